Context: an optimization exercise on an open-source flow, tuned for small area. The choices shown serve that exercise and are no tape-out recipe. RTL that was checked went through simulation tests only; none was proved equivalent to the original. The runs stand in the order in which they began. Some may have run side by side, so a run need not build on the results above it, and the first need not be the original design. Not every run is shown, and edits may drop behaviour that the tests do not exercise. No functional check of the RTL was part of runs 6 to 10. No driver is modelled on the clock port, so clocking that relies on it looks cheaper here than on a real chip. No activity file was given, so power comes from the tool's default toggle rates.

===== flow/run.sh =====
#!/bin/bash
# synth_recipe.tcl (not shown) runs the flow's synth.tcl, then flattens the netlist and writes it again
# the make line also repeats each setting of config.mk as NAME=value (left out here)
make -C /OpenROAD-flow-scripts/flow DESIGN_CONFIG=/design/flow/config.mk WORK_HOME=/design/flow/orfs CLKGATE_MAP_FILE= SYNTH_SCRIPT=/design/flow/synth_recipe.tcl finish

===== flow/config.mk =====
export PLATFORM = sky130hd
export DESIGN_NAME = deframer
export DESIGN_NICKNAME = deframer
export VERILOG_FILES = /design/flow/design.v
export SDC_FILE = /design/flow/constraint.sdc
export NUM_CORES = 4
export LEC_CHECK = 0
export CAP_MARGIN = 20
export CORE_MARGIN = 2
export CORE_UTILIZATION = 40
export SLEW_MARGIN = 20

===== flow/constraint.sdc =====
create_clock -name core_clock -period 10.0 [get_ports {clk}]
set_input_delay 2.0000 -clock core_clock [delete_from_list [all_inputs] [get_ports {clk}]]
set_output_delay 2.0000 -clock core_clock [all_outputs]
set_load 0.01 [all_outputs]

===== flow/design.v =====
module deframer #(
    parameter MAX_LEN = 128                    
) (
    input  wire                   clk,
    input  wire                   rst,             
    input  wire                   in_vld,
    input  wire                   in_bit,
    input  wire [15:0]            cfg_sync,
    input  wire                   cfg_has_crc,
    input  wire                   cfg_check_crc,
    input  wire [15:0]            cfg_poly,
    output reg                    ev_valid,
    output reg  [1:0]             ev_kind,         
    output reg                    ev_ok,
    output wire [7:0]             ev_len,
    output wire [8*MAX_LEN-1:0]   ev_data,         
    output reg  [15:0]            ev_crc_calc,
    output reg  [15:0]            ev_crc_recv
);
    localparam CAP   = 8 * MAX_LEN + 16;           
    localparam IDX_W = $clog2(CAP);
    localparam [1:0] ST_SEARCH = 2'd0,
                     ST_LENGTH = 2'd1,
                     ST_PAYLOAD = 2'd2;
    localparam [1:0] K_PACKET = 2'd0,
                     K_CRC_MISMATCH = 2'd1,
                     K_ALLOC_FAIL = 2'd2;
    reg  [1:0]       st;
    reg  [15:0]      sr;           
    reg  [IDX_W-1:0] idx;          
    reg  [7:0]       len;
    reg  [15:0]      crc;          
    reg  [CAP-1:0]   buf_bits;     
    function [15:0] crc_bit;
        input [15:0] r;
        input        d;
        input [15:0] poly;
        begin
            if (r[15] ^ d)
                crc_bit = {r[14:0], 1'b0} ^ poly;
            else
                crc_bit = {r[14:0], 1'b0};
        end
    endfunction
    wire [15:0]      shifted   = {sr[14:0], in_bit};
    wire [7:0]       len_field = shifted[7:0];
    wire             verify_en = cfg_has_crc & cfg_check_crc;
    wire [IDX_W-1:0] payload_bits = {len, 3'b000};
    wire [IDX_W-1:0] total_bits   = payload_bits + (cfg_has_crc ? 16 : 0);
    wire             last_bit     = (idx + 1'b1 == total_bits);
    wire [14:0]      trailer_head = buf_bits[payload_bits +: 15];
    reg  [15:0]      recv;
    integer j;
    always @(*) begin
        for (j = 0; j < 15; j = j + 1)
            recv[15 - j] = trailer_head[j];
        recv[0] = in_bit;
    end
    genvar k, b;
    generate
        for (k = 0; k < MAX_LEN; k = k + 1) begin : g_byte
            for (b = 0; b < 8; b = b + 1) begin : g_bit
                assign ev_data[8*k + 7 - b] = buf_bits[8*k + b];
            end
        end
    endgenerate
    assign ev_len = len;
    always @(posedge clk) begin
        if (rst) begin
            st       <= ST_SEARCH;
            sr       <= 16'd0;
            idx      <= {IDX_W{1'b0}};
            ev_valid <= 1'b0;
        end else begin
            ev_valid <= 1'b0;
            if (in_vld) begin
                case (st)
                    ST_SEARCH: begin
                        if (shifted == cfg_sync) begin
                            sr  <= 16'd0;
                            idx <= {IDX_W{1'b0}};
                            crc <= 16'hFFFF;
                            st  <= ST_LENGTH;
                        end else begin
                            sr <= shifted;
                        end
                    end
                    ST_LENGTH: begin
                        crc <= crc_bit(crc, in_bit, cfg_poly);
                        if (idx != 7) begin
                            sr  <= shifted;
                            idx <= idx + 1'b1;
                        end else begin
                            len <= len_field;
                            idx <= {IDX_W{1'b0}};
                            if (len_field > MAX_LEN) begin
                                ev_valid <= 1'b1;
                                ev_kind  <= K_ALLOC_FAIL;
                                ev_ok    <= 1'b0;
                                sr       <= 16'd0;
                                st       <= ST_SEARCH;
                            end else if (len_field == 8'd0 && !cfg_has_crc) begin
                                ev_valid <= 1'b1;
                                ev_kind  <= K_PACKET;
                                ev_ok    <= 1'b1;
                                sr       <= 16'd0;
                                st       <= ST_SEARCH;
                            end else begin
                                sr <= shifted;
                                st <= ST_PAYLOAD;
                            end
                        end
                    end
                    ST_PAYLOAD: begin
                        buf_bits[idx] <= in_bit;
                        if (idx < payload_bits)
                            crc <= crc_bit(crc, in_bit, cfg_poly);
                        if (last_bit) begin
                            ev_valid    <= 1'b1;
                            ev_crc_calc <= crc;
                            ev_crc_recv <= recv;
                            if (!verify_en || crc == recv) begin
                                ev_kind <= K_PACKET;
                                ev_ok   <= 1'b1;
                            end else begin
                                ev_kind <= K_CRC_MISMATCH;
                                ev_ok   <= 1'b0;
                            end
                            sr  <= 16'd0;
                            idx <= {IDX_W{1'b0}};
                            st  <= ST_SEARCH;
                        end else begin
                            idx <= idx + 1'b1;
                        end
                    end
                    default: st <= ST_SEARCH;
                endcase
            end
        end
    end
endmodule

==> summary.txt, run 1 <==
- Status: complete, no violations
- Htree depth: 4
- #FFs+latches synth: 1,128
- Sequential fraction of the synthesis area: 0.436
- Syn Inst Count: 7,788
- Avg Inst Size Synth: 9.88 um^2
- Max Cap Violations: 0
- Ys async rst share: 0
- Post-CTS Resized: 0
- CP Class: flop to flop
- Clock latency (worst-skew pair): 850 ps
- Post-synth EDFFs: 1,099
- Post-layout min period: 5940 ps
- Register-to-register setup slack: 4060 ps
- Slew @ Worst Pin: 1320 ps
- Initial Util: 0.404
- Max-slew headroom: 0.121
- Dpl hpwl: 303 mm
- Initial DRC count: 14,700
- Setup violators final: 0
- Layout cell share with drive strength beyond 1: 0.131
- Final hold slack: 511 ps
- Final setup TNS: 0 ps
- Post-Route WL: 445 mm
- CP Data Required Time: 10,590 ps
- Vias in the first global route: 63,800
- Core area: 191,000 um^2
- Ys flop type: edfxtp_1
- Syn Nets: 7,841
- Antenna Nets Post-Route: 0
- Unrepaired setup endpoints after global routing: no
- Via Count: 71,200
- Post-CTS setup buffer count: 0
- Warnings, synthesis: 1
- Placer Congestion: 1.01
- Area Growth Syn to Fin: 12.9%
- CP arrival: 6540 ps
- Final worst path period share: 0.594
- FP Rows: 160
- Clk root buf: clkbuf_16
- Io pins: 1,106
- HP Class: flop to flop
- Longest Clk Path Bufs: 3
- Largest net degree at the start of global routing: 214
- Mapped Area: 77,000 um^2
- Post-synth cell types: 91
- Chip height: 443 um
- Detailed Routing Iterations Pass 1: 8
- Avg WL per Cell: 43.9 um
- I/O Buffers: 1,105
- CP Launch Type: flop
- Worst Skew: 37.9 ps
- Die Wd: 443 um
- CTS tree: done
- Max Clk Rate: 0.168 GHz
- Die area: 196,000 um^2
- Global-route wire length before repair: 589 mm
- Cts bufs inserted: 140
- Nets: 7,527
- Total global routing overflow: 0
- Count of final hold-check violations: 0
- Antenna violations before repair: 38
- CTS Sinks: 1,128
- CP Max Fanout: 63
- Total GRT Usage: 0.437
- Post-CTS Hold Buffers: 0
- Clock transition at path regs: 60 ps
- Via-to-Cell Ratio: 7.03
- DRC violations left: 0
- Max Transition Viols Final: 0
- Crit path capture type: flop
[Yosys cell counts, types with 31 or more instances]
cell,count,area [um^2]
mux2_2,70,788
mux4_2,391,8810
edfxtp_1,1099,33000
buf_1,53,199
nand2_1,1316,4940
nand3_1,1074,5380
nor3_1,31,155
o22ai_1,56,350
a22oi_1,39,293
buf_4,1058,7940
xnor2_1,40,350
clkbuf_1,536,2010
o21ai_0,1082,5420
buf_2,56,280
a21oi_1,56,280
mux2i_1,155,1550
nor2_1,152,571
[stage by stage]
step / setup WS (ps) / area (um^2) / utilization / cells
floorplan: -8270 / 77000 / - / 7788
detailed placement: 3990 / 82400 / 0.432 / 9842
finish: 4060 / 86900 / 0.456 / 10100
global placement: 3990 / 82300 / 0.432 / 9837
CTS: 4260 / 86800 / 0.455 / 10100
global route: 4030 / 86800 / 0.456 / 10100
[layout by cell type (no fill, tap or decap), types with 70 or more instances in the layout]
master and count:
mux4_2 391, clkbuf_16 143, buf_4 165, o21ai_0 1082, nor2_1 94, mux2_2 70, edfxtp_1 1099, mux2i_1 155
nand3_1 1074, nand2_1 1268, clkdlybuf4s50_1 1104
[state kept, by name (all words and copies together) (netlist names)]
signal	cells
buf_bits	1040
crc	16
ev_crc_calc	16
ev_crc_recv	16
sr	15
idx	11
len	8
ev_kind	2
st	2
ev_ok	1
ev_valid	1
[cell type report]
type                       instances  area [um^2]
clock inverter                    74          631
timing repair buffer            1287        12600
multi-input combinational       4891        33000
clock buffer                     181         3760
sequential                      1128        33600
inverter                          26          104
antenna                           27         67.6
fill                           17700       104000
tap                             2511         3140
[worst max-delay path: stages, from the launching register on]
cell and delay [ps]:
edfxtp_1 500, buf_4 830, buf_4 860, mux4_2 430
mux2i_1 540, o22ai_1 310, a211oi_1 540, o21ai_0 420
a21oi_1 570, or3_1 190, nand4_1 140, o21ba_1 200
[worst paths after layout]
kind / start / cells past startpoint / to
max: len[1]$_DFFE_PP_ / 11 / ev_kind[0]$_SDFFCE_PN0P_
min: sr[7]$_SDFFE_PP0P_ / 2 / sr[7]$_SDFFE_PP0P_
max reg2reg: len[1]$_DFFE_PP_ / 11 / ev_kind[0]$_SDFFCE_PN0P_
min reg2reg: sr[7]$_SDFFE_PP0P_ / 2 / sr[7]$_SDFFE_PP0P_
[layer usage]
metal / GRT usage / share of wire
met1: 0.521 / 0.33
met2: 0.618 / 0.41
met3: 0.179 / 0.16
met4: 0.352 / 0.10
met5: 0 / 0.00030
[kinds of logic after synthesis]
kind of cell             Yosys count  synth area share
XOR/XNOR                          52           0.00592
buffers and inverters           1769             0.143
AO/OA/AOI/OAI                   1457             0.107
adder cells (fa/ha/maj)           15           0.00244
flip-flops                      1128             0.436
AND/OR/NAND/NOR                 2746             0.159
multiplexers                     621             0.146
Power of run 1 is not shown: the default activity estimate is doubtful for this run.
==> run 2: changes to the inputs <==
==> flow/design.v (replaced) <==
module deframer #(
    parameter MAX_LEN = 128                    
) (
    input  wire                   clk,
    input  wire                   rst,             
    input  wire                   in_vld,
    input  wire                   in_bit,
    input  wire [15:0]            cfg_sync,
    input  wire                   cfg_has_crc,
    input  wire                   cfg_check_crc,
    input  wire [15:0]            cfg_poly,
    output reg                    ev_valid,
    output reg  [1:0]             ev_kind,         
    output wire                   ev_ok,
    output wire [7:0]             ev_len,
    output wire [8*MAX_LEN-1:0]   ev_data,         
    output wire [15:0]            ev_crc_calc,
    output wire [15:0]            ev_crc_recv
);
    localparam [1:0] ST_SEARCH  = 2'd0,
                     ST_LENGTH  = 2'd1,
                     ST_PAYLOAD = 2'd2,
                     ST_TRAILER = 2'd3;
    localparam [1:0] K_PACKET = 2'd0,
                     K_CRC_MISMATCH = 2'd1,
                     K_ALLOC_FAIL = 2'd2;
    reg  [1:0]  st;
    reg  [15:0] sr;            
    reg  [2:0]  bcnt;          
    reg  [6:0]  kcnt;          
    reg  [7:0]  len;
    reg  [15:0] crc;           
    reg  [8*MAX_LEN-1:0] pbuf;
    wire [15:0] shifted   = {sr[14:0], in_bit};
    wire        byte_end  = (bcnt == 3'd7);
    wire [7:0]  kcnt_inc  = {1'b0, kcnt} + 8'd1;
    wire        last_byte = (kcnt_inc == len);
    wire        verify_en = cfg_has_crc & cfg_check_crc;
    wire        match = ev_valid ? ({15'd0, in_bit} == cfg_sync)
                                 : (shifted == cfg_sync);
    wire [15:0] crc_next = {crc[14:0], 1'b0} ^ (cfg_poly & {16{crc[15] ^ in_bit}});
    wire        step  = in_vld & ~rst;
    wire        wr    = step & (st == ST_PAYLOAD) & byte_end;
    genvar k;
    generate
        for (k = 0; k < MAX_LEN; k = k + 1) begin : g_byte
            always @(posedge clk)
                if (wr && kcnt == k)
                    pbuf[8*k +: 8] <= shifted[7:0];
        end
    endgenerate
    assign ev_data     = pbuf;
    assign ev_len      = len;
    assign ev_ok       = ~(ev_kind[0] | ev_kind[1]);
    assign ev_crc_calc = crc;
    assign ev_crc_recv = sr;
    always @(posedge clk) begin
        if (rst) begin
            st       <= ST_SEARCH;
            sr       <= 16'd0;
            ev_valid <= 1'b0;
        end else begin
            ev_valid <= 1'b0;
            if (ev_valid && !in_vld)
                sr <= 16'd0;
            if (in_vld) begin
                case (st)
                    ST_SEARCH: begin
                        sr   <= ev_valid ? {15'd0, in_bit} : shifted;
                        bcnt <= 3'd0;
                        if (match) begin
                            crc <= 16'hFFFF;
                            st  <= ST_LENGTH;
                        end
                    end
                    ST_LENGTH: begin
                        sr   <= shifted;
                        crc  <= crc_next;
                        bcnt <= bcnt + 3'd1;
                        kcnt <= 7'd0;
                        if (byte_end) begin
                            len <= shifted[7:0];
                            if (shifted[7:0] > MAX_LEN) begin
                                ev_valid <= 1'b1;
                                ev_kind  <= K_ALLOC_FAIL;
                                st       <= ST_SEARCH;
                            end else if (shifted[7:0] == 8'd0) begin
                                if (cfg_has_crc) begin
                                    st <= ST_TRAILER;
                                end else begin
                                    ev_valid <= 1'b1;
                                    ev_kind  <= K_PACKET;
                                    st       <= ST_SEARCH;
                                end
                            end else begin
                                st <= ST_PAYLOAD;
                            end
                        end
                    end
                    ST_PAYLOAD: begin
                        sr   <= shifted;
                        crc  <= crc_next;
                        bcnt <= bcnt + 3'd1;
                        if (byte_end) begin
                            if (last_byte) begin
                                kcnt <= 7'd0;
                                if (cfg_has_crc) begin
                                    st <= ST_TRAILER;
                                end else begin
                                    ev_valid <= 1'b1;
                                    ev_kind  <= K_PACKET;
                                    st       <= ST_SEARCH;
                                end
                            end else begin
                                kcnt <= kcnt_inc[6:0];
                            end
                        end
                    end
                    default: begin  
                        sr   <= shifted;
                        bcnt <= bcnt + 3'd1;
                        if (byte_end) begin
                            kcnt[0] <= 1'b1;
                            if (kcnt[0]) begin
                                ev_valid <= 1'b1;
                                ev_kind  <= (verify_en && crc != shifted)
                                            ? K_CRC_MISMATCH : K_PACKET;
                                st       <= ST_SEARCH;
                            end
                        end
                    end
                endcase
            end
        end
    end
endmodule
==> run 2 against run 1 <==
Compared with the run above: the flow now stops in 3_2_place_iop; area after synthesis down 55%; synthesized cell count fell by 81%.
==> summary.txt, run 2 <==
- Most common cell in the netlist: edfxtp_1
- Initial Util: 0.405
- Run Error: [ERROR PPL-0024] Number of IO pins (1106) exceeds maximum number of available positions (1074). Increase the die perimeter from 1192.42um to 1504.16um.
- FP Rows: 107
- Chip height: 298 um
- Stop stage: 3_2_place_iop
- Most frequent cells after synthesis: edfxtp_1 (1,060), nor2_1 (146), nand2_1 (27)
- Warnings, synthesis: 1
- Mapped Area: 34,600 um^2
- Ys async rst share: 0
- Share of the synthesized area in the top cell type: 0.920
- Largest cells by area after synthesis: edfxtp_1 (92%), nor2_1 (1.6%), dfxtp_1 (1.1%), xor2_1 (0.58%), a22o_1 (0.43%)
- Syn Nets: 1,556
- Sequential fraction of the synthesis area: 0.931
- Post-synth cell types: 52
- #FFs+latches synth: 1,079
- Status: stopped before the end
- Avg Inst Size Synth: 22.9 um^2
- Die Wd: 298 um
- Syn Inst Count: 1,508
- Post-synth EDFFs: 1,060
- Ys flop type: edfxtp_1
- Yosys top cell by area: edfxtp_1
[run 2: changes by cell type after synthesis, moves of 153 or more]
cell / delta
mux2i_1: -153
nand3_1: -1070
mux4_2: -391
buf_4: -1058
clkbuf_1: -512
nand2_1: -1289
o21ai_0: -1060
[run 2: cells by family after synthesis]
| logic type | count (synthesis) | synth area share |
|---|---|---|
| AO/OA/AOI/OAI | 84 | 0.0162 |
| XOR/XNOR | 34 | 0.00861 |
| adder cells (fa/ha/maj) | 10 | 0.00362 |
| buffers and inverters | 43 | 0.00539 |
| flip-flops | 1079 | 0.931 |
| multiplexers | 3 | 0.000904 |
| AND/OR/NAND/NOR | 255 | 0.0343 |
==> run 3: changes to the inputs <==
--- a/flow/config.mk
+++ b/flow/config.mk
@@ -7,5 +7,5 @@
 export LEC_CHECK = 0
 export CAP_MARGIN = 20
-export CORE_MARGIN = 2
-export CORE_UTILIZATION = 40
+export CORE_AREA = 2.3 2.72 457.7 147.28
+export DIE_AREA = 0 0 460 150
 export SLEW_MARGIN = 20
==> run 3 against run 2 <==
Compared with the run above: the run now finishes clean; area after synthesis unchanged; synthesized cell count is the same.
==> summary.txt, run 3 <==
- Clock transition at path regs: 80 ps
- Via-to-Cell Ratio: 5.54
- Post-CTS Hold Buffers: 0
- Multi-input gate area: 2220 um^2
- Global-route wire length before repair: 157 mm
- Max Cap Violations: 0
- Met2 demand-to-capacity share in global routing: 0.557
- Cts bufs inserted: 78
- Post-CTS Resized: 0
- Max Clk Rate: 0.220 GHz
- Flip-flop and latch area: 32,200 um^2
- I/O Buffers: 1,105
- Htree depth: 3
- Nets: 2,735
- Most used cell, CP: nor2_1
- Avg Inst Size Synth: 22.9 um^2
- Syn Nets: 1,556
- Detailed Routing Iterations Pass 1: 6
- Chip height: 150 um
- Post-synth EDFFs: 1,060
- Die area: 69,000 um^2
- Worst Skew: 29.9 ps
- Clock latency (worst-skew pair): 660 ps
- DRC violations left: 0
- Most common cell in the netlist: edfxtp_1
- Io pins: 1,106
- Yosys top cell by area: edfxtp_1
- Area Growth Syn to Fin: 43.1%
- Top Family by Delay on Critical Path: simple AND/OR/NAND/NOR gates
- Syn Inst Count: 1,508
- Share of the synthesized area in the top cell type: 0.920
- CTS Sinks: 1,079
- Most frequent cells after synthesis: edfxtp_1 (1,060), nor2_1 (146), nand2_1 (27)
- GR peak layer: met2
- Post-Route WL: 118 mm
- CP Data Required Time: 10,300 ps
- Die Wd: 460 um
- Initial Util: 0.527
- Met1 usage in global routing: 0.457
- Slew @ Worst Pin: 1070 ps
- Ys async rst share: 0
- Final hold slack: 496 ps
- Core area: 65,700 um^2
- Setup violators final: 0
- CTS tree: done
- Dpl hpwl: 81.1 mm
- Buf/Inv on CP: 1
- Critical path cell sequence: clkdlybuf4s50_1, nand2b_1, nor2_1, and2_1, nand2_1, nor2_1
- Post-place setup slack: 4890 ps
- FP Rows: 53
- Avg WL per Cell: 32.6 um
- Initial DRC count: 2,483
- Final worst path period share: 0.454
- Vias in the first global route: 19,200
- HP Class: flop to flop
- CP max stage delay: 750 ps
- Via Count: 20,100
- Slowest CP cell: nor2_1
- Post-DP Area: 46,800 um^2
- Commonest non-fill, non-tap cell in the layout: clkdlybuf4s50_1
- Met3 usage: 0.0773
- Mapped Area: 34,600 um^2
- Count of final hold-check violations: 0
- Clk root buf: clkbuf_16
- Layout cell share with drive strength beyond 1: 0.0564
- Placer Congestion: 0.974
- Unrepaired setup endpoints after global routing: no
- Post-layout min period: 4540 ps
- Final setup TNS: 0 ps
- # fillers: 3,813
- Total GRT Usage: 0.336
- Crit path capture type: flop
- CP Launch Type: primary input
- Longest Clk Path Bufs: 3
- CP Max Fanout: 8
- Post-CTS setup buffer count: 0
- Max FFs per register: 1,024
- Warnings, synthesis: 1
- Largest Register: pbuf
- Top Registers: pbuf (1024), crc (16), sr (16)
- #FFs+latches synth: 1,079
- Post-synth cell types: 52
- CP Class: primary input to flop
- Max-slew headroom: 0.288
- Total global routing overflow: 0
- Largest net degree at the start of global routing: 69
- Status: complete, no violations
- Ys flop type: edfxtp_1
- CP arrival: 4840 ps
- Max Transition Viols Final: 0
- Antenna Nets Post-Route: 0
- Antenna violations before repair: 5
- Largest cells by area after synthesis: edfxtp_1 (92%), nor2_1 (1.6%), dfxtp_1 (1.1%), xor2_1 (0.58%), a22o_1 (0.43%)
- Most frequent cells in the layout: clkdlybuf4s50_1 (1,104), edfxtp_1 (1,060), nor2_1 (146), clkbuf_16 (82), nand2_1 (27)
- Setup WS post-layout: 5460 ps
- Sequential fraction of the synthesis area: 0.931
- Fin area: 49,500 um^2
## run 3: cell counts after synthesis
No cell type changed its count.
## run 3: final cells by class
type	count	area share
inverters	13	0.000985
multi-input cells	386	0.0448
diodes	1	0.0000505
flip-flops and latches	1079	0.651
clock buffers	92	0.0422
repair buffers	1129	0.227
clock inverters	51	0.0118
well taps	880	0.0222
## run 3: worst paths after layout
path	startpoint	end	slack, ps	cells past startpoint
min reg2reg	sr[15]$_SDFFE_PP0P_	sr[15]$_SDFFE_PP0P_	500	1
max	rst	pbuf[1007]$_DFFE_PP_	5460	6
min	sr[15]$_SDFFE_PP0P_	sr[15]$_SDFFE_PP0P_	500	1
max reg2reg	kcnt[4]$_SDFFCE_PN0P_	ev_kind[0]$_DFFE_PP_	6320	6
## run 3: per-layer routing
metal | up-vias | wire (um)
met5 | - | 0
met4 | 0 | 2740
met3 | 162 | 10500
met2 | 1151 | 60200
met1 | 10500 | 45100
li1 | 8257 | -
## run 3: kinds of logic after synthesis
| group | synth area share |
|---|---|
| DFF | 0.931 |
| and+or+nand+nor | 0.0343 |
| AOI/OAI and AO/OA | 0.0162 |
| buffers and inverters | 0.00539 |
| xor gates and xnor gates | 0.00861 |
| adders and majority gates | 0.00362 |
| muxes | 0.000904 |
## run 3: stage by stage
stage | std cells | utilization
floorplan | 1508 | -
global placement | 3487 | 0.713
detailed placement | 3487 | 0.713
CTS | 3630 | 0.754
global route | 3630 | 0.754
finish | 3631 | 0.754
Power of run 3 is not shown: the default activity estimate is doubtful for this run.
==> run 4: changes to the inputs <==
==> flow/flow/run.sh (new file) <==
#!/bin/bash
# Standard ORFS layout (standard.sh), with the port buffers made
# from the smallest buffer cell and clock tree options set explicitly.
set -euo pipefail
bash standard.sh \
  'BUFFER_PORTS_ARGS=-buffer_cell sky130_fd_sc_hd__buf_1' \
  'CTS_ARGS=-sink_clustering_enable -repair_clock_nets -dont_use_dummy_load' \
  finish > flow_standard.log 2>&1
==> flow/standard.sh (new file) <==
#!/bin/bash
# synth_recipe.tcl (not shown) runs the flow's synth.tcl, then flattens the netlist and writes it again
# the make line also repeats each setting of config.mk as NAME=value (left out here)
make -C /OpenROAD-flow-scripts/flow DESIGN_CONFIG=/design/flow/config.mk WORK_HOME=/design/flow/orfs CLKGATE_MAP_FILE= SYNTH_SCRIPT=/design/flow/synth_recipe.tcl "${@:-finish}"
removed: flow/run.sh
==> run 4 against run 3 <==
Compared with the run above: critical endpoint is now crc[0]$_SDFFCE_PP1P_; non-clock buffer count stayed put; utilization is 12 points lower; register-to-register slack better by 60 ps; largest cell class unchanged; routed wire length is 6.4% lower; cell count is 1.6% lower; worst hold slack worse by 11 ps; fmax is 6.8% higher; area after synthesis stayed put; cell area is 15% lower; sequential share of layout area is 12 points higher; still clean.
==> summary.txt, run 4 <==
- Post-synth cell types: 52
- Critical path cell sequence: clkbuf_4, xor2_1, a2111oi_0, nor4b_1, nand4_1, mux2i_1, and2_1
- Max Clk Rate: 0.235 GHz
- Final worst path period share: 0.425
- Max Transition Viols Final: 0
- Setup violators final: 0
- Clock transition at path regs: 70 ps
- Io pins: 1,106
- Worst Skew: 42.8 ps
- Via Count: 19,700
- I/O Buffers: 1,105
- Most frequent cells in the layout: buf_1 (1,104), edfxtp_1 (1,060), nor2_1 (146), clkbuf_16 (80), nand2_1 (27)
- Largest Register: pbuf
- CTS tree: done
- Initial DRC count: 1,992
- Ys flop type: edfxtp_1
- Warnings, synthesis: 1
- CP Data Required Time: 10,230 ps
- Ys async rst share: 0
- Max FFs per register: 1,024
- Nets: 2,737
- Longest Clk Path Bufs: 3
- Unrepaired setup endpoints after global routing: no
- Core area: 65,700 um^2
- Buf/Inv on CP: 1
- Post-CTS Resized: 0
- Final hold slack: 485 ps
- FP Rows: 53
- Post-Route WL: 111 mm
- Antenna Nets Post-Route: 0
- Crit path capture type: flop
- Yosys top cell by area: edfxtp_1
- CP arrival: 4490 ps
- Post-layout min period: 4250 ps
- Syn Nets: 1,556
- Post-synth EDFFs: 1,060
- Finished Core Util: 0.639
- Chip height: 150 um
- CP Max Fanout: 31
- Max Cap Violations: 0
- Count of final hold-check violations: 0
- Antenna violations before repair: 10
- Area Growth Syn to Fin: 21.3%
- Avg WL per Cell: 31.0 um
- Dpl hpwl: 75.4 mm
- HP Class: flop to flop
- Avg Inst Size Synth: 22.9 um^2
- Die Wd: 460 um
- CP Launch Type: primary input
- CP max stage delay: 630 ps
- Sequential fraction of the synthesis area: 0.931
- Clock latency (worst-skew pair): 640 ps
- Detailed Routing Iterations Pass 1: 7
- Share of the synthesized area in the top cell type: 0.920
- Total global routing overflow: 0
- Htree depth: 3
- Clk root buf: clkbuf_16
- Syn Inst Count: 1,508
- Die area: 69,000 um^2
- Initial Util: 0.527
- Cts bufs inserted: 80
- Vias in the first global route: 18,200
- Top Registers: pbuf (1024), crc (16), sr (16)
- Largest cells by area after synthesis: edfxtp_1 (92%), nor2_1 (1.6%), dfxtp_1 (1.1%), xor2_1 (0.58%), a22o_1 (0.43%)
- Most common cell in the netlist: edfxtp_1
- DRC violations left: 0
- Total GRT Usage: 0.311
- CP Class: primary input to flop
- Largest net degree at the start of global routing: 71
- Most frequent cells after synthesis: edfxtp_1 (1,060), nor2_1 (146), nand2_1 (27)
- Final setup TNS: 0 ps
- Layout cell share with drive strength beyond 1: 0.0447
- Via-to-Cell Ratio: 5.53
- Mapped Area: 34,600 um^2
- Max-slew headroom: 0.284
- #FFs+latches synth: 1,079
- Slowest CP cell: and2_1
- Post-CTS Hold Buffers: 0
- Post-CTS setup buffer count: 0
- Status: complete, no violations
- Global-route wire length before repair: 147 mm
- Slew @ Worst Pin: 1070 ps
- CTS Sinks: 1,079
- Top Family by Delay on Critical Path: simple AND/OR/NAND/NOR gates
- Commonest non-fill, non-tap cell in the layout: buf_1
- Placer Congestion: 0.931
==> run 4: layout make-up <==
type | count | area, um^2
antenna | 6 | 15.0
clock buffer | 80 | 2000
fill | 4791 | 23700
inverter | 13 | 48.8
multi-input combinational | 386 | 2220
sequential | 1079 | 32200
tap | 880 | 1100
timing repair buffer | 1129 | 4330
==> run 4: cells by family (layout without fill, tap and decap cells) <==
family                     after synthesis  count (layout)  synth area share
DFF                                   1079            1079             0.931
adders and majority gates               10              10           0.00362
and+or+nand+nor                        255             255            0.0343
other                                    0               6                 0
AOI/OAI and AO/OA                       84              84            0.0162
muxes                                    3               3          0.000904
buffers and inverters                   43            1222           0.00539
xor gates and xnor gates                34              34           0.00861
==> run 4: worst paths after layout <==
check,start,depth (start not counted),slack [ps],endpoint
worst max register to register,kcnt[4]$_SDFFCE_PN0P_,6,6380,ev_kind[1]$_DFFE_PP_
worst min register to register,sr[15]$_SDFFE_PP0P_,1,490,sr[15]$_SDFFE_PP0P_
worst max-delay path,in_bit,7,5750,crc[0]$_SDFFCE_PP1P_
worst min-delay path,sr[15]$_SDFFE_PP0P_,1,490,sr[15]$_SDFFE_PP0P_
==> run 4: metal layers <==
layer  track usage  vias to the layer above  share of wire
li1              -                     8202              -
met1         0.418                    10300           0.39
met2         0.502                     1006           0.50
met3        0.0845                      185          0.082
met4        0.0985                        6          0.027
met5             0                        -        0.00043
==> run 4: stage by stage <==
step / worst slack (ps) / cells / area (um^2)
4_1_cts: 5840 / 3567 / 41900
5_1_grt: 5590 / 3568 / 41900
3_3_place_gp: 5220 / 3487 / 39900
6_report: 5750 / 3573 / 42000
2_1_floorplan: 5980 / 1508 / 34600
3_5_place_dp: 5210 / 3487 / 39900
Power of run 4 is not shown: the default activity estimate is doubtful for this run.
==> run 5: changes to the inputs <==
--- a/flow/flow/run.sh
+++ b/flow/flow/run.sh
@@ -5,4 +5,4 @@
 bash standard.sh \
   'BUFFER_PORTS_ARGS=-buffer_cell sky130_fd_sc_hd__buf_1' \
-  'CTS_ARGS=-sink_clustering_enable -repair_clock_nets -dont_use_dummy_load' \
+  'CTS_ARGS=-sink_clustering_enable -repair_clock_nets -dont_use_dummy_load -buf_list sky130_fd_sc_hd__clkbuf_4 -root_buf sky130_fd_sc_hd__clkbuf_16' \
   finish > flow_standard.log 2>&1
==> run 5 against run 4 <==
Compared with the run above: still clean on timing, DRC and antenna; via count increased by 2.3%; cell area decreased by 1.1%; fmax rose by 1.2%; count of clock-buffer cells in the layout increased by 125; critical path type unchanged; flip-flop and latch count stayed put; die area is the same.
==> summary.txt, run 5 <==
- Status: complete, no violations
- Slew @ Worst Pin: 1080 ps
- Post-CTS Resized: 0
- Worst Skew: 95.7 ps
- Syn Nets: 1,556
- Clock latency (worst-skew pair): 730 ps
- Chip height: 150 um
- CP Data Required Time: 10,330 ps
- Met3 usage: 0.100
- Core area: 65,700 um^2
- Placer Congestion: 0.931
- Post-synth EDFFs: 1,060
- Layout cell share with drive strength beyond 1: 0.0871
- Ys async rst share: 0
- CP Class: primary input to flop
- Initial Util: 0.527
- Die Wd: 460 um
- Yosys top cell by area: edfxtp_1
- Clk root buf: clkbuf_16
- Max-slew headroom: 0.281
- CTS Sinks: 1,079
- Via Count: 20,200
- Ys flop type: edfxtp_1
- Initial DRC count: 2,046
- Sequential fraction of the synthesis area: 0.931
- Most frequent cells after synthesis: edfxtp_1 (1,060), nor2_1 (146), nand2_1 (27)
- Vias in the first global route: 19,000
- CP Max Fanout: 8
- Mapped Area: 34,600 um^2
- Met1 usage in global routing: 0.425
- Antenna violations before repair: 11
- Warnings, synthesis: 1
- Avg WL per Cell: 30.5 um
- Avg Inst Size Synth: 22.9 um^2
- Post-layout min period: 4200 ps
- Unrepaired setup endpoints after global routing: no
- DRC violations left: 0
- Dpl hpwl: 75.4 mm
- Max Cap Violations: 0
- Post-synth cell types: 52
- Via-to-Cell Ratio: 5.46
- Io pins: 1,106
- CP arrival: 4530 ps
- Syn Inst Count: 1,508
- Share of the synthesized area in the top cell type: 0.920
- Setup WS post-layout: 5800 ps
- Slowest CP cell: nor2_1
- Largest net degree at the start of global routing: 71
- Largest cells by area after synthesis: edfxtp_1 (92%), nor2_1 (1.6%), dfxtp_1 (1.1%), xor2_1 (0.58%), a22o_1 (0.43%)
- Htree depth: 4
- FP Rows: 53
- Top Registers: pbuf (1024), crc (16), sr (16)
- Total global routing overflow: 0
- Critical path cell sequence: buf_1, nand2b_1, nor2_1, and2_1, nand2_1, nor2_1
- Longest Clk Path Bufs: 3
- Die area: 69,000 um^2
- HP Class: flop to flop
- Global-route wire length before repair: 150 mm
- Max Clk Rate: 0.238 GHz
- GR peak layer: met2
- Final setup TNS: 0 ps
- Antenna Nets Post-Route: 0
- Setup violators final: 0
- Post-Route WL: 113 mm
- Most used cell, CP: nor2_1
- Commonest non-fill, non-tap cell in the layout: buf_1
- Final worst path period share: 0.420
- Met2 demand-to-capacity share in global routing: 0.500
- Largest Register: pbuf
- Clock transition at path regs: 80 ps
- CP Launch Type: primary input
- CTS tree: done
- Detailed Routing Iterations Pass 1: 6
- Post-CTS setup buffer count: 0
- Most frequent cells in the layout: buf_1 (1,104), edfxtp_1 (1,060), clkbuf_4 (205), nor2_1 (146), nand2_1 (27)
- Nets: 2,862
- Max Transition Viols Final: 0
- Post-CTS Hold Buffers: 0
- Post-place setup slack: 5210 ps
- Most common cell in the netlist: edfxtp_1
- #FFs+latches synth: 1,079
- I/O Buffers: 1,105
- CP max stage delay: 830 ps
- Max FFs per register: 1,024
- Crit path capture type: flop
- Count of final hold-check violations: 0
- Buf/Inv on CP: 1
- Top Family by Delay on Critical Path: simple AND/OR/NAND/NOR gates
- Total GRT Usage: 0.317
- Area Growth Syn to Fin: 20.0%
- Cts bufs inserted: 205
-- run 5: cell counts after synthesis --
Identical to the previous run, type by type.
-- run 5: layout make-up --
cell class              instances  area [um^2]
repair buffers               1129         4330
inverters                      13         48.8
fillers                      4912        24100
clock buffers                 205         1560
flip-flops and latches       1079        32200
diodes                          5         12.5
well taps                     880         1100
multi-input cells             386         2220
-- run 5: per-stage QoR --
stage               area, um^2   util  cells  hold slack (ps)
finish                   41500  0.632   3697              489
global route             41500  0.632   3695              520
CTS                      41500  0.632   3692              485
detailed placement       39900  0.608   3487              467
global placement         39900  0.608   3487              465
floorplan                34600      -   1508              481
-- run 5: cell families (layout without fill, tap and decap cells) --
group,Yosys count,count (layout),synth area share
AO/OA/AOI/OAI,84,84,0.0162
XOR/XNOR,34,34,0.00861
adder cells (fa/ha/maj),10,10,0.00362
buffers and inverters,43,1347,0.00539
flip-flops,1079,1079,0.931
multiplexers,3,3,0.000904
other,0,5,0
AND/OR/NAND/NOR,255,255,0.0343
-- run 5: final timing paths --
kind	from	endpoint	slack, ps	cells past startpoint
max	rst	pbuf[876]$_DFFE_PP_	5800	6
min	sr[15]$_SDFFE_PP0P_	sr[15]$_SDFFE_PP0P_	490	1
max reg2reg	kcnt[4]$_SDFFCE_PN0P_	ev_kind[1]$_DFFE_PP_	6350	6
min reg2reg	sr[15]$_SDFFE_PP0P_	sr[15]$_SDFFE_PP0P_	490	1
-- run 5: worst reg2reg max path, delay by kind of cell (launching register included) --
kind / cells / cell delay [ps]
and+or+nand+nor: 4 / 1850
DFF: 1 / 590
AOI/OAI and AO/OA: 2 / 860
-- run 5: layer usage --
metal	up-vias	wire length, um
li1	8503	-
met1	10300	43700
met2	1174	55200
met3	182	10700
met4	4	3000
met5	-	29
Power of run 5 is not shown: the default activity estimate is doubtful for this run.
==> run 6: changes to the inputs <==
--- a/flow/design.v
+++ b/flow/design.v
@@ -11,5 +11,5 @@
     input  wire [15:0]            cfg_poly,
     output reg                    ev_valid,
-    output reg  [1:0]             ev_kind,         
+    output wire [1:0]             ev_kind,         
     output wire                   ev_ok,
     output wire [7:0]             ev_len,
@@ -22,7 +22,4 @@
                      ST_PAYLOAD = 2'd2,
                      ST_TRAILER = 2'd3;
-    localparam [1:0] K_PACKET = 2'd0,
-                     K_CRC_MISMATCH = 2'd1,
-                     K_ALLOC_FAIL = 2'd2;
     reg  [1:0]  st;
     reg  [15:0] sr;            
@@ -31,4 +28,5 @@
     reg  [7:0]  len;
     reg  [15:0] crc;           
+    reg         mism;          
     reg  [8*MAX_LEN-1:0] pbuf;
     wire [15:0] shifted   = {sr[14:0], in_bit};
@@ -42,15 +40,18 @@
     wire        step  = in_vld & ~rst;
     wire        wr    = step & (st == ST_PAYLOAD) & byte_end;
+    wire [7:0] even_byte = kcnt[0] ? shifted[15:8] : shifted[7:0];
     genvar k;
     generate
-        for (k = 0; k < MAX_LEN; k = k + 1) begin : g_byte
+        for (k = 0; k < MAX_LEN / 2; k = k + 1) begin : g_pair
             always @(posedge clk)
-                if (wr && kcnt == k)
-                    pbuf[8*k +: 8] <= shifted[7:0];
+                if (wr && kcnt[6:1] == k)
+                    pbuf[16*k +: 16] <= {shifted[7:0], even_byte};
         end
     endgenerate
     assign ev_data     = pbuf;
     assign ev_len      = len;
-    assign ev_ok       = ~(ev_kind[0] | ev_kind[1]);
+    wire   alloc_fail  = (len > MAX_LEN);
+    assign ev_kind     = {alloc_fail, mism};
+    assign ev_ok       = ~(alloc_fail | mism);
     assign ev_crc_calc = crc;
     assign ev_crc_recv = sr;
@@ -83,5 +84,5 @@
                             if (shifted[7:0] > MAX_LEN) begin
                                 ev_valid <= 1'b1;
-                                ev_kind  <= K_ALLOC_FAIL;
+                                mism     <= 1'b0;
                                 st       <= ST_SEARCH;
                             end else if (shifted[7:0] == 8'd0) begin
@@ -90,5 +91,5 @@
                                 end else begin
                                     ev_valid <= 1'b1;
-                                    ev_kind  <= K_PACKET;
+                                    mism     <= 1'b0;
                                     st       <= ST_SEARCH;
                                 end
@@ -109,5 +110,5 @@
                                 end else begin
                                     ev_valid <= 1'b1;
-                                    ev_kind  <= K_PACKET;
+                                    mism     <= 1'b0;
                                     st       <= ST_SEARCH;
                                 end
@@ -124,6 +125,5 @@
                             if (kcnt[0]) begin
                                 ev_valid <= 1'b1;
-                                ev_kind  <= (verify_en && crc != shifted)
-                                            ? K_CRC_MISMATCH : K_PACKET;
+                                mism     <= verify_en && crc != shifted;
                                 st       <= ST_SEARCH;
                             end
==> flow/flow/run.sh (replaced) <==
#!/bin/bash
# Standard ORFS layout (standard.sh), with the port buffers made
# from the smallest buffer cell and clock tree options set explicitly.
set -euo pipefail
bash standard.sh \
  'BUFFER_PORTS_ARGS=-buffer_cell sky130_fd_sc_hd__buf_1' \
  'CTS_ARGS=-sink_clustering_enable -repair_clock_nets -dont_use_dummy_load -buf_list sky130_fd_sc_hd__clkbuf_8' \
  finish > flow_standard.log 2>&1
==> run 6 against run 5 <==
Compared with the run above: largest cell class unchanged; still clean on timing, DRC and antenna; flip-flop and latch count shrank 1; critical endpoint is now ev_crc_recv[6]; utilization grew 0.95 points; worst hold slack improved by 3.4 ps.
==> summary.txt, run 6 <==
- Status: complete, no violations
- Unrepaired setup endpoints after global routing: no
- Ys async rst share: 0
- Antenna violations before repair: 7
- Clock latency (worst-skew pair): 740 ps
- Avg Inst Size Synth: 23.5 um^2
- Commonest non-fill, non-tap cell in the layout: buf_1
- CP Launch Type: flop
- Most common cell in the netlist: edfxtp_1
- DRC violations left: 0
- Most frequent cells in the layout: buf_1 (1,104), edfxtp_1 (1,059), clkbuf_8 (132), nor2_1 (76), buf_4 (71)
- Most frequent cells after synthesis: edfxtp_1 (1,059), nor2_1 (92), o21ai_0 (30)
- Total global routing overflow: 0
- #FFs+latches synth: 1,078
- Avg WL per Cell: 31.2 um
- Via Count: 20,000
- Area Growth Syn to Fin: 22.2%
- Largest Register: pbuf
- Final setup TNS: 0 ps
- CTS Sinks: 1,078
- Share of the synthesized area in the top cell type: 0.923
- Setup violators final: 0
- Warnings, synthesis: 1
- CP Data Required Time: 8000 ps
- Clock transition at path regs: 60 ps
- Ys flop type: edfxtp_1
- Post-CTS Hold Buffers: 0
- Placed cells: 3,495
- Max-slew headroom: 0.246
- I/O Buffers: 1,105
- Cts bufs inserted: 132
- Max Cap Violations: 0
- Post-DP Area: 40,200 um^2
- Post-synth cell types: 60
- Layout cell share with drive strength beyond 1: 0.0921
- Worst Skew: 44.7 ps
- Post-synth EDFFs: 1,059
- Slew @ Worst Pin: 1130 ps
- Syn Nets: 1,513
- Post-Route WL: 113 mm
- Clk root buf: clkbuf_8
- Initial DRC count: 2,497
- CP arrival: 2030 ps
- Syn Inst Count: 1,468
- Via-to-Cell Ratio: 5.50
- Longest Clk Path Bufs: 3
- Htree depth: 4
- Yosys top cell by area: edfxtp_1
- Final worst path period share: 0.403
- Dpl hpwl: 73.3 mm
- Vias in the first global route: 18,400
- Die area: 69,000 um^2
- Post-CTS setup buffer count: 0
- Met3 usage: 0.0797
- CP Class: flop to output pin
- Nets: 2,795
- Fin area: 42,100 um^2
- Die Wd: 460 um
- CTS tree: done
- Max Clk Rate: 0.248 GHz
- Antenna Nets Post-Route: 0
- Max Transition Viols Final: 0
- Met2 demand-to-capacity share in global routing: 0.527
- CP Max Fanout: 21
- Crit path capture type: output pin
- Mapped Area: 34,500 um^2
- Core area: 65,700 um^2
- Non-Filler Instances: 3,631
- HP Class: flop to flop
- Largest cells by area after synthesis: edfxtp_1 (92%), dfxtp_1 (1.1%), nor2_1 (1.0%), xor2_1 (0.58%), o21ai_0 (0.44%)
- Chip height: 150 um
- Count of final hold-check violations: 0
- Top Registers: pbuf (1024), crc (16), sr (16)
- Io pins: 1,106
- Largest net degree at the start of global routing: 65
- Initial Util: 0.525
- Global-route wire length before repair: 148 mm
- GR peak layer: met2
- Placer Congestion: 0.885
- FP Rows: 53
- Post-CTS Resized: 0
- Sequential fraction of the synthesis area: 0.934
- Max FFs per register: 1,024
- Detailed Routing Iterations Pass 1: 5
- Total GRT Usage: 0.318
- Post-layout min period: 4030 ps
- Met1 usage in global routing: 0.423
==> run 6: through the flow <==
stage / worst slack (ps) / utilization / hold WS [ps]
2_1_floorplan: 5290 / - / 506
3_3_place_gp: 5260 / 0.612 / 463
3_5_place_dp: 5180 / 0.613 / 464
4_1_cts: 5910 / 0.641 / 482
5_1_grt: 5850 / 0.642 / 507
6_report: 5970 / 0.642 / 492
==> run 6: routing by layer <==
layer  vias to the layer above  wire length [um]
li1                       8249                 -
met1                     10400             42400
met2                      1132             57900
met3                       187             10200
met4                         4              2700
met5                         -                14
==> run 6: path summary, 6_finish.rpt <==
kind / cells after the start / slack [ps] / endpoint / from
hold reg to reg: 1 / 490 / sr[15]$_SDFFE_PP0P_ / sr[15]$_SDFFE_PP0P_
setup reg to reg: 8 / 6870 / crc[7]$_SDFFCE_PP1P_ / sr[0]$_SDFFE_PP0P_
setup / recovery: 2 / 5970 / ev_crc_recv[6] / sr[6]$_SDFFE_PP0P_
hold / removal: 1 / 490 / sr[15]$_SDFFE_PP0P_ / sr[15]$_SDFFE_PP0P_
==> run 6: cell type report <==
cell class              count  area, um^2
multi-input cells         343        2190
fillers                  4728       23500
inverters                  15        56.3
diodes                      3        7.51
well taps                 880        1100
clock buffers             132        1820
repair buffers           1180        4750
flip-flops and latches   1078       32200
==> run 6: worst max-delay path, stage by stage (launching register included) <==
cell and delay (ps):
dfxtp_4 580, buf_4 440, buf_1 250
==> run 6: logic make-up (layout without fill, tap and decap cells) <==
| logic type | after synthesis | in the layout | share of synthesized area |
|---|---|---|---|
| compound gates | 94 | 94 | 0.0175 |
| xor+xnor | 32 | 32 | 0.00835 |
| fa+ha+maj | 7 | 7 | 0.00254 |
| buf+inv | 47 | 1327 | 0.00606 |
| flops | 1078 | 1078 | 0.934 |
| mux | 7 | 7 | 0.00236 |
| other cells | 0 | 3 | 0 |
| simple gates | 203 | 203 | 0.0295 |
Power of run 6 is not shown: the default activity estimate is doubtful for this run.
==> run 7: changes to the inputs <==
==> flow/flow/run.sh (replaced) <==
#!/bin/bash
# Standard ORFS layout (standard.sh), with the port buffers made
# from the smallest buffer cell and clock tree options set explicitly.
set -euo pipefail
bash standard.sh \
  'BUFFER_PORTS_ARGS=-buffer_cell sky130_fd_sc_hd__buf_1' \
  'CTS_ARGS=-sink_clustering_enable -repair_clock_nets -dont_use_dummy_load -buf_list sky130_fd_sc_hd__clkbuf_8 -sink_clustering_size 16 -sink_clustering_max_diameter 30' \
  finish > flow_standard.log 2>&1
==> run 7 against run 6 <==
Compared with the run above: fmax fell by 0.65%; cell count decreased by 1.2%; via count decreased by 0.85%; clock skew rose by 41 ps; synthesized cell count unchanged; worst hold slack got worse by 4.6 ps.
==> summary.txt, run 7 <==
- Status: complete, no violations
- Non-Filler Instances: 3,589
- Area Growth Syn to Fin: 20.6%
- Avg WL per Cell: 31.2 um
- CP Data Required Time: 8000 ps
- Warnings, synthesis: 1
- HP Class: flop to flop
- Die Wd: 460 um
- FP Rows: 53
- Final setup TNS: 0 ps
- CTS Sinks: 1,078
- Unrepaired setup endpoints after global routing: no
- Global-route wire length before repair: 146 mm
- Antenna violations before repair: 6
- Ys async rst share: 0
- Yosys top cell by area: edfxtp_1
- Top Family by Delay on Critical Path: buffers and inverters
- Max Transition Viols Final: 0
- Max Cap Violations: 0
- Critical path cell sequence: buf_4, buf_1
- Die area: 69,000 um^2
- Post-synth cell types: 60
- Final worst path period share: 0.406
- Commonest non-fill, non-tap cell in the layout: buf_1
- Most common cell in the netlist: edfxtp_1
- Io pins: 1,106
- Dpl hpwl: 73.3 mm
- Most frequent cells in the layout: buf_1 (1,104), edfxtp_1 (1,059), clkbuf_8 (90), nor2_1 (76), buf_4 (71)
- Max FFs per register: 1,024
- CTS tree: done
- Largest net degree at the start of global routing: 65
- Fin area: 41,500 um^2
- Via-to-Cell Ratio: 5.51
- Most frequent cells after synthesis: edfxtp_1 (1,059), nor2_1 (92), o21ai_0 (30)
- Largest cells by area after synthesis: edfxtp_1 (92%), dfxtp_1 (1.1%), nor2_1 (1.0%), xor2_1 (0.58%), o21ai_0 (0.44%)
- CP max stage delay: 580 ps
- Max-slew headroom: 0.259
- Chip height: 150 um
- Post-CTS Hold Buffers: 0
- Max Clk Rate: 0.247 GHz
- Placed cells: 3,495
- Top Registers: pbuf (1024), crc (16), sr (16)
- Slowest CP cell: dfxtp_4
- Sequential fraction of the synthesis area: 0.934
- Syn Inst Count: 1,468
- Post-CTS setup buffer count: 0
- Total GRT Usage: 0.314
- I/O Buffers: 1,105
- Clock latency (worst-skew pair): 750 ps
- Post-CTS Resized: 0
- CP Max Fanout: 21
- Core area: 65,700 um^2
- Initial Util: 0.525
- Slew @ Worst Pin: 1110 ps
- Crit path capture type: output pin
- Buf/Inv on CP: 2
- DRC violations left: 0
- Layout cell share with drive strength beyond 1: 0.0780
- Worst Skew: 85.8 ps
- Total global routing overflow: 0
- CP arrival: 2060 ps
- CP Class: flop to output pin
- Post-layout min period: 4060 ps
- #FFs+latches synth: 1,078
- Count of final hold-check violations: 0
- Setup violators final: 0
- Avg Inst Size Synth: 23.5 um^2
- Final hold slack: 488 ps
- Syn Nets: 1,513
- Clock transition at path regs: 100 ps
- Initial DRC count: 2,470
- Placer Congestion: 0.885
- Clk root buf: clkbuf_8
- # fillers: 4,772
- Ys flop type: edfxtp_1
- Longest Clk Path Bufs: 3
- Detailed Routing Iterations Pass 1: 5
- Antenna Nets Post-Route: 0
- CP Launch Type: flop
- Largest Register: pbuf
- Cts bufs inserted: 90
- Post-DP Area: 40,200 um^2
- Post-Route WL: 112 mm
- Htree depth: 3
- Vias in the first global route: 18,100
- Via Count: 19,800
- Nets: 2,753
- Share of the synthesized area in the top cell type: 0.923
- Post-synth EDFFs: 1,059
- Mapped Area: 34,500 um^2
run 7: area by class of cell:
| cell class | count | area, um^2 | area share |
|---|---|---|---|
| Inverter | 15 | 56.3 | 0.00136 |
| Tap cell | 880 | 1100 | 0.0265 |
| Timing Repair Buffer | 1180 | 4750 | 0.114 |
| Clock buffer | 90 | 1240 | 0.0298 |
| Antenna cell | 3 | 7.51 | 0.000181 |
| Sequential cell | 1078 | 32200 | 0.775 |
| Multi-Input combinational cell | 343 | 2190 | 0.0528 |
run 7: logic make-up after synthesis:
kind of cell	count (synthesis)	synth area share
buffers and inverters	47	0.00606
AO/OA/AOI/OAI	94	0.0175
adder cells (fa/ha/maj)	7	0.00254
multiplexers	7	0.00236
AND/OR/NAND/NOR	203	0.0295
XOR/XNOR	32	0.00835
flip-flops	1078	0.934
run 7: final timing paths:
kind                                           from                    to  slack (ps)  depth (start not counted)
worst max-delay path             sr[6]$_SDFFE_PP0P_        ev_crc_recv[6]        5940                          2
worst min-delay path            sr[15]$_SDFFE_PP0P_   sr[15]$_SDFFE_PP0P_         490                          1
worst max register to register   sr[0]$_SDFFE_PP0P_  crc[4]$_SDFFCE_PP1P_        6840                          8
worst min register to register  sr[15]$_SDFFE_PP0P_   sr[15]$_SDFFE_PP0P_         490                          1
run 7: metal layers:
layer	vias up	track usage	routed length, um
met5	-	0	7
li1	8159	-	-
met4	2	0.0921	2390
met1	10300	0.423	42300
met2	1129	0.527	58100
met3	154	0.0640	9310
run 7: worst register-to-register path, cell delays in order, from the launching register on:
cell and delay [ps]:
dfxtp_4 580, buf_4 860, nor2b_1 300, a2111oi_1 80, a21oi_1 160, o21ai_0 100
a31oi_1 450, nor3_2 90, buf_4 230
run 7: through the flow:
| step | setup WS, ps | utilization |
|---|---|---|
| floorplan | 5290 | - |
| global placement | 5260 | 0.612 |
| detailed placement | 5180 | 0.613 |
| CTS | 5870 | 0.632 |
| global route | 5840 | 0.633 |
| finish | 5940 | 0.633 |
Power of run 7 is not shown: the default activity estimate is doubtful for this run.
==> run 8: changes to the inputs <==
==> flow/flow/run.sh (replaced) <==
#!/bin/bash
# Standard ORFS layout (standard.sh), with the port buffers made
# from the smallest buffer cell and clock tree options set explicitly.
set -euo pipefail
bash standard.sh \
  'BUFFER_PORTS_ARGS=-buffer_cell sky130_fd_sc_hd__buf_1' \
  'CTS_ARGS=-sink_clustering_enable -repair_clock_nets -dont_use_dummy_load -buf_list {sky130_fd_sc_hd__clkbuf_8 sky130_fd_sc_hd__clkbuf_16} -sink_clustering_size 20 -sink_clustering_max_diameter 40' \
  finish > flow_standard.log 2>&1
==> run 8 against run 7 <==
Compared with the run above: critical path depth increased by 5; highest routed layer unchanged; count of clock-buffer cells in the layout decreased by 30; still clean on timing, DRC and antenna; register-to-register slack improved by 80 ps; non-clock buffer count unchanged.
==> summary.txt, run 8 <==
- Warnings, synthesis: 1
- Hold endpoint: sr[15]$_SDFFE_PP0P_
- Yosys top cell by area: edfxtp_1
- CP Launch Type: primary input
- Flip-flop and latch area: 32,200 um^2
- Max Cap Violations: 0
- Reg2reg path depth: 8
- Die Wd: 460 um
- Vias in the first global route: 17,900
- Sequential fraction of the synthesis area: 0.934
- Clk root buf: clkbuf_16
- Critical path cell sequence: buf_1, nand2b_1, inv_1, nand4_1, or2_2, buf_4, nor2_2
- Total GRT Usage: 0.311
- FP Rows: 53
- Setup violators final: 0
- Largest net degree at the start of global routing: 65
- Post-Route WL: 112 mm
- #FFs+latches synth: 1,078
- Count of final hold-check violations: 0
- Max Transition Viols Final: 0
- CTS Sinks: 1,078
- Die area: 69,000 um^2
- Via Count: 19,600
- Avg Inst Size Synth: 23.5 um^2
- Multi-input gate area: 2190 um^2
- Syn Inst Count: 1,468
- Avg WL per Cell: 31.4 um
- Total global routing overflow: 0
- Post-synth cell types: 60
- Ys flop type: edfxtp_1
- Detailed Routing Iterations Pass 1: 6
- Cts bufs inserted: 60
- Hold depth: 1
- Max-slew headroom: 0.268
- Slowest CP cell: nor2_2
- Post-synth EDFFs: 1,059
- Final worst path period share: 0.399
- Largest cells by area after synthesis: edfxtp_1 (92%), dfxtp_1 (1.1%), nor2_1 (1.0%), xor2_1 (0.58%), o21ai_0 (0.44%)
- Clock latency (worst-skew pair): 670 ps
- Crit path capture type: flop
- Global-route wire length before repair: 146 mm
- DRC violations left: 0
- Commonest non-fill, non-tap cell in the layout: buf_1
- Via-to-Cell Ratio: 5.50
- Register-to-register setup slack: 6920 ps
- Initial DRC count: 2,479
- Antenna violations before repair: 7
- Mapped Area: 34,500 um^2
- Max FFs per register: 1,024
- Dpl hpwl: 73.3 mm
- Post-CTS Hold Buffers: 0
- Core area: 65,700 um^2
- Min-delay src: sr[15]$_SDFFE_PP0P_
- Worst Skew: 54.8 ps
- Io pins: 1,106
- Post-layout min period: 3990 ps
- # fillers: 4,756
- CP Class: primary input to flop
- Most frequent cells in the layout: buf_1 (1,104), edfxtp_1 (1,059), nor2_1 (76), buf_4 (71), clkbuf_16 (60)
- Ys async rst share: 0
- Most common cell in the netlist: edfxtp_1
- Post-CTS Resized: 0
- CP max stage delay: 730 ps
- Longest Clk Path Bufs: 3
- CP arrival: 4240 ps
- Worst r2r src: sr[0]$_SDFFE_PP0P_
- Max Clk Rate: 0.251 GHz
- Layout cell share with drive strength beyond 1: 0.0676
- Htree depth: 2
- Share of the synthesized area in the top cell type: 0.923
- Status: complete, no violations
- Initial Util: 0.525
- Post-CTS setup buffer count: 0
- CP Data Required Time: 10,250 ps
- Top Registers: pbuf (1024), crc (16), sr (16)
- Antenna Nets Post-Route: 0
- Chip height: 150 um
- Final setup TNS: 0 ps
- Placer Congestion: 0.885
- CTS tree: done
- CP Max Fanout: 16
- Area Growth Syn to Fin: 21.3%
- FF-to-FF End: crc[14]$_SDFFCE_PP1P_
- Syn Nets: 1,513
- Slew @ Worst Pin: 1100 ps
- Clock transition at path regs: 80 ps
- Most frequent cells after synthesis: edfxtp_1 (1,059), nor2_1 (92), o21ai_0 (30)
- HP Class: flop to flop
- Unrepaired setup endpoints after global routing: no
- I/O Buffers: 1,105
- Nets: 2,723
- Largest Register: pbuf
[run 8: kinds of logic (layout without fill, tap and decap cells)]
logic type | Yosys count | in the layout | share of synthesized area
xor+xnor | 32 | 32 | 0.00835
fa+ha+maj | 7 | 7 | 0.00254
compound gates | 94 | 94 | 0.0175
buf+inv | 47 | 1255 | 0.00606
flops | 1078 | 1078 | 0.934
other cells | 0 | 1 | 0
mux | 7 | 7 | 0.00236
simple gates | 203 | 203 | 0.0295
[run 8: stage by stage]
stage               hold WS [ps]  instances  worst slack [ps]   util  area [um^2]
detailed placement           464       3495              5180  0.613        40200
global placement             463       3492              5260  0.612        40200
global route                 511       3557              5870  0.637        41800
CTS                          486       3555              5860  0.636        41700
floorplan                    506       1468              5290      -        34500
finish                       491       3557              6010  0.637        41800
[run 8: final cells by class]
| cell class | count | area share |
|---|---|---|
| Clock buffer | 60 | 0.0359 |
| Multi-Input combinational cell | 343 | 0.0524 |
| Antenna cell | 1 | 0.0000599 |
| Timing Repair Buffer | 1180 | 0.114 |
| Inverter | 15 | 0.00135 |
| Sequential cell | 1078 | 0.770 |
| Tap cell | 880 | 0.0263 |
[run 8: per-layer routing]
layer  wire length, um  track usage  part of all wire
met2             58100        0.530              0.52
met5                17            0           0.00015
met4              2170       0.0738             0.019
met3              9380       0.0669             0.084
met1             42000        0.417              0.38
[run 8: worst max path at each step]
stage | start | to | slack [ps] | cells after the start
floorplan | sr[6]$_SDFFE_PP0P_ | pbuf[1015]$_DFFE_PP_ | 5290 | 2
global placement | rst | pbuf[484]$_DFFE_PP_ | 5260 | 8
detailed placement | rst | pbuf[474]$_DFFE_PP_ | 5180 | 8
CTS | rst | pbuf[467]$_DFFE_PP_ | 5860 | 8
global route | rst | pbuf[953]$_DFFE_PP_ | 5870 | 7
finish | rst | pbuf[1023]$_DFFE_PP_ | 6010 | 7
[run 8: critical path, delay by kind of cell]
family	cells	cell delay, ps
buffers and inverters	3	680
AND/OR/NAND/NOR	4	1540
Power of run 8 is not shown: the default activity estimate is doubtful for this run.
==> run 9: changes to the inputs <==
==> flow/flow/run.sh (replaced) <==
#!/bin/bash
# Standard ORFS layout (standard.sh), with the port buffers made
# from the smallest buffer cell and clock tree options set explicitly.
set -euo pipefail
bash standard.sh \
  'BUFFER_PORTS_ARGS=-buffer_cell sky130_fd_sc_hd__buf_1' \
  'CTS_ARGS=-sink_clustering_enable -repair_clock_nets -dont_use_dummy_load -buf_list sky130_fd_sc_hd__clkbuf_8 -sink_clustering_size 18 -sink_clustering_max_diameter 50' \
  finish > flow_standard.log 2>&1
==> run 9 against run 8 <==
Compared with the run above: fmax down 2.4%; cell area shrank 1.3%; sequential share of layout area is 1.0 points higher; critical endpoint is now ev_crc_recv[6]; via count grew 0.22%; utilization decreased by 0.83 points.
==> summary.txt, run 9 <==
- FF-to-FF End: crc[7]$_SDFFCE_PP1P_
- Clk root buf: clkbuf_8
- Max Clk Rate: 0.245 GHz
- Post-place setup slack: 5180 ps
- Die area: 69,000 um^2
- FP Rows: 53
- Top Registers: pbuf (1024), crc (16), sr (16)
- Worst Skew: 30.4 ps
- Register-to-register setup slack: 6850 ps
- Commonest non-fill, non-tap cell in the layout: buf_1
- Setup WS post-layout: 5910 ps
- Final worst path period share: 0.409
- Area Growth Syn to Fin: 19.7%
- Final hold slack: 495 ps
- CP arrival: 2090 ps
- Total global routing overflow: 0
- Chip height: 150 um
- Max-slew headroom: 0.270
- Hold endpoint: sr[15]$_SDFFE_PP0P_
- Longest Clk Path Bufs: 3
- Share of the synthesized area in the top cell type: 0.923
- Reg2reg path depth: 8
- Count of final hold-check violations: 0
- #FFs+latches synth: 1,078
- Clock latency (worst-skew pair): 730 ps
- Via-to-Cell Ratio: 5.49
- Worst r2r src: sr[0]$_SDFFE_PP0P_
- Multi-input gate area: 2190 um^2
- Ys flop type: edfxtp_1
- Avg Inst Size Synth: 23.5 um^2
- Max Cap Violations: 0
- Ys async rst share: 0
- CP max stage delay: 590 ps
- CTS Sinks: 1,078
- CP Class: flop to output pin
- Total GRT Usage: 0.314
- Most frequent cells after synthesis: edfxtp_1 (1,059), nor2_1 (92), o21ai_0 (30)
- Critical path cell sequence: buf_4, buf_1
- Post-CTS Resized: 0
- Via Count: 19,600
- Htree depth: 3
- Nets: 2,732
- Mapped Area: 34,500 um^2
- Warnings, synthesis: 1
- Post-Route WL: 112 mm
- Max FFs per register: 1,024
- Hold depth: 1
- Setup violators final: 0
- Yosys top cell by area: edfxtp_1
- Clock transition at path regs: 110 ps
- CTS tree: done
- CP Data Required Time: 8000 ps
- Status: complete, no violations
- Largest cells by area after synthesis: edfxtp_1 (92%), dfxtp_1 (1.1%), nor2_1 (1.0%), xor2_1 (0.58%), o21ai_0 (0.44%)
- Cts bufs inserted: 69
- I/O Buffers: 1,105
- Largest Register: pbuf
- Syn Inst Count: 1,468
- CP Launch Type: flop
- Antenna Nets Post-Route: 0
- DRC violations left: 0
- Dpl hpwl: 73.3 mm
- Die Wd: 460 um
- Final setup TNS: 0 ps
- Detailed Routing Iterations Pass 1: 5
- Max Transition Viols Final: 0
- Post-synth EDFFs: 1,059
- Min-delay src: sr[15]$_SDFFE_PP0P_
- HP Class: flop to flop
- Most common cell in the netlist: edfxtp_1
- Crit path capture type: output pin
- Core area: 65,700 um^2
- Post-layout min period: 4090 ps
- Placer Congestion: 0.885
- Initial DRC count: 2,307
- Largest net degree at the start of global routing: 65
- Post-CTS setup buffer count: 0
- Post-CTS Hold Buffers: 0
- # fillers: 4,833
- Vias in the first global route: 18,000
- Antenna violations before repair: 6
- Slew @ Worst Pin: 1090 ps
- Most frequent cells in the layout: buf_1 (1,104), edfxtp_1 (1,059), nor2_1 (76), buf_4 (71), clkbuf_8 (69)
- Avg WL per Cell: 31.4 um
- Slowest CP cell: dfxtp_4
- Post-synth cell types: 60
- Sequential fraction of the synthesis area: 0.934
- Unrepaired setup endpoints after global routing: no
- Layout cell share with drive strength beyond 1: 0.0708
- Flip-flop and latch area: 32,200 um^2
- Global-route wire length before repair: 146 mm
- Io pins: 1,106
- Syn Nets: 1,513
- CP Max Fanout: 21
- Initial Util: 0.525
-- run 9: changes by cell type in the layout (fill, tap and decap cells not counted), sizes merged --
cell    change
diode       +3
clkbuf      +9
-- run 9: routing by layer --
metal | routed length [um] | vias up | track usage
met5 | 10 | - | 0
met4 | 2570 | 2 | 0.0905
met3 | 9100 | 167 | 0.0695
met2 | 58200 | 1033 | 0.527
met1 | 42100 | 10300 | 0.419
li1 | - | 8114 | -
-- run 9: kinds of logic after synthesis --
kind of cell	count (synthesis)	synth area share
multiplexers	7	0.00236
buffers and inverters	47	0.00606
AO/OA/AOI/OAI	94	0.0175
adder cells (fa/ha/maj)	7	0.00254
AND/OR/NAND/NOR	203	0.0295
XOR/XNOR	32	0.00835
flip-flops	1078	0.934
-- run 9: through the flow --
stage | cells | util | cell area [um^2]
after floorplan | 1468 | - | 34500
after global placement | 3492 | 0.612 | 40200
after detailed placement | 3495 | 0.613 | 40200
after CTS | 3564 | 0.627 | 41200
after global routing | 3565 | 0.628 | 41300
final | 3569 | 0.629 | 41300
-- run 9: worst max path at each step --
stage                       startpoint                    to  slack [ps]
global placement                   rst   pbuf[484]$_DFFE_PP_        5260
floorplan           sr[6]$_SDFFE_PP0P_  pbuf[1015]$_DFFE_PP_        5290
detailed placement                 rst   pbuf[474]$_DFFE_PP_        5180
global route          len[4]$_DFFE_PP_                 ev_ok        5850
finish              sr[6]$_SDFFE_PP0P_        ev_crc_recv[6]        5910
CTS                 sr[6]$_SDFFE_PP0P_        ev_crc_recv[6]        5870
-- run 9: critical path, delay by kind of cell (launching register included) --
family	cells	cell delay, ps
buffers and inverters	2	690
flip-flops	1	590
-- run 9: cell type report --
type	instances	area share
multi-input cells	343	0.0531
inverters	15	0.00136
well taps	880	0.0267
flip-flops and latches	1078	0.781
repair buffers	1180	0.115
diodes	4	0.000243
clock buffers	69	0.0230
Power of run 9 is not shown: the default activity estimate is doubtful for this run.
==> run 10: changes to the inputs <==
--- a/flow/config.mk
+++ b/flow/config.mk
@@ -7,5 +7,5 @@
 export LEC_CHECK = 0
 export CAP_MARGIN = 20
-export CORE_AREA = 2.3 2.72 457.7 147.28
-export DIE_AREA = 0 0 460 150
+export CORE_AREA = 2.3 2.72 477.7 97.28
+export DIE_AREA = 0 0 480 100
 export SLEW_MARGIN = 20
==> run 10 against run 9 <==
Compared with the run above: the flow now stops in 3_5_place_dp; synthesized cell count unchanged; area after synthesis did not move.
==> summary.txt, run 10 <==
- Ys async rst share: 0
- Run Error: [ERROR DPL-0033] detailed placement checks failed during check placement.
- Complex-gate fraction of the synthesized area: 0.0175
- Sequential fraction of the synthesis area: 0.934
- Stop stage: 3_5_place_dp
- FP Rows: 34
- Io pins: 1,106
- Yosys top cell by area: edfxtp_1
- Syn Inst Count: 1,468
- I/O Buffers: 1,105
- Post-synth EDFFs: 1,059
- Synthesized-area fraction occupied by adder cells: 0.00254
- Share of the synthesized area in the top cell type: 0.923
- Syn Nets: 1,513
- #FFs+latches synth: 1,078
- Mapped Area: 34,500 um^2
- Placer Congestion: 0.938
- Die Wd: 480 um
- Most frequent cells after synthesis: edfxtp_1 (1,059), nor2_1 (92), o21ai_0 (30)
- Largest cells by area after synthesis: edfxtp_1 (92%), dfxtp_1 (1.1%), nor2_1 (1.0%), xor2_1 (0.58%), o21ai_0 (0.44%)
- Ys flop type: edfxtp_1
- Dpl hpwl: 73.6 mm
- Initial Util: 0.784
- Status: stopped before the end
- Chip height: 100 um
- Mux contribution to synthesized area: 0.00236
- Main combinational cell family by area after synthesis: simple AND/OR/NAND/NOR gates
- XOR/XNOR share of the synthesized area: 0.00835
- Avg Inst Size Synth: 23.5 um^2
- Post-synth cell types: 60
- Simple-gate portion of the synthesized area: 0.0295
- Warnings, synthesis: 1
- Most common cell in the netlist: edfxtp_1
-- run 10: worst max path at each step --
stage	slack, ps	cells after the start	endpoint
global placement	4820	7	pbuf[161]$_DFFE_PP_
floorplan	5290	2	pbuf[1015]$_DFFE_PP_
-- run 10: kinds of logic after synthesis --
group | count (synthesis)
adders and majority gates | 7
xor gates and xnor gates | 32
and+or+nand+nor | 203
DFF | 1078
AOI/OAI and AO/OA | 94
muxes | 7
buffers and inverters | 47
-- run 10: power groups by stage --
stage	Clock (uW)	Combinational (uW)	Sequential, uW
floorplan	0	16.6	5010
global placement	0	48.6	5000
-- run 10: stage by stage --
step              std cells  power [uW]  area, um^2  worst slack, ps  hold WS (ps)
global placement       3204        5050       39700             4820           465
floorplan              1468        5020       34500             5290           506
==> run 11: changes to the inputs <==
--- a/flow/design.v
+++ b/flow/design.v
@@ -39,12 +39,18 @@
     wire [15:0] crc_next = {crc[14:0], 1'b0} ^ (cfg_poly & {16{crc[15] ^ in_bit}});
     wire        step  = in_vld & ~rst;
-    wire        wr    = step & (st == ST_PAYLOAD) & byte_end;
-    wire [7:0] even_byte = kcnt[0] ? shifted[15:8] : shifted[7:0];
+    wire        pay   = (st == ST_PAYLOAD);
+    wire        stb   = step & byte_end;
+    wire        wr    = stb & pay;
+    wire [7:0]  even_byte = kcnt[0] ? shifted[15:8] : shifted[7:0];
+    wire [15:0] pair_data = {shifted[7:0], even_byte};
     genvar k;
     generate
         for (k = 0; k < MAX_LEN / 2; k = k + 1) begin : g_pair
+            wire sel  = pay & (kcnt[6:1] == k);
+            wire hold = ~sel;
+            wire load = sel & stb;
             always @(posedge clk)
-                if (wr && kcnt[6:1] == k)
-                    pbuf[16*k +: 16] <= {shifted[7:0], even_byte};
+                pbuf[16*k +: 16] <= (pbuf[16*k +: 16] & {16{hold}})
+                                  | (pair_data & {16{load}});
         end
     endgenerate
--- a/flow/config.mk
+++ b/flow/config.mk
@@ -7,5 +7,5 @@
 export LEC_CHECK = 0
 export CAP_MARGIN = 20
-export CORE_AREA = 2.3 2.72 477.7 97.28
-export DIE_AREA = 0 0 480 100
+export CORE_AREA = 2.3 2.72 457.7 147.28
+export DIE_AREA = 0 0 460 150
 export SLEW_MARGIN = 20
==> run 11 against run 10 <==
Compared with the run above: synthesized cell count grew to 2.6 times the previous value; area after synthesis is 0.34% lower; now clean on timing, DRC and antenna.
==> summary.txt, run 11 <==
- Avg Inst Size Synth: 9.01 um^2
- Clock share of power: 0.306
- Comb power frac: 0.016
- Multi-input gate area: 11,300 um^2
- Largest net degree at the start of global routing: 65
- Share of total power in sequential cells: 0.678
- Max Cap Violations: 0
- Max FFs per register: 1,024
- Htree depth: 3
- Top Registers: pbuf (1024), crc (16), sr (16)
- Layout cell share with drive strength beyond 1: 0.0282
- Unrepaired setup endpoints after global routing: no
- Max Transition Viols Final: 0
- Worst r2r src: st[0]$_SDFFE_PP0P_
- Int Power: 5010 uW
- Count of final hold-check violations: 0
- FP Rows: 53
- Post-synth EDFFs: 35
- Share of the synthesized area in the top cell type: 0.608
- Via-to-Cell Ratio: 5.30
- Nets: 4,727
- #FFs+latches synth: 1,078
- Avg WL per Cell: 22.3 um
- CTS Sinks: 1,078
- CTS tree: done
- Pleak: 0.0201 uW
- Slowest CP cell: nor2_2
- Crit path capture type: flop
- HP Class: flop to flop
- Buf/Inv on CP: 1
- Clock transition at path regs: 110 ps
- Total global routing overflow: 0
- Reg2reg path depth: 5
- Critical path cell sequence: buf_1, xor2_1, a221o_1, or4_4, nor4_1, mux2i_1, nor2_2
- CP Class: primary input to flop
- Placer Congestion: 0.888
- Ys async rst share: 0
- Hold endpoint: pbuf[196]$_DFF_P_
- Chip height: 150 um
- Clk root buf: clkbuf_8
- Worst Skew: 58.0 ps
- Area Growth Syn to Fin: 15.5%
- Die area: 69,000 um^2
- Clock latency (worst-skew pair): 750 ps
- Sequential fraction of the synthesis area: 0.639
- Largest Register: pbuf
- Top Family by Delay on Critical Path: simple AND/OR/NAND/NOR gates
- Setup violators final: 0
- Dpl hpwl: 83.0 mm
- CP max stage delay: 680 ps
- CP Max Fanout: 16
- Post-Route WL: 124 mm
- I/O Buffers: 1,105
- Warnings, synthesis: 1
- FF-to-FF End: pbuf[414]$_DFF_P_
- NetSw: 1430 uW
- Post-layout min period: 4160 ps
- Hold depth: 2
- Peak VDD IR: 85.2 uV
- CP Launch Type: primary input
- Mapped Area: 34,300 um^2
- Via Count: 29,500
- Post-CTS Resized: 0
- Most frequent cells after synthesis: nand2_1 (1,117), dfxtp_1 (1,043), o21ai_0 (889)
- # fillers: 6,193
- Initial Util: 0.523
- Core area: 65,700 um^2
- Total GRT Usage: 0.343
- Initial DRC count: 2,512
- Final setup TNS: 0 ps
- PwrDens: 162 nW/um^2
- Min-delay src: pbuf[196]$_DFF_P_
- Flip-flop and latch area: 21,900 um^2
- Final Power: 6440 uW
- Switching share of power: 0.223
- Register-to-register setup slack: 6720 ps
- Detailed Routing Iterations Pass 1: 7
- Max Clk Rate: 0.240 GHz
- Post-CTS setup buffer count: 0
- Antenna violations before repair: 6
- Commonest non-fill, non-tap cell in the layout: buf_1
- Syn Inst Count: 3,814
- Largest cells by area after synthesis: dfxtp_1 (61%), o21ai_0 (13%), nand2_1 (12%), clkbuf_1 (3.3%), edfxtp_1 (3.1%)
- Post-CTS Hold Buffers: 0
- Max-slew headroom: 0.208
- Final worst path period share: 0.416
- Most frequent cells in the layout: buf_1 (1,105), nand2_1 (1,092), dfxtp_1 (1,043), o21ai_0 (889), o21ai_1 (156)
- Longest Clk Path Bufs: 3
- Vias in the first global route: 26,100
- Status: complete, no violations
- DRC violations left: 0
- Yosys top cell by area: dfxtp_1
- Io pins: 1,106
- Global-route wire length before repair: 175 mm
- Most common cell in the netlist: nand2_1
- CP Data Required Time: 10,340 ps
- Antenna Nets Post-Route: 0
- Slew @ Worst Pin: 1190 ps
- Syn Nets: 3,859
- Cts bufs inserted: 69
- Post-synth cell types: 61
- CP arrival: 4510 ps
- Die Wd: 460 um
- Ys flop type: dfxtp_1
==> run 11: cell count changes after synthesis, moves of 10 or more <==
| cell | before | now |
|---|---|---|
| dfxtp_1 | 19 | 1043 |
| edfxtp_1 | 1059 | 35 |
| o21ai_0 | 30 | 889 |
| buf_1 | 1 | 11 |
| nor2_1 | 92 | 33 |
| o21ai_1 | 1 | 156 |
| clkbuf_1 | 21 | 303 |
| nand2_1 | 27 | 1117 |
==> run 11: power by group through the flow <==
stage	Sequential, uW	Clock [uW]	Combinational [uW]
after floorplan	4480	0	35.4
after detailed placement	4460	0	104
after CTS	4360	1990	104
final	4370	1970	105
after global routing	4370	2160	114
after global placement	4460	0	102
==> run 11: worst max-delay path by stage <==
stage	from	end	slack [ps]	depth (start not counted)
final	in_bit	crc[15]$_SDFFCE_PP1P_	5840	7
after global routing	in_bit	crc[11]$_SDFFCE_PP1P_	5740	7
after CTS	len[3]$_DFFE_PP_	ev_ok	5850	4
after detailed placement	in_bit	crc[6]$_SDFFCE_PP1P_	5110	7
after global placement	in_bit	crc[7]$_SDFFCE_PP1P_	4800	7
after floorplan	in_bit	crc[0]$_SDFFCE_PP1P_	5580	7
==> run 11: cells by family (layout without fill, tap and decap cells) <==
kind of cell    count (synthesis)  count (layout)  share of synthesized area
simple gates                 1234            1234                      0.142
compound gates               1113            1113                      0.167
flops                        1078            1078                      0.639
buf+inv                       340            1206                     0.0382
xor+xnor                       33              33                    0.00842
mux                             9               9                    0.00288
fa+ha+maj                       7               7                    0.00255
other cells                     0               4                          0
==> run 11: worst min-delay path, delay by kind of cell, from the launching register on <==
family / cells / cell delay [ps]
and+or+nand+nor: 1 / 50
AOI/OAI and AO/OA: 1 / 50
DFF: 1 / 320
==> run 11: metrics by stage <==
stage	hold slack [ps]	utilization	area, um^2	setup WS [ps]	instances
after floorplan	474	-	34300	5580	3814
after global placement	431	0.588	38600	4800	5487
after detailed placement	440	0.588	38600	5110	5487
after CTS	455	0.602	39500	5850	5556
after global routing	474	0.604	39700	5740	5563
final	453	0.604	39700	5840	5564
==> run 11: metal layers <==
metal	GRT usage	up-vias	wire [um]
li1	-	14300	-
met1	0.435	14000	50600
met2	0.582	989	60200
met3	0.0717	246	8740
met4	0.128	0	4540
met5	0	-	0
==> run 11: layout make-up <==
class / instances / area share
timing repair buffer: 1125 / 0.110
tap: 880 / 0.0278
multi-input combinational: 2396 / 0.284
antenna: 4 / 0.000252
sequential: 1078 / 0.553
inverter: 12 / 0.00114
clock buffer: 69 / 0.0239
==> run 12: changes to the inputs <==
==> flow/flow/run.sh (replaced) <==
#!/bin/bash
# Standard ORFS layout (standard.sh) with:
#  - port buffers made from the smallest buffer cell,
#  - clock tree from clkbuf_8 leaves without dummy loads,
#  - leaf clock buffers with a high estimated clock-pin slew upsized
#    after CTS (flow/post_cts.tcl).
set -euo pipefail
here=$(pwd)
bash standard.sh \
  'BUFFER_PORTS_ARGS=-buffer_cell sky130_fd_sc_hd__buf_1' \
  'CTS_ARGS=-sink_clustering_enable -repair_clock_nets -dont_use_dummy_load -buf_list sky130_fd_sc_hd__clkbuf_8 -sink_clustering_size 20 -sink_clustering_max_diameter 40' \
  "POST_CTS_TCL=$here/flow/post_cts.tcl" \
  finish > flow_standard.log 2>&1
==> flow/flow/post_cts.tcl (new file) <==
# Upsize clock leaf buffers whose flip-flop clock pins have a high
# estimated slew, then legalize the placement again.
estimate_parasitics -placement
set limit 0.108
set worst [dict create]
foreach pin [all_registers -clock_pins -edge_triggered] {
  set w 0
  foreach e {rise fall} {
    foreach a {min max} {
      set s [get_property $pin slew_${a}_$e]
      if {$s > $w} { set w $s }
    }
  }
  set drv [get_pins -of_objects [get_nets -of_objects $pin] -filter "direction==output"]
  set inst [get_full_name [get_cells -of_objects $drv]]
  if {![dict exists $worst $inst] || [dict get $worst $inst] < $w} { dict set worst $inst $w }
}
set n 0
foreach inst [dict keys $worst] {
  set w [dict get $worst $inst]
  set master [get_property [get_cells $inst] ref_name]
  if {$w > $limit && $master ne "sky130_fd_sc_hd__clkbuf_16"} {
    puts "post_cts: $inst ($master) clock pin slew $w, upsized"
    replace_cell [get_cells $inst] sky130_fd_sc_hd__clkbuf_16
    incr n
  }
}
puts "post_cts: upsized $n clock buffers"
if {$n > 0} {
  detailed_placement
  check_placement -verbose
  estimate_parasitics -placement
}
--- a/flow/config.mk
+++ b/flow/config.mk
@@ -7,5 +7,5 @@
 export LEC_CHECK = 0
 export CAP_MARGIN = 20
-export CORE_AREA = 2.3 2.72 457.7 147.28
-export DIE_AREA = 0 0 460 150
+export CORE_AREA = 2.3 2.72 467.7 107.28
+export DIE_AREA = 0 0 470 110
 export SLEW_MARGIN = 20
==> run 12 against run 11 <==
Compared with the run above: critical endpoint is now ev_ok; fmax is 4.2% higher; power rose by 5.9%; routed wire length decreased by 5.4%; die area down 25%; cell area increased by 0.38%; critical path type is now flop to output pin; cell count down 4.3%; utilization grew 22 points.
==> summary.txt, run 12 <==
- Status: complete, no violations
- Dpl hpwl: 78.3 mm
- PwrDens: 171 nW/um^2
- Most frequent cells in the layout: buf_1 (1,105), nand2_1 (1,083), dfxtp_1 (1,043), o21ai_0 (889), o21ai_1 (156)
- Commonest non-fill, non-tap cell in the layout: buf_1
- DRC violations left: 0
- Peak VDD IR: 161 uV
- Syn Nets: 3,859
- Via Count: 31,200
- Max Cap Violations: 0
- Share of the synthesized area in the top cell type: 0.608
- Final worst path period share: 0.399
- Max Clk Rate: 0.250 GHz
- Max Transition Viols Final: 0
- Nets: 4,712
- Ys flop type: dfxtp_1
- Pleak: 0.0203 uW
- CP Data Required Time: 8000 ps
- Io pins: 1,106
- Sequential fraction of the synthesis area: 0.639
- Slew @ Worst Pin: 1220 ps
- Critical path cell sequence: nor4_1, a21boi_0, nor2_1, buf_1
- Final Power: 6820 uW
- Top Family by Delay on Critical Path: flip-flops
- Clock transition at path regs: 90 ps
- Placer Congestion: 0.926
- Post-DP Area: 38,200 um^2
- Final setup TNS: 0 ps
- Crit path capture type: output pin
- Max-slew headroom: 0.186
- Antenna Nets Post-Route: 0
- Non-Filler Instances: 5,325
- Most frequent cells after synthesis: nand2_1 (1,117), dfxtp_1 (1,043), o21ai_0 (889)
- Die Wd: 470 um
- Post-synth EDFFs: 35
- Total GRT Usage: 0.428
- Vias in the first global route: 27,000
- Register-to-register setup slack: 6550 ps
- Antenna diodes: 0
- Count of final hold-check violations: 0
- Finished Core Util: 0.828
- I/O Buffers: 1,105
- Die area: 51,700 um^2
- Top Registers: pbuf (1024), crc (16), sr (16)
- Antenna violations before repair: 1
- Unrepaired setup endpoints after global routing: no
- CP Class: flop to output pin
- Largest Register: pbuf
- Syn Inst Count: 3,814
- Ys async rst share: 0
- #FFs+latches synth: 1,078
- Warnings, synthesis: 1
- Total global routing overflow: 0
- Buf/Inv on CP: 1
- Slowest CP cell: edfxtp_1
- Placed cells: 5,261
- Worst Skew: 41.0 ps
- Core area: 48,100 um^2
- Initial DRC count: 3,993
- # fillers: 3,165
- CTS Sinks: 1,078
- Via-to-Cell Ratio: 5.87
- Post-synth cell types: 61
- Post-Route WL: 117 mm
- Avg Inst Size Synth: 9.01 um^2
- CP arrival: 1990 ps
- Clock latency (worst-skew pair): 790 ps
- Global-route wire length before repair: 167 mm
- CP Launch Type: flop
- Max FFs per register: 1,024
- Area Growth Syn to Fin: 15.9%
- HP Class: flop to flop
- Largest net degree at the start of global routing: 65
- Most common cell in the netlist: nand2_1
- Setup violators final: 0
- Layout cell share with drive strength beyond 1: 0.0264
- Post-layout min period: 3990 ps
- CP max stage delay: 510 ps
- CTS tree: done
- Yosys top cell by area: dfxtp_1
- Fin area: 39,800 um^2
- Avg WL per Cell: 22.1 um
- Initial Util: 0.715
- CP Max Fanout: 5
- Chip height: 110 um
- Largest cells by area after synthesis: dfxtp_1 (61%), o21ai_0 (13%), nand2_1 (12%), clkbuf_1 (3.3%), edfxtp_1 (3.1%)
- FP Rows: 38
- Detailed Routing Iterations Pass 1: 8
- Mapped Area: 34,300 um^2
==> run 12: cell count changes in the layout (fill, tap and decap cells not counted), sizes merged <==
cell	change
buf	-5
clkbuf	-10
diode	-4
==> run 12: final timing paths <==
kind,start,endpoint,depth (start not counted)
hold / removal,pbuf[537]$_DFF_P_,pbuf[537]$_DFF_P_,2
hold reg to reg,pbuf[537]$_DFF_P_,pbuf[537]$_DFF_P_,2
setup reg to reg,st[0]$_SDFFE_PP0P_,pbuf[170]$_DFF_P_,5
setup / recovery,len[4]$_DFFE_PP_,ev_ok,4
==> run 12: logic make-up (layout without fill, tap and decap cells) <==
group | count (synthesis) | after routing | synth area share
compound gates | 1113 | 1113 | 0.167
mux | 9 | 9 | 0.00288
xor+xnor | 33 | 33 | 0.00842
buf+inv | 340 | 1191 | 0.0382
fa+ha+maj | 7 | 7 | 0.00255
flops | 1078 | 1078 | 0.639
simple gates | 1234 | 1234 | 0.142
==> run 12: cell type report <==
type | instances | area (um^2) | area share
Clock buffer | 59 | 1420 | 0.0357
Inverter | 12 | 45.0 | 0.00113
Multi-Input combinational cell | 2396 | 11300 | 0.283
Sequential cell | 1078 | 21900 | 0.551
Tap cell | 660 | 826 | 0.0207
Timing Repair Buffer | 1120 | 4310 | 0.108
==> run 12: tightest hold or removal path: cells and delay by family, from the launching register on <==
family	cells	cell delay (ps)
simple gates	1	50
compound gates	1	50
flops	1	320
==> run 12: through the flow <==
step	worst slack, ps	hold WS (ps)
after global placement	5420	431
after detailed placement	5340	439
final	6010	451
after floorplan	5580	474
after global routing	5910	463
==> run 12: where the power goes <==
group	internal (uW)	switching (uW)	total [uW]
sequential	4340	20.4	4360
combinational	34.0	71.2	105
clock	990	1370	2360
==> run 12: routing by layer <==
metal  wire, um  vias up  GRT usage
met5          0        -          0
met4       5700        0      0.203
met3      12900      426      0.102
met2      53900     1884      0.690
met1      45000    14700      0.558
li1           -    14200          -
==> run 13: changes to the inputs <==
--- a/flow/config.mk
+++ b/flow/config.mk
@@ -7,5 +7,5 @@
 export LEC_CHECK = 0
 export CAP_MARGIN = 20
-export CORE_AREA = 2.3 2.72 467.7 107.28
-export DIE_AREA = 0 0 470 110
+export CORE_AREA = 2.3 2.72 463.7 117.28
+export DIE_AREA = 0 0 466 120
 export SLEW_MARGIN = 20
==> run 13 against run 12 <==
Compared with the run above: via count shrank 3.6%; utilization down 7.2 points; non-clock buffer count unchanged; critical path depth unchanged; critical endpoint unchanged; highest routed layer is now met5.
==> summary.txt, run 13 <==
- Detailed Routing Iterations Pass 1: 5
- Max FFs per register: 1,024
- HP Class: flop to flop
- Most frequent cells in the layout: buf_1 (1,105), nand2_1 (1,096), dfxtp_1 (1,043), o21ai_0 (889), o21ai_1 (156)
- Max Cap Violations: 0
- Max-slew headroom: 0.109
- Max Transition Viols Final: 0
- CP Launch Type: flop
- Largest cells by area after synthesis: dfxtp_1 (61%), o21ai_0 (13%), nand2_1 (12%), clkbuf_1 (3.3%), edfxtp_1 (3.1%)
- Post-Route WL: 117 mm
- Antenna violations before repair: 0
- CTS tree: done
- Sequential fraction of the synthesis area: 0.639
- CP Class: flop to output pin
- Via-to-Cell Ratio: 5.59
- Multi-input gate area: 11,200 um^2
- #FFs+latches synth: 1,078
- I/O Buffers: 1,105
- Yosys top cell by area: dfxtp_1
- Nets: 4,712
- Warnings, synthesis: 1
- Avg WL per Cell: 21.7 um
- Top Registers: pbuf (1024), crc (16), sr (16)
- Syn Inst Count: 3,814
- Core area: 52,700 um^2
- Chip height: 120 um
- Buf/Inv on CP: 1
- Mapped Area: 34,300 um^2
- Worst Skew: 58.8 ps
- Critical path cell sequence: nor4_1, a21boi_0, nor2_1, buf_1
- Final setup TNS: 0 ps
- Setup violators final: 0
- Io pins: 1,106
- Post-synth cell types: 61
- Slowest CP cell: edfxtp_1
- Syn Nets: 3,859
- CP arrival: 2060 ps
- # fillers: 4,132
- Most frequent cells after synthesis: nand2_1 (1,117), dfxtp_1 (1,043), o21ai_0 (889)
- Die Wd: 466 um
- Total global routing overflow: 0
- Max Clk Rate: 0.247 GHz
- Antenna Nets Post-Route: 0
- DRC violations left: 0
- Clock latency (worst-skew pair): 810 ps
- Ys flop type: dfxtp_1
- Top Family by Delay on Critical Path: flip-flops
- Ys async rst share: 0
- Unrepaired setup endpoints after global routing: no
- Status: complete, no violations
- Clock transition at path regs: 80 ps
- Peak VDD IR: 115 uV
- Final worst path period share: 0.406
- Largest Register: pbuf
- Die area: 55,900 um^2
- CTS Sinks: 1,078
- Commonest non-fill, non-tap cell in the layout: buf_1
- CP Data Required Time: 8000 ps
- Crit path capture type: output pin
- Initial DRC count: 3,055
- Vias in the first global route: 26,400
- Pleak: 0.0203 uW
- Largest net degree at the start of global routing: 65
- Dpl hpwl: 77.8 mm
- Avg Inst Size Synth: 9.01 um^2
- FP Rows: 42
- Global-route wire length before repair: 169 mm
- Layout cell share with drive strength beyond 1: 0.0238
- Post-synth EDFFs: 35
- Count of final hold-check violations: 0
- CP Max Fanout: 5
- Placer Congestion: 0.921
- CP max stage delay: 530 ps
- Slew @ Worst Pin: 1330 ps
- Via Count: 30,100
- Area Growth Syn to Fin: 16.0%
- Share of the synthesized area in the top cell type: 0.608
- Final Power: 6830 uW
- Flip-flop and latch area: 21,900 um^2
- PwrDens: 171 nW/um^2
- Initial Util: 0.652
- Most common cell in the netlist: nand2_1
- Total GRT Usage: 0.402
- Post-layout min period: 4060 ps
- Antenna diodes: 0
run 13: routing by layer:
layer  vias to the layer above  wire length (um)  share of wire  global-route usage
met5                         -                41        0.00035                   0
met4                         2              4320          0.037               0.148
met3                       315             11300          0.096               0.118
met2                      1322             54600           0.47               0.657
met1                     14200             46800           0.40               0.510
li1                      14200                 -              -                   -
run 13: layout make-up:
class | instances | area share
clock buffers | 59 | 0.0356
inverters | 12 | 0.00113
multi-input cells | 2396 | 0.282
flip-flops and latches | 1078 | 0.550
well taps | 726 | 0.0228
repair buffers | 1120 | 0.108
run 13: logic make-up after synthesis:
logic type,share of synthesized area
compound gates,0.167
mux,0.00288
simple gates,0.142
fa+ha+maj,0.00255
flops,0.639
xor+xnor,0.00842
buf+inv,0.0382
run 13: path summary, 6_finish.rpt:
path | start | end | slack [ps] | depth (start not counted)
worst max-delay path | len[4]$_DFFE_PP_ | ev_ok | 5940 | 4
worst min-delay path | pbuf[210]$_DFF_P_ | pbuf[210]$_DFF_P_ | 450 | 2
worst max register to register | kcnt[2]$_SDFFCE_PN0P_ | pbuf[22]$_DFF_P_ | 6590 | 5
worst min register to register | pbuf[210]$_DFF_P_ | pbuf[210]$_DFF_P_ | 450 | 2
run 13: power by group:
part           total [uW]  switching (uW)  internal (uW)
Combinational         105            70.9           34.0
Sequential           4360            19.7           4340
Clock                2360            1370            990
run 13: worst min-delay path, delay by kind of cell, from the launching register on:
family             cells  cell delay [ps]
DFF                    1              320
and+or+nand+nor        1               50
AOI/OAI and AO/OA      1               50
run 13: per-stage QoR:
stage / worst slack [ps] / hold WS, ps / std cells / instance area [um^2] / utilization
6_report: 5940 / 450 / 5391 / 39800 / 0.756
5_1_grt: 5830 / 466 / 5391 / 39800 / 0.756
3_5_place_dp: 5260 / 440 / 5329 / 38300 / 0.728
3_3_place_gp: 4980 / 431 / 5329 / 38300 / 0.728
2_1_floorplan: 5580 / 474 / 3814 / 34300 / -
==> run 14: changes to the inputs <==
--- a/flow/flow/run.sh
+++ b/flow/flow/run.sh
@@ -9,5 +9,5 @@
 bash standard.sh \
   'BUFFER_PORTS_ARGS=-buffer_cell sky130_fd_sc_hd__buf_1' \
-  'CTS_ARGS=-sink_clustering_enable -repair_clock_nets -dont_use_dummy_load -buf_list sky130_fd_sc_hd__clkbuf_8 -sink_clustering_size 20 -sink_clustering_max_diameter 40' \
+  'CTS_ARGS=-sink_clustering_enable -repair_clock_nets -dont_use_dummy_load -buf_list sky130_fd_sc_hd__clkbuf_8 -sink_clustering_size 18 -sink_clustering_max_diameter 50' \
   "POST_CTS_TCL=$here/flow/post_cts.tcl" \
   finish > flow_standard.log 2>&1
--- a/flow/flow/post_cts.tcl
+++ b/flow/flow/post_cts.tcl
@@ -2,5 +2,5 @@
 # estimated slew, then legalize the placement again.
 estimate_parasitics -placement
-set limit 0.108
+set limit 0.115
 set worst [dict create]
 foreach pin [all_registers -clock_pins -edge_triggered] {
--- a/flow/config.mk
+++ b/flow/config.mk
@@ -7,5 +7,5 @@
 export LEC_CHECK = 0
 export CAP_MARGIN = 20
-export CORE_AREA = 2.3 2.72 463.7 117.28
-export DIE_AREA = 0 0 466 120
+export CORE_AREA = 2.3 2.72 467.7 107.28
+export DIE_AREA = 0 0 470 110
 export SLEW_MARGIN = 20
==> run 14 against run 13 <==
Compared with the run above: cell area decreased by 1.2%; area after synthesis unchanged; global-route usage increased by 2.2 points; combinational power about the same; synthesized cell count unchanged; clock power decreased by 17%; cell count decreased by 1.0%; power decreased by 5.9%; clock skew increased by 3.3 ps.
==> summary.txt, run 14 <==
- Share of the synthesized area in the top cell type: 0.608
- Hold depth: 2
- CP arrival: 4440 ps
- Total global routing overflow: 0
- CP Max Fanout: 16
- Post-synth EDFFs: 35
- Global-route wire length before repair: 165 mm
- DRC violations left: 0
- Slew @ Worst Pin: 1200 ps
- Max FFs per register: 1,024
- Largest net degree at the start of global routing: 65
- Final setup TNS: 0 ps
- # fillers: 3,303
- Reg2reg path depth: 6
- Placer Congestion: 0.926
- Largest cells by area after synthesis: dfxtp_1 (61%), o21ai_0 (13%), nand2_1 (12%), clkbuf_1 (3.3%), edfxtp_1 (3.1%)
- Worst r2r src: st[0]$_SDFFE_PP0P_
- Avg WL per Cell: 21.8 um
- Post-Route WL: 117 mm
- FF-to-FF End: pbuf[164]$_DFF_P_
- Antenna diodes: 0
- Most common cell in the netlist: nand2_1
- Syn Inst Count: 3,814
- CTS tree: done
- Warnings, synthesis: 1
- Finished Core Util: 0.819
- Hold endpoint: pbuf[73]$_DFF_P_
- CP Class: primary input to flop
- Clock share of power: 0.304
- Largest Register: pbuf
- CTS Sinks: 1,078
- Area Growth Syn to Fin: 14.6%
- Sequential fraction of the synthesis area: 0.639
- Initial Util: 0.715
- Multi-input gate area: 11,300 um^2
- CP Data Required Time: 10,360 ps
- FP Rows: 38
- Core area: 48,100 um^2
- Initial DRC count: 3,910
- Clock latency (worst-skew pair): 720 ps
- Antenna Nets Post-Route: 0
- Die Wd: 470 um
- Setup violators final: 0
- Peak VDD IR: 117 uV
- Nets: 4,724
- Final worst path period share: 0.407
- PwrDens: 163 nW/um^2
- Comb power frac: 0.016
- Yosys top cell by area: dfxtp_1
- Die area: 51,700 um^2
- Commonest non-fill, non-tap cell in the layout: buf_1
- Switching share of power: 0.219
- Via Count: 31,300
- Post-layout min period: 4070 ps
- Max Cap Violations: 0
- Flip-flop and latch area: 21,900 um^2
- Ys flop type: dfxtp_1
- Max Clk Rate: 0.246 GHz
- I/O Buffers: 1,105
- #FFs+latches synth: 1,078
- Mapped Area: 34,300 um^2
- Status: complete, no violations
- Max-slew headroom: 0.199
- Total GRT Usage: 0.425
- Detailed Routing Iterations Pass 1: 6
- Pleak: 0.0201 uW
- Layout cell share with drive strength beyond 1: 0.0282
- Max Transition Viols Final: 0
- Most frequent cells in the layout: buf_1 (1,105), nand2_1 (1,086), dfxtp_1 (1,043), o21ai_0 (889), o21ai_1 (156)
- Most frequent cells after synthesis: nand2_1 (1,117), dfxtp_1 (1,043), o21ai_0 (889)
- Post-synth cell types: 61
- Ys async rst share: 0
- CP Launch Type: primary input
- Crit path capture type: flop
- Top Registers: pbuf (1024), crc (16), sr (16)
- Syn Nets: 3,859
- Worst Skew: 62.0 ps
- Min-delay src: pbuf[73]$_DFF_P_
- Unrepaired setup endpoints after global routing: no
- Share of total power in sequential cells: 0.680
- Dpl hpwl: 78.3 mm
- Count of final hold-check violations: 0
- Io pins: 1,106
- Clock transition at path regs: 110 ps
- HP Class: flop to flop
- Register-to-register setup slack: 6610 ps
- NetSw: 1410 uW
- Chip height: 110 um
- Int Power: 5020 uW
- Via-to-Cell Ratio: 5.87
- Avg Inst Size Synth: 9.01 um^2
- Antenna violations before repair: 2
- Vias in the first global route: 26,600
-- run 14: cell count changes in the layout (fill, tap and decap cells not counted), sizes merged --
cell,previous run,this run
buf,1120,1122
clkbuf,59,69
-- run 14: kinds of logic after synthesis --
logic type | synth area share
fa+ha+maj | 0.00255
xor+xnor | 0.00842
buf+inv | 0.0382
mux | 0.00288
simple gates | 0.142
flops | 0.639
compound gates | 0.167
-- run 14: routing by layer --
metal / wire (um) / part of all wire / track usage / vias up
met5: 8 / 0.000069 / 0 / -
met4: 5470 / 0.047 / 0.195 / 2
met3: 12300 / 0.11 / 0.0950 / 418
met2: 53200 / 0.46 / 0.681 / 1896
met1: 45600 / 0.39 / 0.562 / 14700
li1: - / - / - / 14300
-- run 14: worst max-delay path: stages --
cell     delay, ps
buf_1          540
xor2_1         140
a221o_1        290
or4_4          560
nor4_1         190
mux2i_1        120
nor2_1         270
buf_4          310
-- run 14: worst max-delay path by stage --
| stage | end | cells after the start | slack [ps] | start |
|---|---|---|---|---|
| finish | crc[13]$_SDFFCE_PP1P_ | 8 | 5930 | in_bit |
| global route | crc[13]$_SDFFCE_PP1P_ | 8 | 5850 | in_bit |
| detailed placement | crc[10]$_SDFFCE_PP1P_ | 8 | 5340 | in_bit |
| global placement | crc[0]$_SDFFCE_PP1P_ | 8 | 5420 | in_bit |
| floorplan | crc[0]$_SDFFCE_PP1P_ | 7 | 5580 | in_bit |
-- run 14: power by group through the flow --
stage                     combinational (uW)  clock (uW)  sequential [uW]
after detailed placement                 103           0             4460
after global routing                     114        2090             4370
after global placement                   100           0             4460
after floorplan                         35.4           0             4480
final                                    105        1950             4370
-- run 14: cell type report --
type / count / area share
clock buffers: 69 / 0.0244
inverters: 12 / 0.00114
multi-input cells: 2396 / 0.286
flip-flops and latches: 1078 / 0.557
well taps: 660 / 0.0210
repair buffers: 1122 / 0.111
-- run 14: per-stage QoR --
step | instance area (um^2) | hold WS [ps] | total power (uW) | worst slack (ps) | instances
floorplan | 34300 | 474 | 4510 | 5580 | 3814
finish | 39400 | 454 | 6420 | 5930 | 5337
global route | 39400 | 467 | 6580 | 5850 | 5337
detailed placement | 38200 | 439 | 4570 | 5340 | 5261
global placement | 38200 | 431 | 4560 | 5420 | 5261
==> run 15: changes to the inputs <==
--- a/flow/flow/run.sh
+++ b/flow/flow/run.sh
@@ -9,5 +9,5 @@
 bash standard.sh \
   'BUFFER_PORTS_ARGS=-buffer_cell sky130_fd_sc_hd__buf_1' \
-  'CTS_ARGS=-sink_clustering_enable -repair_clock_nets -dont_use_dummy_load -buf_list sky130_fd_sc_hd__clkbuf_8 -sink_clustering_size 18 -sink_clustering_max_diameter 50' \
+  'CTS_ARGS=-sink_clustering_enable -repair_clock_nets -dont_use_dummy_load -buf_list sky130_fd_sc_hd__clkbuf_8 -sink_clustering_size 16 -sink_clustering_max_diameter 50' \
   "POST_CTS_TCL=$here/flow/post_cts.tcl" \
   finish > flow_standard.log 2>&1
==> run 15 against run 14 <==
Compared with the run above: critical path depth stayed put; worst hold slack hardly changed; clock power is 5% higher; global-route usage is 0.17 points higher; area after synthesis stayed put; clock skew is 5.5 ps lower; highest routed layer is now met4.
==> summary.txt, run 15 <==
- Status: complete, no violations
- HP Class: flop to flop
- Area Growth Syn to Fin: 14.7%
- Ys flop type: dfxtp_1
- Layout cell share with drive strength beyond 1: 0.0301
- Detailed Routing Iterations Pass 1: 6
- # fillers: 3,274
- Crit path capture type: flop
- Dpl hpwl: 78.3 mm
- PwrDens: 165 nW/um^2
- Yosys top cell by area: dfxtp_1
- Max Cap Violations: 0
- CP Data Required Time: 10,390 ps
- Post-synth cell types: 61
- Largest Register: pbuf
- Pleak: 0.0201 uW
- Die Wd: 470 um
- CP arrival: 4400 ps
- Largest net degree at the start of global routing: 65
- Syn Inst Count: 3,814
- Syn Nets: 3,859
- Post-place setup slack: 5340 ps
- Antenna diodes: 0
- I/O Buffers: 1,105
- Max FFs per register: 1,024
- Die area: 51,700 um^2
- Setup violators final: 0
- Most common cell in the netlist: nand2_1
- Share of the synthesized area in the top cell type: 0.608
- Ys async rst share: 0
- Initial Util: 0.715
- Antenna violations before repair: 1
- CP Launch Type: primary input
- CTS Sinks: 1,078
- Max Clk Rate: 0.249 GHz
- Post-synth EDFFs: 35
- Core area: 48,100 um^2
- Post-layout min period: 4010 ps
- Total global routing overflow: 0
- CTS tree: done
- Via Count: 31,200
- Mapped Area: 34,300 um^2
- Count of final hold-check violations: 0
- FP Rows: 38
- Vias in the first global route: 26,800
- Unrepaired setup endpoints after global routing: no
- Peak VDD IR: 119 uV
- Top Registers: pbuf (1024), crc (16), sr (16)
- Initial DRC count: 3,976
- Most frequent cells after synthesis: nand2_1 (1,117), dfxtp_1 (1,043), o21ai_0 (889)
- #FFs+latches synth: 1,078
- Antenna Nets Post-Route: 0
- CP Max Fanout: 16
- Clock latency (worst-skew pair): 710 ps
- Slew @ Worst Pin: 1190 ps
- Nets: 4,729
- Most frequent cells in the layout: buf_1 (1,105), nand2_1 (1,082), dfxtp_1 (1,043), o21ai_0 (889), o21ai_1 (156)
- Clock transition at path regs: 100 ps
- Avg WL per Cell: 21.8 um
- Largest cells by area after synthesis: dfxtp_1 (61%), o21ai_0 (13%), nand2_1 (12%), clkbuf_1 (3.3%), edfxtp_1 (3.1%)
- Commonest non-fill, non-tap cell in the layout: buf_1
- CP Class: primary input to flop
- Avg Inst Size Synth: 9.01 um^2
- Post-Route WL: 116 mm
- Warnings, synthesis: 1
- Final setup TNS: 0 ps
- Setup WS post-layout: 5990 ps
- DRC violations left: 0
- Placer Congestion: 0.926
- Max-slew headroom: 0.203
- Max Transition Viols Final: 0
- Via-to-Cell Ratio: 5.84
- Global-route wire length before repair: 166 mm
- Io pins: 1,106
- Chip height: 110 um
- Sequential fraction of the synthesis area: 0.639
- Worst Skew: 56.5 ps
- Total GRT Usage: 0.426
- Final worst path period share: 0.401
==> run 15: where the power goes <==
| part | internal (uW) | total (uW) | switching [uW] |
|---|---|---|---|
| Sequential | 4340 | 4370 | 20.2 |
| Combinational | 34.0 | 105 | 70.9 |
| Clock | 696 | 2040 | 1340 |
==> run 15: logic make-up (layout without fill, tap and decap cells) <==
logic type | Yosys count | after routing | share of synthesized area
xor+xnor | 33 | 33 | 0.00842
buf+inv | 340 | 1208 | 0.0382
simple gates | 1234 | 1234 | 0.142
flops | 1078 | 1078 | 0.639
fa+ha+maj | 7 | 7 | 0.00255
mux | 9 | 9 | 0.00288
compound gates | 1113 | 1113 | 0.167
==> run 15: final timing paths <==
check                startpoint                    end  slack (ps)  depth (start not counted)
max                      in_bit  crc[14]$_SDFFCE_PP1P_        5990                          8
min           pbuf[539]$_DFF_P_      pbuf[539]$_DFF_P_         450                          2
max reg2reg  st[0]$_SDFFE_PP0P_      pbuf[242]$_DFF_P_        6460                          6
min reg2reg   pbuf[539]$_DFF_P_      pbuf[539]$_DFF_P_         450                          2
==> run 15: final cells by class <==
type,count,area (um^2),area share
clock buffer,77,1060,0.0269
inverter,12,45.0,0.00114
multi-input combinational,2396,11300,0.286
sequential,1078,21900,0.556
tap,660,826,0.0210
timing repair buffer,1119,4280,0.109
==> run 15: per-layer routing <==
layer  vias up  share of wire  wire, um  global-route usage
li1      14300              -         -                   -
met5         -              0         0                   0
met3       407           0.10     12100              0.0950
met1     14700           0.39     45700               0.564
met4         0          0.048      5600               0.200
met2      1835           0.46     53100               0.683
==> run 15: critical path, cell delays in order <==
cell	delay, ps
buf_1	510
xor2_1	140
a221o_1	290
or4_4	560
nor4_1	180
mux2i_1	120
nor2_1	270
buf_4	300
==> run 15: per-stage QoR <==
stage | cells | util | power (uW) | cell area (um^2) | hold WS, ps
2_1_floorplan | 3814 | - | 4510 | 34300 | 474
3_3_place_gp | 5261 | 0.796 | 4560 | 38200 | 431
3_5_place_dp | 5261 | 0.796 | 4570 | 38200 | 439
5_1_grt | 5342 | 0.820 | 6670 | 39400 | 466
6_report | 5342 | 0.820 | 6510 | 39400 | 453
==> run 16: changes to the inputs <==
--- a/flow/flow/run.sh
+++ b/flow/flow/run.sh
@@ -2,5 +2,5 @@
 # Standard ORFS layout (standard.sh) with:
 #  - port buffers made from the smallest buffer cell,
-#  - clock tree from clkbuf_8 leaves without dummy loads,
+#  - clock tree from clkbuf_8 leaves (up to 16 sinks) without dummy loads,
 #  - leaf clock buffers with a high estimated clock-pin slew upsized
 #    after CTS (flow/post_cts.tcl).
--- a/flow/flow/post_cts.tcl
+++ b/flow/flow/post_cts.tcl
@@ -2,5 +2,5 @@
 # estimated slew, then legalize the placement again.
 estimate_parasitics -placement
-set limit 0.115
+set limit 0.098
 set worst [dict create]
 foreach pin [all_registers -clock_pins -edge_triggered] {
==> run 16 against run 15 <==
Compared with the run above: still clean on timing, DRC and antenna; global-route usage grew 0.20 points; combinational power is essentially flat; synthesized cell count is the same; largest cell class unchanged; highest routed layer unchanged.
==> summary.txt, run 16 <==
- Layout cell share with drive strength beyond 1: 0.0299
- Reg2reg path depth: 6
- Largest cells by area after synthesis: dfxtp_1 (61%), o21ai_0 (13%), nand2_1 (12%), clkbuf_1 (3.3%), edfxtp_1 (3.1%)
- CTS tree: done
- Vias in the first global route: 26,900
- Max Transition Viols Final: 0
- Status: complete, no violations
- Most common cell in the netlist: nand2_1
- Commonest non-fill, non-tap cell in the layout: buf_1
- Max-slew headroom: 0.197
- Most frequent cells after synthesis: nand2_1 (1,117), dfxtp_1 (1,043), o21ai_0 (889)
- Placed cells: 5,261
- Comb power frac: 0.016
- HP Class: flop to flop
- Sequential fraction of the synthesis area: 0.639
- Area Growth Syn to Fin: 15.4%
- Ys async rst share: 0
- Io pins: 1,106
- Max Clk Rate: 0.248 GHz
- Syn Inst Count: 3,814
- Worst Skew: 41.6 ps
- Avg WL per Cell: 21.9 um
- Warnings, synthesis: 1
- PwrDens: 169 nW/um^2
- FP Rows: 38
- Unrepaired setup endpoints after global routing: no
- Antenna violations before repair: 2
- Post-Route WL: 117 mm
- Syn Nets: 3,859
- Slew @ Worst Pin: 1200 ps
- Max FFs per register: 1,024
- Met3 Wirelength: 12.2 mm
- CP Launch Type: primary input
- Chip height: 110 um
- Final worst path period share: 0.404
- Mapped Area: 34,300 um^2
- Post-synth cell types: 61
- Clock share of power: 0.333
- Max layer used: met4
- Pleak: 0.0203 uW
- Setup violators final: 0
- Die area: 51,700 um^2
- CP Class: primary input to flop
- Count of final hold-check violations: 0
- Post-DP Area: 38,200 um^2
- Most frequent cells in the layout: buf_1 (1,105), nand2_1 (1,082), dfxtp_1 (1,043), o21ai_0 (889), o21ai_1 (156)
- Yosys top cell by area: dfxtp_1
- Total GRT Usage: 0.428
- Switching share of power: 0.218
- Core area: 48,100 um^2
- Share of the synthesized area in the top cell type: 0.608
- CP Launch Point: in_bit
- Post-synth EDFFs: 35
- Antenna Nets Post-Route: 0
- Ys flop type: dfxtp_1
- Top Registers: pbuf (1024), crc (16), sr (16)
- Via-to-Cell Ratio: 5.86
- Die Wd: 470 um
- Hold depth: 2
- Post-layout min period: 4040 ps
- Fin area: 39,600 um^2
- Clock latency (worst-skew pair): 740 ps
- Setup WS post-layout: 5960 ps
- Clock transition at path regs: 70 ps
- DRT met1 WL: 46.1 mm
- Max Cap Violations: 0
- Post-place setup slack: 5340 ps
- CTS Sinks: 1,078
- Peak VDD IR: 119 uV
- Non-Filler Instances: 5,343
- Avg Inst Size Synth: 9.01 um^2
- Int Power: 5240 uW
- Share of total power in sequential cells: 0.651
- NetSw: 1460 uW
- Detailed Routing Iterations Pass 1: 6
- Final setup TNS: 0 ps
- Nets: 4,728
- Min-delay src: pbuf[74]$_DFF_P_
- DRC violations left: 0
- Dpl hpwl: 78.3 mm
- Via Count: 31,300
- CP Max Fanout: 16
- Initial Util: 0.715
- #FFs+latches synth: 1,078
- Largest net degree at the start of global routing: 65
- Placer Congestion: 0.926
- Worst r2r src: st[0]$_SDFFE_PP0P_
- Total global routing overflow: 0
- Global-route wire length before repair: 166 mm
- Initial DRC count: 3,898
- Crit path capture type: flop
- CP Data Required Time: 10,400 ps
- Largest Register: pbuf
- I/O Buffers: 1,105
- CP arrival: 4440 ps
- Met2 WL: 53.2 mm
==> run 16: cell counts after synthesis <==
No cell type changed its count.
==> run 16: logic make-up (layout without fill, tap and decap cells) <==
| family | after synthesis | in the layout | synth area share |
|---|---|---|---|
| XOR/XNOR | 33 | 33 | 0.00842 |
| buffers and inverters | 340 | 1207 | 0.0382 |
| adder cells (fa/ha/maj) | 7 | 7 | 0.00255 |
| flip-flops | 1078 | 1078 | 0.639 |
| AO/OA/AOI/OAI | 1113 | 1113 | 0.167 |
| other | 0 | 2 | 0 |
| multiplexers | 9 | 9 | 0.00288 |
| AND/OR/NAND/NOR | 1234 | 1234 | 0.142 |
==> run 16: path summary, 6_finish.rpt <==
path | slack (ps) | endpoint
hold / removal | 450 | pbuf[74]$_DFF_P_
setup / recovery | 5960 | crc[10]$_SDFFCE_PP1P_
setup reg to reg | 6460 | pbuf[242]$_DFF_P_
hold reg to reg | 450 | pbuf[74]$_DFF_P_
==> run 16: critical path: stages <==
cell and delay [ps]:
buf_1 530, xor2_1 140, a221o_1 290, or4_4 560, nor4_1 180, mux2i_1 110
nor2_1 290, buf_4 310
==> run 16: per-stage QoR <==
stage	hold WS (ps)	utilization	power (uW)
global route	461	0.825	6870
floorplan	474	-	4510
global placement	431	0.796	4560
detailed placement	439	0.796	4570
finish	450	0.825	6700
==> run 16: power groups by stage <==
stage / Sequential (uW) / Clock, uW / Combinational (uW)
6_report: 4360 / 2240 / 105
5_1_grt: 4370 / 2390 / 114
3_5_place_dp: 4460 / 0 / 103
3_3_place_gp: 4460 / 0 / 100
2_1_floorplan: 4480 / 0 / 35.4
==> run 16: area by class of cell <==
cell class	instances	area (um^2)
Sequential cell	1078	21900
Multi-Input combinational cell	2396	11300
Fill cell	3194	8430
Timing Repair Buffer	1118	4280
Clock buffer	77	1280
Tap cell	660	826
Inverter	12	45.0
Antenna cell	2	5.00
==> run 16: per-layer routing <==
layer / up-vias / track usage
li1: 14300 / -
met1: 14700 / 0.562
met2: 1836 / 0.688
met3: 437 / 0.0999
met4: 0 / 0.202
met5: - / 0
==> run 17: changes to the inputs <==
--- a/flow/config.mk
+++ b/flow/config.mk
@@ -6,6 +6,6 @@
 export NUM_CORES = 4
 export LEC_CHECK = 0
-export CAP_MARGIN = 20
+export CAP_MARGIN = 5
 export CORE_AREA = 2.3 2.72 467.7 107.28
 export DIE_AREA = 0 0 470 110
-export SLEW_MARGIN = 20
+export SLEW_MARGIN = 5
==> run 17 against run 16 <==
Compared with the run above: sequential power about the same; power increased by 0.21%; critical path depth unchanged.
==> summary.txt, run 17 <==
- Status: complete, no violations
- Via Count: 31,200
- Count of final hold-check violations: 0
- Most common cell in the netlist: nand2_1
- Final worst path period share: 0.406
- Main combinational cell family by area after synthesis: compound AO/OA/AOI/OAI gates
- Ys flop type: dfxtp_1
- Met3 Wirelength: 12.2 mm
- Pleak: 0.0202 uW
- Unrepaired setup endpoints after global routing: no
- CP Launch Type: primary input
- CP Data Required Time: 10,380 ps
- Max Transition Viols Final: 0
- Layout cell share with drive strength beyond 1: 0.0252
- Total global routing overflow: 0
- Reg2reg path depth: 6
- CP arrival: 4430 ps
- Warnings, synthesis: 1
- Global-route wire length before repair: 166 mm
- Nets: 4,726
- Crit path depth: 8
- #FFs+latches synth: 1,078
- Share of the synthesized area in the top cell type: 0.608
- Post-synth cell types: 61
- Largest net degree at the start of global routing: 65
- Placer Congestion: 0.926
- Top Registers: pbuf (1024), crc (16), sr (16)
- CTS Sinks: 1,078
- Via-to-Cell Ratio: 5.84
- Total GRT Usage: 0.429
- Max FFs per register: 1,024
- Antenna diodes: 0
- Core area: 48,100 um^2
- Mux contribution to synthesized area: 0.00288
- Worst Skew: 66.6 ps
- Post-synth EDFFs: 35
- Simple-gate portion of the synthesized area: 0.142
- Crit path capture type: flop
- Complex-gate fraction of the synthesized area: 0.167
- Top Family by Delay on Critical Path: simple AND/OR/NAND/NOR gates
- Buf/Inv on CP: 2
- Io pins: 1,106
- Max-slew headroom: 0.172
- Yosys top cell by area: dfxtp_1
- Avg WL per Cell: 22.0 um
- Max Cap Violations: 0
- XOR/XNOR share of the synthesized area: 0.00841
- Ys async rst share: 0
- Antenna Nets Post-Route: 0
- Slowest CP cell: or4_4
- DRC violations left: 0
- CP Class: primary input to flop
- Vias in the first global route: 26,900
- Synthesized-area fraction occupied by adder cells: 0.00255
- Slew @ Worst Pin: 1240 ps
- Post-DP Area: 38,200 um^2
- DRT met1 WL: 45.9 mm
- PwrDens: 170 nW/um^2
- Most frequent cells in the layout: buf_1 (1,105), nand2_1 (1,101), dfxtp_1 (1,043), o21ai_0 (889), o21ai_1 (156)
- Clock transition at path regs: 70 ps
- HP Class: flop to flop
- I/O Buffers: 1,105
- Initial Util: 0.715
- Sequential fraction of the synthesis area: 0.639
- Largest cells by area after synthesis: dfxtp_1 (61%), o21ai_0 (13%), nand2_1 (12%), clkbuf_1 (3.3%), edfxtp_1 (3.1%)
- Fin area: 39,600 um^2
- Hold depth: 2
- Chip height: 110 um
- CP max stage delay: 560 ps
- Clock latency (worst-skew pair): 720 ps
- Largest Register: pbuf
- Peak VDD IR: 108 uV
- Placed cells: 5,261
- Syn Inst Count: 3,814
- Syn Nets: 3,859
- Mapped Area: 34,300 um^2
- Most frequent cells after synthesis: nand2_1 (1,117), dfxtp_1 (1,043), o21ai_0 (889)
- Dpl hpwl: 78.3 mm
- Post-Route WL: 117 mm
- Area Growth Syn to Fin: 15.2%
- Max Clk Rate: 0.246 GHz
- Detailed Routing Iterations Pass 1: 6
- Post-place setup slack: 5320 ps
- Antenna violations before repair: 1
- CP Max Fanout: 16
- CTS tree: done
- Max layer used: met5
- FP Rows: 38
- Avg Inst Size Synth: 9.01 um^2
- Die Wd: 470 um
- Post-layout min period: 4060 ps
- Setup violators final: 0
- Die area: 51,700 um^2
- Final setup TNS: 0 ps
- # fillers: 3,262
- Commonest non-fill, non-tap cell in the layout: buf_1
- Critical path cell sequence: buf_1, xor2_1, a221o_1, or4_4, nor4_1, mux2i_1, nor2_1, buf_4
- Finished Core Util: 0.823
- Met2 WL: 53.8 mm
- Setup WS post-layout: 5940 ps
- Initial DRC count: 3,714
- Non-Filler Instances: 5,339
## run 17: cell families after synthesis
group,Yosys count
buffers and inverters,340
AO/OA/AOI/OAI,1113
multiplexers,9
XOR/XNOR,33
flip-flops,1078
AND/OR/NAND/NOR,1234
adder cells (fa/ha/maj),7
## run 17: power by group
group	internal (uW)	total [uW]	switching, uW	leakage, uW
sequential	4340	4360	20.4	0.00877
combinational	34.0	105	70.8	0.0108
clock	875	2250	1370	0.000661
## run 17: final cells by class
class                           instances  area [um^2]  share of cell area
Timing Repair Buffer                 1116         4250               0.107
Sequential cell                      1078        21900               0.554
Multi-Input combinational cell       2396        11200               0.284
Clock buffer                           77         1300              0.0328
Tap cell                              660          826              0.0209
Inverter                               12         45.0             0.00114
## run 17: tightest hold or removal path, cell delays in order, from the launching register on
cell	delay, ps
dfxtp_1	310
nand2_1	50
o21ai_1	50
## run 17: per-layer routing
metal,global-route usage,vias to the layer above
li1,-,14300
met1,0.563,14700
met2,0.690,1860
met3,0.0989,383
met4,0.198,2
met5,0,-
## run 17: through the flow
step	power (uW)	hold slack, ps
after floorplan	4510	474
after global placement	4560	431
after detailed placement	4570	440
after global routing	6880	470
final	6720	449
## run 17: path summary, 6_finish.rpt
check                     startpoint               endpoint  slack [ps]
setup reg to reg  st[0]$_SDFFE_PP0P_      pbuf[242]$_DFF_P_        6470
hold reg to reg     pbuf[74]$_DFF_P_       pbuf[74]$_DFF_P_         450
setup / recovery              in_bit  crc[10]$_SDFFCE_PP1P_        5940
hold / removal      pbuf[74]$_DFF_P_       pbuf[74]$_DFF_P_         450
==> run 18: changes to the inputs <==
==> flow/config.mk (replaced) <==
export PLATFORM = sky130hd
export DESIGN_NAME = deframer
export DESIGN_NICKNAME = deframer
export VERILOG_FILES = /design/flow/design.v
export SDC_FILE = /design/flow/constraint.sdc
export NUM_CORES = 4
export LEC_CHECK = 0
export CAP_MARGIN = 20
export CORE_AREA = 2.3 2.72 473.7 101.28
export DIE_AREA = 0 0 476 104
export SLEW_MARGIN = 20
==> run 18 against run 17 <==
Compared with the run above: global-route usage rose by 1.8 points; sequential share of layout area barely moved; cell area barely moved; clock power barely moved; worst setup slack got worse by 150 ps; first-iteration DRC count rose by 2.7%; critical path depth fell by 4; critical endpoint is now ev_ok; largest cell class unchanged.
==> summary.txt, run 18 <==
- Most common cell in the netlist: nand2_1
- Final hold slack: 451 ps
- Global-route wire length before repair: 167 mm
- Worst Skew: 55.9 ps
- Post-synth EDFFs: 35
- Io pins: 1,106
- # fillers: 2,774
- Final setup TNS: 0 ps
- #FFs+latches synth: 1,078
- Via-to-Cell Ratio: 5.88
- Max Clk Rate: 0.237 GHz
- Reg2reg path depth: 7
- Detailed Routing Iterations Pass 1: 6
- Sequential fraction of the synthesis area: 0.639
- Chip height: 104 um
- Unrepaired setup endpoints after global routing: no
- Warnings, synthesis: 1
- Pleak: 0.0202 uW
- Peak VDD IR: 102 uV
- Largest Register: pbuf
- Status: complete, no violations
- Fin area: 39,600 um^2
- Final worst path period share: 0.421
- Die Wd: 476 um
- Total global routing overflow: 0
- Post-Route WL: 116 mm
- Initial DRC count: 3,813
- CP max stage delay: 530 ps
- Slowest CP cell: edfxtp_1
- Syn Inst Count: 3,814
- Max Cap Violations: 0
- Clock latency (worst-skew pair): 730 ps
- Clock transition at path regs: 80 ps
- Syn Nets: 3,859
- Layout cell share with drive strength beyond 1: 0.0278
- Total GRT Usage: 0.447
- Most frequent cells after synthesis: nand2_1 (1,117), dfxtp_1 (1,043), o21ai_0 (889)
- Via Count: 31,400
- Top Registers: pbuf (1024), crc (16), sr (16)
- CTS Sinks: 1,078
- DRC violations left: 0
- Setup violators final: 0
- I/O Buffers: 1,105
- Max-slew headroom: 0.208
- Avg WL per Cell: 21.7 um
- Slew @ Worst Pin: 1190 ps
- Count of final hold-check violations: 0
- Post-synth cell types: 61
- Register-to-register setup slack: 6650 ps
- CP Max Fanout: 5
- CP Data Required Time: 8000 ps
- Dpl hpwl: 75.3 mm
- Worst r2r src: st[0]$_SDFFE_PP0P_
- Multi-input gate area: 11,200 um^2
- Initial Util: 0.745
- Core area: 46,100 um^2
- Max Transition Viols Final: 0
- Largest cells by area after synthesis: dfxtp_1 (61%), o21ai_0 (13%), nand2_1 (12%), clkbuf_1 (3.3%), edfxtp_1 (3.1%)
- Area Growth Syn to Fin: 15.2%
- Crit path capture type: output pin
- FP Rows: 36
- Die area: 49,500 um^2
- Hold depth: 2
- CP arrival: 2210 ps
- Largest net degree at the start of global routing: 65
- Antenna Nets Post-Route: 0
- Ys flop type: dfxtp_1
- Avg Inst Size Synth: 9.01 um^2
- Nets: 4,731
- Commonest non-fill, non-tap cell in the layout: buf_1
- Yosys top cell by area: dfxtp_1
- Most frequent cells in the layout: buf_1 (1,105), nand2_1 (1,095), dfxtp_1 (1,043), o21ai_0 (889), o21ai_1 (156)
- Post-layout min period: 4210 ps
- Mapped Area: 34,300 um^2
- Min-delay src: pbuf[642]$_DFF_P_
- Critical path cell sequence: nor4_1, a21boi_0, nor2_1, buf_1
- CTS tree: done
- Max FFs per register: 1,024
- PwrDens: 170 nW/um^2
- Antenna violations before repair: 1
- Flip-flop and latch area: 21,900 um^2
- Finished Core Util: 0.858
- FF-to-FF End: pbuf[742]$_DFF_P_
- Vias in the first global route: 28,100
- CP Launch Type: flop
- CP Class: flop to output pin
- Share of the synthesized area in the top cell type: 0.608
- HP Class: flop to flop
- Ys async rst share: 0
- Placer Congestion: 0.948
- Post-DP Area: 38,300 um^2
- Hold endpoint: pbuf[642]$_DFF_P_
run 18: final cells by class:
type / instances / share of cell area
sequential: 1078 / 0.554
multi-input combinational: 2396 / 0.284
timing repair buffer: 1121 / 0.108
clock buffer: 77 / 0.0325
tap: 646 / 0.0204
inverter: 12 / 0.00114
antenna: 1 / 0.0000632
run 18: cell families after synthesis:
logic type               share of synthesized area
AND/OR/NAND/NOR                              0.142
AO/OA/AOI/OAI                                0.167
flip-flops                                   0.639
buffers and inverters                       0.0382
XOR/XNOR                                   0.00842
multiplexers                               0.00288
adder cells (fa/ha/maj)                    0.00255
run 18: per-stage QoR:
step | setup slack [ps] | power, uW | cells
after detailed placement | 5500 | 4570 | 5251
after floorplan | 5580 | 4510 | 3814
after global routing | 5740 | 6860 | 5331
final | 5790 | 6710 | 5331
after global placement | 5550 | 4560 | 5251
run 18: worst max-delay path: cells and delay by family (launching register included):
family,cells,cell delay [ps]
flops,1,530
simple gates,2,500
buf+inv,1,200
compound gates,1,250
run 18: how the worst max path moves through the flow:
stage / start / to / slack (ps) / cells after the start
2_1_floorplan: in_bit / crc[0]$_SDFFCE_PP1P_ / 5580 / 7
5_1_grt: len[3]$_DFFE_PP_ / ev_ok / 5740 / 4
3_3_place_gp: in_bit / crc[0]$_SDFFCE_PP1P_ / 5550 / 8
6_report: len[3]$_DFFE_PP_ / ev_ok / 5790 / 4
3_5_place_dp: in_bit / crc[13]$_SDFFCE_PP1P_ / 5500 / 8
run 18: report_power, final:
part / internal, uW / leakage [uW] / switching [uW] / total (uW)
clock: 867 / 0.000656 / 1380 / 2250
sequential: 4340 / 0.00877 / 20.2 / 4360
combinational: 34.2 / 0.0108 / 70.7 / 105
run 18: layer usage:
layer	wire (um)	vias up	global-route usage
li1	-	14300	-
met2	52300	1945	0.694
met3	14200	472	0.145
met4	6260	0	0.238
met5	0	-	0
met1	42900	14700	0.559
==> run 19: changes to the inputs <==
--- a/flow/flow/run.sh
+++ b/flow/flow/run.sh
@@ -9,5 +9,5 @@
 bash standard.sh \
   'BUFFER_PORTS_ARGS=-buffer_cell sky130_fd_sc_hd__buf_1' \
-  'CTS_ARGS=-sink_clustering_enable -repair_clock_nets -dont_use_dummy_load -buf_list sky130_fd_sc_hd__clkbuf_8 -sink_clustering_size 16 -sink_clustering_max_diameter 50' \
+  'CTS_ARGS=-sink_clustering_enable -repair_clock_nets -dont_use_dummy_load -buf_list sky130_fd_sc_hd__clkbuf_16 -sink_clustering_size 28 -sink_clustering_max_diameter 50' \
   "POST_CTS_TCL=$here/flow/post_cts.tcl" \
   finish > flow_standard.log 2>&1
--- a/flow/config.mk
+++ b/flow/config.mk
@@ -6,6 +6,6 @@
 export NUM_CORES = 4
 export LEC_CHECK = 0
-export CAP_MARGIN = 20
+export CAP_MARGIN = 5
 export CORE_AREA = 2.3 2.72 473.7 101.28
 export DIE_AREA = 0 0 476 104
-export SLEW_MARGIN = 20
+export SLEW_MARGIN = 5
==> run 19 against run 18 <==
Compared with the run above: area after synthesis is the same; utilization shrank 0.49 points; clock skew grew 3.1 ps; non-clock buffer count shrank 2; clock power shrank 7%; sequential share of layout area grew 0.32 points; still clean; via count shrank 0.65%.
==> summary.txt, run 19 <==
- Chip height: 104 um
- Core area: 46,100 um^2
- Layout cell share with drive strength beyond 1: 0.0189
- Slew @ Worst Pin: 1280 ps
- CP Max Fanout: 5
- Detailed Routing Iterations Pass 1: 6
- Most frequent cells in the layout: buf_1 (1,105), nand2_1 (1,101), dfxtp_1 (1,043), o21ai_0 (889), o21ai_1 (156)
- Max FFs per register: 1,024
- FP Rows: 36
- # fillers: 2,805
- Comb power frac: 0.016
- Io pins: 1,106
- Met1 usage in global routing: 0.552
- Worst Skew: 59.0 ps
- Switching share of power: 0.212
- Max Cap Violations: 0
- Max-slew headroom: 0.143
- Final setup TNS: 0 ps
- Most frequent cells after synthesis: nand2_1 (1,117), dfxtp_1 (1,043), o21ai_0 (889)
- Die Wd: 476 um
- Synthesized-area fraction occupied by adder cells: 0.00255
- Warnings, synthesis: 1
- Syn Inst Count: 3,814
- Post-synth cell types: 61
- Finished Core Util: 0.853
- Ys flop type: dfxtp_1
- Yosys top cell by area: dfxtp_1
- Placer Congestion: 0.948
- Antenna Nets Post-Route: 0
- CTS Sinks: 1,078
- Clock latency (worst-skew pair): 620 ps
- CP arrival: 2110 ps
- Die area: 49,500 um^2
- Mux contribution to synthesized area: 0.00288
- Total global routing overflow: 0
- Met3 usage: 0.132
- Max Transition Viols Final: 0
- Final worst path period share: 0.411
- CP Launch Type: flop
- Mapped Area: 34,300 um^2
- Post-Route WL: 114 mm
- Initial Util: 0.745
- Largest net degree at the start of global routing: 65
- Flip-flop and latch area: 21,900 um^2
- NetSw: 1390 uW
- Max Clk Rate: 0.243 GHz
- Ys async rst share: 0
- Syn Nets: 3,859
- Post-layout min period: 4110 ps
- Sequential fraction of the synthesis area: 0.639
- XOR/XNOR share of the synthesized area: 0.00841
- Count of final hold-check violations: 0
- Multi-input gate area: 11,200 um^2
- Complex-gate fraction of the synthesized area: 0.167
- Simple-gate portion of the synthesized area: 0.142
- Area Growth Syn to Fin: 14.6%
- CTS tree: done
- Global-route wire length before repair: 166 mm
- PwrDens: 167 nW/um^2
- DRC violations left: 0
- Main combinational cell family by area after synthesis: compound AO/OA/AOI/OAI gates
- HP Class: flop to flop
- Post-synth EDFFs: 35
- Antenna violations before repair: 1
- Clock share of power: 0.319
- Initial DRC count: 4,000
- Via-to-Cell Ratio: 5.88
- Setup violators final: 0
- Pleak: 0.0201 uW
- Clock transition at path regs: 110 ps
- Largest cells by area after synthesis: dfxtp_1 (61%), o21ai_0 (13%), nand2_1 (12%), clkbuf_1 (3.3%), edfxtp_1 (3.1%)
- #FFs+latches synth: 1,078
- Peak VDD IR: 133 uV
- Nets: 4,696
- Commonest non-fill, non-tap cell in the layout: buf_1
- Share of total power in sequential cells: 0.665
- Total GRT Usage: 0.441
- Crit path capture type: output pin
- Avg Inst Size Synth: 9.01 um^2
- Largest Register: pbuf
- Top Registers: pbuf (1024), crc (16), sr (16)
- Met2 demand-to-capacity share in global routing: 0.698
- Avg WL per Cell: 21.5 um
- I/O Buffers: 1,105
- Unrepaired setup endpoints after global routing: no
- Via Count: 31,200
- GR peak layer: met2
- Dpl hpwl: 75.3 mm
- Vias in the first global route: 27,700
- Int Power: 5180 uW
- Status: complete, no violations
- Share of the synthesized area in the top cell type: 0.608
- CP Class: flop to output pin
- Most common cell in the netlist: nand2_1
- CP Data Required Time: 8000 ps
==> run 19: cell types whose count changed in the layout (fill, tap and decap cells not counted) <==
cell,delta
clkbuf_8,-57
clkbuf_16,+24
nand2_1,+6
nand2_2,-6
buf_4,-1
buf_8,-1
nor3_1,+1
nor3_2,-1
==> run 19: path summary, 6_finish.rpt <==
| check | startpoint | to | slack [ps] | depth (start not counted) |
|---|---|---|---|---|
| min reg2reg | pbuf[385]$_DFF_P_ | pbuf[385]$_DFF_P_ | 450 | 2 |
| max | len[3]$_DFFE_PP_ | ev_ok | 5890 | 4 |
| min | pbuf[385]$_DFF_P_ | pbuf[385]$_DFF_P_ | 450 | 2 |
| max reg2reg | kcnt[1]$_SDFFCE_PN0P_ | pbuf[288]$_DFF_P_ | 6510 | 4 |
==> run 19: kinds of logic (layout without fill, tap and decap cells) <==
kind of cell / Yosys count / in the layout
other cells: 0 / 1
compound gates: 1113 / 1113
mux: 9 / 9
buf+inv: 340 / 1175
simple gates: 1234 / 1234
fa+ha+maj: 7 / 7
xor+xnor: 33 / 33
flops: 1078 / 1078
==> run 19: layout make-up <==
cell class,instances,area share
timing repair buffer,1119,0.108
tap,646,0.0205
multi-input combinational,2396,0.285
sequential,1078,0.557
antenna,1,0.0000636
inverter,12,0.00114
clock buffer,44,0.0280
==> run 19: per-stage QoR <==
stage | cells | area, um^2 | total power (uW) | setup slack [ps] | hold slack [ps]
2_1_floorplan | 3814 | 34300 | 4510 | 5580 | 474
3_3_place_gp | 5251 | 38300 | 4560 | 5550 | 431
3_5_place_dp | 5251 | 38300 | 4570 | 5500 | 440
5_1_grt | 5296 | 39400 | 6720 | 5820 | 473
6_report | 5296 | 39400 | 6570 | 5890 | 453
==> run 19: power by group through the flow <==
stage                     registers (uW)  logic, uW  clock network, uW
after floorplan                     4480       35.4                  0
after global placement              4460       98.8                  0
after detailed placement            4460        102                  0
after global routing                4370        113               2240
final                               4370        104               2100
==> run 19: routing by layer <==
| metal | wire length [um] | vias up |
|---|---|---|
| met5 | 0 | - |
| met4 | 6530 | 0 |
| met3 | 13300 | 487 |
| met2 | 51600 | 1897 |
| met1 | 42600 | 14600 |
| li1 | - | 14200 |
==> run 19: critical path, cell delays in order (launching register included) <==
cell and delay, ps:
edfxtp_1 540, nor4_1 350, a21boi_0 260, nor2_1 150, buf_1 200
==> run 20: changes to the inputs <==
--- a/flow/flow/run.sh
+++ b/flow/flow/run.sh
@@ -9,5 +9,5 @@
 bash standard.sh \
   'BUFFER_PORTS_ARGS=-buffer_cell sky130_fd_sc_hd__buf_1' \
-  'CTS_ARGS=-sink_clustering_enable -repair_clock_nets -dont_use_dummy_load -buf_list sky130_fd_sc_hd__clkbuf_16 -sink_clustering_size 28 -sink_clustering_max_diameter 50' \
+  'CTS_ARGS=-sink_clustering_enable -repair_clock_nets -dont_use_dummy_load -buf_list sky130_fd_sc_hd__clkbuf_8 -sink_clustering_size 14 -sink_clustering_max_diameter 40' \
   "POST_CTS_TCL=$here/flow/post_cts.tcl" \
   finish > flow_standard.log 2>&1
==> run 20 against run 19 <==
Compared with the run above: fmax fell by 2.2%; clock power up 2%; clock skew up 8.3 ps; largest power group unchanged; sequential share of layout area shrank 0.12 points; combinational power hardly changed; critical path depth unchanged; sequential power about the same; cell area rose by 0.21%.
==> summary.txt, run 20 <==
- Initial Util: 0.745
- Post-synth EDFFs: 35
- Largest net degree at the start of global routing: 65
- Unrepaired setup endpoints after global routing: no
- Ys flop type: dfxtp_1
- Worst r2r src: kcnt[1]$_SDFFCE_PN0P_
- Flip-flop and latch area: 21,900 um^2
- Core area: 46,100 um^2
- Detailed Routing Iterations Pass 1: 11
- Die area: 49,500 um^2
- Avg WL per Cell: 21.5 um
- Avg Inst Size Synth: 9.01 um^2
- Reg2reg path depth: 5
- CP max stage delay: 540 ps
- #FFs+latches synth: 1,078
- Fin area: 39,400 um^2
- Placer Congestion: 0.948
- Most frequent cells after synthesis: nand2_1 (1,117), dfxtp_1 (1,043), o21ai_0 (889)
- Finished Core Util: 0.855
- CP Max Fanout: 5
- Largest Register: pbuf
- FF-to-FF End: pbuf[559]$_DFF_P_
- Warnings, synthesis: 1
- Syn Inst Count: 3,814
- Hold depth: 2
- # fillers: 2,812
- Layout cell share with drive strength beyond 1: 0.0277
- Antenna violations before repair: 2
- Largest cells by area after synthesis: dfxtp_1 (61%), o21ai_0 (13%), nand2_1 (12%), clkbuf_1 (3.3%), edfxtp_1 (3.1%)
- Post-synth cell types: 61
- Crit path capture type: output pin
- Die Wd: 476 um
- CTS tree: done
- Post-Route WL: 115 mm
- Yosys top cell by area: dfxtp_1
- Most frequent cells in the layout: buf_1 (1,105), nand2_1 (1,101), dfxtp_1 (1,043), o21ai_0 (889), o21ai_1 (156)
- Share of the synthesized area in the top cell type: 0.608
- Via Count: 31,500
- Vias in the first global route: 27,800
- CTS Sinks: 1,078
- Slowest CP cell: edfxtp_1
- Ys async rst share: 0
- CP Class: flop to output pin
- I/O Buffers: 1,105
- Pleak: 0.0202 uW
- Count of final hold-check violations: 0
- Mapped Area: 34,300 um^2
- Top Registers: pbuf (1024), crc (16), sr (16)
- Total GRT Usage: 0.445
- Critical path cell sequence: nor4_1, a21boi_0, nor2_1, buf_1
- Final setup TNS: 0 ps
- Antenna Nets Post-Route: 0
- Final worst path period share: 0.421
- Register-to-register setup slack: 6490 ps
- CP Data Required Time: 8000 ps
- Commonest non-fill, non-tap cell in the layout: buf_1
- Max FFs per register: 1,024
- Status: complete, no violations
- Nets: 4,738
- Post-place setup slack: 5500 ps
- Slew @ Worst Pin: 1250 ps
- CP arrival: 2210 ps
- Worst Skew: 67.3 ps
- FP Rows: 36
- PwrDens: 168 nW/um^2
- Buf/Inv on CP: 1
- Global-route wire length before repair: 167 mm
- Area Growth Syn to Fin: 14.8%
- Setup WS post-layout: 5790 ps
- Clock latency (worst-skew pair): 730 ps
- Max Transition Viols Final: 0
- Hold endpoint: pbuf[212]$_DFF_P_
- Setup violators final: 0
- Max Cap Violations: 0
- Syn Nets: 3,859
- Post-DP Area: 38,300 um^2
- Clock transition at path regs: 100 ps
- Max Clk Rate: 0.238 GHz
- Min-delay src: pbuf[212]$_DFF_P_
- Sequential fraction of the synthesis area: 0.639
- Initial DRC count: 3,982
- Max-slew headroom: 0.158
- Via-to-Cell Ratio: 5.91
- Top Family by Delay on Critical Path: flip-flops
- CP Launch Type: flop
- Most common cell in the netlist: nand2_1
- Total global routing overflow: 0
- Multi-input gate area: 11,200 um^2
- Dpl hpwl: 75.3 mm
- DRC violations left: 0
- Post-layout min period: 4210 ps
- HP Class: flop to flop
- Chip height: 104 um
- Peak VDD IR: 122 uV
- Io pins: 1,106
run 20: cell counts after synthesis:
No cell type changed its count.
run 20: layer usage:
| metal | part of all wire | GRT usage | vias up |
|---|---|---|---|
| li1 | - | - | 14300 |
| met1 | 0.37 | 0.564 | 14700 |
| met2 | 0.45 | 0.685 | 2047 |
| met3 | 0.12 | 0.137 | 478 |
| met4 | 0.057 | 0.245 | 0 |
| met5 | 0 | 0 | - |
run 20: worst min-delay path: cells and delay by family (launching register included):
kind | cells | cell delay [ps]
and+or+nand+nor | 1 | 50
AOI/OAI and AO/OA | 1 | 50
DFF | 1 | 320
run 20: logic make-up (layout without fill, tap and decap cells):
kind of cell             Yosys count  in the layout  synth area share
AND/OR/NAND/NOR                 1234           1234             0.142
AO/OA/AOI/OAI                   1113           1113             0.167
flip-flops                      1078           1078             0.639
buffers and inverters            340           1217            0.0382
XOR/XNOR                          33             33           0.00842
multiplexers                       9              9           0.00288
adder cells (fa/ha/maj)            7              7           0.00255
other                              0              1                 0
run 20: worst max-delay path by stage:
stage / slack [ps] / startpoint / cells after the start / to
after floorplan: 5580 / in_bit / 7 / crc[0]$_SDFFCE_PP1P_
after global placement: 5550 / in_bit / 8 / crc[0]$_SDFFCE_PP1P_
after detailed placement: 5500 / in_bit / 8 / crc[13]$_SDFFCE_PP1P_
after global routing: 5730 / len[3]$_DFFE_PP_ / 4 / ev_ok
final: 5790 / len[3]$_DFFE_PP_ / 4 / ev_ok
run 20: cell type report:
cell class                      instances  share of cell area
Inverter                               12             0.00114
Antenna cell                            1           0.0000634
Sequential cell                      1078               0.556
Tap cell                              646              0.0205
Clock buffer                           86              0.0300
Timing Repair Buffer                 1119               0.108
Multi-Input combinational cell       2396               0.284
run 20: power by group:
group          total (uW)  switching, uW  internal (uW)  leakage, uW
Combinational         104           70.3           34.0       0.0108
Clock                2150           1370            772     0.000618
Sequential           4360           20.1           4340      0.00877
run 20: stage by stage:
stage | hold WS (ps) | total power [uW] | cells
after floorplan | 474 | 4510 | 3814
after global placement | 431 | 4560 | 5251
after detailed placement | 440 | 4570 | 5251
after global routing | 471 | 6770 | 5338
final | 452 | 6610 | 5338
==> run 21: changes to the inputs <==
==> flow/flow/run.sh (replaced) <==
#!/bin/bash
# Standard ORFS layout (standard.sh) with:
#  - port buffers made from the smallest buffer cell,
#  - clock tree from clkbuf_16 buffers (up to 28 sinks) without dummy loads,
#  - leaf clock buffers with a high estimated clock-pin slew upsized
#    after CTS (flow/post_cts.tcl).
set -euo pipefail
here=$(pwd)
bash standard.sh \
  'BUFFER_PORTS_ARGS=-buffer_cell sky130_fd_sc_hd__buf_1' \
  'CTS_ARGS=-sink_clustering_enable -repair_clock_nets -dont_use_dummy_load -buf_list sky130_fd_sc_hd__clkbuf_16 -sink_clustering_size 28 -sink_clustering_max_diameter 50' \
  "POST_CTS_TCL=$here/flow/post_cts.tcl" \
  finish > flow_standard.log 2>&1
==> run 21 against run 20 <==
Compared with the run above: clock power fell by 2%; sequential share of layout area rose by 0.12 points; flip-flop and latch count did not move; global-route usage fell by 0.36 points; combinational power barely moved; critical path depth did not move; routed wire length fell by 0.79%; critical endpoint unchanged; largest cell class unchanged.
==> summary.txt, run 21 <==
- Hold depth: 2
- CP Launch Type: flop
- Slew @ Worst Pin: 1280 ps
- Commonest non-fill, non-tap cell in the layout: buf_1
- Max Cap Violations: 0
- Placer Congestion: 0.948
- Post-synth EDFFs: 35
- Met2 demand-to-capacity share in global routing: 0.698
- Largest Register: pbuf
- Share of the synthesized area in the top cell type: 0.608
- Detailed Routing Iterations Pass 1: 6
- Unrepaired setup endpoints after global routing: no
- CP Data Required Time: 8000 ps
- Largest net degree at the start of global routing: 65
- Most frequent cells in the layout: buf_1 (1,105), nand2_1 (1,101), dfxtp_1 (1,043), o21ai_0 (889), o21ai_1 (156)
- Via Count: 31,200
- Post-Route WL: 114 mm
- Initial Util: 0.745
- Status: complete, no violations
- Nets: 4,696
- Finished Core Util: 0.853
- Placed cells: 5,251
- Reg2reg path depth: 4
- Total GRT Usage: 0.441
- Dpl hpwl: 75.3 mm
- Area Growth Syn to Fin: 14.6%
- CP arrival: 2110 ps
- Initial DRC count: 4,000
- Pleak: 0.0201 uW
- CTS Sinks: 1,078
- Most common cell in the netlist: nand2_1
- Antenna violations before repair: 1
- CTS tree: done
- Post-place setup slack: 5500 ps
- Max Transition Viols Final: 0
- Setup violators final: 0
- #FFs+latches synth: 1,078
- Mapped Area: 34,300 um^2
- Layout cell share with drive strength beyond 1: 0.0189
- Crit path capture type: output pin
- CP Max Fanout: 5
- GR peak layer: met2
- Post-synth cell types: 61
- Via-to-Cell Ratio: 5.88
- HP Class: flop to flop
- # fillers: 2,805
- Final hold slack: 453 ps
- Sequential fraction of the synthesis area: 0.639
- Count of final hold-check violations: 0
- Ys async rst share: 0
- Largest cells by area after synthesis: dfxtp_1 (61%), o21ai_0 (13%), nand2_1 (12%), clkbuf_1 (3.3%), edfxtp_1 (3.1%)
- Setup WS post-layout: 5890 ps
- Core area: 46,100 um^2
- Global-route wire length before repair: 166 mm
- Avg Inst Size Synth: 9.01 um^2
- Syn Nets: 3,859
- Syn Inst Count: 3,814
- Vias in the first global route: 27,700
- Warnings, synthesis: 1
- PwrDens: 167 nW/um^2
- Die area: 49,500 um^2
- Final worst path period share: 0.411
- Worst Skew: 59.0 ps
- Yosys top cell by area: dfxtp_1
- Max Clk Rate: 0.243 GHz
- Met1 usage in global routing: 0.552
- DRC violations left: 0
- Post-layout min period: 4110 ps
- Die Wd: 476 um
- Chip height: 104 um
- CP Class: flop to output pin
- Clock latency (worst-skew pair): 620 ps
- Most frequent cells after synthesis: nand2_1 (1,117), dfxtp_1 (1,043), o21ai_0 (889)
- Ys flop type: dfxtp_1
- Antenna Nets Post-Route: 0
- Io pins: 1,106
- Max-slew headroom: 0.143
- Top Registers: pbuf (1024), crc (16), sr (16)
- I/O Buffers: 1,105
- Total global routing overflow: 0
- Non-Filler Instances: 5,296
- Peak VDD IR: 133 uV
- Met3 usage: 0.132
- Max FFs per register: 1,024
- Clock transition at path regs: 110 ps
- Final setup TNS: 0 ps
- FP Rows: 36
- Avg WL per Cell: 21.5 um
==> run 21: cell counts after synthesis <==
No cell type changed its count.
==> run 21: cell families after synthesis <==
group                    count (synthesis)  share of synthesized area
adder cells (fa/ha/maj)                  7                    0.00255
AND/OR/NAND/NOR                       1234                      0.142
AO/OA/AOI/OAI                         1113                      0.167
XOR/XNOR                                33                    0.00842
buffers and inverters                  340                     0.0382
multiplexers                             9                    0.00288
flip-flops                            1078                      0.639
==> run 21: final timing paths <==
kind,start,endpoint,slack [ps]
min reg2reg,pbuf[385]$_DFF_P_,pbuf[385]$_DFF_P_,450
max,len[3]$_DFFE_PP_,ev_ok,5890
max reg2reg,kcnt[1]$_SDFFCE_PN0P_,pbuf[288]$_DFF_P_,6510
min,pbuf[385]$_DFF_P_,pbuf[385]$_DFF_P_,450
==> run 21: layer usage <==
metal,up-vias,part of all wire
met4,0,0.057
met1,14600,0.37
met5,-,0
met3,487,0.12
li1,14200,-
met2,1897,0.45
==> run 21: critical path, stage by stage (launching register included) <==
cell and delay (ps):
edfxtp_1 540, nor4_1 350, a21boi_0 260, nor2_1 150, buf_1 200
==> run 21: power breakdown <==
group | total [uW] | internal (uW) | switching, uW
Clock | 2100 | 797 | 1300
Sequential | 4370 | 4350 | 20.1
Combinational | 104 | 34.0 | 70.3
==> run 21: area by class of cell <==
type,count,area (um^2),area share
antenna,1,2.50,0.0000636
clock buffer,44,1100,0.0280
tap,646,808,0.0205
inverter,12,45.0,0.00114
sequential,1078,21900,0.557
multi-input combinational,2396,11200,0.285
timing repair buffer,1119,4250,0.108
==> run 21: per-stage QoR <==
step | total power [uW] | area [um^2]
5_1_grt | 6720 | 39400
3_3_place_gp | 4560 | 38300
3_5_place_dp | 4570 | 38300
6_report | 6570 | 39400
2_1_floorplan | 4510 | 34300
==> run 22: changes to the inputs <==
--- a/flow/design.v
+++ b/flow/design.v
@@ -76,8 +76,7 @@
                         sr   <= ev_valid ? {15'd0, in_bit} : shifted;
                         bcnt <= 3'd0;
-                        if (match) begin
-                            crc <= 16'hFFFF;
-                            st  <= ST_LENGTH;
-                        end
+                        crc  <= 16'hFFFF;
+                        if (match)
+                            st <= ST_LENGTH;
                     end
                     ST_LENGTH: begin
@@ -86,6 +85,6 @@
                         bcnt <= bcnt + 3'd1;
                         kcnt <= 7'd0;
+                        len  <= shifted[7:0];
                         if (byte_end) begin
-                            len <= shifted[7:0];
                             if (shifted[7:0] > MAX_LEN) begin
                                 ev_valid <= 1'b1;
==> run 22 against run 21 <==
Compared with the run above: still clean on timing, DRC and antenna; via count fell by 0.34%; global-route usage fell by 0.20 points; flip-flop and latch count did not move; worst setup slack improved by 170 ps; routed wire length fell by 0.24%; die area did not move; fmax rose by 4.2%; sequential share of layout area rose by 0.20 points; synthesized cell count fell by 0.24%; cell area fell by 0.36%; clock skew fell by 16 ps; critical path type is now primary input to flop.
==> summary.txt, run 22 <==
- Status: complete, no violations
- Mapped Area: 34,200 um^2
- Commonest non-fill, non-tap cell in the layout: buf_1
- Total global routing overflow: 0
- Nets: 4,683
- Met2 demand-to-capacity share in global routing: 0.709
- Die area: 49,500 um^2
- Max Cap Violations: 0
- Syn Inst Count: 3,805
- Final setup TNS: 0 ps
- Post-synth EDFFs: 35
- CP Launch Type: primary input
- Most frequent cells in the layout: buf_1 (1,105), nand2_1 (1,103), o21ai_0 (1,052), dfxtp_1 (1,043), clkbuf_16 (44)
- Detailed Routing Iterations Pass 1: 8
- CP Max Fanout: 64
- Top Family by Delay on Critical Path: simple AND/OR/NAND/NOR gates
- Final worst path period share: 0.395
- Largest cells by area after synthesis: dfxtp_1 (61%), o21ai_0 (15%), nand2_1 (12%), clkbuf_1 (3.3%), edfxtp_1 (3.1%)
- Sequential fraction of the synthesis area: 0.641
- Max Transition Viols Final: 0
- GR peak layer: met2
- I/O Buffers: 1,105
- Slowest CP cell: nand2_2
- Ys flop type: dfxtp_1
- HP Class: flop to flop
- Global-route wire length before repair: 166 mm
- Setup violators final: 0
- FP Rows: 36
- Avg WL per Cell: 21.5 um
- CP Data Required Time: 10,520 ps
- Initial Util: 0.742
- Total GRT Usage: 0.439
- Largest net degree at the start of global routing: 65
- CTS tree: done
- Clock latency (worst-skew pair): 630 ps
- Die Wd: 476 um
- Dpl hpwl: 75.2 mm
- Chip height: 104 um
- Area Growth Syn to Fin: 14.7%
- Post-layout min period: 3950 ps
- Count of final hold-check violations: 0
- Antenna violations before repair: 2
- Max Clk Rate: 0.253 GHz
- Share of the synthesized area in the top cell type: 0.610
- Vias in the first global route: 27,700
- DRC violations left: 0
- Core area: 46,100 um^2
- Placer Congestion: 0.935
- CTS Sinks: 1,078
- Initial DRC count: 3,743
- Critical path cell sequence: buf_1, nand2b_1, inv_1, and2_1, buf_4, nand2_2, o21ai_0
- Max FFs per register: 1,024
- Post-DP Area: 38,100 um^2
- Met1 usage in global routing: 0.543
- CP arrival: 4460 ps
- Unrepaired setup endpoints after global routing: no
- Syn Nets: 3,850
- # fillers: 2,853
- CP max stage delay: 790 ps
- Post-Route WL: 114 mm
- Top Registers: pbuf (1024), crc (16), sr (16)
- Most common cell in the netlist: nand2_1
- #FFs+latches synth: 1,078
- Avg Inst Size Synth: 8.99 um^2
- Via Count: 31,000
- Antenna Nets Post-Route: 0
- Io pins: 1,106
- Layout cell share with drive strength beyond 1: 0.0179
- Ys async rst share: 0
- Warnings, synthesis: 1
- Crit path capture type: flop
- Slew @ Worst Pin: 1250 ps
- Worst Skew: 42.9 ps
- Largest Register: pbuf
- Buf/Inv on CP: 3
- Most frequent cells after synthesis: nand2_1 (1,119), o21ai_0 (1,052), dfxtp_1 (1,043)
- Met3 usage: 0.128
- Final hold slack: 459 ps
- Yosys top cell by area: dfxtp_1
- Fin area: 39,200 um^2
- Clock transition at path regs: 110 ps
- Post-synth cell types: 53
- CP Class: primary input to flop
- Via-to-Cell Ratio: 5.88
- Max-slew headroom: 0.163
==> run 22: cell count changes in the layout (fill, tap and decap cells not counted), moves of 3 or more <==
cell,change
o21ai_1,-156
a31oi_1,+3
nor2b_1,-5
buf_4,-7
o21ai_0,+163
xor2_1,+4
and3_1,-4
a21oi_1,+3
==> run 22: path summary, 6_finish.rpt <==
check	from	cells after the start	to	slack (ps)
min	pbuf[181]$_DFF_P_	2	pbuf[181]$_DFF_P_	460
max	rst	7	pbuf[287]$_DFF_P_	6050
max reg2reg	kcnt[2]$_SDFFCE_PN0P_	5	pbuf[272]$_DFF_P_	6560
min reg2reg	pbuf[181]$_DFF_P_	2	pbuf[181]$_DFF_P_	460
==> run 22: routing by layer <==
layer / wire [um] / up-vias
met5: 0 / -
met4: 6130 / 0
met3: 13100 / 447
met2: 52100 / 1757
met1: 42400 / 14700
li1: - / 14100
==> run 22: cells by family after synthesis <==
group                    synth area share
buffers and inverters              0.0375
multiplexers                      0.00260
AO/OA/AOI/OAI                       0.166
AND/OR/NAND/NOR                     0.140
adder cells (fa/ha/maj)           0.00256
flip-flops                          0.641
XOR/XNOR                          0.00969
==> run 22: final cells by class <==
type / instances / area (um^2) / area share
multi-input combinational: 2390 / 11100 / 0.284
sequential: 1078 / 21900 / 0.559
tap: 646 / 808 / 0.0206
clock buffer: 44 / 1100 / 0.0281
antenna: 2 / 5.00 / 0.000128
timing repair buffer: 1112 / 4200 / 0.107
inverter: 12 / 45.0 / 0.00115
==> run 22: through the flow <==
step	instances	utilization	worst slack, ps
floorplan	3805	-	6450
global placement	5238	0.826	5680
detailed placement	5238	0.826	5580
global route	5284	0.850	5960
finish	5284	0.850	6050
==> run 22: worst register-to-register path, delay by kind of cell (launching register included) <==
family,cells,cell delay [ps]
AOI/OAI and AO/OA,1,150
and+or+nand+nor,4,2510
DFF,1,610
Power of run 22 is not shown: the default activity estimate is doubtful for this run.
==> run 23: changes to the inputs <==
--- a/flow/config.mk
+++ b/flow/config.mk
@@ -6,6 +6,6 @@
 export NUM_CORES = 4
 export LEC_CHECK = 0
-export CAP_MARGIN = 5
+export CAP_MARGIN = 0
 export CORE_AREA = 2.3 2.72 473.7 101.28
 export DIE_AREA = 0 0 476 104
-export SLEW_MARGIN = 5
+export SLEW_MARGIN = 0
==> run 23 against run 22 <==
Compared with the run above: non-clock buffer count did not move; still clean on timing, DRC and antenna; critical path depth stayed put; die area unchanged.
==> summary.txt, run 23 <==
- Top Registers: pbuf (1024), crc (16), sr (16)
- Post-synth cell types: 53
- Total global routing overflow: 0
- Met1 usage in global routing: 0.543
- Dpl hpwl: 75.2 mm
- Complex-gate fraction of the synthesized area: 0.166
- Global-route wire length before repair: 166 mm
- Avg Inst Size Synth: 8.99 um^2
- Layout cell share with drive strength beyond 1: 0.0179
- Placer Congestion: 0.935
- Syn Inst Count: 3,805
- Reg2reg path depth: 5
- CTS Sinks: 1,078
- Detailed Routing Iterations Pass 1: 8
- Simple-gate portion of the synthesized area: 0.140
- Antenna Nets Post-Route: 0
- Post-place setup slack: 5580 ps
- Via-to-Cell Ratio: 5.88
- Initial DRC count: 3,743
- Io pins: 1,106
- Warnings, synthesis: 1
- CP Data Required Time: 10,520 ps
- Met2 demand-to-capacity share in global routing: 0.709
- Initial Util: 0.742
- Most frequent cells after synthesis: nand2_1 (1,119), o21ai_0 (1,052), dfxtp_1 (1,043)
- Clock latency (worst-skew pair): 630 ps
- Avg WL per Cell: 21.5 um
- Sequential fraction of the synthesis area: 0.641
- CTS tree: done
- Synthesized-area fraction occupied by adder cells: 0.00256
- Final worst path period share: 0.395
- CP arrival: 4460 ps
- Largest Register: pbuf
- Max Transition Viols Final: 0
- Post-layout min period: 3950 ps
- Status: complete, no violations
- Ys flop type: dfxtp_1
- Mapped Area: 34,200 um^2
- XOR/XNOR share of the synthesized area: 0.00969
- Max Cap Violations: 0
- Die area: 49,500 um^2
- Core area: 46,100 um^2
- GR peak layer: met2
- Total GRT Usage: 0.439
- FP Rows: 36
- Setup WS post-layout: 6050 ps
- CP Class: primary input to flop
- Largest cells by area after synthesis: dfxtp_1 (61%), o21ai_0 (15%), nand2_1 (12%), clkbuf_1 (3.3%), edfxtp_1 (3.1%)
- Mux contribution to synthesized area: 0.00260
- CP Max Fanout: 64
- Nets: 4,683
- Largest net degree at the start of global routing: 65
- Main combinational cell family by area after synthesis: compound AO/OA/AOI/OAI gates
- Via Count: 31,000
- I/O Buffers: 1,105
- Post-Route WL: 114 mm
- Clock transition at path regs: 110 ps
- Most frequent cells in the layout: buf_1 (1,105), nand2_1 (1,103), o21ai_0 (1,052), dfxtp_1 (1,043), clkbuf_16 (44)
- Area Growth Syn to Fin: 14.7%
- Post-synth EDFFs: 35
- Share of the synthesized area in the top cell type: 0.610
- Final setup TNS: 0 ps
- Max FFs per register: 1,024
- Vias in the first global route: 27,700
- Yosys top cell by area: dfxtp_1
- Crit path capture type: flop
- Ys async rst share: 0
- Max-slew headroom: 0.163
- Antenna violations before repair: 2
- Slew @ Worst Pin: 1250 ps
- Worst Skew: 42.9 ps
- Chip height: 104 um
- Die Wd: 476 um
- Max Clk Rate: 0.253 GHz
- Syn Nets: 3,850
- Met3 usage: 0.128
- DRC violations left: 0
- Most common cell in the netlist: nand2_1
- CP Launch Type: primary input
- HP Class: flop to flop
- Hold depth: 2
- Commonest non-fill, non-tap cell in the layout: buf_1
- #FFs+latches synth: 1,078
- Setup violators final: 0
- Count of final hold-check violations: 0
- Unrepaired setup endpoints after global routing: no
[run 23: worst paths after layout]
check | from | end | slack (ps)
max reg2reg | kcnt[2]$_SDFFCE_PN0P_ | pbuf[272]$_DFF_P_ | 6560
max | rst | pbuf[287]$_DFF_P_ | 6050
min | pbuf[181]$_DFF_P_ | pbuf[181]$_DFF_P_ | 460
min reg2reg | pbuf[181]$_DFF_P_ | pbuf[181]$_DFF_P_ | 460
[run 23: kinds of logic (layout without fill, tap and decap cells)]
logic type                 count (synthesis)  after routing
and+or+nand+nor                         1226           1226
xor gates and xnor gates                  37             37
DFF                                     1078           1078
other                                      0              2
buffers and inverters                    337           1168
AOI/OAI and AO/OA                       1112           1112
adders and majority gates                  7              7
muxes                                      8              8
[run 23: area by class of cell]
class | instances | area (um^2)
well taps | 646 | 808
clock buffers | 44 | 1100
repair buffers | 1112 | 4200
inverters | 12 | 45.0
flip-flops and latches | 1078 | 21900
fillers | 2853 | 6910
multi-input cells | 2390 | 11100
diodes | 2 | 5.00
[run 23: critical path, cell delays in order]
cell	delay, ps
buf_1	140
nand2b_1	260
inv_1	180
and2_1	150
buf_4	380
nand2_2	790
o21ai_0	520
[run 23: per-layer routing]
metal,vias up,wire (um),part of all wire
li1,14100,-,-
met1,14700,42400,0.37
met2,1757,52100,0.46
met3,447,13100,0.12
met4,0,6130,0.054
met5,-,0,0
[run 23: per-stage QoR]
stage | instances | instance area, um^2 | util | hold slack, ps
6_report | 5284 | 39200 | 0.850 | 459
5_1_grt | 5284 | 39200 | 0.850 | 478
3_5_place_dp | 5238 | 38100 | 0.826 | 439
3_3_place_gp | 5238 | 38100 | 0.826 | 431
2_1_floorplan | 3805 | 34200 | - | 481
Power of run 23 is not shown: the default activity estimate is doubtful for this run.
==> run 24: changes to the inputs <==
--- a/flow/config.mk
+++ b/flow/config.mk
@@ -6,6 +6,8 @@
 export NUM_CORES = 4
 export LEC_CHECK = 0
-export CAP_MARGIN = 0
+export CAP_MARGIN = 5
 export CORE_AREA = 2.3 2.72 473.7 101.28
 export DIE_AREA = 0 0 476 104
-export SLEW_MARGIN = 0
+export GPL_ROUTABILITY_DRIVEN = 0
+export PLACE_DENSITY_LB_ADDON = 0.0
+export SLEW_MARGIN = 5
==> run 24 against run 23 <==
Compared with the run above: flip-flop and latch count unchanged; worst hold slack lost 3.1 ps; global-route usage shrank 0.22 points; non-clock buffer count grew 2; first-iteration DRC count about the same; critical path depth grew 1; cell count unchanged; fmax increased by 0.54%; count of clock-buffer cells in the layout stayed put; die area did not move; worst setup slack gained 21 ps.
==> summary.txt, run 24 <==
- Status: complete, no violations
- Worst r2r src: kcnt[2]$_SDFFCE_PN0P_
- Ys flop type: dfxtp_1
- Register-to-register setup slack: 6580 ps
- Detailed Routing Iterations Pass 1: 9
- CP Launch Point: in_bit
- Share of the synthesized area in the top cell type: 0.610
- Commonest non-fill, non-tap cell in the layout: buf_1
- Syn Inst Count: 3,805
- Post-layout min period: 3930 ps
- Core area: 46,100 um^2
- #FFs+latches synth: 1,078
- Global-route wire length before repair: 165 mm
- Via-to-Cell Ratio: 5.86
- Clock transition at path regs: 120 ps
- CP Launch Type: primary input
- Post-synth EDFFs: 35
- Largest Register: pbuf
- CP Max Fanout: 8
- Vias in the first global route: 27,900
- Count of final hold-check violations: 0
- Min-delay src: pbuf[94]$_DFF_P_
- Max Clk Rate: 0.255 GHz
- Die Wd: 476 um
- Worst Setup EP: st[1]$_SDFFE_PP0P_
- Avg WL per Cell: 21.3 um
- Max Cap Violations: 0
- Max Transition Viols Final: 0
- HP Class: flop to flop
- Initial DRC count: 3,746
- Dpl hpwl: 74.7 mm
- CP Data Required Time: 10,560 ps
- Max FFs per register: 1,024
- # fillers: 2,909
- Max-slew headroom: 0.176
- Final setup TNS: 0 ps
- I/O Buffers: 1,105
- Antenna Nets Post-Route: 0
- Largest net degree at the start of global routing: 65
- Yosys top cell by area: dfxtp_1
- Largest cells by area after synthesis: dfxtp_1 (61%), o21ai_0 (15%), nand2_1 (12%), clkbuf_1 (3.3%), edfxtp_1 (3.1%)
- FP Rows: 36
- Antenna violations before repair: 1
- FF-to-FF End: pbuf[792]$_DFF_P_
- CTS Sinks: 1,078
- Post-synth cell types: 53
- Io pins: 1,106
- CP Class: primary input to flop
- Most frequent cells in the layout: buf_1 (1,105), nand2_1 (1,103), o21ai_0 (1,052), dfxtp_1 (1,043), clkbuf_16 (44)
- Warnings, synthesis: 1
- Flip-flop and latch area: 21,900 um^2
- Avg Inst Size Synth: 8.99 um^2
- Setup violators final: 0
- CP arrival: 4490 ps
- Clock latency (worst-skew pair): 620 ps
- CTS tree: done
- Crit path capture type: flop
- Non-Filler Instances: 5,284
- Unrepaired setup endpoints after global routing: no
- Antenna diodes: 0
- DRC violations left: 0
- Total global routing overflow: 0
- Most common cell in the netlist: nand2_1
- Ys async rst share: 0
- Top Registers: pbuf (1024), crc (16), sr (16)
- Final worst path period share: 0.393
- Nets: 4,685
- Syn Nets: 3,850
- Via Count: 31,000
- Chip height: 104 um
- Worst Skew: 39.6 ps
- Area Growth Syn to Fin: 14.7%
- Post-Route WL: 113 mm
- Initial Util: 0.742
- Layout cell share with drive strength beyond 1: 0.0179
- Slew @ Worst Pin: 1230 ps
- Multi-input gate area: 11,100 um^2
- Mapped Area: 34,200 um^2
- Most frequent cells after synthesis: nand2_1 (1,119), o21ai_0 (1,052), dfxtp_1 (1,043)
- Total GRT Usage: 0.437
- Sequential fraction of the synthesis area: 0.641
- Reg2reg path depth: 4
- Placed cells: 5,240
- Die area: 49,500 um^2
[run 24: cell count changes in the layout (fill, tap and decap cells not counted)]
cell	delta
nor3_2	-1
diode_2	-2
nor3_1	+1
buf_4	+2
nor4_1	+1
nor4_2	-1
[run 24: metal layers]
layer  GRT usage  vias up  share of wire
met5           0        -        0.00090
met4       0.232        2          0.059
met3       0.139      500           0.11
met2       0.691     1818           0.45
met1       0.539    14500           0.37
li1            -    14100              -
[run 24: logic make-up (layout without fill, tap and decap cells)]
group / count (synthesis) / after routing / synth area share
DFF: 1078 / 1078 / 0.641
AOI/OAI and AO/OA: 1112 / 1112 / 0.166
and+or+nand+nor: 1226 / 1226 / 0.140
adders and majority gates: 7 / 7 / 0.00256
buffers and inverters: 337 / 1170 / 0.0375
muxes: 8 / 8 / 0.00260
xor gates and xnor gates: 37 / 37 / 0.00969
[run 24: final cells by class]
type,instances,share of cell area
inverter,12,0.00115
clock buffer,44,0.0281
timing repair buffer,1114,0.107
sequential,1078,0.559
multi-input combinational,2390,0.283
tap,646,0.0206
[run 24: how the worst min path moves through the flow]
| stage | endpoint | slack [ps] | cells past startpoint |
|---|---|---|---|
| floorplan | st[1]$_SDFFE_PP0P_ | 480 | 2 |
| global route | pbuf[351]$_DFF_P_ | 480 | 2 |
| global placement | pbuf[894]$_DFF_P_ | 430 | 2 |
| finish | pbuf[94]$_DFF_P_ | 460 | 2 |
| detailed placement | pbuf[862]$_DFF_P_ | 440 | 2 |
[run 24: per-stage QoR]
stage                     setup WS, ps   util  area, um^2  hold WS, ps
after floorplan                   6450      -       34200          481
after global placement            5650  0.826       38100          431
after detailed placement          5600  0.826       38100          440
after global routing              5940  0.850       39200          477
final                             6070  0.850       39200          456
[run 24: worst max-delay path: stages]
cell,delay [ps]
buf_1,620
xor2_1,180
a21oi_1,190
o311ai_0,150
nor4_1,510
a22oi_1,190
or4_1,510
a21oi_1,130
Power of run 24 is not shown: the default activity estimate is doubtful for this run.
==> run 25: changes to the inputs <==
--- a/flow/flow/run.sh
+++ b/flow/flow/run.sh
@@ -9,5 +9,5 @@
 bash standard.sh \
   'BUFFER_PORTS_ARGS=-buffer_cell sky130_fd_sc_hd__buf_1' \
-  'CTS_ARGS=-sink_clustering_enable -repair_clock_nets -dont_use_dummy_load -buf_list sky130_fd_sc_hd__clkbuf_16 -sink_clustering_size 28 -sink_clustering_max_diameter 50' \
+  'CTS_ARGS=-sink_clustering_enable -repair_clock_nets -dont_use_dummy_load -buf_list sky130_fd_sc_hd__clkbuf_16 -sink_clustering_size 30 -sink_clustering_max_diameter 40' \
   "POST_CTS_TCL=$here/flow/post_cts.tcl" \
   finish > flow_standard.log 2>&1
--- a/flow/config.mk
+++ b/flow/config.mk
@@ -9,5 +9,3 @@
 export CORE_AREA = 2.3 2.72 473.7 101.28
 export DIE_AREA = 0 0 476 104
-export GPL_ROUTABILITY_DRIVEN = 0
-export PLACE_DENSITY_LB_ADDON = 0.0
 export SLEW_MARGIN = 5
==> run 25 against run 24 <==
Compared with the run above: routed wire length up 0.55%; flip-flop and latch count unchanged; fmax fell by 0.21%; cell area shrank 0.19%; critical path depth is 1 lower; synthesized cell count unchanged.
==> summary.txt, run 25 <==
- Slowest CP cell: nand2_2
- Nets: 4,680
- Largest cells by area after synthesis: dfxtp_1 (61%), o21ai_0 (15%), nand2_1 (12%), clkbuf_1 (3.3%), edfxtp_1 (3.1%)
- Post-synth cell types: 53
- Ys async rst share: 0
- Sequential fraction of the synthesis area: 0.641
- Largest net degree at the start of global routing: 65
- Warnings, synthesis: 1
- Hold endpoint: pbuf[614]$_DFF_P_
- Chip height: 104 um
- Most frequent cells after synthesis: nand2_1 (1,119), o21ai_0 (1,052), dfxtp_1 (1,043)
- Core area: 46,100 um^2
- Reg2reg path depth: 5
- Max Transition Viols Final: 0
- Vias in the first global route: 27,800
- CP Data Required Time: 10,510 ps
- Max Clk Rate: 0.254 GHz
- Most common cell in the netlist: nand2_1
- Die area: 49,500 um^2
- Top Registers: pbuf (1024), crc (16), sr (16)
- Ys flop type: dfxtp_1
- Syn Inst Count: 3,805
- CP Class: primary input to flop
- Crit path capture type: flop
- Antenna violations before repair: 1
- Max Cap Violations: 0
- Global-route wire length before repair: 166 mm
- Post-DP Area: 38,100 um^2
- Io pins: 1,106
- Status: complete, no violations
- Clock latency (worst-skew pair): 640 ps
- Worst r2r src: kcnt[2]$_SDFFCE_PN0P_
- Layout cell share with drive strength beyond 1: 0.0173
- I/O Buffers: 1,105
- Fin area: 39,100 um^2
- Post-Route WL: 113 mm
- Most frequent cells in the layout: buf_1 (1,105), nand2_1 (1,103), o21ai_0 (1,052), dfxtp_1 (1,043), clkbuf_16 (41)
- Avg WL per Cell: 21.4 um
- Initial Util: 0.742
- Unrepaired setup endpoints after global routing: no
- CP arrival: 4450 ps
- Buf/Inv on CP: 3
- HP Class: flop to flop
- Setup violators final: 0
- Syn Nets: 3,850
- CP Launch Type: primary input
- CP max stage delay: 780 ps
- Register-to-register setup slack: 6510 ps
- Total global routing overflow: 0
- Share of the synthesized area in the top cell type: 0.610
- Commonest non-fill, non-tap cell in the layout: buf_1
- Final worst path period share: 0.393
- CTS Sinks: 1,078
- Clock transition at path regs: 120 ps
- Final setup TNS: 0 ps
- FF-to-FF End: pbuf[789]$_DFF_P_
- Post-synth EDFFs: 35
- Total GRT Usage: 0.439
- FP Rows: 36
- #FFs+latches synth: 1,078
- Hold depth: 2
- Critical path cell sequence: buf_1, nand2b_1, inv_1, and2_1, buf_4, nand2_2, o21ai_0
- Crit path depth: 7
- Top Family by Delay on Critical Path: simple AND/OR/NAND/NOR gates
- Slew @ Worst Pin: 1300 ps
- Setup WS post-layout: 6070 ps
- DRC violations left: 0
- Max FFs per register: 1,024
- Die Wd: 476 um
- CP Max Fanout: 64
- Dpl hpwl: 75.2 mm
- Avg Inst Size Synth: 8.99 um^2
- Min-delay src: pbuf[614]$_DFF_P_
- Final hold slack: 461 ps
- Placer Congestion: 0.935
- Largest Register: pbuf
- Initial DRC count: 3,659
- Mapped Area: 34,200 um^2
- CTS tree: done
- Yosys top cell by area: dfxtp_1
- Via Count: 30,800
- Antenna Nets Post-Route: 0
- Count of final hold-check violations: 0
- Via-to-Cell Ratio: 5.84
- Worst Skew: 44.2 ps
- Detailed Routing Iterations Pass 1: 9
- Max-slew headroom: 0.129
- Post-layout min period: 3930 ps
- Area Growth Syn to Fin: 14.4%
- Post-place setup slack: 5580 ps
-- run 25: worst min-delay path: cells and delay by family, from the launching register on --
kind,cells,cell delay (ps)
simple gates,1,40
compound gates,1,60
flops,1,340
-- run 25: logic make-up (layout without fill, tap and decap cells) --
kind of cell               Yosys count  in the layout  synth area share
muxes                                8              8           0.00260
buffers and inverters              337           1165            0.0375
AOI/OAI and AO/OA                 1112           1112             0.166
DFF                               1078           1078             0.641
and+or+nand+nor                   1226           1226             0.140
xor gates and xnor gates            37             37           0.00969
adders and majority gates            7              7           0.00256
other                                0              2                 0
-- run 25: cell type report --
cell class              count  area, um^2
diodes                      2        5.00
repair buffers           1112        4200
clock buffers              41        1030
flip-flops and latches   1078       21900
inverters                  12        45.0
well taps                 646         808
fillers                  2862        6980
multi-input cells        2390       11100
-- run 25: how the worst max path moves through the flow --
stage / slack, ps / end / startpoint
floorplan: 6450 / pbuf[100]$_DFF_P_ / rst
global placement: 5680 / pbuf[655]$_DFF_P_ / rst
detailed placement: 5580 / pbuf[1023]$_DFF_P_ / rst
global route: 5950 / ev_ok / len[4]$_DFFE_PP_
finish: 6070 / pbuf[607]$_DFF_P_ / rst
-- run 25: routing by layer --
layer	vias up	GRT usage	wire (um)
li1	14100	-	-
met1	14500	0.529	41200
met2	1801	0.705	51900
met3	439	0.150	14000
met4	0	0.220	6090
met5	-	0.000995	0
-- run 25: metrics by stage --
| stage | utilization | std cells |
|---|---|---|
| floorplan | - | 3805 |
| global placement | 0.826 | 5238 |
| detailed placement | 0.826 | 5238 |
| global route | 0.849 | 5280 |
| finish | 0.849 | 5281 |
Power of run 25 is not shown: the default activity estimate is doubtful for this run.

[what the ideal ports hide]
How much do the figures lean on ideal ports? The routed layouts below were timed once more, with nothing changed but the port constraints. Step 1, drivers: a clkbuf_16 drives clk and a buf_2 each remaining input, both assumed. Step 2 also shifts input and output timing later by t, the mid clock arrival at the registers, as if the neighbouring blocks saw the same clock. a / b / c = no drivers / after step 1 / after step 2; a / b = the first two.
| run | t, ns | setup WS [ns] | clock arrival spread, ns |
|---|---|---|---|
| run 1 | 0.931 | 4.056 / 4.056 / 3.967 | 0.039 / 0.039 |
| run 3 | 0.726 | 5.460 / 5.422 / 4.696 | 0.030 / 0.030 |
| run 4 | 0.704 | 5.749 / 5.767 / 5.063 | 0.052 / 0.052 |
| run 5 | 0.755 | 5.799 / 5.789 / 5.034 | 0.109 / 0.110 |
| run 6 | 0.782 | 5.970 / 5.909 / 5.295 | 0.061 / 0.061 |
| run 7 | 0.771 | 5.944 / 5.881 / 5.321 | 0.087 / 0.087 |
| run 8 | 0.704 | 6.010 / 5.992 / 5.315 | 0.059 / 0.059 |
| run 9 | 0.780 | 5.912 / 5.851 / 5.327 | 0.034 / 0.035 |
| run 11 | 0.788 | 5.838 / 5.839 / 5.098 | 0.068 / 0.068 |
| run 12 | 0.836 | 6.005 / 5.937 / 5.221 | 0.043 / 0.044 |
| run 13 | 0.855 | 5.944 / 5.871 / 5.158 | 0.062 / 0.062 |
| run 14 | 0.759 | 5.927 / 5.968 / 5.209 | 0.067 / 0.066 |
| run 15 | 0.750 | 5.988 / 6.010 / 5.277 | 0.071 / 0.071 |
| run 16 | 0.776 | 5.964 / 5.997 / 5.229 | 0.062 / 0.062 |
| run 17 | 0.766 | 5.942 / 5.971 / 5.216 | 0.080 / 0.080 |
| run 18 | 0.781 | 5.788 / 5.712 / 5.380 | 0.071 / 0.071 |
| run 19 | 0.673 | 5.886 / 5.809 / 5.421 | 0.063 / 0.063 |
| run 20 | 0.765 | 5.795 / 5.723 / 5.386 | 0.068 / 0.068 |
| run 21 | 0.673 | 5.886 / 5.809 / 5.421 | 0.063 / 0.063 |
| run 22 | 0.682 | 6.052 / 6.048 / 5.413 | 0.044 / 0.044 |
| run 23 | 0.682 | 6.052 / 6.048 / 5.413 | 0.044 / 0.044 |
| run 24 | 0.683 | 6.073 / 6.024 / 5.441 | 0.045 / 0.044 |
| run 25 | 0.694 | 6.065 / 6.013 / 5.420 | 0.044 / 0.044 |
After both steps every run listed still meets setup and hold. The setup slack of run 13, which loses most, moves by -0.073 ns with the drivers and by -0.786 ns with both steps.
